From an optimization exercise on the open Yosys and OpenROAD flow, aimed at small area, a short achievable clock period and few clock cycles per item; shortcuts taken in it are not production practice. Only simulation tests tie the RTL to the original design; equivalence was not proved. The runs stand in the order in which they began. Some may have run side by side, so a run need not build on the results above it, and the first need not be the original design. Some runs may be left out. An edit can pass the tests and still lose a function that they never use. Power figures rest on the tool's default switching activity, not on a simulated workload.

File: design/flow/config.mk
export PLATFORM = sky130hd
export DESIGN_NAME = rbc
export DESIGN_NICKNAME = rbc
export VERILOG_FILES = /design/flow/design.v
export SDC_FILE = /design/flow/constraint.sdc
export NUM_CORES = 4
export LEC_CHECK = 0
export CAP_MARGIN = 20
export CORE_MARGIN = 2
export CORE_UTILIZATION = 40
export PLACE_DENSITY = 0.6
export SLEW_MARGIN = 20
File: design/flow/constraint.sdc
create_clock -name core_clock -period 8.0 [get_ports {clk}]
set_input_delay 1.6000 -clock core_clock [delete_from_list [all_inputs] [get_ports {clk}]]
set_output_delay 1.6000 -clock core_clock [all_outputs]
set_load 0.01 [all_outputs]
File: design/flow/design.v
module rbc #(
    parameter integer N_RX        = 32,
    parameter integer N_TX        = 32,
    parameter [7:0]   ESC_CHAR    = 8'h1B,
    parameter [7:0]   CANCEL_CHAR = 8'h18
) (
    input  wire        clk,
    input  wire        rst,
    input  wire        f_cmd_valid,
    input  wire [15:0] f_cmd,
    output wire        f_cmd_ready,
    output reg         f_rsp_valid,
    output reg  [15:0] f_rsp,
    input  wire        a_enter,
    input  wire        a_leave,
    output reg         a_active,
    input  wire        a_cmd_valid,
    input  wire [15:0] a_cmd,
    output wire        a_cmd_ready,
    output reg         a_rsp_valid,
    output reg  [15:0] a_rsp,
    input  wire        rx_valid,
    input  wire [7:0]  rx_byte,
    output wire        rx_ready,
    output wire        tx_valid,
    output wire [7:0]  tx_byte,
    input  wire        tx_ready,
    output reg         cancel_pulse,
    output wire        cancel_pend
);
    localparam integer W_RX = (N_RX <= 2) ? 1 : $clog2(N_RX);
    localparam integer W_TX = (N_TX <= 2) ? 1 : $clog2(N_TX);
    localparam [7:0] CR = 8'h0D;
    localparam [7:0] LF = 8'h0A;
    localparam [3:0] OP_NOP = 4'h0, OP_RD = 4'h1, OP_WR = 4'h2, OP_RXPOP = 4'h3,
                     OP_TXPUSH = 4'h4, OP_RXEMPTY = 4'h5, OP_TXFULL = 4'h6,
                     OP_FSTEP = 4'h7, OP_CTLR = 4'h8, OP_CTLS = 4'h9, OP_CTLC = 4'hA,
                     OP_STAT = 4'hB, OP_CACK = 4'hC, OP_PTRR = 4'hD;
    reg [7:0]      rx_mem [0:N_RX-1];
    reg [7:0]      tx_mem [0:N_TX-1];
    reg [W_RX-1:0] rx_head, rx_tail;
    reg [W_TX-1:0] tx_head, tx_tail;
    reg escf;
    reg cpend;
    reg rxie, txie, crlf, imask;
    reg        busy;
    reg        cur_a;        
    reg [15:0] cmd;
    reg [3:0]  upc;
    reg [7:0]  c_reg;        
    reg        lf_reg;       
    reg [7:0]  t_reg;        
    reg        sm;           
    wire [7:0] ctrl = {4'b0000, imask, crlf, txie, rxie};
    function [W_RX-1:0] inc_rx(input [W_RX-1:0] p);
        inc_rx = (p == N_RX - 1) ? {W_RX{1'b0}} : p + 1'b1;
    endfunction
    function [W_TX-1:0] inc_tx(input [W_TX-1:0] p);
        inc_tx = (p == N_TX - 1) ? {W_TX{1'b0}} : p + 1'b1;
    endfunction
    wire rx_empty = (rx_head == rx_tail);
    wire rx_full  = (inc_rx(rx_head) == rx_tail);
    wire tx_empty = (tx_head == tx_tail);
    wire tx_full  = (inc_tx(tx_head) == tx_tail);
    wire [3:0] op = cmd[15:12];
    wire [7:0] d  = cmd[7:0];
    reg        illegal;
    always @(*) begin
        case (op)
            OP_NOP, OP_RD, OP_RXPOP, OP_RXEMPTY, OP_TXFULL,
            OP_CTLR, OP_STAT, OP_CACK:   illegal = (cmd[11:8] != 4'h0) || (d != 8'h00);
            OP_WR, OP_TXPUSH, OP_FSTEP,
            OP_CTLS, OP_CTLC:            illegal = (cmd[11:8] != 4'h0);
            OP_PTRR:                     illegal = (cmd[11:8] != 4'h0) || (d[7:3] != 5'd0);
            default:                     illegal = 1'b1;
        endcase
    end
    assign f_cmd_ready = !busy && !a_active;
    assign a_cmd_ready = !busy &&  a_active;
    wire   f_accept    = f_cmd_valid && f_cmd_ready;
    wire   a_accept    = a_cmd_valid && a_cmd_ready;
    wire   a_open      = a_enter && !a_active && !imask && !busy && !f_cmd_valid;
    wire   a_close     = a_leave &&  a_active && !busy && !a_cmd_valid;
    wire   wire_ok     = !a_active && !imask && !busy;
    assign rx_ready    = wire_ok && rxie;
    assign tx_valid    = wire_ok && txie && !tx_empty;
    assign tx_byte     = tx_mem[tx_tail];
    wire   rxp_step    = rx_valid && rx_ready;
    wire   txc_step    = tx_valid && tx_ready;
    assign cancel_pend = cpend;
    wire [7:0] filt_in     = (op == OP_WR) ? c_reg : d;
    wire       filt_cancel = escf && (filt_in == CANCEL_CHAR);
    wire       filt_none   = !escf && (filt_in == ESC_CHAR);
    wire       filt_lit    = !filt_cancel && !filt_none;
    wire       filt_escf   = !escf && (filt_in == ESC_CHAR);
    function [7:0] gray8(input [7:0] b);
        gray8 = b ^ (b >> 1);
    endfunction
    reg [7:0] ptr_val;
    always @(*) begin
        case (d[1:0])
            2'd0: ptr_val = {{(8-W_TX){1'b0}}, tx_head};
            2'd1: ptr_val = {{(8-W_TX){1'b0}}, tx_tail};
            2'd2: ptr_val = {{(8-W_RX){1'b0}}, rx_tail};
            default: ptr_val = {{(8-W_RX){1'b0}}, rx_head};
        endcase
        if (d[2]) ptr_val = gray8(ptr_val);
    end
    wire [7:0] status = {4'b0000, cpend, escf, !tx_full, !rx_empty};
    reg        respond;
    reg [15:0] rsp_word;
    always @(posedge clk) begin
        if (rst) begin
            rx_head <= 0; rx_tail <= 0;
            tx_head <= 0; tx_tail <= 0;
            escf <= 1'b0; cpend <= 1'b0;
            rxie <= 1'b0; txie <= 1'b0; crlf <= 1'b1; imask <= 1'b0;
            busy <= 1'b0; cur_a <= 1'b0; cmd <= 16'h0000; upc <= 4'd0;
            c_reg <= 8'h00; lf_reg <= 1'b0; t_reg <= 8'h00; sm <= 1'b0;
            a_active <= 1'b0;
            f_rsp_valid <= 1'b0; f_rsp <= 16'h0000;
            a_rsp_valid <= 1'b0; a_rsp <= 16'h0000;
            cancel_pulse <= 1'b0;
        end else begin
            f_rsp_valid  <= 1'b0;
            a_rsp_valid  <= 1'b0;
            cancel_pulse <= 1'b0;
            respond       = 1'b0;
            rsp_word      = 16'h0000;
            if (a_open)  a_active <= 1'b1;
            if (a_close) a_active <= 1'b0;
            if (rxp_step) begin
                rxie <= 1'b1;
                if (!rx_full) begin
                    rx_mem[rx_head] <= rx_byte;
                    rx_head <= inc_rx(rx_head);
                end
            end
            if (txc_step) begin
                txie <= 1'b1;
                tx_tail <= inc_tx(tx_tail);
            end
            if (f_accept || a_accept) begin
                busy  <= 1'b1;
                cur_a <= a_accept;
                cmd   <= a_accept ? a_cmd : f_cmd;
                upc   <= 4'd0;
            end
            if (busy) begin
                if (illegal) begin
                    respond = 1'b1; rsp_word = 16'h0200;
                end else begin
                    case (op)
                    OP_NOP: begin
                        respond = 1'b1; rsp_word = 16'h0000;
                    end
                    OP_RD: begin
                        case (upc)
                        4'd0: begin                          
                            if (!cur_a) begin sm <= imask; imask <= 1'b1; end
                            upc <= 4'd1;
                        end
                        4'd1: upc <= rx_empty ? 4'd5 : 4'd2;  
                        4'd2: begin t_reg <= rx_mem[rx_tail]; upc <= 4'd3; end  
                        4'd3: begin rx_tail <= inc_rx(rx_tail); upc <= 4'd4; end  
                        4'd4: begin                          
                            if (!cur_a) imask <= sm;
                            respond = 1'b1; rsp_word = {8'h01, t_reg};
                        end
                        default: begin                       
                            if (!cur_a) imask <= sm;
                            respond = 1'b1; rsp_word = 16'h0000;
                        end
                        endcase
                    end
                    OP_RXPOP: begin
                        case (upc)
                        4'd0: begin                          
                            if (rx_empty) begin respond = 1'b1; rsp_word = 16'h0000; end
                            else upc <= 4'd1;
                        end
                        4'd1: begin t_reg <= rx_mem[rx_tail]; upc <= 4'd2; end  
                        default: begin                       
                            rx_tail <= inc_rx(rx_tail);
                            respond = 1'b1; rsp_word = {8'h01, t_reg};
                        end
                        endcase
                    end
                    OP_TXPUSH: begin
                        case (upc)
                        4'd0: begin                          
                            if (tx_full) begin respond = 1'b1; rsp_word = 16'h0000; end
                            else upc <= 4'd1;
                        end
                        4'd1: begin tx_mem[tx_head] <= d; upc <= 4'd2; end  
                        default: begin                       
                            tx_head <= inc_tx(tx_head);
                            respond = 1'b1; rsp_word = 16'h0100;
                        end
                        endcase
                    end
                    OP_WR: begin
                        case (upc)
                        4'd0: begin                          
                            if (d == LF && crlf) begin c_reg <= CR; lf_reg <= 1'b1; end
                            else begin c_reg <= d; lf_reg <= 1'b0; end
                            upc <= 4'd1;
                        end
                        4'd1: begin                          
                            escf <= filt_escf;
                            if (filt_cancel) begin cpend <= 1'b1; cancel_pulse <= 1'b1; end
                            upc <= filt_lit ? 4'd2 : 4'd9;
                        end
                        4'd2: begin                          
                            if (!cur_a) begin sm <= imask; imask <= 1'b1; end
                            upc <= 4'd3;
                        end
                        4'd3: upc <= tx_full ? 4'd7 : 4'd4;  
                        4'd4: begin tx_mem[tx_head] <= c_reg; upc <= 4'd5; end  
                        4'd5: begin tx_head <= inc_tx(tx_head); upc <= 4'd6; end  
                        4'd6: begin                          
                            if (!cur_a) imask <= sm;
                            upc <= 4'd8;
                        end
                        4'd7: begin                          
                            if (!cur_a) imask <= sm;
                            upc <= 4'd9;
                        end
                        4'd8: begin txie <= 1'b1; upc <= 4'd9; end  
                        default: begin                       
                            if (lf_reg) begin c_reg <= LF; lf_reg <= 1'b0; upc <= 4'd1; end
                            else begin respond = 1'b1; rsp_word = 16'h0000; end
                        end
                        endcase
                    end
                    OP_RXEMPTY: begin
                        respond = 1'b1; rsp_word = rx_empty ? 16'h0100 : 16'h0000;
                    end
                    OP_TXFULL: begin
                        respond = 1'b1; rsp_word = tx_full ? 16'h0100 : 16'h0000;
                    end
                    OP_FSTEP: begin
                        escf <= filt_escf;
                        if (filt_cancel) begin cpend <= 1'b1; cancel_pulse <= 1'b1; end
                        respond = 1'b1;
                        rsp_word = filt_cancel ? 16'h0400 : filt_none ? 16'h0000 : {8'h01, d};
                    end
                    OP_CTLR: begin
                        respond = 1'b1; rsp_word = {8'h01, ctrl};
                    end
                    OP_CTLS: begin
                        {imask, crlf, txie, rxie} <= ctrl[3:0] | d[3:0];
                        respond = 1'b1; rsp_word = {8'h01, ctrl};
                    end
                    OP_CTLC: begin
                        {imask, crlf, txie, rxie} <= ctrl[3:0] & ~d[3:0];
                        respond = 1'b1; rsp_word = {8'h01, ctrl};
                    end
                    OP_STAT: begin
                        respond = 1'b1; rsp_word = {8'h01, status};
                    end
                    OP_CACK: begin
                        cpend <= 1'b0;
                        respond = 1'b1; rsp_word = cpend ? 16'h0100 : 16'h0000;
                    end
                    default: begin                           
                        respond = 1'b1; rsp_word = {8'h01, ptr_val};
                    end
                    endcase
                end
                if (respond) begin
                    busy <= 1'b0;
                    if (cur_a) begin a_rsp_valid <= 1'b1; a_rsp <= rsp_word; end
                    else       begin f_rsp_valid <= 1'b1; f_rsp <= rsp_word; end
                end
            end
        end
    end
endmodule
File: design/flow/run.sh
#!/bin/bash
# synth_recipe.tcl (not shown) runs the flow's synth.tcl, then flattens the netlist and writes it again
# the make line also repeats each setting of config.mk as NAME=value (left out here)
make -C /OpenROAD-flow-scripts/flow DESIGN_CONFIG=/design/flow/config.mk WORK_HOME=/design/flow/orfs CLKGATE_MAP_FILE= SYNTH_SCRIPT=/design/flow/synth_recipe.tcl finish
==> results.txt, run 1 <==
Traced cell by cell, the critical path runs through buf_4 -> mux4_2 -> mux4_2 -> mux2_2 -> clkdlybuf4s50_1. In this run, synthesis produced a sequential element count of 614. The start-to-end type of the worst setup path is register to output port. The part of the Yosys area used for sequential elements is 0.673. The wire-length estimate of the detail-placed layout is around 38 mm.

The share of total power dissipated in combinational logic is 0.036. The startpoint identified for the worst register-to-register timing path is cmd[12]. The number of global-route vias before repair was 14,400. The clock buffer count from CTS is approximately 60. The floorplan has between 90 and 100 rows. The fraction of power spent switching nets came out at 0.211. STA classifies the critical path startpoint as a register. The count of endpoints failing hold in the final timing report is 0. The number of DRC violations after detailed routing is 0. Setup repair after global routing left no endpoint under its margin. The total power divided by cell area came out at approximately 220 nW/µm². The largest area contributor in the synthesized netlist is sky130_fd_sc_hd__edfxtp_1. The wire length per cell is between 20 and 25 µm.

The worst hold path terminates at a_rsp[4]. The worst-case clock buffer depth is 3. The routability congestion estimate from global placement is ~0.86. The synthesized area came out at about 26,000 µm². Max-cap violations in this run came to 0.

Pin placement for this block handled 97 I/O pins. In this run the critical register-to-register path is captured at tx_mem[5][7]. The die extent in y is 258 µm. By area the synthesized netlist is led by sky130_fd_sc_hd__edfxtp_1, sky130_fd_sc_hd__mux4_2, sky130_fd_sc_hd__dfxtp_1. In the synthesized netlist, the number of instances is about 1,600. The fraction of registers with async set/reset is 0. In the final layout, the share of cells above drive strength 1 is 0.193. The multiplexer fraction of the synthesized cell area came out at 0.163. The instance count along the most critical hold path is 2. The synthesized design contains 512 enable-type register cells. The capturing element type of the critical path is an output port. TritonCTS built the clock tree. The global-route wire length before repair came out at between 90 and 100 mm. The ratio of routed vias to standard cells came out at between 5 and 6. The depth of the worst register-to-register path is 7. The width of the die came out at around 260 µm. The share of total power dissipated in the clock network is 0.428.

In this run the most critical hold path is launched from a_rsp[4]. The proportion of power drawn by flip-flops and latches is 0.536. The number of search-and-repair iterations in the first detailed-routing pass came out at 5. The layout-stage area growth over the synthesis result is 13.8%. Once detail routing completed, the nets flagged for antenna violations numbered 0. The starting utilization of the core area came out at 0.403. The flow ran to the end and the layout has no timing, DRC or antenna violations. The largest registers in the layout are rx_mem x256, tx_mem x256, cmd x16.

Derived from the worst setup path, the maximum achievable clock frequency is approximately 0.18 GHz. The number of gates resized after CTS is 0. By instance count, the cell type seen most on the critical path is sky130_fd_sc_hd__mux4_2. The final worst-path cycle share is 0.698. The primary flip-flop cell chosen by synthesis mapping is sky130_fd_sc_hd__edfxtp_1. The total of endpoints with negative setup slack in the final report came out at 0. The setup clock skew after layout came out at around 0.031 ns. The share of the synthesized area in compound gates (AO/OA/AOI/OAI) is 0.0500. Of the total synthesized cell area, the portion taken by XOR and XNOR cells is 0.00779.

The count of hold-fix buffers inserted at cts came out at 0. Across every metal layer, demand over resource in global routing totals 0.180. The number of I/O port buffers came out at 86. The post-layout minimum cycle time came out at ~5.6 ns. In the final design database the tool counted between 1,500 and 2,000 nets. The smallest hold slack is 0.467 ns. After clock tree synthesis, the clock-pin slew on the worst setup and hold paths is 0.06 ns. The insertion delay to the later sink of the worst-skew pair is about 0.63 ns.

Buffers added to address setup during post-CTS repair amount to 0. The initial antenna violation count is 0. The final layout contains routed wiring with a total length of 60.0 mm. The internal power consumption is a little over 5 mW.

Among all stages on the critical path, the largest delay is contributed by sky130_fd_sc_hd__dfxtp_4. In this run the clock root is driven by a sky130_fd_sc_hd__clkbuf_16. The tightest slew margin relative to the limit is 0.238.

The worst hold path belongs to the class register to register. The CTS H-tree depth came out at 2. Each instance of the synthesized netlist takes up on average 16.4 µm². In this run the static leakage power is 9.23 nW. Of the total synthesized cell area, the portion taken by AND, OR, NAND and NOR gates is 0.0787. The number of antenna diodes in the final layout is 0.

Summed over all failing endpoints, the final setup total negative slack is 0 ns. The total via count in the routed design is 14,500. The share of Yosys cell area claimed by the top area cell type is 0.594. The area of the placeable core is 64,200 µm². For the worst setup path, the data required time is between 6 and 7 ns. The largest net degree at the start of global routing came out at between 60 and 70.

The combinational family with the most area after synthesis is multiplexers. The delay contributed by the slowest stage of the critical path came out at 0.77 ns. Along the worst path, the maximum fanout reaches 33. The net switching power is ~1.4 mW.

The number of pins exceeding their max-slew limit in the final report came out at 0. For this run, the number of Yosys warnings is 1. Data on the critical path arrives at its endpoint at ~4.0 ns. The CTS sink count came out at 614.

After global routing the overflow that remains totals 0. The DRC marker count from the first detailed-route iteration is around 1,100. The adder-cell share of the synthesized area is 0.00677. The post-synthesis cell type count came out at a little under 80. The worst-margin pin slew is about 1.1 ns. The worst reg-to-reg setup slack is between 3 and 4 ns. The area of the die came out at approximately 67,000 µm². The peak supply drop came out at around 0.19 mV.
==> power by group through the flow <==
stage          clock network [mW]  registers [mW]  logic, mW
3_3_place_gp                    0            3.59      0.230
2_1_floorplan                   0            3.57      0.145
3_5_place_dp                    0            3.59      0.235
4_1_cts                      2.87            3.52      0.236
5_1_grt                      2.99            3.52      0.260
6_report                     2.81            3.52      0.235
==> how the worst max path moves through the flow <==
stage	startpoint	to	slack (ns)	depth (start not counted)
after CTS	register	tx_byte[6]	2.30	5
after global routing	register	tx_byte[6]	2.14	5
after global placement	register	tx_byte[6]	2.99	5
after floorplan	register	tx_byte[0]	3.88	5
final	register	tx_byte[6]	2.42	5
after detailed placement	register	tx_byte[6]	2.97	5
==> critical path: cells and delay by family (launching register included) <==
family   cells  cell delay [ns]
buf+inv      2             1.13
mux          3             1.41
flops        1             0.77
==> synth_stat cells (all sizes together) (5+ instances only) <==
master / number
o31ai: 8
nor3: 28
xnor2: 11
or2: 5
xor2: 12
mux4: 165
mux2i: 26
ha: 14
o211ai: 6
mux2: 20
nand3: 63
clkbuf: 73
inv: 10
a21oi: 46
nor4b: 5
o21ai: 43
nand3b: 7
nand2: 67
nor2b: 15
a31oi: 7
nand2b: 8
dfxtp: 102
nor2: 127
or3: 5
buf: 43
edfxtp: 512
a311oi: 19
and3: 45
or4b: 6
a211oi: 15
==> metrics by stage <==
step                total power, mW  std cells  setup slack (ns)  instance area (µm²)  utilization
global route                   6.77       2545              2.14                29400        0.458
detailed placement             3.83       2428              2.97                27500        0.428
global placement               3.82       2428              2.99                27500        0.428
CTS                            6.63       2544              2.30                29500        0.459
finish                         6.57       2545              2.42                29400        0.458
floorplan                      3.72       1588              3.88                25900            -
==> routing by layer <==
metal | GRT usage | routed length [µm] | vias to the layer above | share of wire
met1 | 0.248 | 25700 | 7568 | 0.43
li1 | - | - | 6424 | -
met5 | 0 | 0 | - | 0
met2 | 0.301 | 29900 | 409 | 0.50
met4 | 0.0474 | 1250 | 0 | 0.021
met3 | 0.0262 | 3160 | 87 | 0.053
==> kinds of logic (layout without fill, tap and decap cells) <==
family | count (synthesis) | after routing
multiplexers | 211 | 211
adder cells (fa/ha/maj) | 14 | 14
XOR/XNOR | 23 | 23
flip-flops | 614 | 614
AO/OA/AOI/OAI | 184 | 184
other | 1 | 10
buffers and inverters | 127 | 229
AND/OR/NAND/NOR | 405 | 405
==> layout by cell type, fill, tap and decap left out, drive strengths merged, types with 26 or more instances in the layout <==
cell type / Yosys / final
edfxtp: 512 / 512
nor2: 127 / 127
mux4: 165 / 165
clkbuf: 73 / 90
mux2i: 26 / 26
nor3: 28 / 28
dfxtp: 102 / 102
nand2: 67 / 67
clkdlybuf4s50: 0 / 77
and3: 45 / 45
o21ai: 43 / 43
a21oi: 46 / 46
nand3: 63 / 63
==> area by class of cell <==
cell class                      count  area [µm²]
Tap cell                          855        1070
Fill cell                        5513       34800
Inverter                           11        41.3
Timing Repair Buffer              102         943
Clock inverter                     26         255
Sequential cell                   614       17400
Clock buffer                       90        1730
Multi-Input combinational cell    847        7980
Testbench counts, summed over its fixed seeds: cycles 254,469, commands 38,712.
==> inputs of run 2 (changes only) <==
==> design/flow/design.v (replaced) <==
module rbc #(
    parameter integer N_RX        = 32,
    parameter integer N_TX        = 32,
    parameter [7:0]   ESC_CHAR    = 8'h1B,
    parameter [7:0]   CANCEL_CHAR = 8'h18
) (
    input  wire        clk,
    input  wire        rst,
    input  wire        f_cmd_valid,
    input  wire [15:0] f_cmd,
    output wire        f_cmd_ready,
    output reg         f_rsp_valid,
    output wire [15:0] f_rsp,
    input  wire        a_enter,
    input  wire        a_leave,
    output reg         a_active,
    input  wire        a_cmd_valid,
    input  wire [15:0] a_cmd,
    output wire        a_cmd_ready,
    output reg         a_rsp_valid,
    output wire [15:0] a_rsp,
    input  wire        rx_valid,
    input  wire [7:0]  rx_byte,
    output wire        rx_ready,
    output wire        tx_valid,
    output wire [7:0]  tx_byte,
    input  wire        tx_ready,
    output reg         cancel_pulse,
    output wire        cancel_pend
);
    localparam [7:0] CR = 8'h0D;
    localparam [7:0] LF = 8'h0A;
    localparam [3:0] OP_NOP = 4'h0, OP_RD = 4'h1, OP_WR = 4'h2, OP_RXPOP = 4'h3,
                     OP_TXPUSH = 4'h4, OP_RXEMPTY = 4'h5, OP_TXFULL = 4'h6,
                     OP_FSTEP = 4'h7, OP_CTLR = 4'h8, OP_CTLS = 4'h9, OP_CTLC = 4'hA,
                     OP_STAT = 4'hB, OP_CACK = 4'hC, OP_PTRR = 4'hD;
    wire [255:0] rx_flat, tx_flat;    
    reg [4:0] rx_head, rx_tail;
    reg [4:0] tx_head, tx_tail;
    reg escf;
    reg cpend;
    reg rxie, txie, crlf, imask;
    reg [10:0] rsp;
    assign f_rsp = {5'b00000, rsp};
    assign a_rsp = {5'b00000, rsp};
    wire [7:0] ctrl = {4'b0000, imask, crlf, txie, rxie};
    wire rx_empty = (rx_head == rx_tail);
    wire rx_full  = (rx_head + 5'd1 == rx_tail);
    wire tx_empty = (tx_head == tx_tail);
    wire tx_full  = (tx_head + 5'd1 == tx_tail);
    wire tx_full2 = (tx_head + 5'd2 == tx_tail);    
    assign f_cmd_ready = !a_active;
    assign a_cmd_ready =  a_active;
    wire   accept      = a_active ? a_cmd_valid : f_cmd_valid;
    wire [15:0] w      = a_active ? a_cmd : f_cmd;
    wire   a_open      = a_enter && !a_active && !imask && !f_cmd_valid;
    wire   a_close     = a_leave &&  a_active && !a_cmd_valid;
    wire   wire_ok     = !a_active && !imask;
    assign rx_ready    = wire_ok && rxie;
    assign tx_valid    = wire_ok && txie && !tx_empty;
    assign tx_byte     = tx_flat[{tx_tail, 3'b000} +: 8];
    wire   rxp_step    = rx_valid && rx_ready;
    wire   txc_step    = tx_valid && tx_ready;
    assign cancel_pend = cpend;
    wire [3:0] op = w[15:12];
    wire [7:0] d  = w[7:0];
    wire z_ok  = (w[11:8] == 4'h0);
    wire d_z   = (d == 8'h00);
    wire is_nop    = (op == OP_NOP);
    wire is_rd     = (op == OP_RD) || (op == OP_RXPOP);
    wire is_wr     = (op == OP_WR);
    wire is_txpush = (op == OP_TXPUSH);
    wire is_rxemp  = (op == OP_RXEMPTY);
    wire is_txful  = (op == OP_TXFULL);
    wire is_fstep  = (op == OP_FSTEP);
    wire is_ctlr   = (op == OP_CTLR);
    wire is_ctls   = (op == OP_CTLS);
    wire is_ctlc   = (op == OP_CTLC);
    wire is_stat   = (op == OP_STAT);
    wire is_cack   = (op == OP_CACK);
    wire is_ptrr   = (op == OP_PTRR);
    wire no_operand = is_nop || is_rd || is_rxemp || is_txful || is_ctlr || is_stat || is_cack;
    wire legal = z_ok && (op[3:1] != 3'b111) &&
                 !(no_operand && !d_z) && !(is_ptrr && (d[7:3] != 5'd0));
    wire go = accept && legal;
    wire f_cancel = escf && (d == CANCEL_CHAR);
    wire f_none   = !escf && (d == ESC_CHAR);
    wire f_lit    = !f_cancel && !f_none;
    wire crlf_ins = crlf && (d == LF);
    wire push1 = go && !tx_full && ((is_wr && f_lit) || is_txpush);
    wire push2 = go && is_wr && crlf_ins && !tx_full && !tx_full2;
    wire [7:0] tx_d1 = (is_wr && crlf_ins) ? CR : d;
    wire [7:0] tx_d_even = tx_head[0] ? LF : tx_d1;
    wire [7:0] tx_d_odd  = tx_head[0] ? tx_d1 : LF;
    wire [4:0] tx_head1  = tx_head + 5'd1;
    wire [7:0] rx_q = rx_flat[{rx_tail, 3'b000} +: 8];
    wire [7:0] ptr_sel = (d[1:0] == 2'd0) ? {3'b000, tx_head} :
                         (d[1:0] == 2'd1) ? {3'b000, tx_tail} :
                         (d[1:0] == 2'd2) ? {3'b000, rx_tail} :
                                            {3'b000, rx_head};
    wire [7:0] ptr_val = d[2] ? (ptr_sel ^ (ptr_sel >> 1)) : ptr_sel;
    wire [7:0] status = {4'b0000, cpend, escf, !tx_full, !rx_empty};
    reg [10:0] rsp_next;
    always @(*) begin
        rsp_next = 11'h000;
        if (!legal) rsp_next = 11'h200;
        else if (is_rd) rsp_next = rx_empty ? 11'h000 : {3'b001, rx_q};
        else if (is_txpush) rsp_next = tx_full ? 11'h000 : 11'h100;
        else if (is_rxemp) rsp_next = {2'b00, rx_empty, 8'h00};
        else if (is_txful) rsp_next = {2'b00, tx_full, 8'h00};
        else if (is_fstep) rsp_next = f_cancel ? 11'h400 : f_none ? 11'h000 : {3'b001, d};
        else if (is_ctlr || is_ctls || is_ctlc) rsp_next = {3'b001, ctrl};
        else if (is_stat) rsp_next = {3'b001, status};
        else if (is_cack) rsp_next = {2'b00, cpend, 8'h00};
        else if (is_ptrr) rsp_next = {3'b001, ptr_val};
    end
    genvar gi;
    generate
        for (gi = 0; gi < 32; gi = gi + 1) begin : g_slot
            wire tx_we1 = push1 && (tx_head == gi);
            wire tx_we2 = push2 && (tx_head1 == gi);
            reg [7:0] tq, rq;
            always @(posedge clk) begin
                if (tx_we1 || tx_we2) tq <= (gi % 2 == 0) ? tx_d_even : tx_d_odd;
                if (rxp_step && !rx_full && (rx_head == gi)) rq <= rx_byte;
            end
            assign tx_flat[8*gi +: 8] = tq;
            assign rx_flat[8*gi +: 8] = rq;
        end
    endgenerate
    always @(posedge clk) begin
        if (rst) begin
            rx_head <= 5'd0; rx_tail <= 5'd0;
            tx_head <= 5'd0; tx_tail <= 5'd0;
            escf <= 1'b0; cpend <= 1'b0;
            rxie <= 1'b0; txie <= 1'b0; crlf <= 1'b1; imask <= 1'b0;
            a_active <= 1'b0;
            f_rsp_valid <= 1'b0; a_rsp_valid <= 1'b0;
            cancel_pulse <= 1'b0;
        end else begin
            f_rsp_valid  <= accept && !a_active;
            a_rsp_valid  <= accept &&  a_active;
            cancel_pulse <= go && (is_wr || is_fstep) && f_cancel;
            if (a_open)  a_active <= 1'b1;
            if (a_close) a_active <= 1'b0;
            if (rxp_step && !rx_full) rx_head <= rx_head + 5'd1;
            if (txc_step) tx_tail <= tx_tail + 5'd1;
            if (go && is_rd && !rx_empty) rx_tail <= rx_tail + 5'd1;
            if (push2) tx_head <= tx_head + 5'd2;
            else if (push1) tx_head <= tx_head + 5'd1;
            if (go && (is_wr || is_fstep)) begin
                escf <= f_none;
                if (f_cancel) cpend <= 1'b1;
            end
            if (go && is_cack) cpend <= 1'b0;
            if (go && is_wr && push1) txie <= 1'b1;
            if (go && is_ctls) {imask, crlf, txie, rxie} <= ctrl[3:0] | d[3:0];
            if (go && is_ctlc) {imask, crlf, txie, rxie} <= ctrl[3:0] & ~d[3:0];
        end
    end
    always @(posedge clk) rsp <= rsp_next;
endmodule
==> run 2 against run 1 <==
  * Setup slack worse by 0.13 ns
  * Power is 11% lower
  * Fmax is 2.2% lower
  * Design area is 8.2% lower
  * Hold slack better by 0.024 ns
  * Clock power is 11% lower
  * Critical endpoint is now tx_byte[0]
  * Largest cell class unchanged
==> results.txt, run 2 <==
The tool flagged a number of max-cap violations equal to 0. Yosys attributes the largest share of cell area to sky130_fd_sc_hd__edfxtp_1, sky130_fd_sc_hd__mux4_2, sky130_fd_sc_hd__dfxtp_1. From synthesis to final layout, the design area changed by 14.3%. The area after detailed placement is between 20,000 and 30,000 µm². The run finished with no timing, DRC or antenna violations. The number of nets with antenna violations after routing is 0. In the synthesized netlist the dominant register cell turns out to be sky130_fd_sc_hd__edfxtp_1. Entering global routing, the biggest net connects 71 pins. The count of yosys warnings during synthesis came out at 1.

In the synthesized netlist the async set-or-reset flop fraction comes to 0. Of the total power, the clock network draws 0.430. The die covers 61,100 µm². The peak supply drop came out at between 0.15 and 0.2 mV. The largest registers in the layout are g_slot.rq x256, g_slot.tq x256, rsp x11. The maximum clock frequency is ~0.18 GHz. For this design the ratio of total power to cell area is about 220 nW/µm². Clock tree synthesis inserted a total of 54 buffers. After synthesis, the most frequently instantiated cells are sky130_fd_sc_hd__edfxtp_1, sky130_fd_sc_hd__mux4_2, sky130_fd_sc_hd__nor2_1.

The maximum fanout along the worst path is 39. The number of global-route vias before repair came out at 12,700. The area of the placeable core came out at between 50,000 and 60,000 µm². In this run the vertical extent of the chip is 247 µm.

The final worst-path cycle share came out at 0.713. The total of endpoints with negative setup slack in the final report came out at 0. Setup repair after global routing left no endpoint under its margin. The initial antenna violation count is 0. Of the total power, combinational logic draws 0.027. After the flow finishes, the layout carries non-filler instances totaling ~2,200. The global-route wire length before repair came out at slightly below 90 mm. The worst-case clock buffer depth came out at 3. In this run the top signal layer used is met4. The count of endpoints failing hold in the final timing report is 0. The ratio of routed vias to standard cells is approximately 5.7. The design area came out at 27,000 µm². The routed wire length on met3 came out at 3.00 mm.

The number of inserted diodes came out at 0. In the post-synthesis netlist, the cell with the most instances is sky130_fd_sc_hd__edfxtp_1. The library cell used most frequently in the layout, excluding fill and tap cells, is sky130_fd_sc_hd__edfxtp_1. sky130_fd_sc_hd__edfxtp_1 takes more of the synthesized area than any other cell.

The number of pins exceeding their max-slew limit in the final report is 0. For this design, the sink count on the clock tree is 553. The number of DRC violations after detailed routing is 0. The proportion of power drawn by flip-flops and latches is 0.542. The data arrival at the endpoint of the critical path is about 4.1 ns.

The number of filler cells placed in the layout came out at slightly below 5,000. The worst-margin pin slew is approximately 1.2 ns. The overall power after layout is just under 6 mW.

The average instance area after synthesis came out at 18.3 µm². STA classifies the critical path endpoint as an output port. The start-to-end type of the worst setup path is register to output port. The delay contributed by the slowest stage of the critical path is 0.88 ns.

The tree is rooted in a sky130_fd_sc_hd__clkbuf_16. For this design the top-level I/O count stands at 97. The total via count in the routed design is 12,600. The count of state elements after synthesis is roughly 550. The proportion of layout cells with a drive suffix above 1 is 0.240. The slowest stage of the critical path is the sky130_fd_sc_hd__dfxtp_4 cell. The number of rows created at floorplan came out at 89. The internal power of the cells totals 4.65 mW. The worst path buffer plus inverter count is 2.

The DRC marker count from the first detailed-route iteration is 1,175. The CTS tree is done. For this design the total switching power over the nets is 1.17 mW. The worst reg-to-reg setup slack is roughly 3.3 ns. The tightest slew margin relative to the limit came out at 0.220. Of the post-synthesis cell area, the dominant cell type holds 0.650. Clock-pin slew was measured on the worst setup and hold paths at 0.06 ns.

After the last flow step, the layout net total stands at 1,444. Walking the worst path, the cells encountered are buf_4 -> mux4_2 -> mux4_2 -> mux2_2 -> clkdlybuf4s50_1. The worst hold path belongs to the class register to register. The number of enable flip-flop cells after synthesis is 512. The number of gates resized after CTS came out at 0. The number of search-and-repair iterations in the first detailed-routing pass is 5. The wire length on met1 is approximately 26 mm. For the final database, setup skew stands at about 0.020 ns. Among the stages of the critical path, the cell type that occurs most often is sky130_fd_sc_hd__mux4_2.

The number of I/O port buffers came out at 86. For this run the aggregate overflow at the end of global routing stands at 0. In this run the horizontal extent of the chip is around 250 µm. The worst setup path is launched from a register. The fraction of power spent switching nets came out at 0.201. After detailed routing, the average wire length per cell comes to about 27 µm.

The post-layout minimum cycle time is approximately 5.7 ns. The number of placed instances, taps included is about 2,100. The synthesized area came out at around 24,000 µm².

The required arrival time at the worst endpoint is 6.40 ns. Summed over all failing endpoints, the final setup total negative slack is 0 ns. The total global routing track utilization is 0.194. Of the synthesized area, sequential elements account for 0.685. The CTS H-tree depth is 2. The detailed route wirelength on metal2 came out at roughly 28 mm.

The count of hold-fix buffers inserted at cts is 0. Broken down by cell family, the worst path's largest delay share belongs to multiplexers. The leakage power figure came out at about 8 nW.

The starting utilization of the core area is 0.403. The post-detailed-placement half-perimeter wirelength is 37.8 mm. The detailed-route wire length came out at roughly 58 mm.

The setup fix buffers added after clock tree synthesis came out at 0. The post-synthesis cell type count came out at 82. The routability congestion estimate from global placement is 0.837. At the later pin of the worst-skew pair, clock insertion delay measures 0.60 ns.

In the layout the commonest cells are sky130_fd_sc_hd__edfxtp_1, sky130_fd_sc_hd__mux4_2, sky130_fd_sc_hd__clkdlybuf4s50_1. In the synthesized netlist, the number of instances is roughly 1,300.
[run 2: power by group through the flow]
stage                     clock [mW]  sequential, mW  combinational [mW]
final                           2.51            3.16               0.159
after floorplan                    0            3.22              0.0776
after CTS                       2.56            3.16               0.160
after global placement             0            3.22               0.157
after global routing            2.67            3.16               0.170
after detailed placement           0            3.22               0.159
[run 2: area by class of cell]
cell class | count | area [µm²] | share of cell area
sequential | 553 | 16200 | 0.600
clock buffer | 74 | 1440 | 0.0532
timing repair buffer | 119 | 1070 | 0.0396
tap | 773 | 967 | 0.0358
multi-input combinational | 636 | 6990 | 0.259
clock inverter | 25 | 283 | 0.0105
inverter | 16 | 60.1 | 0.00222
[run 2: worst min-delay path, stage by stage (launching register included)]
cell	delay [ns]
sky130_fd_sc_hd__dfxtp_1	0.32
sky130_fd_sc_hd__o21ai_0	0.07
sky130_fd_sc_hd__nand2_1	0.05
[run 2: worst paths after layout]
path | start | to | depth (start not counted)
worst max-delay path | tx_tail[0] | tx_byte[0] | 5
worst min-delay path | register | register | 2
worst max register to register | tx_head[0] | g_slot[7].tq[6] | 10
worst min register to register | register | register | 2
[run 2: logic make-up (layout without fill, tap and decap cells)]
kind of cell    count (synthesis)  in the layout  synth area share
xor+xnor                       34             34            0.0141
mux                           214            214             0.178
buf+inv                       113            234            0.0236
compound gates                134            134            0.0410
flops                         553            553             0.685
fa+ha+maj                      16             16           0.00847
simple gates                  228            228            0.0503
other cells                     1             10          0.000159
[run 2: stage by stage]
stage / util / hold slack [ns] / setup WS [ns]
floorplan: - / 0.449 / 3.80
global placement: 0.431 / 0.465 / 2.75
detailed placement: 0.431 / 0.478 / 2.65
CTS: 0.460 / 0.489 / 2.18
global route: 0.460 / 0.516 / 2.01
finish: 0.460 / 0.491 / 2.29
[run 2: per-layer routing]
layer	GRT usage	vias up
li1	-	5437
met1	0.279	6607
met2	0.312	449
met3	0.0279	90
met4	0.0503	0
met5	0	-
Testbench counts for the RTL of run 2, summed over its fixed seeds: cycles 77,611, commands 38,712.
==> inputs of run 3 (changes only) <==
--- a/design/flow/design.v
+++ b/design/flow/design.v
@@ -9,5 +9,5 @@
     input  wire        f_cmd_valid,
     input  wire [15:0] f_cmd,
-    output wire        f_cmd_ready,
+    output reg         f_cmd_ready,
     output reg         f_rsp_valid,
     output wire [15:0] f_rsp,
@@ -22,7 +22,7 @@
     input  wire        rx_valid,
     input  wire [7:0]  rx_byte,
-    output wire        rx_ready,
-    output wire        tx_valid,
-    output wire [7:0]  tx_byte,
+    output reg         rx_ready,
+    output reg         tx_valid,
+    output reg  [7:0]  tx_byte,
     input  wire        tx_ready,
     output reg         cancel_pulse,
@@ -38,4 +38,5 @@
     reg [4:0] rx_head, rx_tail;
     reg [4:0] tx_head, tx_tail;
+    reg       tx_ne;                  
     reg escf;
     reg cpend;
@@ -47,17 +48,12 @@
     wire rx_empty = (rx_head == rx_tail);
     wire rx_full  = (rx_head + 5'd1 == rx_tail);
-    wire tx_empty = (tx_head == tx_tail);
     wire tx_full  = (tx_head + 5'd1 == tx_tail);
     wire tx_full2 = (tx_head + 5'd2 == tx_tail);    
-    assign f_cmd_ready = !a_active;
-    assign a_cmd_ready =  a_active;
+    wire tx_last  = (tx_tail + 5'd1 == tx_head);    
+    assign a_cmd_ready = a_active;
     wire   accept      = a_active ? a_cmd_valid : f_cmd_valid;
     wire [15:0] w      = a_active ? a_cmd : f_cmd;
     wire   a_open      = a_enter && !a_active && !imask && !f_cmd_valid;
     wire   a_close     = a_leave &&  a_active && !a_cmd_valid;
-    wire   wire_ok     = !a_active && !imask;
-    assign rx_ready    = wire_ok && rxie;
-    assign tx_valid    = wire_ok && txie && !tx_empty;
-    assign tx_byte     = tx_flat[{tx_tail, 3'b000} +: 8];
     wire   rxp_step    = rx_valid && rx_ready;
     wire   txc_step    = tx_valid && tx_ready;
@@ -94,4 +90,6 @@
     wire [7:0] tx_d_odd  = tx_head[0] ? tx_d1 : LF;
     wire [4:0] tx_head1  = tx_head + 5'd1;
+    wire [255:0] tx_rot = {tx_flat[7:0], tx_flat[255:8]};
+    wire [7:0]   tx_q1  = tx_rot[{tx_tail, 3'b000} +: 8];
     wire [7:0] rx_q = rx_flat[{rx_tail, 3'b000} +: 8];
     wire [7:0] ptr_sel = (d[1:0] == 2'd0) ? {3'b000, tx_head} :
@@ -100,5 +98,5 @@
                                             {3'b000, rx_head};
     wire [7:0] ptr_val = d[2] ? (ptr_sel ^ (ptr_sel >> 1)) : ptr_sel;
-    wire [7:0] status = {4'b0000, cpend, escf, !tx_full, !rx_empty};
+    wire [7:0] status = {4'b0000, cpend, escf, tx_full ? 1'b0 : 1'b1, !rx_empty};
     reg [10:0] rsp_next;
     always @(*) begin
@@ -129,11 +127,21 @@
         end
     endgenerate
+    wire a_active_n = a_open ? 1'b1 : a_close ? 1'b0 : a_active;
+    reg [3:0] ctrl_n;     
+    always @(*) begin
+        ctrl_n = {imask, crlf, txie | (push1 && is_wr), rxie};
+        if (go && is_ctls) ctrl_n = ctrl[3:0] | d[3:0];
+        if (go && is_ctlc) ctrl_n = ctrl[3:0] & ~d[3:0];
+    end
+    wire tx_ne_n = push1 || (tx_ne && !(txc_step && tx_last));
     always @(posedge clk) begin
         if (rst) begin
             rx_head <= 5'd0; rx_tail <= 5'd0;
             tx_head <= 5'd0; tx_tail <= 5'd0;
+            tx_ne <= 1'b0;
             escf <= 1'b0; cpend <= 1'b0;
             rxie <= 1'b0; txie <= 1'b0; crlf <= 1'b1; imask <= 1'b0;
-            a_active <= 1'b0;
+            a_active <= 1'b0; f_cmd_ready <= 1'b1;
+            rx_ready <= 1'b0; tx_valid <= 1'b0;
             f_rsp_valid <= 1'b0; a_rsp_valid <= 1'b0;
             cancel_pulse <= 1'b0;
@@ -142,6 +150,10 @@
             a_rsp_valid  <= accept &&  a_active;
             cancel_pulse <= go && (is_wr || is_fstep) && f_cancel;
-            if (a_open)  a_active <= 1'b1;
-            if (a_close) a_active <= 1'b0;
+            a_active    <= a_active_n;
+            f_cmd_ready <= !a_active_n;
+            {imask, crlf, txie, rxie} <= ctrl_n;
+            rx_ready <= !a_active_n && !ctrl_n[3] && ctrl_n[0];
+            tx_valid <= !a_active_n && !ctrl_n[3] && ctrl_n[1] && tx_ne_n;
+            tx_ne    <= tx_ne_n;
             if (rxp_step && !rx_full) rx_head <= rx_head + 5'd1;
             if (txc_step) tx_tail <= tx_tail + 5'd1;
@@ -154,8 +166,9 @@
             end
             if (go && is_cack) cpend <= 1'b0;
-            if (go && is_wr && push1) txie <= 1'b1;
-            if (go && is_ctls) {imask, crlf, txie, rxie} <= ctrl[3:0] | d[3:0];
-            if (go && is_ctlc) {imask, crlf, txie, rxie} <= ctrl[3:0] & ~d[3:0];
         end
+    end
+    always @(posedge clk) begin
+        if (push1 && (!tx_ne || (txc_step && tx_last))) tx_byte <= tx_d1;
+        else if (txc_step) tx_byte <= tx_q1;
     end
     always @(posedge clk) rsp <= rsp_next;
--- a/design/flow/config.mk
+++ b/design/flow/config.mk
@@ -10,3 +10,4 @@
 export CORE_UTILIZATION = 40
 export PLACE_DENSITY = 0.6
+export SETUP_SLACK_MARGIN = 5
 export SLEW_MARGIN = 20
==> run 3 against run 2 <==
  * Combinational power increased by 33%
  * Power grew 7.3%
  * Design area up 11%
  * Synthesized area is 0.95% higher
  * Clock power increased by 12%
  * Via count rose by 7.0%
==> results.txt, run 3 <==
The global-route wire length before repair is between 80 and 90 mm. For this configuration, the core starts out at a cell density of 0.404. The final worst-path cycle share came out at 0.459. For the pin with the worst max-slew slack, the measured transition is between 1 and 1.5 ns. The number of inserted diodes is 0. The clock drives 565 sinks.

The post-synthesis cell type count came out at 72. The layout-stage area growth over the synthesis result came out at 25.7%. Leaving out fill and tap cells, the most frequent cell in the layout is sky130_fd_sc_hd__edfxtp_1. The area of the placeable core came out at a little under 60,000 µm². The number of maximum-capacitance violations came out at 0. Summed over all layers, the global routing overflow is 0. After detailed routing, the average wire length per cell comes to around 27 µm. The width of the die came out at ~250 µm.

The worst setup path is captured at a register. Data on the critical path arrives at its endpoint at ~4.0 ns. Of the cells placed in the final design, the portion with a size suffix greater than 1 is 0.380.

The clock buffer count from CTS came out at 57. The flow ran to the end and the layout has no timing, DRC or antenna violations. The setup clock skew after layout came out at approximately 0.040 ns. The average instance area after synthesis came out at 18.0 µm². For this run, the post-layout net count is 1,579. Counting the fill cells in the layout gives roughly 4,700. The startpoint identified for the worst hold timing path is cpend.

The commonest cells after synthesis are sky130_fd_sc_hd__edfxtp_1, sky130_fd_sc_hd__mux4_2, sky130_fd_sc_hd__nor2_1. Sorting the synthesized cells by area gives the leading types as sky130_fd_sc_hd__edfxtp_1, sky130_fd_sc_hd__mux4_2, sky130_fd_sc_hd__dfxtp_1. The largest net degree at the start of global routing came out at ~50. The count of endpoints failing hold in the final timing report is 0. The area of the die came out at between 60,000 and 70,000 µm².

Of all flip-flops after synthesis, the portion carrying an async set or reset was 0. The die extent in y is roughly 250 µm. In this run the power density over the cells is about 210 nW/µm². The initial antenna violation count is 0. The required arrival time at the worst endpoint is between 8 and 9 ns.

The insertion delay to the later sink of the worst-skew pair is slightly above 0.6 ns. Of all cell types, the one taking the most synthesized area is sky130_fd_sc_hd__edfxtp_1. At the end of routability-driven placement, the weighted congestion stood at roughly 0.90. STA classifies the critical path startpoint as an input port. The smallest hold slack came out at 0.480 ns. The library cells used most frequently in the layout, excluding fill and tap cells, are sky130_fd_sc_hd__edfxtp_1, sky130_fd_sc_hd__mux4_2, sky130_fd_sc_hd__buf_4. The sum of negative setup slack came out at 0 ns.

Of the post-synthesis cell area, the dominant cell type holds 0.654. The maximum clock frequency came out at around 0.27 GHz. The cell count after synthesis is about 1,300. The post-layout minimum cycle time came out at about 3.7 ns. In this run the critical register-to-register path is launched from tx_head[4]. The number of global-route vias before repair came out at between 10,000 and 15,000. After the first detailed-routing iteration, the DRC count stood at approximately 1,300. The worst path buffer plus inverter count came out at 2. The critical path in this run is classified as input port to register. The synthesized netlist occupies a cell area of about 24,000 µm². The instance count along the most critical hold path is 2. The worst-case clock buffer depth is 3. After detailed routing, the number of vias per cell comes to approximately 5.8.

The worst reg-to-reg setup slack came out at 4.50 ns. The number of rows created at floorplan is slightly below 90. Clock-pin slew was measured on the worst setup and hold paths at about 0.07 ns. The analysis attributes to cell leakage a power of 9.61 nW.

The path with the worst hold slack has its endpoint at cpend. The worst-case IR drop observed on VDD is about 0.25 mV. The primary flip-flop cell chosen by synthesis mapping is sky130_fd_sc_hd__edfxtp_1. The count of yosys warnings during synthesis is 1. The largest registers in the layout are g_slot.rq x256, g_slot.tq x256, rsp x11. The min-delay analysis places its worst path in the category register to register. The CTS tree is done. Setup repair after global routing could not meet its margin everywhere. The most common cell in the synthesized netlist is sky130_fd_sc_hd__edfxtp_1.

The tightest slew margin relative to the limit came out at 0.285. In this design, the largest share of critical-path delay is due to simple AND/OR/NAND/NOR gates. After legalization and detailed placement, the total HPWL measured 37.7 mm.

The number of search-and-repair iterations in the first detailed-routing pass came out at 5. The count of state elements after synthesis came out at 565. Across all layers, the routed design uses roughly 13,000 vias. Walking the worst path, the cells encountered are dlygate4sd2_1 -> nor4_1 -> a22o_1 -> o211a_4 -> o31ai_4 -> or4b_4 -> or3_4 -> o22ai_4 -> buf_12.

In this run the remaining antenna-violating nets after routing total 0. Pin placement for this block handled 97 I/O pins. The maximum fanout along the worst path is 8.

The detailed-route wire length came out at 62.1 mm. The endpoint identified for the worst register-to-register timing path is g_slot[2].tq[5]. The number of pins exceeding their max-slew limit in the final report came to 0. Among all stages on the critical path, the largest delay is contributed by sky130_fd_sc_hd__or4b_4. The total of endpoints with negative setup slack in the final report came out at 0. In this run the number of H-tree levels came out at 2. For this run, the register share of the synthesized area comes to 0.692. The delay contributed by the slowest stage of the critical path is approximately 0.55 ns. The count of hold-fix buffers inserted at cts is 0. The cell sitting at the root of the clock tree is a sky130_fd_sc_hd__clkbuf_16. Yosys mapped a number of flops with a built-in enable equal to 520.

During placement, the flow inserted port buffers numbering 86. The number of DRC violations after detailed routing is 0. The total global routing track utilization is 0.200. The depth of the worst register-to-register path came out at 9.
[run 3: worst max path at each step]
| stage | start | to | slack (ns) | cells after the start |
|---|---|---|---|---|
| 2_1_floorplan | f_cmd[14] | g_slot[16].tq[0] | 3.88 | 9 |
| 3_3_place_gp | f_cmd[7] | g_slot[2].tq[5] | 2.37 | 8 |
| 3_5_place_dp | f_cmd[7] | g_slot[2].tq[5] | 2.29 | 8 |
| 4_1_cts | a_cmd[6] | g_slot[0].tq[1] | 4.44 | 8 |
| 5_1_grt | a_cmd[8] | g_slot[5].tq[3] | 4.30 | 12 |
| 6_report | a_cmd[8] | g_slot[2].tq[5] | 4.33 | 9 |
[run 3: report_power, final]
group	total [mW]	switching (mW)	internal [mW]
combinational	0.211	0.132	0.0785
sequential	3.22	0.00140	3.22
clock	2.82	1.18	1.64
total	6.25	1.31	4.93
[run 3: through the flow]
stage | worst slack, ns | utilization | std cells | cell area (µm²) | power [mW]
3_5_place_dp | 2.29 | 0.436 | 2115 | 25700 | 3.45
2_1_floorplan | 3.88 | - | 1335 | 24300 | 3.36
3_3_place_gp | 2.37 | 0.436 | 2115 | 25700 | 3.44
4_1_cts | 4.44 | 0.500 | 2311 | 29500 | 6.30
6_report | 4.33 | 0.509 | 2336 | 30000 | 6.25
5_1_grt | 4.30 | 0.509 | 2336 | 30000 | 6.42
[run 3: metal layers]
| metal | up-vias | track usage | part of all wire |
|---|---|---|---|
| met5 | - | 0 | 0 |
| met4 | 0 | 0.0718 | 0.035 |
| met3 | 125 | 0.0390 | 0.069 |
| met2 | 549 | 0.311 | 0.47 |
| met1 | 7040 | 0.283 | 0.42 |
| li1 | 5744 | - | - |
[run 3: final cells by class]
class / count / area, µm² / area share
Sequential cell: 565 / 16500 / 0.551
Timing Repair Buffer: 212 / 2360 / 0.0787
Clock buffer: 67 / 1560 / 0.0519
Clock inverter: 40 / 469 / 0.0156
Tap cell: 773 / 967 / 0.0322
Inverter: 15 / 60.1 / 0.00200
Multi-Input combinational cell: 664 / 8050 / 0.268
[run 3: worst min-delay path: stages (launching register included)]
cell                      delay, ns
sky130_fd_sc_hd__dfxtp_2       0.34
sky130_fd_sc_hd__inv_1         0.05
sky130_fd_sc_hd__a21oi_1       0.05
[run 3: what timing repair did]
| action | 4_1_cts | 5_1_grt |
|---|---|---|
| hold endpoints to repair | 0 | 0 |
| pin swaps | 67 | 26 |
| endpoints found under the setup margin | 696 | 585 |
| setup buffers | 85 | 22 |
| gates resized for setup | 324 | 72 |
| gates cloned | 4 | 3 |
[run 3: kinds of logic after synthesis]
| kind of cell | share of synthesized area |
|---|---|
| flops | 0.692 |
| other cells | 0.000157 |
| buf+inv | 0.0225 |
| fa+ha+maj | 0.00839 |
| simple gates | 0.0541 |
| xor+xnor | 0.0164 |
| compound gates | 0.0370 |
| mux | 0.170 |
Testbench counts for the RTL of run 3, summed over its fixed seeds: cycles 77,611, commands 38,712.
==> inputs of run 4 (changes only) <==
--- a/design/flow/config.mk
+++ b/design/flow/config.mk
@@ -10,4 +10,3 @@
 export CORE_UTILIZATION = 40
 export PLACE_DENSITY = 0.6
-export SETUP_SLACK_MARGIN = 5
 export SLEW_MARGIN = 20
==> run 4 against run 3 <==
  * Count of clock-buffer cells in the layout decreased by 1
  * Critical path depth is 1 lower
  * Fmax is 31% lower
  * Global-route usage fell by 1.0 points
  * Final cell count is 5.0% lower
  * Design area fell by 9.2%
  * Non-clock buffer count is 109 lower
  * Sequential cell count unchanged
  * Largest power group unchanged
  * Die area stayed put
==> results.txt, run 4 <==
Clock tree synthesis selected as its root buffer the cell sky130_fd_sc_hd__clkbuf_16. The clock drives about 570 sinks. The synthesized area is ~24,000 µm². Hold timing on the final database bottoms out at a slack of roughly 0.5 ns. The CTS H-tree depth came out at 2. The run finished with no timing, DRC or antenna violations. The count of state elements after synthesis came out at 565.

For this block, the via count after detailed routing is 12,700. The number of primary I/O pins is 97. The area growth from synthesis to layout is 14.2%. The sum of negative setup slack came out at 0 ns.

The number of pins exceeding their max-slew limit in the final report came to 0. The design area is 27,300 µm². The post-detailed-placement half-perimeter wirelength is between 30 and 40 mm.

Entering global routing, the biggest net connects 66 pins. The area of the placeable core is 59,000 µm². The count of placed standard cells in the final layout, fillers left out came out at roughly 2,200. The most used flip-flop cell after synthesis is sky130_fd_sc_hd__edfxtp_1. Among all cell types in the netlist, the one instantiated most often is sky130_fd_sc_hd__edfxtp_1. Counting every instance in the synthesized netlist gives 1,326.

For this run, the number of Yosys warnings is 1. The width of the die is about 250 µm. After detailed routing, the total wire length is between 50 and 60 mm. The data arrival at the endpoint of the critical path is around 5.5 ns. The leakage power figure came out at roughly 8.5 nW. In the layout the commonest cells are sky130_fd_sc_hd__edfxtp_1, sky130_fd_sc_hd__mux4_2, sky130_fd_sc_hd__clkdlybuf4s50_1.

For the pin with the worst max-slew slack, the measured transition is between 1 and 1.5 ns. The tightest min-delay check is of the register to register type. The number of gates resized after CTS is 0. The total global routing track utilization is 0.190.

The starting utilization of the core area is 0.404. The number of clock buffers added by TritonCTS is 56. The tightest slew margin relative to the limit is 0.228. The number of nets with antenna violations after routing came out at 0.

The wire length per cell is around 26 µm. The global-route wire length before repair is between 80 and 90 mm. The number of search-and-repair iterations in the first detailed-routing pass is 5.

The worst path needs between 5 and 6 ns of the cycle, external delays included. The capturing element type of the critical path is a register. The global route total overflow is 0. The number of placed instances, taps included is about 2,100. The number of enable flip-flop cells after synthesis is 520.

The maximum fanout along the worst path came out at 20. The number of filler cells placed in the layout is between 5,000 and 6,000. The required arrival time at the worst endpoint came out at 8.25 ns. Setup repair after global routing left no endpoint under its margin.

During placement, the flow inserted port buffers numbering 86. The biggest area contributor in the post-synthesis netlist is sky130_fd_sc_hd__edfxtp_1. The CTS tree is done.

The count of endpoints failing hold in the final timing report came out at 0. Of the synthesized area, sequential elements account for 0.692. The die covers about 62,000 µm². The number of inserted diodes came out at 0. In this run the power density over the cells is 221 nW/µm². The clock slew seen by the registers of the worst setup and hold paths is around 0.06 ns. Static timing analysis puts the maximum clock frequency at about 0.19 GHz. The share of synthesized area in the top cell type comes to 0.654. The total of endpoints with negative setup slack in the final report came out at 0. The proportion of layout cells with a drive suffix above 1 is 0.217.

The initial antenna violation count was 0. The final standard cell utilization of the core is 0.462. The floorplan has 89 rows. On the final layout, the worst clock skew is between 0.04 and 0.05 ns. The fraction of registers with async set/reset is 0. IR analysis of the VDD net gives a maximum drop of around 0.21 mV.

For this run, design rule violations remaining after detail routing come to 0. The setup fix buffers added after clock tree synthesis came out at 0. The final net count is ~1,500.

The area after detailed placement came out at 25,400 µm². By count the netlist is led by sky130_fd_sc_hd__edfxtp_1, sky130_fd_sc_hd__mux4_2, sky130_fd_sc_hd__nor2_1. The worst-case clock buffer depth came out at 3.

The insertion delay to the later sink of the worst-skew pair came out at 0.63 ns. The routability congestion estimate from global placement is 0.897. The synthesized netlist contains between 70 and 80 unique library cells. Sorting the synthesized cells by area gives the leading types as sky130_fd_sc_hd__edfxtp_1, sky130_fd_sc_hd__mux4_2, sky130_fd_sc_hd__dfxtp_1. The die extent in y came out at about 250 µm. The worst setup path is launched from an input port. The number of global-route vias before repair came out at between 10,000 and 15,000. The library cell used most frequently in the layout, excluding fill and tap cells, is sky130_fd_sc_hd__edfxtp_1.

The final worst-path cycle share came out at 0.661. After the first detailed-routing iteration, the DRC count stood at approximately 1,200. The ratio of routed vias to standard cells came out at 5.70. The start-to-end type of the worst setup path is input port to register.

The count of hold-fix buffers inserted at cts is 0. The number of maximum-capacitance violations came out at 0. The average instance area after synthesis is ~18 µm². In the final layout, the registers with the most flip-flops are g_slot.rq x256, g_slot.tq x256, rsp x11.
run 4: cell count changes in the layout (fill, tap and decap cells not counted), moves of 16 or more:
cell,before,now
sky130_fd_sc_hd__clkdlybuf4s50_1,6,78
sky130_fd_sc_hd__buf_4,67,15
sky130_fd_sc_hd__dlygate4sd2_1,43,0
sky130_fd_sc_hd__buf_12,36,0
sky130_fd_sc_hd__o22ai_1,5,36
sky130_fd_sc_hd__o22ai_4,30,0
sky130_fd_sc_hd__nor2_1,42,68
sky130_fd_sc_hd__buf_6,24,2
sky130_fd_sc_hd__and2_1,5,21
run 4: final cells by class:
type / instances / area [µm²] / area share
clock buffers: 66 / 1500 / 0.0548
clock inverters: 36 / 367 / 0.0134
inverters: 15 / 56.3 / 0.00206
multi-input cells: 662 / 6900 / 0.253
flip-flops and latches: 565 / 16500 / 0.606
well taps: 773 / 967 / 0.0355
repair buffers: 103 / 956 / 0.0351
run 4: kinds of logic after synthesis:
group	after synthesis	share of synthesized area
multiplexers	206	0.170
AO/OA/AOI/OAI	130	0.0370
AND/OR/NAND/NOR	257	0.0541
flip-flops	565	0.692
adder cells (fa/ha/maj)	16	0.00839
XOR/XNOR	43	0.0164
buffers and inverters	108	0.0225
other	1	0.000157
run 4: path summary, 6_finish.rpt:
check	start	to	slack (ns)	depth (start not counted)
setup reg to reg	a_active	g_slot[3].tq[0]	3.22	8
hold reg to reg	rxie	rxie	0.50	2
hold / removal	rxie	rxie	0.50	2
setup / recovery	f_cmd[7]	g_slot[3].tq[0]	2.71	8
run 4: report_power, final:
| group | leakage (nW) | total, mW | internal, mW | switching (mW) |
|---|---|---|---|---|
| Clock | 0.931 | 2.63 | 1.51 | 1.13 |
| Sequential | 5.16 | 3.22 | 3.22 | 0.000692 |
| Combinational | 2.42 | 0.162 | 0.0500 | 0.112 |
run 4: per-layer routing:
layer,routed length (µm),vias up,share of wire,GRT usage
met5,0,-,0,0
met4,1440,0,0.025,0.0567
met3,4110,87,0.071,0.0386
met2,27200,505,0.47,0.289
met1,25600,6584,0.44,0.277
li1,-,5489,-,-
run 4: through the flow:
step / total power [mW] / setup slack (ns)
3_3_place_gp: 3.44 / 2.19
2_1_floorplan: 3.36 / 3.70
3_5_place_dp: 3.44 / 2.13
5_1_grt: 6.18 / 2.55
6_report: 6.01 / 2.71
4_1_cts: 6.06 / 2.76
run 4: critical path: stages:
cell and delay (ns):
sky130_fd_sc_hd__clkdlybuf4s50_1 0.45, sky130_fd_sc_hd__mux2i_2 0.46, sky130_fd_sc_hd__o211ai_1 0.26, sky130_fd_sc_hd__nor4_1 0.51, sky130_fd_sc_hd__o31ai_4 0.31, sky130_fd_sc_hd__or4b_4 0.64
sky130_fd_sc_hd__or3_1 0.54, sky130_fd_sc_hd__o22ai_1 0.76
==> inputs of run 5 (changes only) <==
--- a/design/flow/design.v
+++ b/design/flow/design.v
@@ -87,9 +87,21 @@
     wire push2 = go && is_wr && crlf_ins && !tx_full && !tx_full2;
     wire [7:0] tx_d1 = (is_wr && crlf_ins) ? CR : d;
-    wire [7:0] tx_d_even = tx_head[0] ? LF : tx_d1;
-    wire [7:0] tx_d_odd  = tx_head[0] ? tx_d1 : LF;
-    wire [4:0] tx_head1  = tx_head + 5'd1;
+    reg       pw1, pw2;
+    reg [4:0] pw_slot;
+    reg [7:0] pw_data;
+    always @(posedge clk) begin
+        pw1     <= push1;
+        pw2     <= push2;
+        pw_slot <= tx_head;
+        pw_data <= tx_d1;
+    end
+    wire [7:0] tx_d_even = pw_slot[0] ? LF : pw_data;
+    wire [7:0] tx_d_odd  = pw_slot[0] ? pw_data : LF;
+    wire [4:0] pw_slot1  = pw_slot + 5'd1;
+    wire [4:0]   tx_tail1 = tx_tail + 5'd1;
     wire [255:0] tx_rot = {tx_flat[7:0], tx_flat[255:8]};
-    wire [7:0]   tx_q1  = tx_rot[{tx_tail, 3'b000} +: 8];
+    wire [7:0]   tx_m1  = tx_rot[{tx_tail, 3'b000} +: 8];
+    wire [7:0]   tx_q1  = (pw1 && pw_slot  == tx_tail1) ? pw_data :
+                          (pw2 && pw_slot1 == tx_tail1) ? LF : tx_m1;
     wire [7:0] rx_q = rx_flat[{rx_tail, 3'b000} +: 8];
     wire [7:0] ptr_sel = (d[1:0] == 2'd0) ? {3'b000, tx_head} :
@@ -116,6 +128,6 @@
     generate
         for (gi = 0; gi < 32; gi = gi + 1) begin : g_slot
-            wire tx_we1 = push1 && (tx_head == gi);
-            wire tx_we2 = push2 && (tx_head1 == gi);
+            wire tx_we1 = pw1 && (pw_slot == gi);
+            wire tx_we2 = pw2 && (pw_slot1 == gi);
             reg [7:0] tq, rq;
             always @(posedge clk) begin
--- a/design/flow/config.mk
+++ b/design/flow/config.mk
@@ -10,3 +10,4 @@
 export CORE_UTILIZATION = 40
 export PLACE_DENSITY = 0.6
+export SETUP_SLACK_MARGIN = 5
 export SLEW_MARGIN = 20
==> run 5 against run 4 <==
  * Via count increased by 8.4%
  * Fmax increased by 71%
  * Hold slack improved by 0.039 ns
  * Critical path type unchanged
  * Highest routed layer unchanged
  * Still clean
  * Clock skew decreased by 0.012 ns
  * Sequential power increased by 2%
  * Count of clock-buffer cells in the layout unchanged
==> results.txt, run 5 <==
The synthesized area came out at 24,600 µm². The average instance area after synthesis came out at 17.5 µm². TritonCTS built the clock tree. By instance count, the leading cell after synthesis is sky130_fd_sc_hd__edfxtp_1.

The initial antenna violation count came out at 2. The wire length per cell came out at roughly 26 µm. Across all hold checks on the routed design, the worst slack comes to ~0.54 ns.

The global-route wire length before repair is just over 90 mm. The clock slew seen by the registers of the worst setup and hold paths is ~0.060 ns. The final net count is between 1,500 and 2,000. The number of enable flip-flop cells after synthesis is 520. In the layout the commonest cells are sky130_fd_sc_hd__edfxtp_1, sky130_fd_sc_hd__mux4_2, sky130_fd_sc_hd__buf_4. The count of endpoints failing hold in the final timing report came to 0. STA classifies the critical path startpoint as an input port.

The count of yosys warnings during synthesis came out at 1. The leakage power figure is 9.80 nW. The number of nets with antenna violations after routing is 0. The library cell used most frequently in the layout, excluding fill and tap cells, is sky130_fd_sc_hd__edfxtp_1.

The data arrival at the endpoint of the critical path came out at between 3 and 4 ns. The total via count in the routed design is ~14,000. The routability congestion estimate from global placement came out at slightly below 0.9.

The number of maximum-capacitance violations came out at 0. At the end of the flow the core is filled with cells to 0.491. In this run, post-CTS hold repair placed 0 buffers. For this design the ratio of total power to cell area is 213 nW/µm². Counting flops with an async set or reset pin after synthesis yields a share of 0. In the final layout, the share of cells above drive strength 1 is 0.335. The maximum fanout along the worst path is 6. The total area of multi-input combinational cells came out at around 8000 µm². The largest area contributor in the synthesized netlist is sky130_fd_sc_hd__edfxtp_1. The depth of the worst register-to-register path came out at 8. The flow ran to the end and the layout has no timing, DRC or antenna violations. The cell at the root of the clock tree is sky130_fd_sc_hd__clkbuf_16. The instance count along the most critical hold path is 0.

The cell count after synthesis is about 1,400. In the synthesized netlist the dominant register cell turns out to be sky130_fd_sc_hd__edfxtp_1. The part of the Yosys area used for sequential elements is 0.683. The min-delay analysis places its worst path in the category register to register. The global route total overflow came out at 0. The number of primary I/O pins is 97. After floorplanning, the core was divided into 90 placement rows. The final worst-path cycle share came out at 0.386.

The total global routing track utilization is 0.199. The DRC marker count from the first detailed-route iteration is 1,479. The routed design could run at a clock period as short as 3.08 ns.

The commonest cells after synthesis are sky130_fd_sc_hd__edfxtp_1, sky130_fd_sc_hd__mux4_2, sky130_fd_sc_hd__nand2_1. The number of inserted diodes came out at 0. The area of the die is 63,500 µm². The CTS sink count is 580. For the pin with the worst max-slew slack, the measured transition is ~1.1 ns.

The start-to-end type of the worst setup path is input port to register. For the worst setup path, the data required time is around 8.4 ns. Of the post-synthesis cell area, the dominant cell type holds 0.634. After synthesis the netlist holds a flip-flop and latch count of between 500 and 600. The tightest slew margin relative to the limit is 0.287. Ranked by total cell area, the synthesized netlist is headed by sky130_fd_sc_hd__edfxtp_1, sky130_fd_sc_hd__mux4_2, sky130_fd_sc_hd__dfxtp_1. The largest net degree at the start of global routing is between 40 and 50.

The total of endpoints with negative setup slack in the final report came out at 0. Static timing analysis puts the maximum clock frequency at 0.324 GHz. The number of pins exceeding their max-slew limit in the final report was 0. The H-tree was split into 2 levels. Setup repair after global routing could not meet its margin everywhere. For this configuration, the core starts out at a cell density of 0.406. The insertion delay to the later sink of the worst-skew pair is 0.64 ns. The layout-stage area growth over the synthesis result is 20.9%. The total area of sequential cells is between 15,000 and 20,000 µm².

For the final database, setup skew stands at 0.0352 ns. From bottom edge to top edge, the die measures approximately 250 µm. The post-detailed-placement half-perimeter wirelength came out at 39.2 mm.

Adding up every negative setup slack in the final design gives 0 ns. The number of I/O port buffers is 86. The number of search-and-repair iterations in the first detailed-routing pass came out at 5.

The worst-case clock buffer depth is 3. In the routed layout, each cell is associated on average with a via count of around 5.7. The width of the die came out at approximately 250 µm.

The capturing element type of the critical path is a register. The clock buffer count from CTS came out at 60. The detailed-route wire length is 63.4 mm. The largest registers in the layout are g_slot.rq x256, g_slot.tq x256, rsp x11. The netlist uses slightly below 80 different library cells. The number of filler cells placed in the layout came out at slightly above 5,000.

The number of DRC violations after detailed routing came out at 0. In this run the standard cell core region covers ~60,000 µm². VDD sags by at most approximately 0.19 mV.

The number of global-route vias before repair came to roughly 14,000.
-- run 5: cell types whose count changed in the layout (fill, tap and decap cells not counted), moves of 15 or more --
cell and delta:
sky130_fd_sc_hd__buf_4 +61, sky130_fd_sc_hd__a21oi_1 +15, sky130_fd_sc_hd__o22ai_2 +20, sky130_fd_sc_hd__dlygate4sd2_1 +44
sky130_fd_sc_hd__nor2_1 -22, sky130_fd_sc_hd__clkdlybuf4s50_1 -73, sky130_fd_sc_hd__o22ai_1 -28, sky130_fd_sc_hd__buf_6 +25
-- run 5: routing by layer --
metal	up-vias	share of wire	GRT usage
met5	-	0	0
met3	100	0.056	0.0270
met1	7222	0.45	0.290
met4	0	0.026	0.0577
met2	445	0.47	0.314
li1	5968	-	-
-- run 5: where the power goes --
group          switching, mW  internal (mW)  total (mW)  leakage [nW]
Sequential           0.00469           3.29        3.30          5.44
Clock                   1.19           1.67        2.86         0.972
Combinational          0.124         0.0722       0.196          3.39
Total                   1.32           5.03        6.35          9.80
-- run 5: worst paths after layout --
kind / slack [ns] / endpoint / startpoint
setup / recovery: 4.92 / tx_byte[3] / a_cmd[5]
hold / removal: 0.54 / pw_slot[2] / tx_head[2]
setup reg to reg: 4.99 / tx_byte[3] / tx_head[1]
hold reg to reg: 0.54 / pw_slot[2] / tx_head[2]
-- run 5: kinds of logic (layout without fill, tap and decap cells) --
logic type	Yosys count	in the layout	share of synthesized area
muxes	202	202	0.159
xor gates and xnor gates	50	50	0.0204
buffers and inverters	120	322	0.0240
adders and majority gates	17	17	0.00864
and+or+nand+nor	275	276	0.0569
other	1	10	0.000152
DFF	580	580	0.683
AOI/OAI and AO/OA	164	164	0.0476
-- run 5: through the flow --
stage	cell area [µm²]	cells	power, mW	setup WS, ns
floorplan	24800	1418	3.44	4.43
global route	29800	2403	6.53	4.88
CTS	29400	2387	6.39	4.72
global placement	26300	2210	3.52	3.33
detailed placement	26400	2214	3.53	3.25
finish	29800	2403	6.35	4.92
-- run 5: critical path: stages --
cell and delay (ns):
sky130_fd_sc_hd__buf_4 0.12, sky130_fd_sc_hd__nor3b_4 0.26, sky130_fd_sc_hd__o22ai_2 0.17, sky130_fd_sc_hd__a2111oi_4 0.46, sky130_fd_sc_hd__o211ai_4 0.18, sky130_fd_sc_hd__and3b_4 0.44
sky130_fd_sc_hd__nor3_2 0.06, sky130_fd_sc_hd__a21o_1 0.16
-- run 5: timing repair --
item | 4_1_cts | 5_1_grt
gates cloned | 2 | 0
pin swaps | 33 | 21
resized for setup | 274 | 63
setup endpoints to repair | 524 | 405
setup buffers | 61 | 16
-- run 5: area by class of cell --
cell class | count | share of cell area
Sequential cell | 580 | 0.566
Multi-Input combinational cell | 719 | 0.271
Timing Repair Buffer | 191 | 0.0601
Clock buffer | 66 | 0.0512
Tap cell | 782 | 0.0329
Clock inverter | 44 | 0.0167
Inverter | 21 | 0.00265
Testbench counts for the RTL of run 5, summed over its fixed seeds: cycles 77,611, commands 38,712.
==> inputs of run 6 (changes only) <==
--- a/design/flow/config.mk
+++ b/design/flow/config.mk
@@ -10,4 +10,4 @@
 export CORE_UTILIZATION = 40
 export PLACE_DENSITY = 0.6
-export SETUP_SLACK_MARGIN = 5
+export SETUP_SLACK_MARGIN = 4.7
 export SLEW_MARGIN = 20
==> run 6 against run 5 <==
  * Register-to-register slack got worse by 0.17 ns
  * Critical path depth grew 1
  * Critical path type unchanged
  * Fmax decreased by 5.9%
  * Still clean on timing, DRC and antenna
  * Design area decreased by 2.2%
==> results.txt, run 6 <==
Setup repair after global routing could not meet its margin everywhere. The floorplan step defined a die boundary enclosing ~64,000 µm². Setup violations remaining at the end of the flow were counted as 0.

The number of maximum-capacitance violations came out at 0. The routability congestion estimate from global placement is roughly 0.9. The average instance area after synthesis is 17.5 µm². The maximum fanout along the worst path is 4.

The cell family contributing the most delay on the critical path is simple AND/OR/NAND/NOR gates. The number of DRC violations after detailed routing came out at 0. The number of rows created at floorplan came out at 90.

The synthesized netlist occupies a cell area of ~25,000 µm². Compared with the post-synthesis result, the final layout area differs by 18.3%. STA classifies the critical path startpoint as an input port. The DRC marker count from the first detailed-route iteration came out at about 1,400. The CTS H-tree depth is 2. The data arrival at the endpoint of the critical path is 3.79 ns. The width of the die came out at 252 µm.

The number of global-route vias before repair is around 14,000. The tightest slew margin relative to the limit came out at 0.241. For this run, the number of Yosys warnings is 1.

The wire length per cell came out at 26.0 µm. The total power divided by cell area is ~220 nW/µm². For this design the top-level I/O count stands at 97. The ratio of routed vias to standard cells came out at ~5.7.

The number of search-and-repair iterations in the first detailed-routing pass is 6. The leakage power figure came out at 9.43 nW. Sorting the synthesized cells by how often they occur yields sky130_fd_sc_hd__edfxtp_1, sky130_fd_sc_hd__mux4_2, sky130_fd_sc_hd__nand2_1. The setup slack of the critical path after layout came out at ~4.7 ns. For this run, the leading register cell type out of synthesis is sky130_fd_sc_hd__edfxtp_1. In this run, distinct cell masters in the synthesized netlist total 78.

The maximum clock frequency is 0.305 GHz. Yosys mapped a number of flops with a built-in enable equal to between 500 and 600. The clock buffer count from CTS came out at 60. The count of placed standard cells in the final layout, fillers left out is around 2,400. After legalization and detailed placement, the total HPWL measured ~40 mm. The die extent in y is ~250 µm. The count of hold-fix buffers inserted at cts came out at 0.

The initial antenna violation count is 2. Across all layers, the routed design uses 13,500 vias. Dividing the final minimum period by the clock period gives 0.410.

The area of the placeable core came out at between 60,000 and 70,000 µm². The count of endpoints failing hold in the final timing report came to 0. The insertion delay to the later sink of the worst-skew pair is approximately 0.63 ns. The required arrival time at the worst endpoint came out at around 8.5 ns.

Across the routed clock network, the largest skew measured is about 0.030 ns. Among all cell types in the netlist, the one instantiated most often is sky130_fd_sc_hd__edfxtp_1. The number of nets with antenna violations after routing came out at 0. The fraction of registers with async set/reset is 0. The global route total overflow came out at 0. The part of the Yosys area used for sequential elements is 0.683.

The cell at the root of the clock tree is sky130_fd_sc_hd__clkbuf_16. The worst setup slack before clock tree synthesis is around 3.3 ns. The peak supply drop is around 0.17 mV. For this configuration, the core starts out at a cell density of 0.406.

The worst-margin pin slew is 1.13 ns. The run finished with no timing, DRC or antenna violations. The sum of negative setup slack is 0 ns. The count of state elements after synthesis came out at between 500 and 600. The largest net degree at the start of global routing is 45. The largest registers in the layout are g_slot.rq x256, g_slot.tq x256, rsp x11. The CTS tree is done. The number of buffers and inverters on the critical path is 2.

Walking the worst path, the cells encountered are dlygate4sd2_1 -> nor3b_4 -> buf_6 -> o22ai_4 -> a2111oi_4 -> nand4_1 -> o21ai_2 -> nand2_2 -> nor4_2. The CTS sink count is a little under 600. The library cell used most frequently in the layout, excluding fill and tap cells, is sky130_fd_sc_hd__edfxtp_1. The global-route wire length before repair came out at roughly 92 mm.

Clock-pin slew was measured on the worst setup and hold paths at around 0.06 ns. STA classifies the critical path endpoint as a register. The number of placed instances, taps included came out at 2,214. The classification of the worst-slack hold path is register to register. The largest area contributor in the synthesized netlist is sky130_fd_sc_hd__edfxtp_1. The delay contributed by the slowest stage of the critical path is 0.47 ns. In the post-synthesis netlist, the biggest area contributors are sky130_fd_sc_hd__edfxtp_1, sky130_fd_sc_hd__mux4_2, sky130_fd_sc_hd__dfxtp_1. In the layout the commonest cells are sky130_fd_sc_hd__edfxtp_1, sky130_fd_sc_hd__mux4_2, sky130_fd_sc_hd__nand2_1. The cell count after synthesis came out at 1,409.

The final net count is 1,604. The number of pins exceeding their max-slew limit in the final report came out at 0. Buffers placed on the I/O ports in this run total 86. The share of synthesized area in the top cell type comes to 0.634. The worst-case clock buffer depth came out at 3.

The proportion of layout cells with a drive suffix above 1 is 0.279. The worst path needs 3.28 ns of the cycle, external delays included. For this design, the slowest cell found on the critical path is sky130_fd_sc_hd__a2111oi_4.

The total global routing track utilization is 0.195. The start-to-end type of the worst setup path is input port to register. The detailed-route wire length came out at between 60 and 70 mm. Summing internal, switching and leakage power gives between 6 and 7 mW.
run 6: cell type report:
| class | instances | area (µm²) |
|---|---|---|
| tap | 782 | 978 |
| sequential | 580 | 16800 |
| clock inverter | 30 | 338 |
| fill | 5054 | 31500 |
| antenna | 2 | 5.00 |
| timing repair buffer | 157 | 1430 |
| clock buffer | 81 | 1670 |
| multi-input combinational | 719 | 7780 |
| inverter | 21 | 78.8 |
run 6: worst reg2reg max path, cell delays in order (launching register included):
cell and delay (ns):
sky130_fd_sc_hd__dfxtp_4 0.52, sky130_fd_sc_hd__ha_2 0.40, sky130_fd_sc_hd__and3_1 0.24, sky130_fd_sc_hd__ha_1 0.35
sky130_fd_sc_hd__nor2b_1 0.36, sky130_fd_sc_hd__nand2_1 0.21, sky130_fd_sc_hd__o32a_1 0.36, sky130_fd_sc_hd__o22ai_4 0.39
run 6: power by group:
group | total, mW | internal, mW | leakage (nW) | switching [mW]
registers | 3.30 | 3.29 | 5.44 | 0.00541
logic | 0.185 | 0.0650 | 3.02 | 0.120
clock network | 2.84 | 1.66 | 0.975 | 1.17
total | 6.32 | 5.02 | 9.43 | 1.30
run 6: cells by family (layout without fill, tap and decap cells):
group,after synthesis,in the layout,synth area share
adder cells (fa/ha/maj),17,17,0.00864
other,1,12,0.000152
XOR/XNOR,50,50,0.0204
buffers and inverters,120,289,0.0240
AND/OR/NAND/NOR,275,276,0.0569
AO/OA/AOI/OAI,164,164,0.0476
flip-flops,580,580,0.683
multiplexers,202,202,0.159
run 6: repair_timing:
action,CTS,global route
pin swaps,15,9
setup endpoints to repair,414,324
gates cloned,1,0
endpoints found under the hold margin,0,0
resized for setup,81,57
setup buffers,40,3
run 6: path summary, 6_finish.rpt:
path,cells after the start,slack [ns],startpoint,end
setup / recovery,9,4.72,a_cmd[6],tx_valid
hold / removal,0,0.51,tx_head[0],pw_slot[0]
setup reg to reg,7,4.82,pw_slot[0],g_slot[19].tq[4]
hold reg to reg,0,0.51,tx_head[0],pw_slot[0]
run 6: per-layer routing:
| metal | vias to the layer above | share of wire | wire length (µm) | track usage |
|---|---|---|---|---|
| li1 | 5899 | - | - | - |
| met1 | 7103 | 0.44 | 26900 | 0.276 |
| met2 | 424 | 0.48 | 29300 | 0.313 |
| met3 | 84 | 0.062 | 3830 | 0.0320 |
| met4 | 0 | 0.025 | 1530 | 0.0544 |
| met5 | - | 0 | 0 | 0 |
run 6: per-stage QoR:
stage	instance area, µm²	hold WS (ns)	utilization
detailed placement	26300	0.498	0.434
global route	29100	0.529	0.481
floorplan	24800	0.326	-
global placement	26300	0.500	0.434
CTS	28900	0.511	0.477
finish	29100	0.505	0.481
==> inputs of run 7 (changes only) <==
--- a/design/flow/config.mk
+++ b/design/flow/config.mk
@@ -8,6 +8,6 @@
 export CAP_MARGIN = 20
 export CORE_MARGIN = 2
-export CORE_UTILIZATION = 40
-export PLACE_DENSITY = 0.6
-export SETUP_SLACK_MARGIN = 4.7
+export CORE_UTILIZATION = 55
+export PLACE_DENSITY = 0.75
+export SETUP_SLACK_MARGIN = 5
 export SLEW_MARGIN = 20
==> run 7 against run 6 <==
  * Hold slack improved by 0.020 ns
  * First-iteration DRC count is 17% higher
  * Setup slack gained 0.16 ns
  * Synthesized area unchanged
  * Design area fell by 0.14%
  * Count of clock-buffer cells in the layout is 10 lower
  * Global-route usage is 6.9 points higher
  * Sequential share of layout area grew 0.084 points
  * Final cell count shrank 7.3%
  * Largest power group unchanged
==> results.txt, run 7 <==
The cell count after synthesis came out at 1,409. The CTS sink count came out at 580. The DRC marker count from the first detailed-route iteration came out at roughly 1,600. The net count of the finished layout is between 1,500 and 2,000. The post-synthesis cell type count came out at 78. The maximum clock frequency came out at between 0.3 and 0.4 GHz. The number of inserted diodes came out at 0. The number of nets with antenna violations after routing is 0. The area of the placeable core came out at around 44,000 µm². Of the cells placed in the final design, the portion with a size suffix greater than 1 is 0.326. The total global routing track utilization is 0.264. The post-detailed-placement half-perimeter wirelength is between 30 and 40 mm. The setup slack of the critical path after layout came out at ~5 ns.

The largest net degree at the start of global routing is 70. Leaving out fill and tap cells, the most frequent cell in the layout is sky130_fd_sc_hd__edfxtp_1. The number of search-and-repair iterations in the first detailed-routing pass is 5. The CTS H-tree depth came out at 2. The layout-stage area growth over the synthesis result came out at 18.2%.

Setup repair after global routing could not meet its margin everywhere. The initial antenna violation count came out at 0. The congestion estimate from routability-driven global placement came to 0.900. In the final layout, the registers with the most flip-flops are g_slot.rq x256, g_slot.tq x256, rsp x11. The worst pin sits at a relative slew slack of 0.479.

The number of pins exceeding their max-slew limit in the final report is 0. Of the total synthesized cell area, the portion taken by full adders, half adders and majority gates is 0.00864. The number of enable flip-flop cells after synthesis came out at 520.

The number of global-route vias before repair is approximately 14,000. The die extent in y is 216 µm. The top cell types in the final layout, fill and taps aside, are sky130_fd_sc_hd__edfxtp_1, sky130_fd_sc_hd__mux4_2, sky130_fd_sc_hd__buf_4. The final layout contains routed wiring with a total length of a little over 60 mm. The die covers between 40,000 and 50,000 µm². The portion of total power attributed to the clock network came out at 0.422. The average instance area after synthesis came out at 17.5 µm².

Port buffering added 86 buffers. The startpoint identified for the worst hold timing path is cpend. The xor-xnor portion of the synthesized cell area is 0.0204. The peak supply drop is 0.205 mV. The synthesized area came out at ~25,000 µm². Max-cap violations in this run came to 0. The setup path with the least slack is of type input port to register. The run finished with no timing, DRC or antenna violations. In this run the count of I/O pins placed on the die edge is 97. The combinational family with the most area after synthesis is multiplexers.

The total of endpoints with negative setup slack in the final report is 0. The count of yosys warnings during synthesis is 1. The post-layout minimum cycle time is 3.12 ns. The count of state elements after synthesis came out at 580. The startpoint identified for the worst register-to-register timing path is tx_head[1]. STA classifies the critical path startpoint as an input port. The routed layout has ~14,000 vias.

The starting utilization of the core area is 0.557. The commonest cells after synthesis are sky130_fd_sc_hd__edfxtp_1, sky130_fd_sc_hd__mux4_2, sky130_fd_sc_hd__nand2_1. The fraction of the mapped netlist area in simple logic gates came out at 0.0569. The overall power after layout is 6.03 mW. Between clock sinks in the finished design, the worst skew comes to 0.0276 ns. The number of DRC violations after detailed routing came out at 0.

For this design the static power due to leakage is about 9.6 nW. The smallest hold slack came out at approximately 0.52 ns. The part of the total power dissipated in combinational logic came out at 0.031. The final worst-path cycle share is 0.390. The critical path starts at f_cmd[15]. The wire length per cell came out at 27.7 µm. The internal power of the cells totals ~4.8 mW. The later pin in the worst-skew pair is clocked with a latency of around 0.61 ns. The count of endpoints failing hold in the final timing report came out at 0. Of the post-synthesis cell area, the dominant cell type holds 0.634. The worst setup path is captured at a register. Of the synthesized area, sequential elements account for 0.683.

The worst register-to-register path has a setup slack of 5.10 ns. The total power divided by cell area is about 210 nW/µm². By instance count, the leading cell after synthesis is sky130_fd_sc_hd__edfxtp_1.

The maximum fanout along the worst path came out at 4. The multiplexer fraction of the synthesized cell area is 0.159. The classification of the worst-slack hold path is register to register. The sum of negative setup slack came out at 0 ns.

The net switching power came out at between 1 and 1.5 mW. By area the synthesized netlist is led by sky130_fd_sc_hd__edfxtp_1, sky130_fd_sc_hd__mux4_2, sky130_fd_sc_hd__dfxtp_1. At the worst endpoint, the required time is about 8.5 ns. Dividing the detail-routed via count by the number of cells gives 6.40. The worst-case clock buffer depth came out at 3. The number of rows created at floorplan came out at 77. Clock-pin slew was measured on the worst setup and hold paths at roughly 0.06 ns. The cell at the root of the clock tree is sky130_fd_sc_hd__clkbuf_16. In this run, CTS created clock tree buffers numbering between 50 and 60. The worst setup slack before clock tree synthesis is approximately 3.0 ns. Among all flip-flop cells after synthesis, the most frequent one is sky130_fd_sc_hd__edfxtp_1. The worst-margin pin slew came out at around 0.8 ns. TritonCTS built the clock tree. The width of the die came out at 216 µm. The proportion of power drawn by flip-flops and latches is 0.548. The share of the synthesized area in compound gates (AO/OA/AOI/OAI) is 0.0476. The data arrival at the endpoint of the critical path came out at roughly 3.6 ns.

The fraction of power spent switching nets is 0.205. The largest area contributor in the synthesized netlist is sky130_fd_sc_hd__edfxtp_1. The global-route wire length before repair came out at between 90 and 100 mm. The global route total overflow came out at 0.

Counting flops with an async set or reset pin after synthesis yields a share of 0.
[run 7: logic make-up after synthesis]
group / Yosys count
xor gates and xnor gates: 50
AOI/OAI and AO/OA: 164
DFF: 580
and+or+nand+nor: 275
adders and majority gates: 17
buffers and inverters: 120
muxes: 202
other: 1
[run 7: worst max-delay path, cell delays in order]
cell and delay (ns):
sky130_fd_sc_hd__buf_2 0.13, sky130_fd_sc_hd__mux2i_4 0.25, sky130_fd_sc_hd__buf_6 0.15, sky130_fd_sc_hd__nor3_4 0.04
sky130_fd_sc_hd__a2111oi_4 0.42, sky130_fd_sc_hd__buf_4 0.19, sky130_fd_sc_hd__nand4_1 0.16, sky130_fd_sc_hd__buf_4 0.22
sky130_fd_sc_hd__o21ai_2 0.16, sky130_fd_sc_hd__o221a_4 0.22, sky130_fd_sc_hd__nor4_2 0.05
[run 7: area by class of cell]
type	count	area, µm²
clock buffers	71	1480
clock inverters	30	250
fillers	2870	15100
inverters	21	78.8
multi-input cells	720	8070
flip-flops and latches	580	16800
well taps	592	741
repair buffers	185	1630
[run 7: routing by layer]
metal  share of wire  vias to the layer above  track usage
li1                -                     5923            -
met1            0.39                     7234        0.363
met2            0.49                      735        0.425
met3           0.077                      174       0.0467
met4           0.038                        0        0.103
met5               0                        -            0
[run 7: final timing paths]
| path | end | cells after the start |
|---|---|---|
| max | tx_valid | 11 |
| min reg2reg | cpend | 2 |
| min | cpend | 2 |
| max reg2reg | tx_byte[3] | 7 |
[run 7: per-stage QoR]
step                      instance area (µm²)  std cells   util
final                                   29100       2199  0.658
after global routing                    29100       2199  0.658
after CTS                               28800       2187  0.650
after detailed placement                26200       2028  0.591
after global placement                  26100       2026  0.591
after floorplan                         24800       1418      -
[run 7: power by group through the flow]
stage	clock (mW)	combinational, mW	sequential [mW]
after floorplan	0	0.0750	3.36
after CTS	2.56	0.174	3.30
final	2.54	0.186	3.30
after detailed placement	0	0.142	3.37
after global routing	2.68	0.195	3.30
after global placement	0	0.139	3.37
[run 7: timing repair]
action / CTS / global route
pin swaps: 28 / 24
setup endpoints to repair: 519 / 293
cloned: 3 / 0
hold buffers: 0 / 0
gates resized for setup: 254 / 64
setup buffers: 55 / 11
hold endpoints to repair: 0 / 0
==> inputs of run 8 (changes only) <==
--- a/design/flow/config.mk
+++ b/design/flow/config.mk
@@ -9,4 +9,6 @@
 export CORE_MARGIN = 2
 export CORE_UTILIZATION = 55
+export CTS_BUF_LIST = sky130_fd_sc_hd__clkbuf_8
+export CTS_CLUSTER_SIZE = 20
 export PLACE_DENSITY = 0.75
 export SETUP_SLACK_MARGIN = 5
==> run 8 against run 7 <==
  * Register-to-register slack barely moved
  * Largest cell class unchanged
  * Largest power group unchanged
  * Sequential power barely moved
  * Clock power fell by 11%
  * Count of clock-buffer cells in the layout rose by 26
  * Setup slack improved by 0.10 ns
  * Synthesized cell count did not move
  * Synthesized area did not move
  * Still clean
  * Critical path type unchanged
==> results.txt, run 8 <==
The run finished with no timing, DRC or antenna violations. The floorplan step defined a die boundary enclosing between 40,000 and 50,000 µm². The classification of the worst-slack hold path is register to register. The total via count in the routed design came out at roughly 14,000. The setup clock skew after layout came out at around 0.020 ns.

The post-layout minimum cycle time is slightly above 3 ns. The internal power consumption is 4.51 mW. For the pin with the worst max-slew slack, the measured transition is approximately 1.1 ns. The post-synthesis cell type count is slightly below 80. The initial antenna violation count came out at 0. The longest clock path from root to sink contains 3 buffers. The number of global-route vias before repair is 14,300. In this run the critical register-to-register path is captured at tx_byte[1]. The number of primary I/O pins is 97.

The number of nets with antenna violations after routing came out at 0. The average instance area after synthesis came out at ~17 µm². The detailed-route wire length is ~60 mm. TritonCTS built the clock tree.

STA classifies the critical path endpoint as a register. The starting utilization of the core area came out at 0.557. The width of the die came out at approximately 220 µm.

CTS saw 580 sinks. For this run, the detailed router's first-pass iteration total came to 8. Of the total power, the clock network draws 0.394. The required arrival time at the worst endpoint came out at 8.44 ns. The fraction of registers with async set/reset came out at 0. The total of endpoints with negative setup slack in the final report came out at 0. The peak supply drop is 0.185 mV. Yosys attributes the largest share of cell area to sky130_fd_sc_hd__edfxtp_1, sky130_fd_sc_hd__mux4_2, sky130_fd_sc_hd__dfxtp_1.

Ranked by instance count, the synthesized netlist is headed by sky130_fd_sc_hd__edfxtp_1, sky130_fd_sc_hd__mux4_2, sky130_fd_sc_hd__nand2_1. For this run, the share of the core covered by cells in the final layout is 0.655. In this run the most used layer during global routing was met2. The sum of negative setup slack came out at 0 ns. The CTS H-tree depth is 3. The synthesized design contains 520 enable-type register cells. The top cell types in the final layout, fill and taps aside, are sky130_fd_sc_hd__edfxtp_1, sky130_fd_sc_hd__mux4_2, sky130_fd_sc_hd__clkbuf_8. In the final layout, the registers with the most flip-flops are g_slot.rq x256, g_slot.tq x256, rsp x11. The global-route wire length before repair is ~90 mm. From synthesis to final layout, the design area changed by 17.6%. The routability congestion estimate from global placement came out at between 0.8 and 0.9.

After detailed routing, the number of remaining DRC violations is 0. The maximum clock frequency is about 0.33 GHz. Dividing the final minimum period by the clock period gives 0.377. Of the post-synthesis cell area, the dominant cell type holds 0.634. Data arrives at the worst endpoint at around 3.5 ns. The worst reg-to-reg setup slack came out at between 5 and 6 ns. The share of total power dissipated in combinational logic is 0.032. The synthesized area is between 20,000 and 25,000 µm². The clock buffer count from CTS is 91. In this run the power density over the cells is 199 nW/µm². The cell sitting at the root of the clock tree is a sky130_fd_sc_hd__clkbuf_8. Of the total power, the share spent switching nets is 0.216. In the final layout, the share of cells above drive strength 1 is 0.327.

The maximum fanout along the worst path came out at 5. The post-detailed-placement half-perimeter wirelength is between 30 and 40 mm. The total global routing track utilization is 0.261. The tightest slew margin relative to the limit is 0.279. Dividing the detail-routed wire length by the instance count gives ~27 µm.

Global routing finished with a remaining overflow of 0. The insertion delay to the later sink of the worst-skew pair is roughly 0.7 ns. The critical path is of the input port to register type.

The critical path starts at f_cmd[13]. The most common cell after layout, fill and taps aside is sky130_fd_sc_hd__edfxtp_1. The clock slew seen by the registers of the worst setup and hold paths is 0.07 ns. The global-route met3 utilization came out at 0.0562. sky130_fd_sc_hd__edfxtp_1 takes more of the synthesized area than any other cell. Of the total power, registers draw 0.574.

The cell count after synthesis is 1,409. The number of I/O port buffers came out at between 80 and 90. The net switching power is around 1.2 mW.

In this run the worst setup path terminates at tx_byte[3]. The count of endpoints failing hold in the final timing report came out at 0. STA classifies the critical path startpoint as an input port.

The largest net degree at the start of global routing came out at 70. The DRC marker count from the first detailed-route iteration is between 1,500 and 2,000. The number of rows created at floorplan is just under 80. The number of pins exceeding their max-slew limit in the final report is 0. The worst register-to-register path begins at tx_head[2]. The core region is 44,200 µm².

After detailed routing, the number of vias per cell comes to around 6.2. The met1 demand-to-capacity share in global routing came out at 0.356. The leakage power figure came out at 9.74 nW.

Among all flip-flop cells after synthesis, the most frequent one is sky130_fd_sc_hd__edfxtp_1. The part of the Yosys area used for sequential elements came out at 0.683. The count of hold-fix buffers inserted at cts came out at 0. For this run, the post-layout net count is about 1,700. Among all cell types in the netlist, the one instantiated most often is sky130_fd_sc_hd__edfxtp_1. Setup repair after global routing could not meet its margin everywhere.

For this run, the number of Yosys warnings is 1. The die is 216 µm tall. The count of state elements after synthesis is 580.

Max-cap violations in this run came to 0. For met2 alone, demand over resource in global routing was 0.416. The depth of the worst register-to-register path came out at 8.
## run 8: cell counts after synthesis
No cell type changed its count.
## run 8: stage by stage
stage	worst slack [ns]	hold slack (ns)	instance area (µm²)	power, mW	instances
final	4.98	0.538	28900	5.75	2265
after global placement	3.16	0.491	26100	3.51	2026
after floorplan	4.43	0.326	24800	3.44	1418
after detailed placement	3.00	0.513	26200	3.51	2028
after global routing	4.94	0.564	28900	5.92	2264
after CTS	4.97	0.518	28700	5.78	2245
## run 8: cell families after synthesis
| family | synth area share |
|---|---|
| muxes | 0.159 |
| xor gates and xnor gates | 0.0204 |
| and+or+nand+nor | 0.0569 |
| other | 0.000152 |
| DFF | 0.683 |
| adders and majority gates | 0.00864 |
| AOI/OAI and AO/OA | 0.0476 |
| buffers and inverters | 0.0240 |
## run 8: worst min path at each step
stage	from	to	cells after the start
6_report	cpend	cpend	2
5_1_grt	cpend	cpend	2
4_1_cts	cpend	cpend	2
3_5_place_dp	cpend	cpend	2
3_3_place_gp	cpend	cpend	2
2_1_floorplan	tx_head[3]	pw_slot[3]	0
## run 8: power groups by stage
| stage | Clock [mW] | Sequential [mW] | Combinational [mW] |
|---|---|---|---|
| 2_1_floorplan | 0 | 3.36 | 0.0750 |
| 3_3_place_gp | 0 | 3.37 | 0.139 |
| 3_5_place_dp | 0 | 3.37 | 0.142 |
| 4_1_cts | 2.30 | 3.30 | 0.173 |
| 5_1_grt | 2.43 | 3.30 | 0.192 |
| 6_report | 2.27 | 3.30 | 0.183 |
## run 8: critical path: stages
cell and delay, ns:
sky130_fd_sc_hd__buf_6 0.10, sky130_fd_sc_hd__or3b_4 0.40, sky130_fd_sc_hd__a211oi_4 0.32, sky130_fd_sc_hd__a2111oi_4 0.15, sky130_fd_sc_hd__o211ai_4 0.14, sky130_fd_sc_hd__and3b_2 0.30
sky130_fd_sc_hd__buf_12 0.15, sky130_fd_sc_hd__buf_4 0.12, sky130_fd_sc_hd__a21o_1 0.15
## run 8: final cells by class
type	instances	area [µm²]
diodes	1	2.50
clock inverters	66	294
well taps	592	741
flip-flops and latches	580	16800
repair buffers	188	1690
fillers	2913	15300
clock buffers	97	1340
inverters	21	78.8
multi-input cells	720	7970
## run 8: timing repair
action                                  CTS  global route
setup buffers                            51            18
gates resized for setup                 216            78
endpoints found under the setup margin  517           159
pin swaps                                29            23
cloned                                    3             1
## run 8: metal layers
metal	up-vias	wire (µm)
met2	702	29200
met1	7210	23800
met3	166	4870
met4	0	2590
li1	6024	-
met5	-	0
==> inputs of run 9 (changes only) <==
--- a/design/flow/config.mk
+++ b/design/flow/config.mk
@@ -9,6 +9,6 @@
 export CORE_MARGIN = 2
 export CORE_UTILIZATION = 55
-export CTS_BUF_LIST = sky130_fd_sc_hd__clkbuf_8
-export CTS_CLUSTER_SIZE = 20
+export CTS_CLUSTER_DIAMETER = 100
+export CTS_CLUSTER_SIZE = 30
 export PLACE_DENSITY = 0.75
 export SETUP_SLACK_MARGIN = 5
==> run 9 against run 8 <==
  * Die area did not move
  * Critical path depth rose by 2
  * Power fell by 15%
  * Synthesized cell count did not move
  * Via count fell by 2.7%
  * Critical path type unchanged
  * Critical endpoint is now tx_valid
  * Largest power group unchanged
  * Highest routed layer unchanged
==> results.txt, run 9 <==
The flow ran to the end and the layout has no timing, DRC or antenna violations. The CTS sink count came out at 580. The DRC marker count from the first detailed-route iteration came out at about 1,800. The leading cell type by number of instances after synthesis is sky130_fd_sc_hd__edfxtp_1.

The number of global-route vias before repair is 13,800. The fraction of registers with async set/reset is 0. The classification of the worst-slack hold path is register to register. The average instance area after synthesis is between 15 and 20 µm².

The tightest slew margin relative to the limit came out at 0.297. The number of DRC violations after detailed routing is 0. The routed wire length on met3 is around 4.6 mm. The count of state elements after synthesis is 580. The die extent in y came out at about 220 µm. The die covers about 46,000 µm².

The starting utilization of the core area came out at 0.557. The CTS H-tree depth is 1. The initial antenna violation count is 0. The wire length on met1 is 23.1 mm.

For the pin with the worst max-slew slack, the measured transition is around 1.1 ns. The slowest stage of the critical path is the sky130_fd_sc_hd__a2111oi_4 cell. The count of endpoints failing hold in the final timing report is 0. The worst register-to-register path ends at tx_byte[5].

Once placement finished, the instance area stood at 26,200 µm². The CTS tree is done. By area the synthesized netlist is led by sky130_fd_sc_hd__edfxtp_1, sky130_fd_sc_hd__mux4_2, sky130_fd_sc_hd__dfxtp_1. The worst-case clock buffer depth is 3. Row generation in the floorplan step produced between 70 and 80 rows. The number of maximum-capacitance violations is 0. The total power divided by cell area came out at around 180 nW/µm². The number of cells on the critical path came out at 11. The leakage power figure came out at 9.03 nW.

The proportion of layout cells with a drive suffix above 1 is 0.300. Dividing the detail-routed wire length by the instance count gives approximately 27 µm. The detail route stage leaves a number of antenna-violating nets equal to 0. After detailed routing, no signal wire sits above met4.

The share of the Yosys chip area taken by registers is 0.683. Detailed placement finished with a half-perimeter wire length of ~37 mm. The data arrival at the endpoint of the critical path came out at approximately 3.6 ns.

The total area of multi-input combinational cells came out at around 8000 µm². The design area came out at around 28,000 µm². STA classifies the critical path endpoint as a register. The worst setup path is of the input port to register kind. The final worst-path cycle share came out at 0.389. Internal power comes to 3.91 mW. The number of I/O port buffers is 86.

The fraction of power spent switching nets came out at 0.203. The gate family responsible for the most delay along the worst path is compound AO/OA/AOI/OAI gates. The ratio of routed vias to standard cells came out at 6.43.

The count of yosys warnings during synthesis is 1. In this run the power spent charging and discharging nets is approximately 1000 µW. The cell count after synthesis came out at ~1,400. The global route total overflow is 0. The startpoint identified for the worst register-to-register timing path is tx_tail[1]. The count of hold-fix buffers inserted at cts came out at 0. The maximum clock frequency is 0.321 GHz. The worst path buffer plus inverter count came out at 4.

The share of total power dissipated in sequential elements is 0.671. The setup clock skew after layout came out at between 0.03 and 0.04 ns. In this run the standard cell core region covers between 40,000 and 50,000 µm². In the final layout, the registers with the most flip-flops are g_slot.rq x256, g_slot.tq x256, rsp x11. Setup repair after global routing could not meet its margin everywhere. The layout-stage area growth over the synthesis result is 13.4%. The top cell types in the final layout, fill and taps aside, are sky130_fd_sc_hd__edfxtp_1, sky130_fd_sc_hd__mux4_2, sky130_fd_sc_hd__buf_4.

The share of Yosys cell area claimed by the top area cell type is 0.634. The peak supply drop came out at 0.228 mV. The number of primary I/O pins came out at 97. The number of enable flip-flop cells after synthesis is 520. The cell at the root of the clock tree is sky130_fd_sc_hd__clkbuf_16. Summed over all instances, the cell type with the most area after synthesis is sky130_fd_sc_hd__edfxtp_1. The critical path ends at tx_valid.

Setup violations remaining at the end of the flow were counted as 0. For this run, the slowest stage of the critical path takes about 0.48 ns. The width of the die came out at roughly 220 µm. The number of pins exceeding their max-slew limit in the final report is 0. The depth of the worst register-to-register path came out at 10. The mapped netlist covers roughly 25,000 µm². The insertion delay to the later sink of the worst-skew pair is 0.58 ns.

The final net count is ~1,600. Counting instances in the post-synthesis netlist gives the leading cell types as sky130_fd_sc_hd__edfxtp_1, sky130_fd_sc_hd__mux4_2, sky130_fd_sc_hd__nand2_1. The post-synthesis cell type count is 78. The detailed-route wire length is 58.2 mm. The most common cell after layout, fill and taps aside is sky130_fd_sc_hd__edfxtp_1.

The global-route wire length before repair came out at 87.4 mm. The maximum fanout along the worst path came out at 4. The detailed route wirelength on metal2 came out at between 20 and 30 mm. Of the total power, the clock network draws 0.292. The clock buffer count from CTS is 23. For this run, the total global-route usage over all layers was measured as 0.251. Of the total power, combinational logic draws 0.037. Entering global routing, the biggest net connects 70 pins. The required arrival time at the worst endpoint came out at 8.46 ns. The total via count in the routed design is ~14,000. The number of search-and-repair iterations in the first detailed-routing pass came out at 7. The number of antenna diodes in the final layout is 0. The routability congestion estimate from global placement came out at around 0.90. In the synthesized netlist the dominant register cell turns out to be sky130_fd_sc_hd__edfxtp_1. The sequential cells in the finished layout cover a total of 16,800 µm². The startpoint kind of the worst setup timing path is an input port.

The clock slew seen by the registers of the worst setup and hold paths came out at between 0.1 and 0.15 ns. After layout, the minimum clock period comes to between 3 and 4 ns. The filler cells instantiated in the layout total just over 3,000. Traced cell by cell, the critical path runs through buf_6 -> mux2i_4 -> buf_6 -> a211oi_4 -> a2111oi_4 -> buf_4 -> nand4_1 -> buf_4 -> o21ai_2 -> o221a_4 -> nor4_4. The critical path starts at f_cmd[15]. In the final timing run, aggregate negative setup slack is 0 ns. The worst reg-to-reg setup slack came out at 5.08 ns.
run 9: layer usage:
layer / vias up / track usage
met1: 7086 / 0.357
met3: 145 / 0.0389
met2: 667 / 0.400
met4: 0 / 0.0920
met5: - / 0
li1: 5817 / -
run 9: worst reg2reg max path: stages (launching register included):
cell	delay, ns
sky130_fd_sc_hd__dfxtp_2	0.45
sky130_fd_sc_hd__buf_16	0.24
sky130_fd_sc_hd__ha_2	0.29
sky130_fd_sc_hd__nand3_1	0.23
sky130_fd_sc_hd__xnor2_2	0.24
sky130_fd_sc_hd__xor2_1	0.16
sky130_fd_sc_hd__o41ai_1	0.37
sky130_fd_sc_hd__buf_4	0.24
sky130_fd_sc_hd__a21oi_1	0.13
sky130_fd_sc_hd__a211oi_2	0.26
sky130_fd_sc_hd__a21oi_1	0.07
run 9: cells by family (layout without fill, tap and decap cells):
logic type               Yosys count  in the layout  share of synthesized area
AO/OA/AOI/OAI                    164            164                     0.0476
multiplexers                     202            202                      0.159
XOR/XNOR                          50             50                     0.0204
adder cells (fa/ha/maj)           17             17                    0.00864
buffers and inverters            120            242                     0.0240
flip-flops                       580            580                      0.683
other                              1             10                   0.000152
AND/OR/NAND/NOR                  275            277                     0.0569
run 9: power groups by stage:
| stage | clock network, mW | logic (mW) | registers [mW] |
|---|---|---|---|
| floorplan | 0 | 0.0750 | 3.36 |
| global placement | 0 | 0.139 | 3.37 |
| detailed placement | 0 | 0.142 | 3.37 |
| CTS | 1.45 | 0.172 | 3.30 |
| global route | 1.56 | 0.192 | 3.30 |
| finish | 1.44 | 0.182 | 3.30 |
run 9: repair_timing:
item | 4_1_cts | 5_1_grt
setup buffers | 56 | 6
endpoints found under the setup margin | 519 | 239
pin swaps | 28 | 15
gates resized for setup | 271 | 43
hold endpoints to repair | 0 | 0
gates cloned | 3 | 0
run 9: worst min-delay path by stage:
stage / startpoint / endpoint / slack (ns) / cells after the start
6_report: cpend / cpend / 0.53 / 2
5_1_grt: cpend / cpend / 0.57 / 2
2_1_floorplan: tx_head[3] / pw_slot[3] / 0.33 / 0
4_1_cts: cpend / cpend / 0.52 / 2
3_3_place_gp: cpend / cpend / 0.49 / 2
3_5_place_dp: cpend / cpend / 0.51 / 2
run 9: cell type report:
cell class / count / area share
Clock inverter: 2 / 0.000897
Timing Repair Buffer: 180 / 0.0565
Multi-Input combinational cell: 720 / 0.287
Inverter: 21 / 0.00282
Sequential cell: 580 / 0.603
Clock buffer: 39 / 0.0228
Tap cell: 592 / 0.0265
run 9: stage by stage:
step                       util  total power [mW]  instances  worst slack (ns)  hold WS, ns
after global routing      0.631              5.04       2134              4.84        0.571
after global placement    0.591              3.51       2026              3.16        0.491
after floorplan               -              3.44       1418              4.43        0.326
final                     0.631              4.91       2134              4.89        0.530
after detailed placement  0.591              3.51       2028              3.00        0.513
after CTS                 0.626              4.92       2128              4.97        0.525
==> inputs of run 10 (changes only) <==
--- a/design/flow/config.mk
+++ b/design/flow/config.mk
@@ -9,5 +9,5 @@
 export CORE_MARGIN = 2
 export CORE_UTILIZATION = 55
-export CTS_CLUSTER_DIAMETER = 100
+export CTS_CLUSTER_DIAMETER = 60
 export CTS_CLUSTER_SIZE = 30
 export PLACE_DENSITY = 0.75
==> run 10 against run 9 <==
  * Register-to-register slack worse by 0.03 ns
  * First-iteration DRC count is 9.2% lower
  * Count of clock-buffer cells in the layout is 1 lower
  * Global-route usage is 0.67 points higher
  * Setup slack worse by 0.063 ns
  * Sequential power hardly changed
  * Via count is 1.7% higher
  * Fmax is 2.0% lower
  * Synthesized area stayed put
  * Utilization is 1.6 points higher
  * Largest power group unchanged
  * Critical endpoint unchanged
==> results.txt, run 10 <==
Timing would allow up to 0.315 GHz. The ratio of routed vias to standard cells is roughly 6.4. The die extent in y is 216 µm.

The maximum fanout along the worst path came out at 4. The tool flagged a number of max-cap violations equal to 0. The number of clock buffers added by TritonCTS is 36. Synthesis produced 1,409 cells. The DRC marker count from the first detailed-route iteration is 1,621. The number of pins exceeding their max-slew limit in the final report is 0. The leakage power figure is between 9 and 10 nW. The number of global-route vias before repair came out at about 14,000. The synthesized area came out at roughly 25,000 µm². Counting flops with a built-in enable in the synthesized netlist gives 520.

The number of search-and-repair iterations in the first detailed-routing pass came out at 6. By instance count, the leading cell after synthesis is sky130_fd_sc_hd__edfxtp_1. The area of the placeable core is roughly 44,000 µm².

The adder-cell share of the synthesized area came out at 0.00864. Of the total synthesized cell area, the portion taken by XOR and XNOR cells is 0.0204. The classification of the worst-slack hold path is register to register.

The final worst-path cycle share is 0.397. The number of filler cells placed in the layout came out at about 2,900. By area, the combinational part of the netlist is dominated by multiplexers. The data arrival at the endpoint of the critical path is 3.60 ns.

After clock tree synthesis, the clock-pin slew on the worst setup and hold paths is 0.07 ns. The worst-case clock buffer depth came out at 3. The proportion of power drawn by flip-flops and latches is 0.593. The CTS H-tree depth came out at 2. The routability congestion estimate from global placement is 0.900. The wire length per cell came out at 27.6 µm. The initial antenna violation count is 0. The number of I/O port buffers came out at between 80 and 90. The critical path goes through buf_2 -> mux2i_4 -> buf_6 -> a211oi_4 -> a2111oi_4 -> buf_4 -> nand4_1 -> buf_6 -> o21ai_2 -> o221a_4 -> nor4_2. The number of primary I/O pins is 97. Broken down by cell family, the worst path's largest delay share belongs to compound AO/OA/AOI/OAI gates. Summing all multi-input logic gate instances after layout gives roughly 8000 µm². The number of DRC violations after detailed routing is 0. The startpoint kind of the worst setup timing path is an input port. The part of the Yosys area used for sequential elements is 0.683. The proportion of layout cells with a drive suffix above 1 came out at 0.324. Counting stages on the worst path, the most repeated cell is sky130_fd_sc_hd__buf_6. Setup repair after global routing could not meet its margin everywhere. Yosys mapped the design onto just under 80 distinct sky130hd cell types. The flow ran to the end and the layout has no timing, DRC or antenna violations. For the pin with the worst max-slew slack, the measured transition is roughly 1.1 ns. The detailed-route wire length is approximately 60 mm. The count of yosys warnings during synthesis came out at 1. The share of Yosys cell area claimed by the top area cell type is 0.634. TritonCTS built the clock tree.

The delay contributed by the slowest stage of the critical path is approximately 0.5 ns. The width of the die came out at 216 µm. The required arrival time at the worst endpoint is roughly 8.4 ns. The layout-stage area growth over the synthesis result is 16.3%. The commonest cells after synthesis are sky130_fd_sc_hd__edfxtp_1, sky130_fd_sc_hd__mux4_2, sky130_fd_sc_hd__nand2_1.

Hold is met by 0.524 ns. The largest registers in the layout are g_slot.rq x256, g_slot.tq x256, rsp x11. The fraction of registers with async set/reset came out at 0. Leaving out fill and tap cells, the most frequent cell in the layout is sky130_fd_sc_hd__edfxtp_1. The start-to-end type of the worst setup path is input port to register. The starting utilization of the core area is 0.557. The fraction of the mapped netlist area in simple logic gates came out at 0.0569. The count of state elements after synthesis is 580.

On the critical path, the stage with the largest delay is an instance of sky130_fd_sc_hd__a2111oi_4. The total power divided by cell area is between 150 and 200 nW/µm². The internal power consumption came out at 4.36 mW. STA classifies the critical path endpoint as a register. The final net count came out at 1,612. The die covers between 40,000 and 50,000 µm². The total area of sequential cells is 16,800 µm². The global-route wire length before repair is ~89 mm. The number of inserted diodes is 0.

The CTS sink count is 580. The count of hold-fix buffers inserted at cts is 0. The peak supply drop came out at 0.212 mV.

Detailed placement ended at an HPWL of about 37 mm. The average instance area after synthesis is roughly 17 µm². The number of nets with antenna violations after routing came out at 0. The cell at the root of the clock tree is sky130_fd_sc_hd__clkbuf_16. The total via count in the routed design came out at between 10,000 and 15,000. The portion of total power attributed to the clock network is 0.373. The largest net degree at the start of global routing came out at 70.

The post-layout minimum cycle time came out at around 3.2 ns. The primary flip-flop cell chosen by synthesis mapping is sky130_fd_sc_hd__edfxtp_1. The fraction of power spent switching nets is 0.216.

The critical path contains buffers and inverters numbering 4 combined. The insertion delay to the later sink of the worst-skew pair came out at ~0.59 ns. In this run the tightest slew margin relative to its limit is 0.264. The multiplexer fraction of the synthesized cell area came out at 0.159. In the final timing run, aggregate negative setup slack is 0 ns. The synthesized design spends more area on one cell type than any other, namely sky130_fd_sc_hd__edfxtp_1. Setup violations remaining at the end of the flow were counted as 0.

The net switching power is around 1.2 mW. The total global routing track utilization is 0.258. The setup clock skew after layout is a little under 0.05 ns. The number of rows created at floorplan is 77. The share of the synthesized area in compound gates (AO/OA/AOI/OAI) is 0.0476. Sorting the synthesized cells by area gives the leading types as sky130_fd_sc_hd__edfxtp_1, sky130_fd_sc_hd__mux4_2, sky130_fd_sc_hd__dfxtp_1. Global routing finished with a remaining overflow of 0. The count of endpoints failing hold in the final timing report came out at 0. The top cell types in the final layout, fill and taps aside, are sky130_fd_sc_hd__edfxtp_1, sky130_fd_sc_hd__mux4_2, sky130_fd_sc_hd__buf_4. The share of total power dissipated in combinational logic is 0.034.
[run 10: cell counts after synthesis]
Identical to the previous run, type by type.
[run 10: layout make-up]
class                   count  area share
repair buffers            188      0.0580
flip-flops and latches    580       0.588
multi-input cells         720       0.281
inverters                  21     0.00275
clock inverters            28      0.0118
well taps                 592      0.0259
clock buffers              38      0.0325
[run 10: worst paths after layout]
| check | start | to | slack, ns | cells past startpoint |
|---|---|---|---|---|
| worst max-delay path | f_cmd[15] | tx_valid | 4.83 | 11 |
| worst min-delay path | cpend | cpend | 0.52 | 2 |
| worst max register to register | tx_tail[1] | tx_byte[6] | 5.05 | 10 |
| worst min register to register | cpend | cpend | 0.52 | 2 |
[run 10: kinds of logic after synthesis]
group,Yosys count
DFF,580
buffers and inverters,120
xor gates and xnor gates,50
muxes,202
adders and majority gates,17
other,1
and+or+nand+nor,275
AOI/OAI and AO/OA,164
[run 10: metrics by stage]
stage	setup slack (ns)	cell area [µm²]	power (mW)	utilization	std cells
CTS	4.94	28300	5.58	0.640	2154
finish	4.83	28600	5.56	0.648	2167
global route	4.79	28600	5.71	0.648	2167
floorplan	4.43	24800	3.44	-	1418
global placement	3.16	26100	3.51	0.591	2026
detailed placement	3.00	26200	3.51	0.591	2028
[run 10: metal layers]
layer	track usage	wire, µm	up-vias
li1	-	-	5885
met3	0.0481	5080	146
met1	0.358	23300	7200
met4	0.0968	2340	0
met2	0.412	29100	722
met5	0	0	-
[run 10: repair_timing]
item                                   CTS  global route
setup endpoints to repair              517           283
resized for setup                      278            54
endpoints found under the hold margin    0             0
gates cloned                             2             1
pin swaps                               31            18
setup buffers                           58            12
[run 10: power groups by stage]
stage	Sequential, mW	Combinational [mW]	Clock (mW)
3_3_place_gp	3.37	0.139	0
6_report	3.30	0.190	2.08
4_1_cts	3.30	0.175	2.10
5_1_grt	3.30	0.199	2.21
2_1_floorplan	3.36	0.0750	0
3_5_place_dp	3.37	0.142	0
[run 10: worst reg2reg max path, delay by kind of cell, from the launching register on]
kind / cells / cell delay [ns]
simple gates: 2 / 0.65
buf+inv: 3 / 0.53
flops: 1 / 0.44
xor+xnor: 2 / 0.41
compound gates: 2 / 0.39
fa+ha+maj: 1 / 0.29
==> inputs of run 11 (changes only) <==
--- a/design/flow/config.mk
+++ b/design/flow/config.mk
@@ -9,6 +9,6 @@
 export CORE_MARGIN = 2
 export CORE_UTILIZATION = 55
-export CTS_CLUSTER_DIAMETER = 60
-export CTS_CLUSTER_SIZE = 30
+export CTS_CLUSTER_DIAMETER = 100
+export CTS_CLUSTER_SIZE = 24
 export PLACE_DENSITY = 0.75
 export SETUP_SLACK_MARGIN = 5
==> run 11 against run 10 <==
  * Utilization shrank 0.92 points
  * Via count down 0.65%
  * Fmax up 2.5%
  * Sequential share of layout area up 0.86 points
  * Hold slack improved by 0.0074 ns
  * First-iteration DRC count shrank 0.68%
  * Critical path type unchanged
  * Largest cell class unchanged
==> results.txt, run 11 <==
The flow ran to the end and the layout has no timing, DRC or antenna violations. The number of rows created at floorplan is between 70 and 80. After routing, the total negative slack on setup checks comes to 0 ns. The number of primary I/O pins is 97. The root buffer cell chosen for the clock tree is sky130_fd_sc_hd__clkbuf_16. The share of synthesized area in the top cell type comes to 0.634.

The maximum clock frequency came out at between 0.3 and 0.4 GHz. Across the whole layout, storage elements account for between 15,000 and 20,000 µm². The clock slew seen by the registers of the worst setup and hold paths came out at around 0.1 ns. The total via count in the routed design is about 14,000. The die extent in y is 216 µm.

The critical path goes through buf_6 -> mux2i_4 -> buf_6 -> nand4_1 -> or4_4 -> a31oi_4 -> a21oi_2 -> and4bb_1 -> mux2_4. The final worst-path cycle share is 0.387. The leading cell type by number of instances after synthesis is sky130_fd_sc_hd__edfxtp_1. The area of the placeable core came out at 44,200 µm². The number of buffers and inverters on the critical path is 2. The library cell appearing most often on the critical path is sky130_fd_sc_hd__buf_6. The tightest slew margin relative to the limit is 0.248. In this run the remaining antenna-violating nets after routing total 0. The critical path is of the input port to register type. Counting flops and latches in the post-synthesis netlist gives between 500 and 600.

The number of global-route vias before repair is approximately 14,000. The CTS tree is done. In this run the worst hold path is classified as register to register.

CTS built an H-tree with a depth of 1. By area the synthesized netlist is led by sky130_fd_sc_hd__edfxtp_1, sky130_fd_sc_hd__mux4_2, sky130_fd_sc_hd__dfxtp_1. Once layout is complete, the utilization of the core stands at 0.638.

The clock net in this run drives a total of 580 sinks. The primary flip-flop cell chosen by synthesis mapping is sky130_fd_sc_hd__edfxtp_1. The global route total overflow is 0. Setup violations remaining at the end of the flow were counted as 0. Hold timing on the final database bottoms out at a slack of 0.531 ns. The largest individual stage delay along the critical path comes from the cell sky130_fd_sc_hd__or4_4.

The count of endpoints failing hold in the final timing report is 0. Summing all multi-input logic gate instances after layout gives roughly 8000 µm². The peak supply drop is between 0.2 and 0.25 mV. Setup repair after global routing could not meet its margin everywhere. The width of the die came out at about 220 µm. The insertion delay to the later sink of the worst-skew pair came out at around 0.60 ns. The worst-case clock buffer depth is 3. On the critical path the largest part of the delay comes from simple AND/OR/NAND/NOR gates. Using the TritonRoute via totals, the vias-per-cell ratio works out to 6.45. The fraction of registers with async set/reset is 0. For this design the static power due to leakage is a little over 9 nW. Of all cell types, the one taking the most synthesized area is sky130_fd_sc_hd__edfxtp_1. The final net count came out at roughly 1,600. The wire length per cell came out at between 20 and 30 µm. The part of the Yosys area used for sequential elements is 0.683.

The number of enable flip-flop cells after synthesis came out at 520. The layout-stage area growth over the synthesis result came out at 14.7%. The average instance area after synthesis came out at approximately 17 µm². The initial antenna violation count is 1. The synthesized area came out at between 20,000 and 25,000 µm². The worst path in the final design needs a cycle of slightly above 3 ns, including I/O delays and setup. The cell count after synthesis is 1,409. The global-route wire length before repair is about 89 mm. For the pin with the worst max-slew slack, the measured transition is ~1.1 ns. The number of pins exceeding their max-slew limit in the final report is 0. The worst setup path is launched from an input port. The setup clock skew after layout is around 0.027 ns. The most common cell after layout, fill and taps aside is sky130_fd_sc_hd__edfxtp_1. The post-synthesis cell type count is around 80. The number of maximum-capacitance violations is 0. Ranked by instance count, the synthesized netlist is headed by sky130_fd_sc_hd__edfxtp_1, sky130_fd_sc_hd__mux4_2, sky130_fd_sc_hd__nand2_1. The starting utilization of the core area is 0.557. The capturing element type of the critical path is a register. The number of DRC violations after detailed routing is 0. The count of hold-fix buffers inserted at cts came out at 0. Summed over all layers, the routed wires come to between 50 and 60 mm. The post-detailed-placement half-perimeter wirelength is roughly 37 mm.

The congestion estimate from routability-driven global placement came to around 0.90. The detailed router finished its first iteration with ~1,600 violations. In this run the tool buffered the top-level ports with between 80 and 90 buffer cells. The count of yosys warnings during synthesis came out at 1. The data arrival at the endpoint of the critical path is 3.59 ns.

Summing internal, switching and leakage power gives approximately 5.1 mW. Data on the critical path is required at its endpoint by 8.49 ns. In this design, the stage delay of the slowest critical-path cell is 0.62 ns. Fill cells in the final layout number roughly 3,000. The top cell types in the final layout, fill and taps aside, are sky130_fd_sc_hd__edfxtp_1, sky130_fd_sc_hd__mux4_2, sky130_fd_sc_hd__buf_4.

The proportion of layout cells with a drive suffix above 1 came out at 0.306. 0 antenna diodes ended up in the layout. In the global route stage, overall resource usage came out at 0.255. Of all nets on the critical path, the largest fanout is 3.

The die covers roughly 46,000 µm². The largest net degree at the start of global routing came out at 70. Buffers inserted during clock tree synthesis total 28. The largest registers in the layout are g_slot.rq x256, g_slot.tq x256, rsp x11. The total power divided by cell area came out at 180 nW/µm². The number of search-and-repair iterations in the first detailed-routing pass came out at 6.
run 11: cell counts after synthesis:
No cell type changed its count.
run 11: tightest hold or removal path, cell delays in order (launching register included):
cell,delay [ns]
sky130_fd_sc_hd__dfxtp_1,0.34
sky130_fd_sc_hd__inv_1,0.09
sky130_fd_sc_hd__a21oi_1,0.07
run 11: area by class of cell:
type | instances | area share
Clock buffer | 49 | 0.0284
Multi-Input combinational cell | 720 | 0.284
Tap cell | 592 | 0.0262
Timing Repair Buffer | 185 | 0.0606
Sequential cell | 580 | 0.597
Inverter | 21 | 0.00279
Clock inverter | 3 | 0.00102
run 11: what timing repair did:
item,CTS,global route
endpoints found under the setup margin,519,307
resized for setup,249,74
cloned,3,1
setup buffers,51,15
pin swaps,28,25
run 11: layer usage:
metal	routed length [µm]	share of wire	global-route usage	vias to the layer above
met3	4630	0.078	0.0399	166
met4	2390	0.040	0.0908	0
met2	29100	0.49	0.415	695
li1	-	-	-	5856
met1	23400	0.39	0.356	7146
met5	0	0	0	-
run 11: cell families (layout without fill, tap and decap cells):
| family | count (synthesis) | in the layout | share of synthesized area |
|---|---|---|---|
| buffers and inverters | 120 | 258 | 0.0240 |
| xor gates and xnor gates | 50 | 50 | 0.0204 |
| AOI/OAI and AO/OA | 164 | 164 | 0.0476 |
| other | 1 | 10 | 0.000152 |
| DFF | 580 | 580 | 0.683 |
| and+or+nand+nor | 275 | 277 | 0.0569 |
| adders and majority gates | 17 | 17 | 0.00864 |
| muxes | 202 | 202 | 0.159 |
run 11: per-stage QoR:
stage               cells  area [µm²]  worst slack [ns]
floorplan            1418       24800              4.43
global placement     2026       26100              3.16
detailed placement   2028       26200              3.00
CTS                  2134       27900              5.00
global route         2150       28200              4.88
finish               2150       28200              4.91
run 11: worst paths after layout:
| kind | to | startpoint | cells past startpoint | slack (ns) |
|---|---|---|---|---|
| setup / recovery | tx_head[3] | f_cmd[14] | 9 | 4.91 |
| hold / removal | cpend | cpend | 2 | 0.53 |
| setup reg to reg | tx_byte[6] | tx_tail[3] | 7 | 5.10 |
| hold reg to reg | cpend | cpend | 2 | 0.53 |
run 11: where the power goes:
part           total (mW)  switching, mW  internal, mW
registers            3.30        0.00657          3.29
logic               0.190          0.120        0.0703
clock network        1.60          0.906         0.690
==> inputs of run 12 (changes only) <==
--- a/design/flow/design.v
+++ b/design/flow/design.v
@@ -80,10 +80,18 @@
                  !(no_operand && !d_z) && !(is_ptrr && (d[7:3] != 5'd0));
     wire go = accept && legal;
+    wire acc_z     = accept && z_ok;
+    wire go_wr     = acc_z && is_wr;
+    wire go_txpush = acc_z && is_txpush;
+    wire go_fstep  = acc_z && is_fstep;
+    wire go_ctls   = acc_z && is_ctls;
+    wire go_ctlc   = acc_z && is_ctlc;
+    wire go_rd     = acc_z && is_rd && d_z;
+    wire go_cack   = acc_z && is_cack && d_z;
     wire f_cancel = escf && (d == CANCEL_CHAR);
     wire f_none   = !escf && (d == ESC_CHAR);
     wire f_lit    = !f_cancel && !f_none;
     wire crlf_ins = crlf && (d == LF);
-    wire push1 = go && !tx_full && ((is_wr && f_lit) || is_txpush);
-    wire push2 = go && is_wr && crlf_ins && !tx_full && !tx_full2;
+    wire push1 = !tx_full && ((go_wr && f_lit) || go_txpush);
+    wire push2 = go_wr && crlf_ins && !tx_full && !tx_full2;
     wire [7:0] tx_d1 = (is_wr && crlf_ins) ? CR : d;
     reg       pw1, pw2;
@@ -142,7 +150,7 @@
     reg [3:0] ctrl_n;     
     always @(*) begin
-        ctrl_n = {imask, crlf, txie | (push1 && is_wr), rxie};
-        if (go && is_ctls) ctrl_n = ctrl[3:0] | d[3:0];
-        if (go && is_ctlc) ctrl_n = ctrl[3:0] & ~d[3:0];
+        ctrl_n = {imask, crlf, txie | (go_wr && f_lit && !tx_full), rxie};
+        if (go_ctls) ctrl_n = ctrl[3:0] | d[3:0];
+        if (go_ctlc) ctrl_n = ctrl[3:0] & ~d[3:0];
     end
     wire tx_ne_n = push1 || (tx_ne && !(txc_step && tx_last));
@@ -161,5 +169,5 @@
             f_rsp_valid  <= accept && !a_active;
             a_rsp_valid  <= accept &&  a_active;
-            cancel_pulse <= go && (is_wr || is_fstep) && f_cancel;
+            cancel_pulse <= (go_wr || go_fstep) && f_cancel;
             a_active    <= a_active_n;
             f_cmd_ready <= !a_active_n;
@@ -170,16 +178,16 @@
             if (rxp_step && !rx_full) rx_head <= rx_head + 5'd1;
             if (txc_step) tx_tail <= tx_tail + 5'd1;
-            if (go && is_rd && !rx_empty) rx_tail <= rx_tail + 5'd1;
+            if (go_rd && !rx_empty) rx_tail <= rx_tail + 5'd1;
             if (push2) tx_head <= tx_head + 5'd2;
             else if (push1) tx_head <= tx_head + 5'd1;
-            if (go && (is_wr || is_fstep)) begin
+            if (go_wr || go_fstep) begin
                 escf <= f_none;
                 if (f_cancel) cpend <= 1'b1;
             end
-            if (go && is_cack) cpend <= 1'b0;
+            if (go_cack) cpend <= 1'b0;
         end
     end
     always @(posedge clk) begin
-        if (push1 && (!tx_ne || (txc_step && tx_last))) tx_byte <= tx_d1;
+        if (!tx_ne || (txc_step && tx_last)) tx_byte <= tx_d1;
         else if (txc_step) tx_byte <= tx_q1;
     end
==> run 12 against run 11 <==
  * Largest power group unchanged
  * Clock skew down 0.0046 ns
  * Utilization up 0.37 points
  * Setup slack worse by 0.044 ns
  * Highest routed layer unchanged
  * Synthesized area down 0.13%
  * Largest cell class unchanged
  * Still clean on timing, DRC and antenna
  * Critical endpoint is now rsp[3]
==> results.txt, run 12 <==
The global-route wire length before repair is 87.1 mm. The worst setup path is launched from an input port. The clock slew seen by the registers of the worst setup and hold paths came out at roughly 0.1 ns. The number of global-route vias before repair came out at 13,700. The clock buffer count from CTS is 28. The synthesized area came out at 24,600 µm².

After filler insertion, the fill cell instance count of the layout stands at around 3,000. Summed over all layers, the global routing overflow is 0. The peak supply drop came out at 0.176 mV. In this run the vertical extent of the chip is 215 µm. The total power divided by cell area is 179 nW/µm².

The post-synthesis cell type count came out at 80. For this run, the top clock speed supported by timing is 0.319 GHz. Along the worst path, the maximum fanout reaches 7. The cell count after synthesis came out at about 1,400.

The worst path buffer plus inverter count is 3. The number of I/O port buffers came out at 86. The total area of sequential cells came out at roughly 17,000 µm². Yosys instantiated no cell more often than sky130_fd_sc_hd__edfxtp_1.

The part of the Yosys area used for sequential elements is 0.684. Among the stages of the critical path, the cell type that occurs most often is sky130_fd_sc_hd__buf_6. The number of primary I/O pins came out at 97. The wire length per cell came out at between 20 and 30 µm. The setup path with the least slack is of type input port to register. The proportion of layout cells with a drive suffix above 1 is 0.276.

The number of rows created at floorplan is 77. The area of the placeable core came out at approximately 44,000 µm². The capturing element type of the critical path is a register. On the critical path, the stage with the largest delay is an instance of sky130_fd_sc_hd__or4_4.

0 antenna diodes ended up in the layout. The count of state elements after synthesis is slightly below 600. The tree is rooted in a sky130_fd_sc_hd__clkbuf_16.

Traced cell by cell, the critical path runs through buf_6 -> or4_4 -> buf_6 -> a22o_4 -> a21o_1 -> buf_6 -> and2_4 -> a222oi_1 -> a21oi_1. The primary flip-flop cell chosen by synthesis mapping is sky130_fd_sc_hd__edfxtp_1. The first detailed-routing pass took 5 iterations. The largest area contributor in the synthesized netlist is sky130_fd_sc_hd__edfxtp_1. Setup repair after global routing could not meet its margin everywhere. Dividing the final minimum period by the clock period gives 0.392. Leaving out fill and tap cells, the most frequent cell in the layout is sky130_fd_sc_hd__edfxtp_1. The count of endpoints failing hold in the final timing report came to 0.

The width of the die came out at approximately 220 µm. At the pin with the least slew margin, the transition time is between 1 and 1.5 ns. Across all layers, the routed design uses around 14,000 vias. The number of nets with antenna violations after routing came out at 0. Headroom to the max-slew limit came out at 0.258. The CTS H-tree depth is 1. The detailed-route wire length is 58.2 mm.

The number of maximum-capacitance violations is 0. For this run, the number of Yosys warnings is 1. The share of Yosys cell area claimed by the top area cell type came out at 0.635.

After synthesis, the most frequently instantiated cells are sky130_fd_sc_hd__edfxtp_1, sky130_fd_sc_hd__mux4_2, sky130_fd_sc_hd__nor2_1. The largest single stage delay on the critical path is ~0.57 ns. The post-layout minimum cycle time is 3.14 ns. The post-detailed-placement half-perimeter wirelength came out at 34.9 mm. The initial antenna violation count is 0. The worst-case clock buffer depth came out at 3. The number of pins exceeding their max-slew limit in the final report is 0. Setup violations remaining at the end of the flow were counted as 0.

For this run, the total global-route usage over all layers was measured as 0.248. In this run the worst hold path is classified as register to register. The area of the die is 46,400 µm².

For the worst setup path, the data required time is around 8.5 ns. The sum of negative setup slack is 0 ns. Leaving out fill and tap cells, the most frequent cells in the layout are sky130_fd_sc_hd__edfxtp_1, sky130_fd_sc_hd__mux4_2, sky130_fd_sc_hd__nand2_1. In the final layout, the multi-input gates occupy 8030 µm². The final net count is roughly 1,600.

Counting flops with an async set or reset pin after synthesis yields a share of 0. The count of hold-fix buffers inserted at cts is 0. The leakage power figure is between 9 and 10 nW. In this run, the number of DRC markers left after iteration 0 of detailed routing was approximately 1,900. For this configuration, the core starts out at a cell density of 0.557. The clock arrives with 0.0226 ns of skew. The largest registers in the layout are g_slot.rq x256, g_slot.tq x256, rsp x11. The layout-stage area growth over the synthesis result came out at 15.2%.

The insertion delay to the later sink of the worst-skew pair is 0.59 ns. By area the synthesized netlist is led by sky130_fd_sc_hd__edfxtp_1, sky130_fd_sc_hd__mux4_2, sky130_fd_sc_hd__dfxtp_1. The data arrival at the endpoint of the critical path is around 3.6 ns. The number of enable flip-flop cells after synthesis came out at 520. The final standard cell utilization of the core is 0.642. The kind of cell with the highest combined delay along the critical path is compound AO/OA/AOI/OAI gates. The run finished with no timing, DRC or antenna violations. The overall power after layout came out at roughly 5.1 mW.

The number of DRC violations after detailed routing came out at 0. TritonCTS built the clock tree. The largest net degree at the start of global routing came out at 67.

Clock tree synthesis found a total of 580 sinks. The routability congestion estimate from global placement came out at roughly 0.9. A synthesized cell averages 17.0 µm². The ratio of routed vias to standard cells came out at roughly 6.5.
run 12: changes by cell type in the layout (fill, tap and decap cells not counted), sizes merged, moves of 13 or more:
cell	change
and2	-16
o21ai	+21
buf	-15
nor2	+15
mux4	-13
run 12: stage by stage:
stage | instances | hold slack, ns | setup slack, ns | area, µm²
CTS | 2160 | 0.500 | 4.69 | 27900
floorplan | 1456 | 0.332 | 4.62 | 24800
global route | 2182 | 0.506 | 4.79 | 28300
finish | 2182 | 0.492 | 4.86 | 28300
global placement | 2060 | 0.458 | 3.92 | 26100
detailed placement | 2060 | 0.475 | 3.83 | 26100
run 12: metal layers:
| layer | global-route usage | vias to the layer above | part of all wire |
|---|---|---|---|
| li1 | - | 5967 | - |
| met1 | 0.375 | 7230 | 0.40 |
| met2 | 0.392 | 829 | 0.48 |
| met3 | 0.0340 | 110 | 0.095 |
| met4 | 0.0490 | 0 | 0.023 |
| met5 | 0 | - | 0 |
run 12: kinds of logic after synthesis:
kind of cell / synth area share
other: 0.000153
AO/OA/AOI/OAI: 0.0502
buffers and inverters: 0.0240
AND/OR/NAND/NOR: 0.0609
XOR/XNOR: 0.0192
adder cells (fa/ha/maj): 0.00865
flip-flops: 0.684
multiplexers: 0.153
run 12: area by class of cell:
class / count / area share
Tap cell: 592 / 0.0261
Clock buffer: 50 / 0.0284
Timing Repair Buffer: 183 / 0.0638
Multi-Input combinational cell: 757 / 0.284
Clock inverter: 2 / 0.000883
Sequential cell: 580 / 0.595
Inverter: 18 / 0.00256
run 12: report_power, final:
group | switching, mW | leakage (nW) | total, mW | internal [mW]
clock network | 0.901 | 0.394 | 1.59 | 0.692
registers | 0.00532 | 5.49 | 3.30 | 3.30
logic | 0.119 | 3.24 | 0.190 | 0.0715
total | 1.03 | 9.12 | 5.08 | 4.06
run 12: final timing paths:
path | startpoint | endpoint | slack (ns) | depth (start not counted)
max | f_cmd[7] | rsp[3] | 4.86 | 9
min | tx_head[4] | pw_slot[4] | 0.49 | 0
max reg2reg | pw_slot[2] | g_slot[16].tq[4] | 4.89 | 4
min reg2reg | tx_head[4] | pw_slot[4] | 0.49 | 0
run 12: timing repair:
action,4_1_cts,5_1_grt
resized for setup,220,58
pin swaps,32,41
setup buffers,44,22
endpoints found under the setup margin,480,483
cloned,4,0
Testbench counts for the RTL of run 12, summed over its fixed seeds: cycles 77,611, commands 38,712.
==> inputs of run 13 (changes only) <==
--- a/design/flow/config.mk
+++ b/design/flow/config.mk
@@ -8,8 +8,8 @@
 export CAP_MARGIN = 20
 export CORE_MARGIN = 2
-export CORE_UTILIZATION = 55
+export CORE_UTILIZATION = 65
 export CTS_CLUSTER_DIAMETER = 100
 export CTS_CLUSTER_SIZE = 24
-export PLACE_DENSITY = 0.75
+export PLACE_DENSITY = 0.85
 export SETUP_SLACK_MARGIN = 5
 export SLEW_MARGIN = 20
==> run 13 against run 12 <==
  * Still clean
  * Routed wire length increased by 8.8%
  * Register-to-register slack improved by 0.07 ns
  * Clock skew about the same
  * Setup slack got worse by 0.0065 ns
  * Count of clock-buffer cells in the layout unchanged
  * Synthesized cell count unchanged
  * Non-clock buffer count increased by 7
  * Combinational power about the same
  * Power about the same
  * Critical endpoint unchanged
  * Largest cell class unchanged
  * Highest routed layer unchanged
==> results.txt, run 13 <==
Traced cell by cell, the critical path runs through clkdlybuf4s15_1 -> or4bb_1 -> a22o_4 -> a21o_1 -> and2_4 -> a222oi_1 -> a21oi_2. The insertion delay to the later sink of the worst-skew pair is 0.59 ns. After the first detailed-routing iteration, the DRC count stood at 1,960. The final net count is roughly 1,600. The cell count after synthesis is 1,447. The tree is rooted in a sky130_fd_sc_hd__clkbuf_16.

The share of Yosys cell area claimed by the top area cell type is 0.635. The number of I/O port buffers is 86. The worst-margin pin slew is 1.02 ns. The run finished with no timing, DRC or antenna violations.

The initial antenna violation count was 0. The top cell types in the final layout, fill and taps aside, are sky130_fd_sc_hd__edfxtp_1, sky130_fd_sc_hd__mux4_2, sky130_fd_sc_hd__nand2_1. The routed design has 63.4 mm of wire. The tool flagged a number of max-cap violations equal to 0.

The clock buffer count from CTS is 28. The number of global-route vias before repair was between 10,000 and 15,000. The setup clock skew after layout came out at 0.0222 ns. The post-synthesis cell type count is 80. The number of primary I/O pins came out at 97.

In the routed design, unresolved DRC markers number 0. The sum of negative setup slack is 0 ns. The gate family responsible for the most delay along the worst path is compound AO/OA/AOI/OAI gates. The count of nets left with antenna violations once routing finished came out at 0. The number of rows created at floorplan is 71. The synthesized area came out at 24,600 µm². The CTS tree is done. Using the TritonRoute via totals, the vias-per-cell ratio works out to around 6.8. The number of search-and-repair iterations in the first detailed-routing pass is 6. The largest registers in the layout are g_slot.rq x256, g_slot.tq x256, rsp x11.

In this run the power density over the cells is 180 nW/µm². The fraction of registers with async set/reset came out at 0. The instance count along the most critical hold path is 0. For this configuration, the core starts out at a cell density of 0.656. The required arrival time at the worst endpoint is roughly 8.5 ns.

The slowest stage of the critical path belongs to the cell sky130_fd_sc_hd__or4bb_1. The data arrival at the endpoint of the critical path came out at ~3.6 ns. Setup repair after global routing could not meet its margin everywhere. The count of hold-fix buffers inserted at cts is 0. The largest net degree at the start of global routing came out at 65. The clock slew seen by the registers of the worst setup and hold paths is 0.10 ns. The startpoint of the worst-slack reg-to-reg timing path is pw_slot[0]. The worst reg-to-reg setup slack came out at slightly below 5 ns.

The average instance area after synthesis is approximately 17 µm². The width of the die came out at a little under 200 µm. The number of cells on the critical path is 7. The CTS H-tree depth is 1. The worst path buffer plus inverter count came out at 1. The total area of multi-input combinational cells is roughly 8000 µm². The total of endpoints with negative setup slack in the final report is 0. The count of state elements after synthesis came out at 580. By instance count, the leading cell after synthesis is sky130_fd_sc_hd__edfxtp_1. The wire length per cell is approximately 30 µm.

The delay contributed by the slowest stage of the critical path is 0.55 ns. The post-detailed-placement half-perimeter wirelength is ~38 mm. The biggest area contributor in the post-synthesis netlist is sky130_fd_sc_hd__edfxtp_1. The number of enable flip-flop cells after synthesis came out at 520. The final standard cell utilization of the core came out at 0.753. The clock passes through at most 3 buffers. The global route total overflow came out at 0. Counting I/O delays and the setup requirement, the final critical path takes about 3.1 ns. Static timing analysis puts the maximum clock frequency at between 0.3 and 0.4 GHz. The count of yosys warnings during synthesis is 1. The share of the Yosys chip area taken by registers is 0.684. The proportion of layout cells with a drive suffix above 1 came out at 0.284.

Counting every sink on the clock net gives 580. STA classifies the critical path endpoint as a register. In this run the worst setup path begins at f_cmd[2]. The area of the placeable core is between 30,000 and 40,000 µm².

The endpoint identified for the worst register-to-register timing path is g_slot[27].tq[4]. The leakage power figure came out at between 9 and 10 nW. The total area of sequential cells is 16,800 µm². The path class of the tightest hold or removal check is register to register. The maximum fanout along the worst path came out at 8. The start-to-end type of the worst setup path is input port to register. Sorting the synthesized cells by area gives the leading types as sky130_fd_sc_hd__edfxtp_1, sky130_fd_sc_hd__mux4_2, sky130_fd_sc_hd__dfxtp_1. The count of endpoints failing hold in the final timing report came out at 0. The most common cell after layout, fill and taps aside is sky130_fd_sc_hd__edfxtp_1.

The depth of the worst register-to-register path came out at 7. The die extent in y came out at ~200 µm. The final worst-path cycle share came out at 0.393. The most used flip-flop cell after synthesis is sky130_fd_sc_hd__edfxtp_1. The startpoint kind of the worst setup timing path is an input port.

The global-route wire length before repair came out at ~92 mm. Summing over every cut layer, the via total after detailed routing is about 14,000. The peak supply drop came out at about 0.23 mV. The filler cells instantiated in the layout total 2,082. The layout-stage area growth over the synthesis result is 14.9%.

By count the netlist is led by sky130_fd_sc_hd__edfxtp_1, sky130_fd_sc_hd__mux4_2, sky130_fd_sc_hd__nor2_1. The worst pin sits at a relative slew slack of 0.323. The total global routing track utilization is 0.322. The die covers roughly 39,000 µm². The endpoint of the worst setup timing path is rsp[3].

Routability-driven placement finished with a final weighted congestion of approximately 0.95. The number of pins exceeding their max-slew limit in the final report came to 0.
run 13: cell counts after synthesis:
No cell type changed its count.
run 13: worst min-delay path by stage:
stage               startpoint    endpoint  slack, ns
finish              tx_head[1]  pw_slot[1]       0.53
detailed placement    tx_valid  tx_tail[1]       0.51
global placement      tx_valid  tx_tail[1]       0.50
global route        tx_head[1]  pw_slot[1]       0.54
floorplan           tx_head[3]  pw_slot[3]       0.33
CTS                   tx_valid  tx_tail[1]       0.53
run 13: timing repair:
| item | in CTS | in global routing |
|---|---|---|
| setup buffers | 51 | 27 |
| gates resized for setup | 214 | 81 |
| setup endpoints to repair | 571 | 410 |
| gates cloned | 2 | 0 |
| pin swaps | 32 | 30 |
run 13: cell type report:
| type | count | share of cell area |
|---|---|---|
| well taps | 511 | 0.0226 |
| repair buffers | 190 | 0.0642 |
| inverters | 18 | 0.00257 |
| clock inverters | 2 | 0.000886 |
| flip-flops and latches | 580 | 0.597 |
| diodes | 1 | 0.0000886 |
| multi-input cells | 756 | 0.284 |
| clock buffers | 50 | 0.0285 |
run 13: power by group:
| part | internal (mW) | switching (mW) | total [mW] |
|---|---|---|---|
| combinational | 0.0680 | 0.119 | 0.187 |
| clock | 0.693 | 0.908 | 1.60 |
| sequential | 3.29 | 0.00598 | 3.30 |
| total | 4.06 | 1.03 | 5.09 |
run 13: logic make-up after synthesis:
family / synth area share
flops: 0.684
simple gates: 0.0609
mux: 0.153
compound gates: 0.0502
buf+inv: 0.0240
xor+xnor: 0.0192
fa+ha+maj: 0.00865
other cells: 0.000153
run 13: layer usage:
metal  global-route usage  part of all wire  wire length, µm
met1                0.437              0.36            22700
met2                0.557              0.52            32700
met3               0.0388             0.090             5710
met4               0.0954             0.035             2250
met5                    0                 0                0
run 13: per-stage QoR:
stage / power (mW) / cell area, µm² / worst slack (ns) / hold WS [ns] / cells
6_report: 5.09 / 28200 / 4.85 / 0.533 / 2108
5_1_grt: 5.18 / 28200 / 4.82 / 0.541 / 2107
4_1_cts: 5.07 / 27800 / 4.90 / 0.528 / 2080
3_5_place_dp: 3.53 / 26000 / 3.80 / 0.514 / 1975
3_3_place_gp: 3.53 / 26000 / 3.90 / 0.498 / 1975
2_1_floorplan: 3.44 / 24800 / 4.62 / 0.332 / 1456
==> inputs of run 14 (changes only) <==
==> design/flow/flow/run.sh (new file) <==
#!/bin/bash
set -euo pipefail
export BUFFER_PORTS_ARGS="-buffer_cell sky130_fd_sc_hd__buf_1"
bash standard.sh > standard_flow.log 2>&1
==> design/flow/standard.sh (new file) <==
#!/bin/bash
# synth_recipe.tcl (not shown) runs the flow's synth.tcl, then flattens the netlist and writes it again
# the make line also repeats each setting of config.mk as NAME=value (left out here)
make -C /OpenROAD-flow-scripts/flow DESIGN_CONFIG=/design/flow/config.mk WORK_HOME=/design/flow/orfs CLKGATE_MAP_FILE= SYNTH_SCRIPT=/design/flow/synth_recipe.tcl "${@:-finish}"
--- a/design/flow/config.mk
+++ b/design/flow/config.mk
@@ -8,8 +8,8 @@
 export CAP_MARGIN = 20
 export CORE_MARGIN = 2
-export CORE_UTILIZATION = 65
+export CORE_UTILIZATION = 55
 export CTS_CLUSTER_DIAMETER = 100
 export CTS_CLUSTER_SIZE = 24
-export PLACE_DENSITY = 0.85
+export PLACE_DENSITY = 0.75
 export SETUP_SLACK_MARGIN = 5
 export SLEW_MARGIN = 20
removed: design/flow/run.sh
==> run 14 against run 13 <==
  * Clock power is essentially flat
  * Global-route usage shrank 7.8 points
  * Utilization shrank 13 points
  * Critical endpoint is now rsp[10]
  * Routed wire length shrank 11%
  * Fmax grew 3.0%
  * Largest power group unchanged
  * Highest routed layer unchanged
  * Clock skew increased by 0.0050 ns
  * Largest cell class unchanged
==> results.txt, run 14 <==
The run finished with no timing, DRC or antenna violations. The routability congestion estimate from global placement came out at roughly 0.92. The number of pins exceeding their max-slew limit in the final report is 0. Before antenna repair, the detailed router went through 9 iterations.

Counting instances in the post-synthesis netlist gives the leading cell types as sky130_fd_sc_hd__edfxtp_1, sky130_fd_sc_hd__mux4_2, sky130_fd_sc_hd__nor2_1. The biggest area contributor in the post-synthesis netlist is sky130_fd_sc_hd__edfxtp_1. The depth of the worst register-to-register path came out at 6. In this run the worst path has a maximum fanout of 5. STA classifies the critical path startpoint as an input port. The number of cells on the critical path came out at 9. Of all flip-flops after synthesis, the portion carrying an async set or reset was 0. The capturing element type of the critical path is a register.

The detailed-route wire length came out at between 50 and 60 mm. The peak supply drop is 0.169 mV. The number of I/O port buffers came out at 86. The total global routing track utilization is 0.244. The number of DRC violations after detailed routing is 0. The largest registers in the layout are g_slot.rq x256, g_slot.tq x256, rsp x11. Clock-pin slew was measured on the worst setup and hold paths at between 0.1 and 0.15 ns.

CTS placed an instance of sky130_fd_sc_hd__clkbuf_16 at the clock tree root. The number of maximum-capacitance violations came out at 0. For this run, the leading register cell type out of synthesis is sky130_fd_sc_hd__edfxtp_1.

By instance count, the leading cell after synthesis is sky130_fd_sc_hd__edfxtp_1. The largest individual stage delay along the critical path comes from the cell sky130_fd_sc_hd__or4b_4. The number of placed instances, taps included, is 2,061. The leakage power figure is 8.56 nW. For this run, the number of Yosys warnings is 1.

The total power divided by cell area came out at ~180 nW/µm². The worst setup path is of the input port to register kind. The number of rows created at floorplan is 77. The CTS H-tree depth is 1. The area of the placeable core is roughly 44,000 µm². The largest net degree at the start of global routing came out at 47. After synthesis, the cell types taking the most area are sky130_fd_sc_hd__edfxtp_1, sky130_fd_sc_hd__mux4_2, sky130_fd_sc_hd__dfxtp_1.

The area after detailed placement came out at approximately 26,000 µm². The proportion of layout cells with a drive suffix above 1 came out at 0.246. The worst-margin pin slew is approximately 0.98 ns. The count of endpoints failing hold in the final timing report came to 0.

The layout-stage area growth over the synthesis result is 11.5%. The design area is 27,400 µm². The number of filler cells placed in the layout came out at around 3,100. The number of nets with antenna violations after routing came out at 0.

The width of the die is around 220 µm. For this run, the register share of the synthesized area comes to 0.684. The number of buffers and inverters on the critical path is 3. The library cell used most frequently in the layout, excluding fill and tap cells, is sky130_fd_sc_hd__edfxtp_1.

The count of state elements after synthesis is just under 600. The global-route wire length before repair is approximately 85 mm. The DRC marker count from the first detailed-route iteration is ~1,700. The total overflow left after global routing is 0. Of the post-synthesis cell area, the dominant cell type holds 0.635. The number of primary I/O pins came out at 97.

TritonCTS built the clock tree. The instance count along the most critical hold path is 0. The worst-case clock buffer depth is 3. The count of placed standard cells in the final layout, fillers left out is 2,164. The CTS sink count is 580. The cell area that synthesis handed to floorplanning was ~25,000 µm². The starting utilization of the core area is 0.557. Traced cell by cell, the critical path runs through buf_6 -> or4b_4 -> a211oi_4 -> buf_4 -> inv_1 -> o2bb2ai_1 -> o21ai_1 -> o221ai_4 -> nor4b_2. The clock buffer count from CTS came out at 28.

The final worst-path cycle share came out at 0.382. The post-synthesis cell type count came out at 80. The number of global-route vias before repair is around 13,000. The data arrival at the endpoint of the critical path came out at about 3.6 ns. The die extent in y is approximately 220 µm. The required arrival time at the worst endpoint is 8.51 ns. The number of enable flip-flop cells after synthesis is between 500 and 600. In the layout the commonest cells are sky130_fd_sc_hd__edfxtp_1, sky130_fd_sc_hd__mux4_2, sky130_fd_sc_hd__buf_1. The path class of the tightest hold or removal check is register to register. The worst path needs just over 3 ns of the cycle, external delays included.

Dividing the detail-routed wire length by the instance count gives 26.1 µm. Summing internal, switching and leakage power gives 5.05 mW. The smallest hold slack is between 0.4 and 0.5 ns. Detailed placement finished with a half-perimeter wire length of roughly 35 mm. The tightest slew margin relative to the limit is 0.342.

The total of endpoints with negative setup slack in the final report came out at 0. Clock latency on the worst-skew pair, taken at its later pin, is approximately 0.60 ns. The cell count after synthesis came out at 1,447.

On the critical path the largest part of the delay comes from simple AND/OR/NAND/NOR gates. The initial antenna violation count came to 1. The maximum clock frequency is 0.327 GHz. Setup repair after global routing could not meet its margin everywhere. The number of inserted diodes came out at 0. Summing over every cut layer, the via total after detailed routing is roughly 14,000.

At the end of the flow, the number of nets in the layout was 1,615. The setup clock skew after layout is 0.0272 ns. The average instance area after synthesis came out at between 15 and 20 µm². The ratio of routed vias to standard cells is between 6 and 7. The sum of negative setup slack is 0 ns.

The area of the die is between 40,000 and 50,000 µm². The delay contributed by the slowest stage of the critical path is 0.58 ns.
## run 14: cell count changes in the layout (fill, tap and decap cells not counted), moves of 6 or more
cell | previous run | this run
sky130_fd_sc_hd__buf_1 | 0 | 80
sky130_fd_sc_hd__clkdlybuf4s50_1 | 6 | 0
sky130_fd_sc_hd__clkdlybuf4s15_1 | 8 | 0
sky130_fd_sc_hd__buf_12 | 14 | 8
sky130_fd_sc_hd__buf_4 | 71 | 65
sky130_fd_sc_hd__buf_6 | 21 | 8
sky130_fd_sc_hd__dlygate4sd2_1 | 46 | 0
sky130_fd_sc_hd__buf_2 | 12 | 1
## run 14: timing repair
action	4_1_cts	5_1_grt
pin swaps	12	19
hold buffers	0	0
setup buffers	29	22
setup endpoints to repair	507	397
resized for setup	77	51
cloned	0	0
## run 14: cell families after synthesis
group                    Yosys count  share of synthesized area
other                              1                   0.000153
buffers and inverters            120                     0.0240
adder cells (fa/ha/maj)           17                    0.00865
AND/OR/NAND/NOR                  295                     0.0609
flip-flops                       580                      0.684
AO/OA/AOI/OAI                    179                     0.0502
XOR/XNOR                          49                     0.0192
multiplexers                     206                      0.153
## run 14: report_power, final
group          switching (mW)  total (mW)  internal, mW
Clock                   0.905        1.60         0.692
Sequential            0.00625        3.30          3.29
Combinational           0.108       0.156        0.0479
## run 14: area by class of cell
cell class / count / area, µm² / area share
clock inverter: 2 / 25.0 / 0.000913
clock buffer: 50 / 805 / 0.0294
sequential: 580 / 16900 / 0.615
tap: 592 / 741 / 0.0270
multi-input combinational: 756 / 7810 / 0.285
timing repair buffer: 166 / 1100 / 0.0400
inverter: 18 / 72.6 / 0.00265
## run 14: worst reg2reg max path, stage by stage (launching register included)
cell                      delay [ns]
sky130_fd_sc_hd__dfxtp_4        0.64
sky130_fd_sc_hd__buf_6          0.50
sky130_fd_sc_hd__mux4_2         0.46
sky130_fd_sc_hd__mux4_2         0.50
sky130_fd_sc_hd__mux2i_1        0.30
sky130_fd_sc_hd__a21oi_1        0.12
sky130_fd_sc_hd__a21o_1         0.18
## run 14: path summary, 6_finish.rpt
check	start	to	slack (ns)
max	a_cmd[5]	rsp[10]	4.95
min	tx_head[4]	pw_slot[4]	0.46
max reg2reg	tx_tail[2]	tx_byte[1]	5.06
min reg2reg	tx_head[4]	pw_slot[4]	0.46
## run 14: metal layers
layer | up-vias | part of all wire | global-route usage
met5 | - | 0 | 0
li1 | 5941 | - | -
met4 | 0 | 0.023 | 0.0552
met3 | 99 | 0.089 | 0.0386
met2 | 659 | 0.48 | 0.397
met1 | 7126 | 0.41 | 0.352
## run 14: metrics by stage
stage,utilization,setup slack (ns)
finish,0.621,4.95
global route,0.621,4.84
CTS,0.612,4.81
detailed placement,0.580,4.09
global placement,0.580,4.18
floorplan,-,4.62
==> inputs of run 15 (changes only) <==
--- a/design/flow/design.v
+++ b/design/flow/design.v
@@ -106,10 +106,9 @@
     wire [7:0] tx_d_even = pw_slot[0] ? LF : pw_data;
     wire [7:0] tx_d_odd  = pw_slot[0] ? pw_data : LF;
-    wire [4:0] pw_slot1  = pw_slot + 5'd1;
     wire [4:0]   tx_tail1 = tx_tail + 5'd1;
     wire [255:0] tx_rot = {tx_flat[7:0], tx_flat[255:8]};
     wire [7:0]   tx_m1  = tx_rot[{tx_tail, 3'b000} +: 8];
     wire [7:0]   tx_q1  = (pw1 && pw_slot  == tx_tail1) ? pw_data :
-                          (pw2 && pw_slot1 == tx_tail1) ? LF : tx_m1;
+                          (pw2 && pw_slot  == tx_tail)  ? LF : tx_m1;
     wire [7:0] rx_q = rx_flat[{rx_tail, 3'b000} +: 8];
     wire [7:0] ptr_sel = (d[1:0] == 2'd0) ? {3'b000, tx_head} :
@@ -119,23 +118,30 @@
     wire [7:0] ptr_val = d[2] ? (ptr_sel ^ (ptr_sel >> 1)) : ptr_sel;
     wire [7:0] status = {4'b0000, cpend, escf, tx_full ? 1'b0 : 1'b1, !rx_empty};
-    reg [10:0] rsp_next;
-    always @(*) begin
-        rsp_next = 11'h000;
-        if (!legal) rsp_next = 11'h200;
-        else if (is_rd) rsp_next = rx_empty ? 11'h000 : {3'b001, rx_q};
-        else if (is_txpush) rsp_next = tx_full ? 11'h000 : 11'h100;
-        else if (is_rxemp) rsp_next = {2'b00, rx_empty, 8'h00};
-        else if (is_txful) rsp_next = {2'b00, tx_full, 8'h00};
-        else if (is_fstep) rsp_next = f_cancel ? 11'h400 : f_none ? 11'h000 : {3'b001, d};
-        else if (is_ctlr || is_ctls || is_ctlc) rsp_next = {3'b001, ctrl};
-        else if (is_stat) rsp_next = {3'b001, status};
-        else if (is_cack) rsp_next = {2'b00, cpend, 8'h00};
-        else if (is_ptrr) rsp_next = {3'b001, ptr_val};
-    end
+    wire l_rd    = z_ok && is_rd && d_z;
+    wire l_push  = z_ok && is_txpush;
+    wire l_rxemp = z_ok && is_rxemp && d_z;
+    wire l_txful = z_ok && is_txful && d_z;
+    wire l_fstep = z_ok && is_fstep;
+    wire l_ctl   = z_ok && ((is_ctlr && d_z) || is_ctls || is_ctlc);
+    wire l_stat  = z_ok && is_stat && d_z;
+    wire l_cack  = z_ok && is_cack && d_z;
+    wire l_ptrr  = z_ok && is_ptrr && (d[7:3] == 5'd0);
+    wire [10:0] rsp_next =
+        {1'b0, !legal, 9'h000} |
+        ({11{l_rd && !rx_empty}}    & {3'b001, rx_q}) |
+        ({11{l_push && !tx_full}}   & 11'h100) |
+        ({11{l_rxemp && rx_empty}}  & 11'h100) |
+        ({11{l_txful && tx_full}}   & 11'h100) |
+        ({11{l_fstep && f_cancel}}  & 11'h400) |
+        ({11{l_fstep && f_lit}}     & {3'b001, d}) |
+        ({11{l_ctl}}                & {3'b001, ctrl}) |
+        ({11{l_stat}}               & {3'b001, status}) |
+        ({11{l_cack && cpend}}      & 11'h100) |
+        ({11{l_ptrr}}               & {3'b001, ptr_val});
     genvar gi;
     generate
         for (gi = 0; gi < 32; gi = gi + 1) begin : g_slot
             wire tx_we1 = pw1 && (pw_slot == gi);
-            wire tx_we2 = pw2 && (pw_slot1 == gi);
+            wire tx_we2 = pw2 && (pw_slot == (gi + 31) % 32);    
             reg [7:0] tq, rq;
             always @(posedge clk) begin
==> design/flow/run.sh (new file) <==
#!/bin/bash
# synth_recipe.tcl (not shown) runs the flow's synth.tcl, then flattens the netlist and writes it again
# the make line also repeats each setting of config.mk as NAME=value (left out here)
make -C /OpenROAD-flow-scripts/flow DESIGN_CONFIG=/design/flow/config.mk WORK_HOME=/design/flow/orfs CLKGATE_MAP_FILE= SYNTH_SCRIPT=/design/flow/synth_recipe.tcl finish
removed: design/flow/flow/run.sh
removed: design/flow/standard.sh
==> run 15 against run 14 <==
  * Setup slack improved by 0.091 ns
  * Register-to-register slack gained 0.03 ns
  * Fmax grew 3.1%
  * Critical path depth decreased by 1
  * Final cell count shrank 0.55%
  * First-iteration DRC count down 5.6%
  * Synthesized cell count is 0.62% higher
  * Sequential cell count unchanged
  * Clock skew rose by 0.012 ns
  * Design area rose by 0.26%
  * Sequential power about the same
==> results.txt, run 15 <==
After global routing the overflow that remains totals 0. In the layout the commonest cells are sky130_fd_sc_hd__edfxtp_1, sky130_fd_sc_hd__mux4_2, sky130_fd_sc_hd__nor2_1. 97 I/O pins were placed.

The worst-margin pin slew is roughly 1.1 ns. The worst hold path belongs to the class register to register. The count of endpoints failing hold in the final timing report is 0. The cell at the root of the clock tree is sky130_fd_sc_hd__clkbuf_16. The endpoint of the worst setup timing path is rx_tail[4]. The fraction of registers with async set/reset came out at 0. The number of nets with antenna violations after routing came out at 0.

The number of rows created at floorplan came out at 77. The startpoint kind of the worst setup timing path is an input port. The final standard cell utilization of the core is 0.621. The critical path launch point is f_cmd[10].

The internal power consumption is 4.05 mW. Dividing the detail-routed via count by the number of cells gives roughly 6.4. sky130_fd_sc_hd__edfxtp_1 is the most common cell in the netlist.

The insertion delay to the later sink of the worst-skew pair came out at approximately 0.6 ns. The startpoint of the worst-slack reg-to-reg timing path is tx_tail[2]. The setup slack of the critical path after layout is between 5 and 6 ns.

Summed over all instances, the cell type with the most area after synthesis is sky130_fd_sc_hd__edfxtp_1. The share of the Yosys chip area taken by registers is 0.684. The largest registers in the layout are g_slot.rq x256, g_slot.tq x256, rsp x11. After detailed routing, the average wire length per cell comes to 26.6 µm. STA puts the critical path data arrival time at around 3.5 ns. The width of the die came out at around 220 µm. The post-detailed-placement half-perimeter wirelength came out at ~36 mm.

The number of maximum-capacitance violations came out at 0. In the synthesized netlist the dominant register cell turns out to be sky130_fd_sc_hd__edfxtp_1. The instance count along the most critical hold path is 0. The peak supply drop is 0.159 mV. Setup repair after global routing could not meet its margin everywhere. The sum of negative setup slack came out at 0 ns. The net switching power came out at around 1.0 mW.

The maximum clock frequency is 0.337 GHz. The area of the placeable core is 44,200 µm². The signal on the critical path passes through clkdlybuf4s50_1 -> nor4_4 -> buf_4 -> mux2i_2 -> nor3_4 -> nand3_2 -> or3_1 -> a21oi_1. The worst path needs 2.96 ns of the cycle, external delays included. The worst reg-to-reg setup slack is between 5 and 6 ns. The setup clock skew after layout is about 0.039 ns. The number of inserted diodes is 0.

The count of yosys warnings during synthesis is 1. CTS built an H-tree with a depth of 1. The detailed router put a total of about 24 mm of wire on met1. The total of endpoints with negative setup slack in the final report came out at 0.

The cell count after synthesis is 1,456. In the detailed route, the total length drawn on met2 is approximately 27 mm. Ranked by instance count, the synthesized netlist is headed by sky130_fd_sc_hd__edfxtp_1, sky130_fd_sc_hd__mux4_2, sky130_fd_sc_hd__nor2_1. For this run, the total global-route usage over all layers was measured as 0.245. The die extent in y is between 200 and 250 µm.

The CTS sink count came out at 580. The post-synthesis cell type count is 80. In the routed design, unresolved DRC markers number 0. Yosys attributes the largest share of cell area to sky130_fd_sc_hd__edfxtp_1, sky130_fd_sc_hd__mux4_2, sky130_fd_sc_hd__dfxtp_1. The share of Yosys cell area claimed by the top area cell type came out at 0.635. Entering global routing, the biggest net connects approximately 60 pins.

The portion of total power attributed to the clock network came out at 0.316. The area of the die came out at around 46,000 µm². The worst setup slack before clock tree synthesis is between 3 and 4 ns. The DRC marker count from the first detailed-route iteration came out at 1,578.

The final worst-path cycle share is 0.370. The detailed-route wire length came out at roughly 57 mm. Measured against its own limit, the worst slew margin works out to 0.278. For this configuration, the core starts out at a cell density of 0.556. The number of pins exceeding their max-slew limit in the final report came out at 0. For this design the ratio of total power to cell area is between 150 and 200 nW/µm².

The first detailed-routing pass took 5 iterations. The CTS tree is done. In this run the critical register-to-register path is captured at tx_byte[0]. The synthesized area is between 20,000 and 25,000 µm². Leaving out fill and tap cells, the most frequent cell in the layout is sky130_fd_sc_hd__edfxtp_1. The number of global-route vias before repair came to approximately 13,000. The routed wire length on met3 came out at 4.99 mm. The flow ran to the end and the layout has no timing, DRC or antenna violations. For this design, the slowest cell found on the critical path is sky130_fd_sc_hd__clkdlybuf4s50_1. The proportion of power drawn by flip-flops and latches came out at 0.650.

The leakage power figure came out at 9.04 nW. The highest metal layer with signal wires is met4. The clock slew seen by the registers of the worst setup and hold paths is ~0.1 ns. The worst setup path is captured at a register. The average instance area after synthesis is around 17 µm².

The initial antenna violation count came to 0. The required arrival time at the worst endpoint is 8.54 ns. The layout-stage area growth over the synthesis result is 11.7%. The total via count in the routed design is 13,800. The routability congestion estimate from global placement is between 0.8 and 0.9.

The maximum fanout along the worst path is 4. The part of the total power dissipated in combinational logic came out at 0.035. The worst-case clock buffer depth is 3. The delay contributed by the slowest stage of the critical path is between 0.4 and 0.5 ns. The global-route wire length before repair is around 85 mm. The final net count came out at 1,596. In the final layout, the share of cells above drive strength 1 is 0.239.

During placement, the flow inserted port buffers numbering 86. The number of clock buffers added by TritonCTS is 28. The critical path is of the input port to register type. After clock tree synthesis, the flow added hold-fix buffers numbering 0. The fraction of power spent switching nets came out at 0.203. For the worst flop-to-flop path, the logic depth is 6. The number of enable flip-flop cells after synthesis is 520. In this run, synthesis produced a sequential element count of 580.
run 15: changes by cell type after synthesis, moves of 6 or more:
cell                      delta
sky130_fd_sc_hd__a22oi_1     +8
sky130_fd_sc_hd__and2_1     +20
sky130_fd_sc_hd__nor2b_1     +8
sky130_fd_sc_hd__xnor2_1     -9
sky130_fd_sc_hd__ha_1        -7
sky130_fd_sc_hd__nor3b_1    +11
sky130_fd_sc_hd__a21oi_1     -9
sky130_fd_sc_hd__a31oi_1     -9
sky130_fd_sc_hd__o22ai_1     -6
sky130_fd_sc_hd__o21ai_0     -8
sky130_fd_sc_hd__nor3_1      +7
sky130_fd_sc_hd__or2_2       +6
sky130_fd_sc_hd__nand2_1    -14
run 15: cells by family (layout without fill, tap and decap cells):
family | after synthesis | after routing | share of synthesized area
AO/OA/AOI/OAI | 154 | 154 | 0.0445
XOR/XNOR | 38 | 38 | 0.0141
adder cells (fa/ha/maj) | 10 | 10 | 0.00509
buffers and inverters | 115 | 210 | 0.0235
flip-flops | 580 | 580 | 0.684
multiplexers | 206 | 206 | 0.153
other | 1 | 10 | 0.000152
AND/OR/NAND/NOR | 352 | 352 | 0.0765
run 15: timing repair:
action	CTS	global route
pin swaps	18	19
resized for setup	155	52
gates cloned	0	1
setup buffers	26	12
endpoints found under the setup margin	329	269
run 15: area by class of cell:
type | count | area (µm²)
flip-flops and latches | 580 | 16800
fillers | 3085 | 16700
repair buffers | 143 | 1270
inverters | 15 | 60.1
multi-input cells | 770 | 7720
clock buffers | 50 | 805
well taps | 592 | 741
clock inverters | 2 | 27.5
run 15: per-layer routing:
metal / vias up / global-route usage
li1: 5912 / -
met1: 7093 / 0.361
met2: 685 / 0.390
met3: 97 / 0.0379
met4: 0 / 0.0584
met5: - / 0
run 15: through the flow:
step | std cells | total power, mW | instance area (µm²) | hold slack (ns)
after floorplan | 1465 | 3.44 | 24700 | 0.370
after global placement | 2060 | 3.53 | 25900 | 0.480
after detailed placement | 2060 | 3.53 | 25900 | 0.482
after CTS | 2138 | 5.09 | 27300 | 0.509
after global routing | 2152 | 5.21 | 27500 | 0.539
final | 2152 | 5.08 | 27500 | 0.523
run 15: worst max-delay path: cells and delay by family:
kind	cells	cell delay [ns]
AOI/OAI and AO/OA	1	0.15
muxes	1	0.14
buffers and inverters	2	0.63
and+or+nand+nor	4	0.98
run 15: how the worst min path moves through the flow:
| stage | start | end |
|---|---|---|
| 3_3_place_gp | tx_head[0] | pw_slot[0] |
| 2_1_floorplan | tx_head[1] | pw_slot[1] |
| 3_5_place_dp | tx_head[4] | pw_slot[4] |
| 4_1_cts | cpend | cpend |
| 6_report | tx_head[0] | pw_slot[0] |
| 5_1_grt | tx_head[0] | pw_slot[0] |
run 15: power by group through the flow:
stage	combinational, mW	clock (mW)	sequential (mW)
after global placement	0.155	0	3.37
after floorplan	0.0710	0	3.37
after CTS	0.171	1.62	3.30
after detailed placement	0.157	0	3.37
after global routing	0.187	1.72	3.30
final	0.175	1.60	3.30
Testbench counts for the RTL of run 15, summed over its fixed seeds: cycles 77,611, commands 38,712.
==> inputs of run 16 (changes only) <==
==> design/flow/flow/run.sh (new file) <==
#!/bin/bash
set -euo pipefail
export BUFFER_PORTS_ARGS="-buffer_cell sky130_fd_sc_hd__buf_1"
bash standard.sh > standard_flow.log 2>&1
==> design/flow/standard.sh (new file) <==
#!/bin/bash
# synth_recipe.tcl (not shown) runs the flow's synth.tcl, then flattens the netlist and writes it again
# the make line also repeats each setting of config.mk as NAME=value (left out here)
make -C /OpenROAD-flow-scripts/flow DESIGN_CONFIG=/design/flow/config.mk WORK_HOME=/design/flow/orfs CLKGATE_MAP_FILE= SYNTH_SCRIPT=/design/flow/synth_recipe.tcl "${@:-finish}"
removed: design/flow/run.sh
==> run 16 against run 15 <==
  * Still clean
  * Hold slack worse by 0.035 ns
  * Synthesized cell count unchanged
  * Utilization down 1.9 points
  * Fmax about the same
  * Count of clock-buffer cells in the layout down 1
  * Register-to-register slack better by 0.02 ns
  * Design area down 3.1%
  * Final cell count down 0.98%
  * Setup slack worse by 0.00062 ns
  * Power down 0.73%
  * Clock skew down 0.0081 ns
  * Die area unchanged
  * Highest routed layer unchanged
==> results.txt, run 16 <==
For flop-to-flop paths, the worst setup slack is approximately 5.1 ns. The cell count after synthesis is roughly 1,500. The CTS H-tree depth is 1. Summed over all nets, the half-perimeter wirelength after detailed placement is around 36 mm. The width of the die came out at between 200 and 250 µm. The multiplexer fraction of the synthesized cell area is 0.153. The post-synthesis cell type count is 80. The die covers 46,400 µm². The count of yosys warnings during synthesis is 1. The critical path in this run is classified as input port to register. Dividing the final minimum period by the clock period gives 0.370.

The final net count is 1,576. The number of rows created at floorplan is between 70 and 80. The CTS sink count is between 500 and 600. The worst hold path passes through 0 cells. The share of the synthesized area in compound gates (AO/OA/AOI/OAI) came to 0.0445. The total power divided by cell area is 189 nW/µm². The layout-stage area growth over the synthesis result is 8.25%. The met2 global-route usage came out at 0.384. The clock buffer count from CTS came out at 28. At the worst endpoint, the arrival time is ~3.4 ns. The worst-margin pin slew came out at roughly 1.1 ns. In this run the most used layer during global routing was met2. The worst setup path is captured at a register. The leakage power figure came out at roughly 8.4 nW. The area of the placeable core came out at 44,200 µm². The largest net degree at the start of global routing came out at 50. The number of DRC violations after detailed routing is 0. The depth of the worst register-to-register path is 8. The ratio of routed vias to standard cells came out at around 6.4. Sorting the synthesized cells by how often they occur yields sky130_fd_sc_hd__edfxtp_1, sky130_fd_sc_hd__mux4_2, sky130_fd_sc_hd__nor2_1. The number of enable flip-flop cells after synthesis is 520.

The run finished with no timing, DRC or antenna violations. The met1 demand-to-capacity share in global routing is 0.350. The number of I/O port buffers came out at between 80 and 90. The proportion of layout cells with a drive suffix above 1 came out at 0.203.

The final route contains around 14,000 vias. Of the total synthesized cell area, the portion taken by AND, OR, NAND and NOR gates is 0.0765. The maximum fanout along the worst path came out at 7.

The number of pins exceeding their max-slew limit in the final report came out at 0. The first global-routing pass estimated 84.3 mm of wire. In this run the critical register-to-register path is captured at tx_byte[1]. For the final database, setup skew stands at approximately 0.031 ns. The number of filler cells placed in the layout is about 3,200. The count of state elements after synthesis is just under 600. The wire length per cell is 26.3 µm. 0 antenna diodes ended up in the layout.

Sorting the synthesized cells by area gives the leading types as sky130_fd_sc_hd__edfxtp_1, sky130_fd_sc_hd__mux4_2, sky130_fd_sc_hd__dfxtp_1. The number of maximum-capacitance violations came out at 0. After clock tree synthesis, the clock-pin slew on the worst setup and hold paths is ~0.10 ns.

The number of search-and-repair iterations in the first detailed-routing pass came out at 6. The worst register-to-register path begins at tx_tail[1]. The number of nets with antenna violations after routing is 0. Of the total synthesized cell area, the portion taken by XOR and XNOR cells is 0.0141.

Setup repair after global routing could not meet its margin everywhere. The synthesized area came out at 24,600 µm². The worst-case clock buffer depth is 3. Headroom to the max-slew limit came out at 0.259. The part of the Yosys area used for sequential elements is 0.684. The die extent in y is 216 µm. The adder-cell share of the synthesized area came out at 0.00509. In the synthesized netlist the dominant register cell turns out to be sky130_fd_sc_hd__edfxtp_1. At the later pin of the worst-skew pair, clock insertion delay measures ~0.60 ns. In the final layout, the registers with the most flip-flops are g_slot.rq x256, g_slot.tq x256, rsp x11. sky130_fd_sc_hd__edfxtp_1 takes more of the synthesized area than any other cell.

Summing all multi-input logic gate instances after layout gives 7480 µm². The total area of sequential cells is between 15,000 and 20,000 µm². The peak supply drop is between 0.1 and 0.15 mV.

For hold timing, the worst endpoint is pw_slot[4]. The sum of negative setup slack is 0 ns. Leaving out fill and tap cells, the most frequent cell in the layout is sky130_fd_sc_hd__edfxtp_1. The top cell types in the final layout, fill and taps aside, are sky130_fd_sc_hd__edfxtp_1, sky130_fd_sc_hd__mux4_2, sky130_fd_sc_hd__buf_1. The average instance area after synthesis came out at ~17 µm². The maximum clock frequency came out at roughly 0.34 GHz. Of the post-synthesis cell area, the dominant cell type holds 0.635. The number of global-route vias before repair is about 13,000. The classification of the worst-slack hold path is register to register. The DRC marker count from the first detailed-route iteration came out at about 1,600. The total global routing track utilization is 0.242. TritonCTS built the clock tree. Total power for the finished layout comes to 5.04 mW.

The worst setup path is launched from an input port. The cell at the root of the clock tree is sky130_fd_sc_hd__clkbuf_16. The required arrival time at the worst endpoint is between 8 and 9 ns. By instance count, the leading cell after synthesis is sky130_fd_sc_hd__edfxtp_1. The post-layout minimum cycle time came out at around 3.0 ns. Setup violations remaining at the end of the flow were counted as 0. The global route total overflow is 0.

After synthesis, the largest family of logic cells by area is multiplexers. The starting utilization of the core area is 0.556. The global-route met3 utilization is 0.0526.

The fraction of registers with async set/reset is 0. The initial antenna violation count came out at 1. 97 I/O pins were placed. The routability congestion estimate from global placement is 0.868.

The count of endpoints failing hold in the final timing report came out at 0. The detailed-route wire length is about 56 mm. The launch instance of the worst min-delay path is tx_head[4].
## run 16: cell counts after synthesis
No cell type changed its count.
## run 16: report_power, final
group / switching (mW) / internal, mW / leakage, nW
registers: 0.00728 / 3.29 / 5.43
clock network: 0.902 / 0.690 / 0.392
logic: 0.106 / 0.0435 / 2.53
## run 16: worst max path at each step
stage	cells past startpoint	slack [ns]	start	endpoint
floorplan	6	4.75	a_cmd[0]	tx_head[3]
global placement	7	4.26	tx_tail[0]	tx_byte[6]
detailed placement	7	4.19	tx_tail[0]	tx_byte[6]
CTS	7	5.01	f_cmd[1]	tx_head[3]
global route	8	4.95	a_cmd[0]	rsp[8]
finish	8	5.04	a_cmd[1]	rsp[1]
## run 16: metal layers
metal | wire [µm] | vias up
met1 | 22900 | 6965
li1 | - | 5884
met2 | 26800 | 676
met3 | 5430 | 75
met4 | 1010 | 0
met5 | 0 | -
## run 16: area by class of cell
| type | count | share of cell area |
|---|---|---|
| Sequential cell | 580 | 0.633 |
| Clock inverter | 2 | 0.000940 |
| Inverter | 15 | 0.00226 |
| Multi-Input combinational cell | 770 | 0.281 |
| Tap cell | 592 | 0.0278 |
| Timing Repair Buffer | 123 | 0.0255 |
| Clock buffer | 49 | 0.0301 |
## run 16: repair_timing
action	CTS	global route
endpoints found under the setup margin	279	232
endpoints found under the hold margin	0	0
pin swaps	1	7
setup buffers	3	10
gates resized for setup	40	34
hold buffers	0	0
## run 16: critical path, cell delays in order
cell	delay (ns)
sky130_fd_sc_hd__clkbuf_2	0.15
sky130_fd_sc_hd__or2_4	0.24
sky130_fd_sc_hd__mux4_2	0.49
sky130_fd_sc_hd__buf_4	0.16
sky130_fd_sc_hd__nor2_1	0.13
sky130_fd_sc_hd__nor2_2	0.12
sky130_fd_sc_hd__a221oi_1	0.36
sky130_fd_sc_hd__nand3_1	0.19
## run 16: cells by family (layout without fill, tap and decap cells)
group | Yosys count | count (layout)
flip-flops | 580 | 580
XOR/XNOR | 38 | 38
buffers and inverters | 115 | 189
multiplexers | 206 | 206
AO/OA/AOI/OAI | 154 | 154
other | 1 | 10
AND/OR/NAND/NOR | 352 | 352
adder cells (fa/ha/maj) | 10 | 10
## run 16: through the flow
stage	hold WS, ns	instance area, µm²	worst slack (ns)	instances	utilization
3_3_place_gp	0.466	25500	4.26	2067	0.576
6_report	0.488	26600	5.04	2131	0.602
5_1_grt	0.518	26600	4.95	2131	0.602
3_5_place_dp	0.469	25500	4.19	2067	0.576
4_1_cts	0.483	26400	5.01	2121	0.598
2_1_floorplan	0.370	24700	4.75	1465	-
==> inputs of run 17 (changes only) <==
==> design/flow/flow/run.sh (replaced) <==
#!/bin/bash
set -euo pipefail
export BUFFER_PORTS_ARGS="-buffer_cell sky130_fd_sc_hd__buf_1"
sed 's/SETUP_SLACK_MARGIN=5 /SETUP_SLACK_MARGIN=5.3 /' standard.sh > standard_m.sh
grep -q 'SETUP_SLACK_MARGIN=5.3 ' standard_m.sh
bash standard_m.sh > standard_flow.log 2>&1
==> run 17 against run 16 <==
  * Critical endpoint is now tx_head[3]
  * Power increased by 0.71%
  * Die area unchanged
  * Non-clock buffer count increased by 50
==> results.txt, run 17 <==
The wire length on met1 came out at 22.9 mm. Dividing the detail-routed via count by the number of cells gives 6.48. The total of endpoints with negative setup slack in the final report is 0. By count the netlist is led by sky130_fd_sc_hd__edfxtp_1, sky130_fd_sc_hd__mux4_2, sky130_fd_sc_hd__nor2_1.

The detailed route wirelength on metal2 is ~30 mm. The final worst-path cycle share is 0.367. The largest registers in the layout are g_slot.rq x256, g_slot.tq x256, rsp x11. The width of the die came out at about 220 µm.

Setup repair after global routing could not meet its margin everywhere. The initial antenna violation count came to 2. The share of the Yosys chip area taken by registers is 0.684. The area of the die came out at between 40,000 and 50,000 µm². The layout-stage area growth over the synthesis result came out at 13.0%. The total area of sequential cells is between 15,000 and 20,000 µm².

The share of Yosys cell area claimed by the top area cell type is 0.635. The signal on the critical path passes through buf_8 -> or2_4 -> mux4_2 -> or3b_4 -> a32oi_2 -> or4_4 -> a21oi_2. The setup clock skew after layout came out at around 0.026 ns. At the pin with the least slew margin, the transition time is 1.08 ns. The worst setup slack before clock tree synthesis is 4.31 ns. The largest total area in the synthesized netlist belongs to sky130_fd_sc_hd__edfxtp_1. The synthesized area came out at between 20,000 and 25,000 µm². The worst path buffer plus inverter count came out at 1. The net switching power came out at just over 1 mW. The clock slew seen by the registers of the worst setup and hold paths is approximately 0.10 ns. Adding up every negative setup slack in the final design gives 0 ns. The maximum clock frequency is roughly 0.34 GHz. TritonCTS built the clock tree. Wire segments on met3 add up to 5.21 mm in the final route. The proportion of layout cells with a drive suffix above 1 came out at 0.294.

After detailed routing, the average wire length per cell comes to roughly 27 µm. The total via count in the routed design is 14,100. The count of yosys warnings during synthesis came out at 1. The count of endpoints failing hold in the final timing report came to 0.

The worst setup path is captured at a register. The number of global-route vias before repair is approximately 14,000. The slowest stage of the critical path is the sky130_fd_sc_hd__mux4_2 cell. Of all nets on the critical path, the largest fanout is 5. The first routing iteration left around 1,600 violations. The total global routing track utilization is 0.248. The number of pins exceeding their max-slew limit in the final report came out at 0. The number of enable flip-flop cells after synthesis is between 500 and 600. The primary flip-flop cell chosen by synthesis mapping is sky130_fd_sc_hd__edfxtp_1. The average instance area after synthesis is ~17 µm². During placement, the flow inserted port buffers numbering 86. Leaving out fill and tap cells, the most frequent cell in the layout is sky130_fd_sc_hd__edfxtp_1. In this design, the stage delay of the slowest critical-path cell is approximately 0.5 ns. The gate family responsible for the most delay along the worst path is simple AND/OR/NAND/NOR gates.

The die extent in y came out at roughly 220 µm. The highest metal layer with signal wires is met5. In this run the standard cell core region covers roughly 44,000 µm². The number of filler cells placed in the layout came out at 3,047. At the later pin of the worst-skew pair, clock insertion delay measures ~0.60 ns. The number of DRC violations after detailed routing came out at 0. The worst-case clock buffer depth is 3. For the worst setup path, the data required time is roughly 8.5 ns.

The worst setup path is launched from an input port. The critical path in this run is classified as input port to register. The peak supply drop came out at roughly 0.21 mV. The global route total overflow is 0. In the layout the commonest cells are sky130_fd_sc_hd__edfxtp_1, sky130_fd_sc_hd__mux4_2, sky130_fd_sc_hd__buf_4. The total power divided by cell area came out at around 180 nW/µm². In this run, CTS created clock tree buffers numbering 28. The global-route wire length before repair came out at 87.1 mm. The final net count came out at 1,626. The detail route stage leaves a number of antenna-violating nets equal to 0.

The CTS sink count is 580. The setup slack of the critical path after layout is 5.06 ns. The share of total power dissipated in sequential elements is 0.650. The number of search-and-repair iterations in the first detailed-routing pass came out at 6. The worst hold path belongs to the class register to register.

The number of rows created at floorplan is between 70 and 80. The routability congestion estimate from global placement came out at 0.866. After layout, the minimum clock period comes to a little under 3 ns. The largest net degree at the start of global routing came out at 60. Data arrives at the worst endpoint at approximately 3.4 ns.

Measured against its own limit, the worst slew margin works out to 0.281. The repair_antennas step left the layout with diodes totalling 0. Cell internal power was estimated by the tool at approximately 4.0 mW. The fraction of registers with async set/reset came out at 0.

The number of maximum-capacitance violations came out at 0. The portion of total power attributed to the clock network came out at 0.316. The final standard cell utilization of the core is 0.629. The run finished with no timing, DRC or antenna violations. The number of primary I/O pins is 97. In this run the number of H-tree levels came out at 1.

The part of the total power dissipated in combinational logic is 0.034. Summing all multi-input logic gate instances after layout gives 7920 µm². In the post-synthesis netlist, the cell with the most instances is sky130_fd_sc_hd__edfxtp_1.

The detailed-route wire length came out at 59.1 mm. The cell count after synthesis came out at roughly 1,500. The count of state elements after synthesis is between 500 and 600.

The post-synthesis cell type count came out at 80. The starting utilization of the core area came out at 0.556. For this design the static power due to leakage is roughly 8.9 nW.

The cell at the root of the clock tree is sky130_fd_sc_hd__clkbuf_16. Summed over all nets, the half-perimeter wirelength after detailed placement is around 36 mm. Yosys attributes the largest share of cell area to sky130_fd_sc_hd__edfxtp_1, sky130_fd_sc_hd__mux4_2, sky130_fd_sc_hd__dfxtp_1.

Of the total power, the share spent switching nets is 0.204.
run 17: cell types whose count changed in the layout (fill, tap and decap cells not counted), sizes merged:
cell | before | now
buf | 118 | 165
clkinv | 1 | 0
inv | 15 | 16
clkbuf | 54 | 58
run 17: per-layer routing:
layer | vias to the layer above | global-route usage
li1 | 5984 | -
met1 | 7270 | 0.350
met2 | 756 | 0.412
met3 | 115 | 0.0351
met4 | 4 | 0.0678
met5 | - | 0
run 17: power groups by stage:
stage	clock network [mW]	registers (mW)	logic [mW]
finish	1.60	3.30	0.174
global route	1.71	3.30	0.185
CTS	1.62	3.30	0.160
detailed placement	0	3.38	0.141
global placement	0	3.38	0.137
floorplan	0	3.37	0.0733
run 17: path summary, 6_finish.rpt:
| kind | from | endpoint | slack (ns) | depth (start not counted) |
|---|---|---|---|---|
| max | a_cmd[1] | tx_head[3] | 5.06 | 7 |
| min | tx_head[4] | pw_slot[4] | 0.51 | 0 |
| max reg2reg | tx_tail[4] | tx_head[3] | 5.31 | 6 |
| min reg2reg | tx_head[4] | pw_slot[4] | 0.51 | 0 |
run 17: cells by family after synthesis:
family	share of synthesized area
AND/OR/NAND/NOR	0.0765
other	0.000152
multiplexers	0.153
adder cells (fa/ha/maj)	0.00509
flip-flops	0.684
buffers and inverters	0.0235
XOR/XNOR	0.0141
AO/OA/AOI/OAI	0.0445
run 17: stage by stage:
step	instances	instance area, µm²	hold slack [ns]	power, mW
6_report	2182	27800	0.512	5.08
5_1_grt	2182	27800	0.511	5.20
4_1_cts	2151	27300	0.508	5.08
3_5_place_dp	2070	25700	0.473	3.52
3_3_place_gp	2070	25700	0.475	3.51
2_1_floorplan	1465	24900	0.370	3.45
run 17: layout make-up:
| cell class | count | share of cell area |
|---|---|---|
| well taps | 592 | 0.0266 |
| clock inverters | 2 | 0.000900 |
| clock buffers | 50 | 0.0289 |
| inverters | 15 | 0.00216 |
| flip-flops and latches | 580 | 0.607 |
| multi-input cells | 770 | 0.285 |
| repair buffers | 173 | 0.0496 |
run 17: what timing repair did:
action / 4_1_cts / 5_1_grt
cloned: 0 / 1
setup endpoints to repair: 340 / 320
gates resized for setup: 153 / 65
pin swaps: 22 / 25
hold endpoints to repair: 0 / 0
setup buffers: 29 / 30
hold buffers: 0 / 0
==> inputs of run 18 (changes only) <==
==> design/flow/flow/run.sh (replaced) <==
#!/bin/bash
set -euo pipefail
export BUFFER_PORTS_ARGS="-buffer_cell sky130_fd_sc_hd__buf_1"
bash standard.sh > standard_flow.log 2>&1
--- a/design/flow/config.mk
+++ b/design/flow/config.mk
@@ -11,4 +11,5 @@
 export CTS_CLUSTER_DIAMETER = 100
 export CTS_CLUSTER_SIZE = 24
+export GPL_ROUTABILITY_DRIVEN = 0
 export PLACE_DENSITY = 0.75
 export SETUP_SLACK_MARGIN = 5
==> run 18 against run 17 <==
  * Still clean on timing, DRC and antenna
  * Setup slack got worse by 0.026 ns
  * Die area is the same
  * Clock skew is 0.0057 ns higher
  * Global-route usage is 0.62 points lower
  * Fmax decreased by 0.86%
==> results.txt, run 18 <==
The worst hold path passes through 0 cells. The share of total power dissipated in the clock network is 0.316. The post-synthesis cell type count is 80. The initial antenna violation count came to 1. After routing, the total negative slack on setup checks comes to 0 ns. The most common cell after layout, fill and taps aside is sky130_fd_sc_hd__edfxtp_1. After clock tree synthesis, the flow added hold-fix buffers numbering 0. From left edge to right edge, the die measures 216 µm. Counting flops with an async set or reset pin after synthesis yields a share of 0.

Of the cells placed in the final design, the portion with a size suffix greater than 1 is 0.203. The area of the die is 46,400 µm². The post-detailed-placement half-perimeter wirelength is between 30 and 40 mm. Measured in cells, the most critical reg-to-reg path has a length of 8. The peak supply drop is approximately 0.15 mV. The insertion delay to the later sink of the worst-skew pair came out at approximately 0.60 ns. The leading cell type by number of instances after synthesis is sky130_fd_sc_hd__edfxtp_1. The worst path buffer plus inverter count came out at 2.

The share of the synthesized area in compound gates (AO/OA/AOI/OAI) is 0.0445. Timing would allow up to roughly 0.34 GHz. The proportion of power drawn by flip-flops and latches came out at 0.655. The wire length per cell came out at roughly 26 µm. For this run, the number of Yosys warnings is 1.

The largest registers in the layout are g_slot.rq x256, g_slot.tq x256, rsp x11. The endpoint identified for the worst register-to-register timing path is tx_byte[1]. The number of global-route vias before repair is approximately 13,000. The number of search-and-repair iterations in the first detailed-routing pass came out at 6. The synthesized area came out at 24,600 µm². The total power divided by cell area came out at 189 nW/µm². Entering global routing, the biggest net connects 50 pins. The number of maximum-capacitance violations is 0.

In this run the critical register-to-register path is launched from tx_tail[1]. The total of endpoints with negative setup slack in the final report is 0. The number of primary I/O pins came out at 97.

The area after detailed placement is 25,500 µm². The overall power after layout is just over 5 mW. Summed over all cells, the static leakage comes to about 8.4 nW. The DRC marker count from the first detailed-route iteration is about 1,600. The final worst-path cycle share is 0.370. The CTS H-tree depth is 1. After global routing the overflow that remains totals 0. The signal on the critical path passes through clkbuf_2 -> or2_4 -> mux4_2 -> buf_4 -> nor2_1 -> nor2_2 -> a221oi_1 -> nand3_1. The path with the worst hold slack has its endpoint at pw_slot[4].

No sink is reached through more buffers than the 3 on the longest clock path. The start-to-end type of the worst setup path is input port to register. The routed layout has roughly 14,000 vias. Counting flops with a built-in enable in the synthesized netlist gives 520. Ranked by total cell area, the synthesized netlist is headed by sky130_fd_sc_hd__edfxtp_1, sky130_fd_sc_hd__mux4_2, sky130_fd_sc_hd__dfxtp_1. In the synthesized netlist the dominant register cell turns out to be sky130_fd_sc_hd__edfxtp_1. The total global routing track utilization came out at 0.242. The number of filler cells placed in the layout came out at roughly 3,200. In this run the worst hold path is classified as register to register.

TritonCTS built the clock tree. The post-layout minimum cycle time is around 3.0 ns. The count of endpoints failing hold in the final timing report came out at 0. The worst reg-to-reg setup slack is approximately 5 ns.

The number of rows created at floorplan is a little under 80. The flow ran to the end and the layout has no timing, DRC or antenna violations. The number of inserted diodes is 0.

The setup clock skew after layout is about 0.031 ns. The internal power consumption came out at 4.03 mW. The maximum fanout along the worst path came out at 7. The number of pins exceeding their max-slew limit in the final report is 0. The worst hold path begins at tx_head[4]. Summed over all nets, the switching power comes to 1.02 mW.

The clock slew seen by the registers of the worst setup and hold paths is approximately 0.10 ns. The area of the placeable core came out at 44,200 µm². Of the total synthesized cell area, the portion taken by XOR and XNOR cells is 0.0141. The part of the total power dissipated in combinational logic is 0.030. The cell at the root of the clock tree is sky130_fd_sc_hd__clkbuf_16. The tightest slew margin relative to the limit is 0.259. The ratio of routed vias to standard cells came out at roughly 6.4. The delay contributed by the slowest stage of the critical path is just under 0.5 ns.

The gate family responsible for the most delay along the worst path is simple AND/OR/NAND/NOR gates. In this run, synthesis produced a sequential element count of 580. The final net count came out at about 1,600. The number of I/O port buffers is 86. The number of DRC violations after detailed routing came out at 0. For this block, the routed nets add up to around 56 mm of wire. The count of nets left with antenna violations once routing finished came out at 0. The cell count after synthesis came out at between 1,000 and 1,500. The part of the Yosys area used for sequential elements came out at 0.684.

The clock buffer count from CTS is 28. The multiplexer fraction of the synthesized cell area is 0.153. Setup repair after global routing could not meet its margin everywhere. The starting utilization of the core area is 0.556. The data arrival at the endpoint of the critical path is 3.42 ns. The average instance area after synthesis came out at 16.9 µm². The worst setup path is captured at a register. The largest area contributor in the synthesized netlist is sky130_fd_sc_hd__edfxtp_1. The die is ~220 µm tall.

The adder-cell share of the synthesized area came out at 0.00509. Of the total synthesized cell area, the portion taken by AND, OR, NAND and NOR gates is 0.0765. After synthesis, the most frequently instantiated cells are sky130_fd_sc_hd__edfxtp_1, sky130_fd_sc_hd__mux4_2, sky130_fd_sc_hd__nor2_1.

The fraction of power spent switching nets came out at 0.201. STA puts the critical path data required time at ~8.5 ns. The startpoint kind of the worst setup timing path is an input port. In the layout the commonest cells are sky130_fd_sc_hd__edfxtp_1, sky130_fd_sc_hd__mux4_2, sky130_fd_sc_hd__buf_1. From synthesis to final layout, the design area changed by 8.25%.

For this design, the slowest cell found on the critical path is sky130_fd_sc_hd__mux4_2. By area, the combinational part of the netlist is dominated by multiplexers. The design area is approximately 27,000 µm².

The global-route wire length before repair came out at about 84 mm. The CTS sink count is 580. At the pin with the least slew margin, the transition time is between 1 and 1.5 ns.

The share of Yosys cell area claimed by the top area cell type came out at 0.635.
## run 18: cell counts after synthesis
Identical to the previous run, type by type.
## run 18: what timing repair did
item | CTS | global route
endpoints found under the setup margin | 279 | 232
setup buffers | 3 | 10
pin swaps | 1 | 7
gates resized for setup | 40 | 34
## run 18: worst register-to-register path, delay by kind of cell (launching register included)
kind	cells	cell delay (ns)
AO/OA/AOI/OAI	5	1.43
adder cells (fa/ha/maj)	1	0.40
buffers and inverters	1	0.35
flip-flops	1	0.33
AND/OR/NAND/NOR	1	0.14
## run 18: metal layers
metal | share of wire | routed length [µm] | track usage | vias to the layer above
met5 | 0 | 0 | 0 | -
met4 | 0.018 | 1010 | 0.0540 | 0
met3 | 0.097 | 5430 | 0.0526 | 75
met2 | 0.48 | 26800 | 0.384 | 676
met1 | 0.41 | 22900 | 0.350 | 6965
li1 | - | - | - | 5884
## run 18: layout make-up
cell class / instances / area (µm²) / share of cell area
flip-flops and latches: 580 / 16800 / 0.633
multi-input cells: 770 / 7480 / 0.281
clock buffers: 49 / 801 / 0.0301
well taps: 592 / 741 / 0.0278
repair buffers: 123 / 679 / 0.0255
inverters: 15 / 60.1 / 0.00226
clock inverters: 2 / 25.0 / 0.000940
## run 18: per-stage QoR
step / setup WS [ns] / utilization / instances / hold WS [ns]
2_1_floorplan: 4.75 / - / 1465 / 0.370
3_3_place_gp: 4.26 / 0.576 / 2067 / 0.466
3_5_place_dp: 4.19 / 0.576 / 2067 / 0.469
4_1_cts: 5.01 / 0.598 / 2121 / 0.483
5_1_grt: 4.95 / 0.602 / 2131 / 0.518
6_report: 5.04 / 0.602 / 2131 / 0.488
## run 18: power by group through the flow
stage / Sequential, mW / Combinational [mW] / Clock [mW]
2_1_floorplan: 3.37 / 0.0710 / 0
3_3_place_gp: 3.37 / 0.135 / 0
3_5_place_dp: 3.37 / 0.139 / 0
4_1_cts: 3.30 / 0.143 / 1.62
5_1_grt: 3.30 / 0.161 / 1.72
6_report: 3.30 / 0.150 / 1.59
## run 18: worst max path at each step
| stage | from | endpoint | slack (ns) | cells after the start |
|---|---|---|---|---|
| after detailed placement | tx_tail[0] | tx_byte[6] | 4.19 | 7 |
| after floorplan | a_cmd[0] | tx_head[3] | 4.75 | 6 |
| final | a_cmd[1] | rsp[1] | 5.04 | 8 |
| after global placement | tx_tail[0] | tx_byte[6] | 4.26 | 7 |
| after CTS | f_cmd[1] | tx_head[3] | 5.01 | 7 |
| after global routing | a_cmd[0] | rsp[8] | 4.95 | 8 |
## run 18: logic make-up (layout without fill, tap and decap cells)
group                      count (synthesis)  after routing
DFF                                      580            580
and+or+nand+nor                          352            352
muxes                                    206            206
AOI/OAI and AO/OA                        154            154
buffers and inverters                    115            189
xor gates and xnor gates                  38             38
adders and majority gates                 10             10
other                                      1             10
==> inputs of run 19 (changes only) <==
--- a/design/flow/config.mk
+++ b/design/flow/config.mk
@@ -9,7 +9,6 @@
 export CORE_MARGIN = 2
 export CORE_UTILIZATION = 55
-export CTS_CLUSTER_DIAMETER = 100
-export CTS_CLUSTER_SIZE = 24
-export GPL_ROUTABILITY_DRIVEN = 0
+export CTS_CLUSTER_DIAMETER = 120
+export CTS_CLUSTER_SIZE = 28
 export PLACE_DENSITY = 0.75
 export SETUP_SLACK_MARGIN = 5
==> run 19 against run 18 <==
  * Sequential share of layout area grew 0.35 points
  * Setup slack got worse by 0.028 ns
  * Via count shrank 0.37%
  * Critical path depth did not move
==> results.txt, run 19 <==
The area of the die came out at 46,400 µm². The part of the Yosys area used for sequential elements came out at 0.684. In the final timing run, aggregate negative setup slack is 0 ns. The repair_antennas step left the layout with diodes totalling 0. The mapped netlist covers roughly 25,000 µm². Measured in cells, the most critical reg-to-reg path has a length of 9.

The largest net degree at the start of global routing is 50. Counting instances, the worst hold path has a depth of 0. The number of global-route vias before repair is 13,300. The total of endpoints with negative setup slack in the final report came out at 0. In the final layout, the registers with the most flip-flops are g_slot.rq x256, g_slot.tq x256, rsp x11.

The number of placed instances, taps included is around 2,100. After clock tree synthesis, the clock-pin slew on the worst setup and hold paths is approximately 0.11 ns. In the finished design, the share of the clock period the worst path needs comes to 0.374. For this design, the CTS-stage hold fixing added 0 buffers. The setup clock skew after layout is between 0.02 and 0.025 ns.

By startpoint and endpoint, the worst setup path is classified as input port to register. The clock buffer count from CTS came out at 24. Among all stages on the critical path, the largest delay is contributed by sky130_fd_sc_hd__mux4_2. The starting utilization of the core area is 0.556. The startpoint of the worst-slack reg-to-reg timing path is rx_head[1].

The peak supply drop is around 0.16 mV. The worst hold path terminates at pw_slot[4]. Setup repair after global routing could not meet its margin everywhere. The cell count after synthesis is roughly 1,500.

The number of pins exceeding their max-slew limit in the final report came to 0. After layout, the minimum clock period comes to approximately 3 ns. The required arrival time at the worst endpoint is 8.47 ns. The initial antenna violation count came out at 0. The number of DRC violations after detailed routing is 0.

Leaving out fill and tap cells, the most frequent cell in the layout is sky130_fd_sc_hd__edfxtp_1. The total power divided by cell area came out at approximately 190 nW/µm². In this run the critical register-to-register path is captured at g_slot[22].rq[7]. The number of I/O port buffers is 86. The pre-antenna-repair detailed-routing pass consisted of 5 iterations. The signal on the critical path passes through clkbuf_2 -> or2_4 -> mux4_2 -> buf_4 -> o211ai_1 -> o311ai_1 -> a221oi_1 -> o21ai_1. The number of maximum-capacitance violations came out at 0. The detail route stage leaves a number of antenna-violating nets equal to 0. At the end of the flow the core is filled with cells to 0.599.

The number of primary I/O pins is between 90 and 100. The width of the die is 216 µm. The insertion delay to the later sink of the worst-skew pair came out at around 0.59 ns. The die extent in y is roughly 220 µm.

The overall power after layout came out at around 4.9 mW. In the synthesized netlist the async set-or-reset flop fraction comes to 0. The data arrival at the endpoint of the critical path is roughly 3.5 ns.

The routability congestion estimate from global placement came out at slightly below 0.9. Broken down by cell family, the worst path's largest delay share belongs to compound AO/OA/AOI/OAI gates. The global route total overflow came out at 0. By instance count, the leading cell after synthesis is sky130_fd_sc_hd__edfxtp_1. The synthesized design spends more area on one cell type than any other, namely sky130_fd_sc_hd__edfxtp_1.

The finished layout holds about 2,100 standard cells, fillers aside. Across all layers, the routed design uses between 10,000 and 15,000 vias. The worst path buffer plus inverter count came out at 2. Dividing the detail-routed wire length by the instance count gives between 20 and 30 µm. The ratio of routed vias to standard cells came out at around 6.4. The flow ran to the end and the layout has no timing, DRC or antenna violations.

The smallest hold slack is 0.488 ns. The CTS tree is done. The worst setup slack before clock tree synthesis is around 4.2 ns.

The CTS sink count came out at slightly below 600. The proportion of layout cells with a drive suffix above 1 came out at 0.198. The synthesized design contains slightly below 600 register bits.

The number of rows created at floorplan is a little under 80. The worst-case clock buffer depth is 3. In this run the number of H-tree levels came out at 1. The cell sitting at the root of the clock tree is a sky130_fd_sc_hd__clkbuf_16. The average instance area after synthesis came out at 16.9 µm². The layout-stage area growth over the synthesis result is 7.64%.

The global-route wire length before repair is approximately 84 mm. Setup slack on the critical path of the routed design comes to approximately 5.0 ns. The area after detailed placement came out at between 20,000 and 30,000 µm². Summing all non-filler instances in the final layout gives an area of between 20,000 and 30,000 µm². In this run the worst hold path is classified as register to register. The total global routing track utilization is 0.241. Of all nets on the critical path, the largest fanout is 7. After synthesis, the netlist uses 80 different library cells. The final net count came out at 1,567. At the pin with the least slew margin, the transition time is 1.09 ns.

The leakage power figure is between 8 and 9 nW. The maximum clock frequency came out at roughly 0.33 GHz. In this run the tightest slew margin relative to its limit is 0.275. The total area inside the core boundary comes to approximately 44,000 µm².

The delay contributed by the slowest stage of the critical path is a little under 0.5 ns. Summed over all layers, the routed wires come to ~56 mm. The capturing element type of the critical path is a register. The count of yosys warnings during synthesis came out at 1. In the layout the commonest cells are sky130_fd_sc_hd__edfxtp_1, sky130_fd_sc_hd__mux4_2, sky130_fd_sc_hd__buf_1. For this run, the leading register cell type out of synthesis is sky130_fd_sc_hd__edfxtp_1. The post-detailed-placement half-perimeter wirelength is 35.9 mm. STA classifies the critical path startpoint as an input port. The count of endpoints failing hold in the final timing report is 0. Sorting the synthesized cells by area gives the leading types as sky130_fd_sc_hd__edfxtp_1, sky130_fd_sc_hd__mux4_2, sky130_fd_sc_hd__dfxtp_1. Ranked by instance count, the synthesized netlist is headed by sky130_fd_sc_hd__edfxtp_1, sky130_fd_sc_hd__mux4_2, sky130_fd_sc_hd__nor2_1. The DRC marker count from the first detailed-route iteration is between 1,500 and 2,000.

In this run the most critical hold path is launched from tx_head[4]. The share of Yosys cell area claimed by the top area cell type is 0.635. The number of enable flip-flop cells after synthesis came out at 520.

The worst reg-to-reg setup slack came out at around 5.1 ns.
run 19: cell count changes in the layout (fill, tap and decap cells not counted), moves of 2 or more:
cell	before	now
sky130_fd_sc_hd__buf_4	28	24
sky130_fd_sc_hd__nor2_4	0	2
sky130_fd_sc_hd__clkbuf_16	29	25
sky130_fd_sc_hd__clkbuf_1	20	18
run 19: worst max path at each step:
stage,start,to,cells past startpoint
after global routing,a_cmd[0],rsp[8],8
after floorplan,a_cmd[0],tx_head[3],6
after global placement,tx_tail[0],tx_byte[6],7
after detailed placement,tx_tail[0],tx_byte[6],7
final,a_cmd[0],rsp[8],8
after CTS,rx_head[0],g_slot[18].rq[6],9
run 19: kinds of logic after synthesis:
kind of cell,synth area share
adder cells (fa/ha/maj),0.00509
buffers and inverters,0.0235
XOR/XNOR,0.0141
flip-flops,0.684
AND/OR/NAND/NOR,0.0765
multiplexers,0.153
other,0.000152
AO/OA/AOI/OAI,0.0445
run 19: worst register-to-register path, delay by kind of cell, from the launching register on:
kind,cells,cell delay [ns]
compound gates,1,0.31
xor+xnor,1,0.15
fa+ha+maj,2,0.53
flops,1,0.46
simple gates,5,1.18
run 19: timing repair:
item / in CTS / in global routing
setup buffers: 4 / 4
resized for setup: 44 / 31
gates cloned: 0 / 0
pin swaps: 2 / 6
setup endpoints to repair: 278 / 249
run 19: where the power goes:
group | switching, mW | total [mW] | internal (mW)
Combinational | 0.107 | 0.151 | 0.0441
Sequential | 0.00750 | 3.30 | 3.29
Clock | 0.866 | 1.46 | 0.598
run 19: final cells by class:
type                       count  area (µm²)
clock buffer                  43         693
clock inverter                 1        8.76
fill                        3181       17700
inverter                      15        56.3
multi-input combinational    770        7510
sequential                   580       16800
tap                          592         741
timing repair buffer         118         632
run 19: routing by layer:
| metal | part of all wire | up-vias | track usage |
|---|---|---|---|
| met5 | 0 | - | 0 |
| met2 | 0.48 | 670 | 0.382 |
| met4 | 0.020 | 0 | 0.0526 |
| met3 | 0.089 | 69 | 0.0371 |
| met1 | 0.41 | 6960 | 0.360 |
| li1 | - | 5851 | - |
==> inputs of run 20 (changes only) <==
--- a/design/flow/config.mk
+++ b/design/flow/config.mk
@@ -8,8 +8,8 @@
 export CAP_MARGIN = 20
 export CORE_MARGIN = 2
-export CORE_UTILIZATION = 55
-export CTS_CLUSTER_DIAMETER = 120
-export CTS_CLUSTER_SIZE = 28
-export PLACE_DENSITY = 0.75
+export CORE_UTILIZATION = 62
+export CTS_CLUSTER_DIAMETER = 100
+export CTS_CLUSTER_SIZE = 24
+export PLACE_DENSITY = 0.8
 export SETUP_SLACK_MARGIN = 5
 export SLEW_MARGIN = 20
==> run 20 against run 19 <==
  * Design area up 0.42%
  * Clock power up 12%
  * Utilization up 8.4 points
  * Setup slack better by 0.035 ns
  * Sequential cell count unchanged
  * Die area down 11%
  * Power up 3.5%
  * Highest routed layer is now met5
==> results.txt, run 20 <==
The met2 global-route usage is 0.452. The clock buffer count from CTS came out at 28. The number of nets with antenna violations after routing is 0.

In the finished design, the share of the clock period the worst path needs comes to 0.370. The largest area contributor in the synthesized netlist is sky130_fd_sc_hd__edfxtp_1. The count of state elements after synthesis is just under 600.

In the routed layout, each cell is associated on average with a via count of 6.79. The number of enable flip-flop cells after synthesis is 520. Dividing the detail-routed wire length by the instance count gives 28.1 µm. The global route total overflow came out at 0. Once layout is complete, the utilization of the core stands at 0.683.

The fraction of power spent switching nets is 0.199. The number of filler cells placed in the layout is 2,430. Of the post-synthesis cell area, the dominant cell type holds 0.635. In this run the critical register-to-register path is captured at rsp[3]. The flow ran to the end and the layout has no timing, DRC or antenna violations.

The worst setup slack before clock tree synthesis is between 4 and 5 ns. The startpoint identified for the worst hold timing path is tx_head[4]. The maximum fanout along the worst path is 5. Setup violations remaining at the end of the flow were counted as 0. The leakage power figure is about 8.4 nW. The repair_antennas step left the layout with diodes totalling 0. The CTS sink count is 580. The post-layout minimum cycle time is approximately 3 ns. The internal power consumption came out at approximately 4.1 mW. The post-synthesis cell type count came out at 80. The maximum clock frequency came out at between 0.3 and 0.4 GHz.

The number of I/O port buffers is 86. 97 I/O pins were placed. The area of the placeable core came out at 38,900 µm². The count of yosys warnings during synthesis is 1. The worst setup path is captured at a register.

The count of cells in the finished layout, fillers not included, comes to 2,059. The number of pins exceeding their max-slew limit in the final report is 0. The part of the total power dissipated in combinational logic came out at 0.030. In the layout the commonest cells are sky130_fd_sc_hd__edfxtp_1, sky130_fd_sc_hd__mux4_2, sky130_fd_sc_hd__buf_1. The average instance area after synthesis came out at 16.9 µm². Summed over all failing endpoints, the final setup total negative slack is 0 ns.

Total power for the finished layout comes to between 5 and 6 mW. The CTS tree is done. In this run the power spent charging and discharging nets is 1.01 mW.

The data arrival at the endpoint of the critical path is about 3.5 ns. The number of maximum-capacitance violations is 0. After synthesis, the cell types taking the most area are sky130_fd_sc_hd__edfxtp_1, sky130_fd_sc_hd__mux4_2, sky130_fd_sc_hd__dfxtp_1. The fraction of registers with async set/reset came out at 0.

The number of placed instances, taps included came out at roughly 2,000. The starting utilization of the core area is 0.632. The design area came out at 26,600 µm². The congestion estimate from routability-driven global placement came to between 0.8 and 0.9. The count of endpoints failing hold in the final timing report came out at 0. Setup repair after global routing could not meet its margin everywhere. Entering global routing, the biggest net connects 62 pins. The die is between 200 and 250 µm wide. For this run, the total global-route usage over all layers was measured as 0.283. The portion of total power attributed to the clock network came out at 0.322. Clock latency on the worst-skew pair, taken at its later pin, is about 0.6 ns. The cell count after synthesis came out at 1,456. The smallest hold slack came out at 0.514 ns.

After the first detailed-routing iteration, the DRC count stood at between 1,500 and 2,000. The worst setup path is of the input port to register kind. The most common cell after layout, fill and taps aside is sky130_fd_sc_hd__edfxtp_1. The count of hold-fix buffers inserted at cts is 0. The area of the die came out at slightly above 40,000 µm². The instance count along the most critical hold path is 0. The number of rows created at floorplan came out at slightly above 70. The worst-case hold path end point is pw_slot[4]. The leading cell type by number of instances after synthesis is sky130_fd_sc_hd__edfxtp_1. Across all setup checks in the final design, the least slack found is 5.04 ns. The total power divided by cell area came out at 191 nW/µm². The setup clock skew after layout is about 0.026 ns.

The post-detailed-placement half-perimeter wirelength came out at ~36 mm. The first TritonRoute pass finished after 6 iterations. The largest registers in the layout are g_slot.rq x256, g_slot.tq x256, rsp x11. In the final layout, the share of cells above drive strength 1 is 0.205. The total area of multi-input combinational cells is 7490 µm². The layout-stage area growth over the synthesis result came out at 8.10%. Counting instances in the post-synthesis netlist gives the leading cell types as sky130_fd_sc_hd__edfxtp_1, sky130_fd_sc_hd__mux4_2, sky130_fd_sc_hd__nor2_1. The depth of the worst register-to-register path came out at 6. After detailed routing, the number of remaining DRC violations is 0. The cell at the root of the clock tree is sky130_fd_sc_hd__clkbuf_16.

For the pin with the worst max-slew slack, the measured transition is between 1 and 1.5 ns. Of the synthesized area, sequential elements account for 0.684. For this run, global-route usage on met1 was measured as 0.399. The first global-routing pass estimated 86.6 mm of wire.

met2 is the most crowded layer. The startpoint identified for the worst register-to-register timing path is rx_tail[1]. The peak supply drop is 0.157 mV.

The initial antenna violation count came out at 1. The primary flip-flop cell chosen by synthesis mapping is sky130_fd_sc_hd__edfxtp_1. The synthesized area is 24,600 µm². The total area of sequential cells is around 17,000 µm². STA puts the critical path data required time at about 8.5 ns. The detailed-route wire length came out at a little under 60 mm. The clock slew seen by the registers of the worst setup and hold paths came out at 0.10 ns. Summing all placed instances gives a cell area of 25,400 µm². The number of global-route vias before repair is about 14,000. The total via count in the routed design is ~14,000. The global-route met3 utilization came out at 0.0620.

The worst setup path is launched from an input port. The final net count is around 1,600. The worst reg-to-reg setup slack came out at 5.08 ns.

The clock passes through at most 3 buffers. The proportion of power drawn by flip-flops and latches came out at 0.649. The tightest slew margin relative to the limit came out at 0.240. The tightest min-delay check is of the register to register type. The CTS H-tree depth came out at 1.

The floorplan step set the die height to about 200 µm.
## run 20: cell counts after synthesis
No cell type changed its count.
## run 20: area by class of cell
cell class | instances | share of cell area
Inverter | 15 | 0.00226
Timing Repair Buffer | 124 | 0.0260
Clock inverter | 3 | 0.00240
Clock buffer | 49 | 0.0301
Multi-Input combinational cell | 770 | 0.282
Sequential cell | 580 | 0.633
Tap cell | 518 | 0.0244
## run 20: what timing repair did
action,4_1_cts,5_1_grt
setup endpoints to repair,277,282
endpoints found under the hold margin,0,0
setup buffers,6,9
gates cloned,0,0
resized for setup,46,26
pin swaps,1,4
## run 20: cell families (layout without fill, tap and decap cells)
kind of cell / count (synthesis) / count (layout) / synth area share
AOI/OAI and AO/OA: 154 / 154 / 0.0445
xor gates and xnor gates: 38 / 38 / 0.0141
adders and majority gates: 10 / 10 / 0.00509
buffers and inverters: 115 / 191 / 0.0235
DFF: 580 / 580 / 0.684
muxes: 206 / 206 / 0.153
other: 1 / 10 / 0.000152
and+or+nand+nor: 352 / 352 / 0.0765
## run 20: worst max-delay path by stage
stage | from | to | slack, ns | cells after the start
floorplan | a_cmd[0] | tx_head[3] | 4.75 | 6
global placement | tx_ready | tx_byte[7] | 4.34 | 5
detailed placement | tx_ready | tx_byte[0] | 4.18 | 5
CTS | rx_head[0] | g_slot[11].rq[3] | 5.01 | 9
global route | f_cmd[14] | rx_tail[4] | 4.94 | 7
finish | f_cmd[14] | rsp[0] | 5.04 | 7
## run 20: critical path, stage by stage
cell	delay (ns)
sky130_fd_sc_hd__buf_1	0.11
sky130_fd_sc_hd__nor3_1	0.47
sky130_fd_sc_hd__o21ai_0	0.23
sky130_fd_sc_hd__a31oi_2	0.34
sky130_fd_sc_hd__nand3_1	0.29
sky130_fd_sc_hd__a41o_1	0.32
sky130_fd_sc_hd__o211ai_1	0.11
## run 20: routing by layer
metal | routed length [µm] | share of wire
met4 | 1680 | 0.029
met3 | 6630 | 0.11
met1 | 21800 | 0.38
met2 | 27600 | 0.48
met5 | 9 | 0.00016
## run 20: power by group through the flow
stage          combinational, mW  clock, mW  sequential [mW]
5_1_grt                    0.160       1.75             3.30
3_3_place_gp               0.134          0             3.37
2_1_floorplan             0.0710          0             3.37
3_5_place_dp               0.138          0             3.37
4_1_cts                    0.142       1.65             3.30
6_report                   0.150       1.64             3.30
==> inputs of run 21 (changes only) <==
--- a/design/flow/design.v
+++ b/design/flow/design.v
@@ -95,5 +95,5 @@
     wire push2 = go_wr && crlf_ins && !tx_full && !tx_full2;
     wire [7:0] tx_d1 = (is_wr && crlf_ins) ? CR : d;
-    reg       pw1, pw2;
+    reg       pw1, pw2, byp1, byp2;
     reg [4:0] pw_slot;
     reg [7:0] pw_data;
@@ -101,4 +101,6 @@
         pw1     <= push1;
         pw2     <= push2;
+        byp1    <= push1 && tx_last;
+        byp2    <= push2 && !tx_ne;
         pw_slot <= tx_head;
         pw_data <= tx_d1;
@@ -106,9 +108,7 @@
     wire [7:0] tx_d_even = pw_slot[0] ? LF : pw_data;
     wire [7:0] tx_d_odd  = pw_slot[0] ? pw_data : LF;
-    wire [4:0]   tx_tail1 = tx_tail + 5'd1;
     wire [255:0] tx_rot = {tx_flat[7:0], tx_flat[255:8]};
     wire [7:0]   tx_m1  = tx_rot[{tx_tail, 3'b000} +: 8];
-    wire [7:0]   tx_q1  = (pw1 && pw_slot  == tx_tail1) ? pw_data :
-                          (pw2 && pw_slot  == tx_tail)  ? LF : tx_m1;
+    wire [7:0]   tx_q1  = byp1 ? pw_data : byp2 ? LF : tx_m1;
     wire [7:0] rx_q = rx_flat[{rx_tail, 3'b000} +: 8];
     wire [7:0] ptr_sel = (d[1:0] == 2'd0) ? {3'b000, tx_head} :
--- a/design/flow/config.mk
+++ b/design/flow/config.mk
@@ -8,8 +8,8 @@
 export CAP_MARGIN = 20
 export CORE_MARGIN = 2
-export CORE_UTILIZATION = 62
+export CORE_UTILIZATION = 55
 export CTS_CLUSTER_DIAMETER = 100
 export CTS_CLUSTER_SIZE = 24
-export PLACE_DENSITY = 0.8
+export PLACE_DENSITY = 0.75
 export SETUP_SLACK_MARGIN = 5
 export SLEW_MARGIN = 20
==> run 21 against run 20 <==
  * Highest routed layer is now met4
  * Largest power group unchanged
  * Synthesized area shrank 1.8%
  * Clock skew shrank 0.0022 ns
  * Non-clock buffer count grew 25
  * Critical endpoint is now tx_head[2]
  * Hold slack lost 0.022 ns
==> results.txt, run 21 <==
For hold timing, the worst endpoint is byp2. The total power divided by cell area is ~190 nW/µm². TritonCTS built the clock tree. The run finished with no timing, DRC or antenna violations. The detailed-route wire length is around 54 mm. The startpoint kind of the worst setup timing path is an input port. The total via count in the routed design came out at 12,800. The number of DRC violations after detailed routing came out at 0.

The number of inserted diodes is 0. At the worst endpoint, the required time is around 8.5 ns. The global route total overflow is 0.

The part of the Yosys area used for sequential elements came out at 0.698. The launch instance of the worst min-delay path is tx_ne. Summed over all instances, the cell type with the most area after synthesis is sky130_fd_sc_hd__edfxtp_1. Leaving out fill and tap cells, the most frequent cell in the layout is sky130_fd_sc_hd__edfxtp_1. In the synthesized netlist the dominant register cell turns out to be sky130_fd_sc_hd__edfxtp_1. The clock buffer count from CTS came out at 28. The worst-case clock buffer depth came out at 3.

The endpoint identified for the worst register-to-register timing path is rsp[0]. The initial antenna violation count is 0. The count of yosys warnings during synthesis came out at 1. In the synthesized netlist, the number of instances is ~1,400. The overall power after layout came out at 5.06 mW. Dividing the detail-routed via count by the number of cells gives ~6.3. CTS built an H-tree with a depth of 1. The number of enable flip-flop cells after synthesis came out at 520.

The synthesized area is 24,200 µm². The area of the placeable core is ~43,000 µm². Along the worst path, the maximum fanout reaches 4.

In this run the mean area of a mapped cell was between 15 and 20 µm². The die is around 210 µm wide. The number of nets with antenna violations after routing came out at 0. The final net count came out at ~1,500. From synthesis to final layout, the design area changed by 10.8%. The routed design could run at a clock period as short as slightly above 3 ns.

The number of filler cells placed in the layout is between 2,000 and 3,000. The worst setup path is of the input port to register kind. The setup slack of the critical path after layout is about 5 ns. Input and output buffers added on the ports amount to 86. The leakage power figure is roughly 8 nW. The routability congestion estimate from global placement came out at ~0.93.

Entering global routing, the biggest net connects 71 pins. The count of state elements after synthesis is 582. The cell at the root of the clock tree is sky130_fd_sc_hd__clkbuf_16.

The worst setup slack before clock tree synthesis came out at 4.25 ns. After clock tree synthesis, the clock-pin slew on the worst setup and hold paths is roughly 0.10 ns. The worst register-to-register path has a setup slack of 5.06 ns. In this run the worst hold path is classified as register to register. The proportion of layout cells with a drive suffix above 1 came out at 0.252. In the layout the commonest cells are sky130_fd_sc_hd__edfxtp_1, sky130_fd_sc_hd__mux4_2, sky130_fd_sc_hd__nor2_1, sky130_fd_sc_hd__buf_1, sky130_fd_sc_hd__nand2_1. The die extent in y came out at between 200 and 250 µm. The tightest hold path in the finished design has a slack of about 0.49 ns.

Across the routed clock network, the largest skew measured is 0.0240 ns. The leading cell type by number of instances after synthesis is sky130_fd_sc_hd__edfxtp_1. Of the available clock period, the critical path in the final layout requires 0.381. Derived from the worst setup path, the maximum achievable clock frequency is about 0.33 GHz. The tightest slew margin relative to the limit came out at 0.359.

The starting utilization of the core area came out at 0.559. Setup repair after global routing could not meet its margin everywhere. The worst setup path is captured at a register. The total global routing track utilization is 0.241. The number of maximum-capacitance violations came out at 0. The number of rows created at floorplan is 76. In the synthesized netlist the async set-or-reset flop fraction comes to 0. The post-detailed-placement half-perimeter wirelength is around 34 mm. For the worst-skew pair, the clock arrives at the later sink with an insertion delay of roughly 0.60 ns. The number of pins exceeding their max-slew limit in the final report is 0. Setup violations remaining at the end of the flow were counted as 0. The CTS sink count is around 580. The worst-margin pin slew came out at 0.958 ns. By count the netlist is led by sky130_fd_sc_hd__edfxtp_1, sky130_fd_sc_hd__mux4_2, sky130_fd_sc_hd__nor2_1. The sum of negative setup slack is 0 ns. The instance count along the most critical hold path came out at 1.

The wire length per cell is about 26 µm. By area the synthesized netlist is led by sky130_fd_sc_hd__edfxtp_1, sky130_fd_sc_hd__mux4_2, sky130_fd_sc_hd__dfxtp_1. The first global-routing pass estimated about 80 mm of wire. The startpoint identified for the worst register-to-register timing path is rx_tail[1]. The largest registers in the layout are g_slot.rq x256, g_slot.tq x256, rsp x11. The data arrival at the endpoint of the critical path is ~3.6 ns. The share of Yosys cell area claimed by the top area cell type is 0.646.

The peak supply drop came out at between 0.2 and 0.25 mV. In this run the count of I/O pins placed on the die edge is just under 100. The count of endpoints failing hold in the final timing report is 0. The area of the die came out at around 46,000 µm². The number of global-route vias before repair was about 13,000. The DRC marker count from the first detailed-route iteration is between 1,000 and 1,500. The count of hold-fix buffers inserted at cts came out at 0.

The depth of the worst register-to-register path is 6. The number of search-and-repair iterations in the first detailed-routing pass is 5. The post-synthesis cell type count came out at 67.
==> run 21: cell types whose count changed in the layout (fill, tap and decap cells not counted), sizes merged, moves of 7 or more <==
cell	change
mux4	+26
a221oi	-7
nand3	-13
and2	-22
o22ai	-8
nor3	-7
a22oi	-18
mux2i	-16
nor2	+25
mux2	-9
o21ai	-8
and3	-7
buf	+19
==> run 21: critical path, cell delays in order <==
cell and delay (ns):
sky130_fd_sc_hd__buf_1 0.07, sky130_fd_sc_hd__or4_4 0.58, sky130_fd_sc_hd__o22a_4 0.29, sky130_fd_sc_hd__a211o_4 0.30, sky130_fd_sc_hd__or4b_4 0.54, sky130_fd_sc_hd__a31oi_4 0.18
==> run 21: cell type report <==
cell class	instances	area, µm²	share of cell area
Multi-Input combinational cell	669	7300	0.273
Tap cell	585	732	0.0273
Timing Repair Buffer	149	988	0.0369
Clock inverter	2	22.5	0.000841
Clock buffer	50	805	0.0300
Inverter	15	56.3	0.00210
Sequential cell	582	16900	0.630
==> run 21: what timing repair did <==
| item | 4_1_cts | 5_1_grt |
|---|---|---|
| setup endpoints to repair | 262 | 264 |
| gates resized for setup | 35 | 55 |
| cloned | 1 | 0 |
| pin swaps | 4 | 12 |
| setup buffers | 18 | 19 |
| hold endpoints to repair | 0 | 0 |
==> run 21: how the worst max path moves through the flow <==
stage / start / end / cells after the start
after floorplan: f_cmd[12] / tx_head[2] / 7
after global routing: f_cmd[0] / rsp[3] / 8
final: a_cmd[8] / tx_head[2] / 6
after global placement: f_cmd[12] / tx_head[4] / 7
after detailed placement: f_cmd[12] / tx_head[4] / 7
after CTS: rx_head[1] / g_slot[12].rq[6] / 8
==> run 21: logic make-up (layout without fill, tap and decap cells) <==
family | count (synthesis) | in the layout | synth area share
flip-flops | 582 | 582 | 0.698
AND/OR/NAND/NOR | 298 | 298 | 0.0608
other | 1 | 10 | 0.000155
buffers and inverters | 113 | 216 | 0.0232
adder cells (fa/ha/maj) | 10 | 10 | 0.00518
AO/OA/AOI/OAI | 109 | 109 | 0.0307
multiplexers | 207 | 207 | 0.169
XOR/XNOR | 35 | 35 | 0.0133
==> run 21: where the power goes <==
part	switching, mW	internal, mW
Clock	0.903	0.690
Combinational	0.109	0.0496
Sequential	0.00565	3.30
Total	1.02	4.04
==> run 21: routing by layer <==
layer  part of all wire  up-vias  wire [µm]  global-route usage
met5                  0        -          0                   0
met1               0.41     6655      22100               0.348
met3              0.070       90       3800              0.0290
li1                   -     5544          -                   -
met4              0.030        0       1610              0.0699
met2               0.49      558      26900               0.393
==> run 21: stage by stage <==
stage                     instance area [µm²]  cells   util
after global routing                    26800   2052  0.619
after global placement                  25200   1962  0.583
final                                   26800   2052  0.619
after floorplan                         24500   1364      -
after detailed placement                25200   1962  0.583
after CTS                               26400   2033  0.610
Testbench counts for the RTL of run 21, summed over its fixed seeds: cycles 77,611, commands 38,712.
==> inputs of run 22 (changes only) <==
--- a/design/flow/config.mk
+++ b/design/flow/config.mk
@@ -8,8 +8,8 @@
 export CAP_MARGIN = 20
 export CORE_MARGIN = 2
-export CORE_UTILIZATION = 55
+export CORE_UTILIZATION = 45
 export CTS_CLUSTER_DIAMETER = 100
 export CTS_CLUSTER_SIZE = 24
-export PLACE_DENSITY = 0.75
+export PLACE_DENSITY = 0.65
 export SETUP_SLACK_MARGIN = 5
 export SLEW_MARGIN = 20
==> run 22 against run 21 <==
  * Still clean on timing, DRC and antenna
  * Register-to-register slack gained 0.02 ns
  * Critical path depth increased by 2
  * Count of clock-buffer cells in the layout unchanged
  * Die area increased by 22%
  * Sequential cell count unchanged
  * Clock power barely moved
  * Clock skew increased by 0.010 ns
  * Via count decreased by 1.7%
  * Utilization fell by 11 points
  * Largest power group unchanged
==> results.txt, run 22 <==
The run finished with no timing, DRC or antenna violations. The total area of sequential cells is between 15,000 and 20,000 µm². After the first detailed-routing iteration, the DRC count stood at approximately 1,400. The starting utilization of the core area came out at 0.457.

The tightest slew margin relative to the limit came out at 0.271. The part of the Yosys area used for sequential elements is 0.698. The net count of the finished layout is approximately 1,500. In the layout the commonest cells are sky130_fd_sc_hd__edfxtp_1, sky130_fd_sc_hd__mux4_2, sky130_fd_sc_hd__buf_1. Synthesis inferred between 500 and 600 register bits. By area the synthesized netlist is led by sky130_fd_sc_hd__edfxtp_1, sky130_fd_sc_hd__mux4_2, sky130_fd_sc_hd__dfxtp_1.

The tightest min-delay check is of the register to register type. The fraction of registers with async set/reset is 0. The number of search-and-repair iterations in the first detailed-routing pass came out at 5. The peak supply drop is between 0.15 and 0.2 mV. The required arrival time at the worst endpoint came out at roughly 8.5 ns. The area of the placeable core came out at 52,900 µm². The cell at the root of the clock tree is sky130_fd_sc_hd__clkbuf_16. In the finished design, the share of the clock period the worst path needs comes to 0.379.

The number of antenna diodes in the final layout is 0. For this run, the top clock speed supported by timing is 0.330 GHz. The detailed-route wire length came out at 54.8 mm. Counting the fill cells in the layout gives 4,274. Dividing the detail-routed wire length by the instance count gives ~25 µm. Across the routed clock network, the largest skew measured is 0.0344 ns. The number of nets with antenna violations after routing came out at 0.

The initial antenna violation count is 1. In this run the cell area measured after placement is between 20,000 and 30,000 µm². The largest total area in the synthesized netlist belongs to sky130_fd_sc_hd__edfxtp_1. The number of global-route vias before repair came to 12,600. The clock slew seen by the registers of the worst setup and hold paths came out at around 0.11 ns. The maximum fanout along the worst path is 10. The floorplan step set the die height to about 240 µm. The worst setup path is launched from an input port. The number of pins exceeding their max-slew limit in the final report is 0. The number of rows created at floorplan came out at 84. The largest net degree at the start of global routing came out at 56.

At the later pin of the worst-skew pair, clock insertion delay measures roughly 0.60 ns. The start-to-end type of the worst setup path is input port to register. STA classifies the critical path endpoint as a register.

The library cell used most frequently in the layout, excluding fill and tap cells, is sky130_fd_sc_hd__edfxtp_1. The count of yosys warnings during synthesis is 1. In the final layout, the multi-input gates occupy 7300 µm². The ratio of routed vias to standard cells came out at slightly below 6. At the end of routability-driven placement, the weighted congestion stood at 0.868. The number of enable flip-flop cells after synthesis came out at 520. The total via count in the routed design is about 13,000. The sum of negative setup slack came out at 0 ns.

The tool flagged a number of max-cap violations equal to 0. Setup repair after global routing could not meet its margin everywhere. The synthesized area came out at roughly 24,000 µm². The number of DRC violations after detailed routing is 0.

The average instance in the mapped netlist occupies 17.8 µm². The design area is approximately 27,000 µm². Input and output buffers added on the ports amount to 86. The width of the die is 236 µm. The CTS sink count came out at approximately 580.

The most common cell in the synthesized netlist is sky130_fd_sc_hd__edfxtp_1. The cell count after synthesis came out at around 1,400. The clock buffer count from CTS came out at 28.

The most used flip-flop cell after synthesis is sky130_fd_sc_hd__edfxtp_1. The leakage power figure is ~8.0 nW. The worst-case clock buffer depth is 3. The proportion of layout cells with a drive suffix above 1 is 0.252. The area of the die is approximately 56,000 µm². The commonest cells after synthesis are sky130_fd_sc_hd__edfxtp_1, sky130_fd_sc_hd__mux4_2, sky130_fd_sc_hd__nor2_1. The global-route wire length before repair came out at slightly above 80 mm.

The HPWL after detailed placement is roughly 35 mm. TritonCTS built the clock tree. The data arrival at the endpoint of the critical path came out at around 3.6 ns.

The total global routing track utilization is 0.195. The layout-stage area growth over the synthesis result came out at 11.2%. CTS built an H-tree with a depth of 1. In this run the power density over the cells is between 150 and 200 nW/µm².

The total of endpoints with negative setup slack in the final report is 0. The post-layout minimum cycle time is approximately 3.0 ns. The share of Yosys cell area claimed by the top area cell type came out at 0.646. The global route total overflow is 0. The count of endpoints failing hold in the final timing report came out at 0. The worst-margin pin slew came out at between 1 and 1.5 ns. The largest registers in the layout are g_slot.rq x256, g_slot.tq x256, rsp x11. The post-synthesis cell type count came out at 67. The number of primary I/O pins is 97.
==> run 22: path summary, 6_finish.rpt <==
| kind | depth (start not counted) | slack [ns] | to | startpoint |
|---|---|---|---|---|
| setup / recovery | 8 | 4.97 | tx_head[0] | f_cmd[12] |
| hold / removal | 0 | 0.48 | pw_slot[4] | tx_head[4] |
| setup reg to reg | 6 | 5.08 | tx_byte[0] | tx_tail[1] |
| hold reg to reg | 0 | 0.48 | pw_slot[4] | tx_head[4] |
==> run 22: cells by family (layout without fill, tap and decap cells) <==
family / count (synthesis) / count (layout) / synth area share
other: 1 / 10 / 0.000155
buffers and inverters: 113 / 211 / 0.0232
xor gates and xnor gates: 35 / 35 / 0.0133
and+or+nand+nor: 298 / 298 / 0.0608
adders and majority gates: 10 / 10 / 0.00518
DFF: 582 / 582 / 0.698
AOI/OAI and AO/OA: 109 / 109 / 0.0307
muxes: 207 / 208 / 0.169
==> run 22: stage by stage <==
stage	setup slack, ns	power, mW	util	cells	hold slack, ns
final	4.97	5.07	0.508	2151	0.483
after CTS	5.00	5.09	0.502	2133	0.478
after global placement	4.21	3.51	0.479	2063	0.423
after floorplan	4.54	3.45	-	1364	0.329
after detailed placement	4.15	3.52	0.479	2063	0.426
after global routing	4.95	5.22	0.508	2151	0.513
==> run 22: layout make-up <==
class	count	area share
flip-flops and latches	582	0.628
multi-input cells	670	0.272
repair buffers	144	0.0355
well taps	688	0.0320
clock buffers	50	0.0300
inverters	15	0.00209
clock inverters	2	0.000838
==> run 22: repair_timing <==
item	4_1_cts	5_1_grt
cloned	1	2
setup buffers	17	16
hold buffers	0	0
endpoints found under the setup margin	267	260
resized for setup	48	36
pin swaps	4	12
==> run 22: routing by layer <==
layer | global-route usage | up-vias | wire length, µm
met5 | 0 | - | 0
met4 | 0.0413 | 0 | 1070
met3 | 0.0308 | 63 | 3560
met2 | 0.310 | 412 | 26000
met1 | 0.287 | 6612 | 24300
li1 | - | 5547 | -
==> run 22: report_power, final <==
| group | total [mW] | internal (mW) | leakage (nW) | switching [mW] |
|---|---|---|---|---|
| Clock | 1.60 | 0.692 | 0.396 | 0.910 |
| Combinational | 0.157 | 0.0480 | 2.43 | 0.109 |
| Sequential | 3.31 | 3.30 | 5.17 | 0.00528 |
==> run 22: worst max-delay path, stage by stage <==
cell and delay (ns):
sky130_fd_sc_hd__clkbuf_2 0.16, sky130_fd_sc_hd__or3b_4 0.43, sky130_fd_sc_hd__o2bb2ai_4 0.16, sky130_fd_sc_hd__o21bai_1 0.19, sky130_fd_sc_hd__a211o_1 0.35, sky130_fd_sc_hd__buf_4 0.17
sky130_fd_sc_hd__or3_1 0.34, sky130_fd_sc_hd__a21oi_2 0.16
==> inputs of run 23 (changes only) <==
--- a/design/flow/design.v
+++ b/design/flow/design.v
@@ -127,6 +127,9 @@
     wire l_cack  = z_ok && is_cack && d_z;
     wire l_ptrr  = z_ok && is_ptrr && (d[7:3] == 5'd0);
+    wire l_nop   = z_ok && is_nop && d_z;
+    wire l_any   = l_nop || (z_ok && is_wr) || l_rd || l_push || l_rxemp || l_txful || l_fstep ||
+                   l_ctl || l_stat || l_cack || l_ptrr;
     wire [10:0] rsp_next =
-        {1'b0, !legal, 9'h000} |
+        {1'b0, !l_any, 9'h000} |
         ({11{l_rd && !rx_empty}}    & {3'b001, rx_q}) |
         ({11{l_push && !tx_full}}   & 11'h100) |
--- a/design/flow/config.mk
+++ b/design/flow/config.mk
@@ -8,8 +8,8 @@
 export CAP_MARGIN = 20
 export CORE_MARGIN = 2
-export CORE_UTILIZATION = 45
+export CORE_UTILIZATION = 55
 export CTS_CLUSTER_DIAMETER = 100
 export CTS_CLUSTER_SIZE = 24
-export PLACE_DENSITY = 0.65
+export PLACE_DENSITY = 0.75
 export SETUP_SLACK_MARGIN = 5
 export SLEW_MARGIN = 20
==> run 23 against run 22 <==
  * Still clean
  * Count of clock-buffer cells in the layout is the same
  * Fmax shrank 5.3%
  * First-iteration DRC count increased by 11%
  * Die area fell by 18%
==> results.txt, run 23 <==
Walking the worst path, the cells encountered are buf_1 -> or4b_4 -> o22ai_4 -> buf_6 -> nand2_4 -> or4_4 -> nor4b_4 -> xnor2_1 -> nor2_1. The share of Yosys cell area claimed by the top area cell type came out at 0.649. Port buffering added 86 buffers. The area of the die came out at 45,400 µm².

The part of the total power dissipated in combinational logic came out at 0.028. Buffers inserted during clock tree synthesis total 28. The peak supply drop came out at 0.219 mV.

The count of yosys warnings during synthesis is 1. The final standard cell utilization of the core is 0.619. The overall power after layout came out at 5.07 mW. The number of placed instances, taps included came out at 1,930. The setup clock skew after layout is just over 0.02 ns.

The ratio of routed vias to standard cells is slightly above 6. In this run the number of H-tree levels came out at 1. In the finished design, the share of the clock period the worst path needs comes to 0.400. The worst path buffer plus inverter count came out at 2. The width of the die came out at ~210 µm. STA classifies the critical path startpoint as an input port.

In this run the critical register-to-register path is captured at g_slot[29].rq[4]. The leakage power figure is between 8 and 9 nW. The share of total power dissipated in sequential elements is 0.653. Setup slack on the critical path of the routed design comes to between 4 and 5 ns. The launch instance of the worst min-delay path is tx_head[4].

Across every metal layer, demand over resource in global routing totals 0.233. The critical path in this run is classified as input port to register. The smallest hold slack is 0.448 ns. The data arrival at the endpoint of the critical path came out at 3.68 ns. The tree is rooted in a sky130_fd_sc_hd__clkbuf_16. The clock slew seen by the registers of the worst setup and hold paths came out at ~0.1 ns.

The sum of negative setup slack is 0 ns. The global route total overflow is 0. The worst setup slack before clock tree synthesis came out at between 3 and 4 ns. The most common cell after layout, fill and taps aside is sky130_fd_sc_hd__edfxtp_1. The depth of the worst register-to-register path is 8. The smallest clock period supported by the final layout is computed as 3.20 ns. The DRC marker count from the first detailed-route iteration came out at ~1,500. STA classifies the critical path endpoint as a register. The adder-cell share of the synthesized area is 0.00520.

The number of primary I/O pins is between 90 and 100. The total power divided by cell area is between 150 and 200 nW/µm². The worst-case hold path end point is pw_slot[4].

The slowest stage of the critical path belongs to the cell sky130_fd_sc_hd__or4_4. The area after detailed placement came out at approximately 25,000 µm². The initial antenna violation count came out at 0.

In the final layout, the registers with the most flip-flops are g_slot.rq x256, g_slot.tq x256, rsp x11. For the pin with the worst max-slew slack, the measured transition is ~1.2 ns. The number of pins exceeding their max-slew limit in the final report is 0. Counting flops with a built-in enable in the synthesized netlist gives between 500 and 600. The part of the Yosys area used for sequential elements is 0.701. The worst reg-to-reg setup slack is a little over 5 ns. The net switching power came out at around 1000 µW. The number of DRC violations after detailed routing is 0.

Setup repair after global routing could not meet its margin everywhere. In this run the worst hold path is classified as register to register. The net count of the finished layout is about 1,500. The clock reaches the later pin of the worst-skew pair after 0.60 ns.

The maximum clock frequency is between 0.3 and 0.4 GHz. The number of global-route vias before repair came out at between 10,000 and 15,000. The portion of total power attributed to the clock network came out at 0.319. After synthesis, the largest family of logic cells by area is multiplexers. The worst hold path passes through 0 cells.

The CTS tree is done. The post-detailed-placement half-perimeter wirelength is ~33 mm. The average instance area after synthesis is between 15 and 20 µm².

The cell area that synthesis handed to floorplanning was about 24,000 µm². The count of state elements after synthesis came out at a little under 600. 0 antenna diodes ended up in the layout.

Summed over all instances, the cell type with the most area after synthesis is sky130_fd_sc_hd__edfxtp_1. The required arrival time at the worst endpoint came out at around 8.5 ns. Of the cells placed in the final design, the portion with a size suffix greater than 1 is 0.271.

The fraction of registers with async set/reset is 0. The multiplexer fraction of the synthesized cell area came out at 0.170. The die is 213 µm tall.

The tightest slew margin relative to the limit came out at 0.227. The number of nets with antenna violations after routing came out at 0. The fraction of the mapped netlist area in simple logic gates came out at 0.0606. Relative to the synthesized area, the layout overhead comes to 11.0%. The count of hold-fix buffers inserted at cts is 0. The cell count after synthesis is about 1,300. The congestion estimate from routability-driven global placement came to 0.874. The global-route wire length before repair came out at 77.6 mm.

The largest net degree at the start of global routing is 60. The number of search-and-repair iterations in the first detailed-routing pass came out at 5. The total area inside the core boundary comes to between 40,000 and 50,000 µm².

Of all nets on the critical path, the largest fanout is 7. The flow ran to the end and the layout has no timing, DRC or antenna violations. In the post-synthesis netlist, the biggest area contributors are sky130_fd_sc_hd__edfxtp_1, sky130_fd_sc_hd__mux4_2, sky130_fd_sc_hd__dfxtp_1. The total of endpoints with negative setup slack in the final report is 0.

The worst-case clock buffer depth came out at 3. The post-synthesis cell type count came out at a little under 70. The detailed-route wire length is ~53 mm.

The count of endpoints failing hold in the final timing report is 0. Counting instances in the post-synthesis netlist gives the leading cell types as sky130_fd_sc_hd__edfxtp_1, sky130_fd_sc_hd__mux4_2, sky130_fd_sc_hd__nor2_1. The internal portion of the total power is 4.07 mW. The floorplan has 76 rows. The count of placed standard cells in the final layout, fillers left out came out at between 2,000 and 2,500. The design area is between 20,000 and 30,000 µm².

The total via count in the routed design is between 10,000 and 15,000. The cell family contributing the most delay on the critical path is simple AND/OR/NAND/NOR gates. Among all flip-flop cells after synthesis, the most frequent one is sky130_fd_sc_hd__edfxtp_1. The number of maximum-capacitance violations is 0. Among all cell types in the netlist, the one instantiated most often is sky130_fd_sc_hd__edfxtp_1.

The share of the synthesized area in compound gates (AO/OA/AOI/OAI) is 0.0288. The startpoint identified for the worst register-to-register timing path is rx_head[0]. In the layout the commonest cells are sky130_fd_sc_hd__edfxtp_1, sky130_fd_sc_hd__mux4_2, sky130_fd_sc_hd__buf_1.

The largest single stage delay on the critical path is 0.57 ns. The starting utilization of the core area is 0.557. The fraction of power spent switching nets is 0.197. After detailed routing, the average wire length per cell comes to 26.2 µm. The CTS sink count is approximately 580. Of the total synthesized cell area, the portion taken by XOR and XNOR cells is 0.0127.
-- run 23: changes by cell type after synthesis, sizes merged, moves of 6 or more --
cell | previous run | this run
o221ai | 6 | 0
xor2 | 18 | 12
nand3 | 14 | 22
xnor2 | 16 | 22
buf | 57 | 50
nand2b | 8 | 18
and2 | 10 | 31
nor2b | 16 | 10
nand2 | 59 | 51
nor2 | 109 | 85
-- run 23: layer usage --
layer  share of wire  GRT usage  vias up
li1                -          -     5412
met1            0.41      0.341     6448
met2            0.47      0.369      609
met3           0.091     0.0384       94
met4           0.027     0.0656        0
met5               0          0        -
-- run 23: area by class of cell --
class / instances / area (µm²)
Sequential cell: 582 / 16900
Fill cell: 2962 / 16500
Multi-Input combinational cell: 639 / 7220
Timing Repair Buffer: 142 / 965
Clock buffer: 50 / 805
Tap cell: 585 / 732
Inverter: 17 / 63.8
Clock inverter: 2 / 46.3
-- run 23: cells by family (layout without fill, tap and decap cells) --
group           Yosys count  after routing
buf+inv                 108            211
compound gates          103            103
xor+xnor                 34             34
simple gates            276            276
mux                     206            206
other cells               1             10
flops                   582            582
fa+ha+maj                10             10
-- run 23: what timing repair did --
action,4_1_cts,5_1_grt
cloned,0,2
gates resized for setup,92,58
setup buffers,20,11
setup endpoints to repair,281,274
pin swaps,17,22
-- run 23: worst max-delay path by stage --
stage,start,to,slack [ns],depth (start not counted)
6_report,a_cmd[8],rx_tail[4],4.80,9
5_1_grt,a_cmd[8],rx_tail[4],4.74,9
4_1_cts,a_cmd[7],rx_tail[4],4.88,8
3_5_place_dp,a_cmd[10],rx_tail[4],3.97,9
3_3_place_gp,a_cmd[10],rx_tail[4],4.02,9
2_1_floorplan,f_cmd[5],rx_tail[4],4.46,8
-- run 23: power groups by stage --
| stage | logic, mW | clock network [mW] | registers, mW |
|---|---|---|---|
| floorplan | 0.0622 | 0 | 3.38 |
| global placement | 0.119 | 0 | 3.38 |
| detailed placement | 0.124 | 0 | 3.38 |
| CTS | 0.133 | 1.64 | 3.31 |
| global route | 0.154 | 1.74 | 3.31 |
| finish | 0.143 | 1.61 | 3.31 |
Testbench counts for the RTL of run 23, summed over its fixed seeds: cycles 77,611, commands 38,712.
==> inputs of run 24 (changes only) <==
--- a/design/flow/design.v
+++ b/design/flow/design.v
@@ -95,5 +95,5 @@
     wire push2 = go_wr && crlf_ins && !tx_full && !tx_full2;
     wire [7:0] tx_d1 = (is_wr && crlf_ins) ? CR : d;
-    reg       pw1, pw2, byp1, byp2;
+    reg       pw1, pw2;
     reg [4:0] pw_slot;
     reg [7:0] pw_data;
@@ -101,6 +101,4 @@
         pw1     <= push1;
         pw2     <= push2;
-        byp1    <= push1 && tx_last;
-        byp2    <= push2 && !tx_ne;
         pw_slot <= tx_head;
         pw_data <= tx_d1;
@@ -108,7 +106,9 @@
     wire [7:0] tx_d_even = pw_slot[0] ? LF : pw_data;
     wire [7:0] tx_d_odd  = pw_slot[0] ? pw_data : LF;
+    wire [4:0]   tx_tail1 = tx_tail + 5'd1;
     wire [255:0] tx_rot = {tx_flat[7:0], tx_flat[255:8]};
     wire [7:0]   tx_m1  = tx_rot[{tx_tail, 3'b000} +: 8];
-    wire [7:0]   tx_q1  = byp1 ? pw_data : byp2 ? LF : tx_m1;
+    wire [7:0]   tx_q1  = (pw1 && pw_slot  == tx_tail1) ? pw_data :
+                          (pw2 && pw_slot  == tx_tail)  ? LF : tx_m1;
     wire [7:0] rx_q = rx_flat[{rx_tail, 3'b000} +: 8];
     wire [7:0] ptr_sel = (d[1:0] == 2'd0) ? {3'b000, tx_head} :
@@ -127,9 +127,6 @@
     wire l_cack  = z_ok && is_cack && d_z;
     wire l_ptrr  = z_ok && is_ptrr && (d[7:3] == 5'd0);
-    wire l_nop   = z_ok && is_nop && d_z;
-    wire l_any   = l_nop || (z_ok && is_wr) || l_rd || l_push || l_rxemp || l_txful || l_fstep ||
-                   l_ctl || l_stat || l_cack || l_ptrr;
     wire [10:0] rsp_next =
-        {1'b0, !l_any, 9'h000} |
+        {1'b0, !legal, 9'h000} |
         ({11{l_rd && !rx_empty}}    & {3'b001, rx_q}) |
         ({11{l_push && !tx_full}}   & 11'h100) |
--- a/design/flow/config.mk
+++ b/design/flow/config.mk
@@ -8,8 +8,8 @@
 export CAP_MARGIN = 20
 export CORE_MARGIN = 2
-export CORE_UTILIZATION = 55
+export CORE_UTILIZATION = 45
 export CTS_CLUSTER_DIAMETER = 100
 export CTS_CLUSTER_SIZE = 24
-export PLACE_DENSITY = 0.75
+export PLACE_DENSITY = 0.65
 export SETUP_SLACK_MARGIN = 5
 export SLEW_MARGIN = 20
==> run 24 against run 23 <==
  * Sequential power about the same
  * Synthesized cell count up 10%
  * Sequential cell count is 2 lower
  * Routed wire length rose by 13%
  * Largest cell class unchanged
==> results.txt, run 24 <==
The wire length per cell is roughly 27 µm. The count of endpoints failing hold in the final timing report was 0. The worst register-to-register path ends at g_slot[10].rq[3].

The floorplan step defined a die boundary enclosing 56,600 µm². The CTS sink count came out at 580. Counting instances in the post-synthesis netlist gives the leading cell types as sky130_fd_sc_hd__edfxtp_1, sky130_fd_sc_hd__mux4_2, sky130_fd_sc_hd__nor2_1. The clock slew seen by the registers of the worst setup and hold paths is roughly 0.10 ns. For hold timing, the worst endpoint is pw_slot[0]. The delay contributed by the slowest stage of the critical path came out at approximately 0.52 ns. The number of placed instances, taps included came out at 2,173. The capturing element type of the critical path is a register. The synthesized design spends more area on one cell type than any other, namely sky130_fd_sc_hd__edfxtp_1. The total via count in the routed design came out at between 10,000 and 15,000. The worst-case IR drop observed on VDD is between 0.15 and 0.2 mV. The total global routing track utilization came out at 0.208. After global routing the overflow that remains totals 0.

The startpoint kind of the worst setup timing path is an input port. The startpoint of the worst-slack reg-to-reg timing path is rx_head[1]. Wires add up to about 60 mm.

The initialized floorplan defines 85 standard-cell rows. The post-synthesis cell type count came out at 80. The number of global-route vias before repair came out at between 10,000 and 15,000. The gate family responsible for the most delay along the worst path is simple AND/OR/NAND/NOR gates. Counting flops with an async set or reset pin after synthesis yields a share of 0. Entering global routing, the biggest net connects 45 pins. The insertion delay to the later sink of the worst-skew pair came out at approximately 0.6 ns.

The layout-stage area growth over the synthesis result is 9.00%. Among all stages on the critical path, the largest delay is contributed by sky130_fd_sc_hd__or4_1. The number of nets with antenna violations after routing came out at 0. The final worst-path cycle share is 0.368.

The DRC marker count from the first detailed-route iteration came out at roughly 1,800. The die is 238 µm tall. The startpoint identified for the worst hold timing path is tx_head[0]. After synthesis, the cell types taking the most area are sky130_fd_sc_hd__edfxtp_1, sky130_fd_sc_hd__mux4_2, sky130_fd_sc_hd__dfxtp_1. For this design the ratio of total power to cell area is 189 nW/µm².

Data on the critical path is required at its endpoint by 8.55 ns. The worst-case clock buffer depth came out at 3. The sum of negative setup slack is 0 ns.

The floorplan step set the die width to about 240 µm. The leakage power figure is around 8.4 nW. Setup repair after global routing left no endpoint under its margin. For the final database, setup skew stands at a little over 0.04 ns. Traced cell by cell, the critical path runs through buf_1 -> nor4_4 -> mux2_4 -> nand2_2 -> or2_1 -> or4_1 -> a21oi_1. The starting utilization of the core area is 0.456. The critical path in this run is classified as input port to register.

In this run the worst path has a maximum fanout of 8. Routability-driven placement finished with a final weighted congestion of 0.868. The number of I/O port buffers came out at 86. The primary flip-flop cell chosen by synthesis mapping is sky130_fd_sc_hd__edfxtp_1.

In the final layout, the registers with the most flip-flops are g_slot.rq x256, g_slot.tq x256, rsp x11. The CTS tree is done. Before antenna repair, the detailed router went through 5 iterations. Buffers inserted during clock tree synthesis total 28. The worst register-to-register path has a depth of 9.

Using the TritonRoute via totals, the vias-per-cell ratio works out to ~6.1. The count of state elements after synthesis came out at just under 600. The number of pins exceeding their max-slew limit in the final report is 0. The count of placed standard cells in the final layout, fillers left out is 2,242.

The number of primary I/O pins is 97. The initial antenna violation count came out at 0. The worst reg-to-reg setup slack is 5.08 ns. The tightest min-delay check is of the register to register type. The final net count came out at 1,582. The post-layout minimum cycle time is approximately 2.9 ns.

The global-route wire length before repair is slightly below 90 mm. The number of DRC violations after detailed routing is 0. A synthesized cell averages 16.9 µm². The run finished with no timing, DRC or antenna violations. The proportion of layout cells with a drive suffix above 1 came out at 0.205. The CTS H-tree depth came out at 1.

The share of Yosys cell area claimed by the top area cell type came out at 0.635. The worst-margin pin slew is between 1 and 1.5 ns. The number of maximum-capacitance violations came out at 0. The number of enable flip-flop cells after synthesis is between 500 and 600. The part of the Yosys area used for sequential elements is 0.684. The leading cell type by number of instances after synthesis is sky130_fd_sc_hd__edfxtp_1. The wire-length estimate of the detail-placed layout is about 38 mm. In the layout the commonest cells are sky130_fd_sc_hd__edfxtp_1, sky130_fd_sc_hd__mux4_2, sky130_fd_sc_hd__buf_1. The instance count along the most critical hold path came out at 0.

The most common cell after layout, fill and taps aside is sky130_fd_sc_hd__edfxtp_1. Setup violations remaining at the end of the flow were counted as 0. The cell at the root of the clock tree is sky130_fd_sc_hd__clkbuf_16. The maximum clock frequency came out at ~0.34 GHz.

For this run, the number of Yosys warnings is 1. Synthesis produced between 1,000 and 1,500 cells. The number of antenna diodes in the final layout is 0.

The data arrival at the endpoint of the critical path came out at about 3.5 ns. The count of hold-fix buffers inserted at cts is 0. The synthesized area is approximately 25,000 µm².

The area of the placeable core is approximately 54,000 µm². The worst path buffer plus inverter count is 1. In this run the tightest slew margin relative to its limit is 0.267.
[run 24: cell types whose count changed in the layout (fill, tap and decap cells not counted), sizes merged, moves of 7 or more]
cell	previous run	this run
a221oi	1	9
nor3	13	24
nor2b	10	20
or2	4	11
o221ai	0	8
o22ai	6	16
nand2	51	65
mux2i	30	51
xor2	12	22
nor3b	6	15
a22oi	7	21
mux4	160	133
buf	138	127
[run 24: layout make-up]
type                    instances  area (µm²)
clock buffers                  50         805
clock inverters                 2        22.5
fillers                      4369       27100
inverters                      15        60.1
multi-input cells             770        7460
flip-flops and latches        580       16800
well taps                     696         871
repair buffers                129         752
[run 24: routing by layer]
layer / routed length (µm) / global-route usage / vias to the layer above
met2: 28500 / 0.335 / 581
met1: 25500 / 0.303 / 7051
met4: 1060 / 0.0433 / 0
met3: 4570 / 0.0340 / 60
met5: 0 / 0 / -
li1: - / - / 5875
[run 24: cell families (layout without fill, tap and decap cells)]
family / after synthesis / count (layout) / share of synthesized area
flops: 580 / 580 / 0.684
simple gates: 352 / 352 / 0.0765
mux: 206 / 206 / 0.153
compound gates: 154 / 154 / 0.0445
buf+inv: 115 / 196 / 0.0235
xor+xnor: 38 / 38 / 0.0141
fa+ha+maj: 10 / 10 / 0.00509
other cells: 1 / 10 / 0.000152
[run 24: how the worst max path moves through the flow]
stage | start | end | slack [ns] | depth (start not counted)
final | f_cmd[8] | tx_head[0] | 5.06 | 7
after global routing | f_cmd[0] | rsp[8] | 4.96 | 7
after CTS | tx_tail[1] | tx_byte[1] | 5.00 | 8
after detailed placement | rx_head[1] | g_slot[7].rq[2] | 4.11 | 9
after global placement | tx_ready | tx_byte[7] | 4.19 | 5
after floorplan | a_cmd[0] | tx_head[3] | 4.75 | 6
[run 24: what timing repair did]
item	4_1_cts	5_1_grt
pin swaps	1	6
gates cloned	0	0
gates resized for setup	47	19
setup endpoints to repair	278	206
setup buffers	7	10
[run 24: stage by stage]
stage          total power, mW  setup slack [ns]   util  hold WS (ns)  area [µm²]
2_1_floorplan             3.44              4.75      -         0.370       24700
3_3_place_gp              3.52              4.19  0.475         0.485       25600
3_5_place_dp              3.52              4.11  0.475         0.490       25600
4_1_cts                   5.09              5.00  0.494         0.509       26700
5_1_grt                   5.23              4.96  0.497         0.517       26800
6_report                  5.06              5.06  0.497         0.506       26800
[run 24: where the power goes]
part	switching [mW]	internal, mW
sequential	0.00739	3.29
clock	0.919	0.692
combinational	0.110	0.0421
Testbench counts for the RTL of run 24, summed over its fixed seeds: cycles 77,611, commands 38,712.
==> inputs of run 25 (changes only) <==
--- a/design/flow/config.mk
+++ b/design/flow/config.mk
@@ -8,8 +8,8 @@
 export CAP_MARGIN = 20
 export CORE_MARGIN = 2
-export CORE_UTILIZATION = 45
+export CORE_UTILIZATION = 35
 export CTS_CLUSTER_DIAMETER = 100
 export CTS_CLUSTER_SIZE = 24
-export PLACE_DENSITY = 0.65
+export PLACE_DENSITY = 0.55
 export SETUP_SLACK_MARGIN = 5
 export SLEW_MARGIN = 20
==> run 25 against run 24 <==
  * Still clean
  * Non-clock buffer count decreased by 1
  * Global-route usage shrank 4.2 points
  * Via count decreased by 1.3%
  * Synthesized area did not move
  * Highest routed layer unchanged
==> results.txt, run 25 <==
The number of inserted diodes came out at 0. Setup repair after global routing could not meet its margin everywhere. The wire length per cell came out at about 25 µm. In the synthesized netlist the dominant register cell turns out to be sky130_fd_sc_hd__edfxtp_1. The count of hold-fix buffers inserted at cts came out at 0. The instance count along the most critical hold path is 0.

The post-synthesis cell type count is 80. The global route total overflow is 0. The worst-case clock buffer depth came out at 3. A synthesized cell averages about 17 µm². The total via count in the routed design is between 10,000 and 15,000.

The maximum fanout along the worst path is 7. The tightest slew margin relative to the limit is 0.274. In the layout the commonest cells are sky130_fd_sc_hd__edfxtp_1, sky130_fd_sc_hd__mux4_2, sky130_fd_sc_hd__buf_1. In this run the critical register-to-register path is captured at rsp[7]. The fraction of registers with async set/reset came out at 0.

After synthesis the cells add up to roughly 25,000 µm². The cell count after synthesis came out at around 1,500. The global-route wire length before repair came out at between 90 and 100 mm. The number of enable flip-flop cells after synthesis is 520. The startpoint kind of the worst setup timing path is an input port.

The worst setup slack before clock tree synthesis came out at between 4 and 5 ns. The layout-stage area growth over the synthesis result came out at 10.6%. The flow ran to the end and the layout has no timing, DRC or antenna violations. In this run, the number of DRC markers left after iteration 0 of detailed routing was about 1,100.

The proportion of layout cells with a drive suffix above 1 came out at 0.212. For the worst-skew pair, the clock arrives at the later sink with an insertion delay of 0.59 ns. The classification of the worst-slack hold path is register to register. The multiplexer fraction of the synthesized cell area is 0.153. The number of pins exceeding their max-slew limit in the final report is 0. Sorting the synthesized cells by area gives the leading types as sky130_fd_sc_hd__edfxtp_1, sky130_fd_sc_hd__mux4_2, sky130_fd_sc_hd__dfxtp_1. The number of nets with antenna violations after routing is 0. The part of the Yosys area used for sequential elements is 0.684. The CTS sink count came out at 580.

In the global route stage, overall resource usage came out at 0.166. Sorting the synthesized cells by how often they occur yields sky130_fd_sc_hd__edfxtp_1, sky130_fd_sc_hd__mux4_2, sky130_fd_sc_hd__nor2_1. For this design the ratio of total power to cell area is ~190 nW/µm². The area of the die is between 70,000 and 80,000 µm². TritonCTS built the clock tree. The post-detailed-placement half-perimeter wirelength is roughly 39 mm. The count of state elements after synthesis came out at 580. The maximum clock frequency came out at roughly 0.34 GHz. The fraction of the mapped netlist area in simple logic gates came out at 0.0765. The share of the synthesized area in compound gates (AO/OA/AOI/OAI) came out at 0.0445. Buffers placed on the I/O ports in this run total 86. The worst setup path is captured at a register. At the pin with the least slew margin, the transition time is 1.08 ns. The data arrival at the endpoint of the critical path is approximately 3.5 ns. The number of rows created at floorplan came out at 97.

At the end of the flow the core is filled with cells to 0.390. The startpoint identified for the worst register-to-register timing path is rx_tail[1]. The critical path is of the input port to register type. 97 I/O pins were placed. Before antenna repair, the detailed router went through 7 iterations. The initial antenna violation count was 0. Of the total synthesized cell area, the portion taken by full adders, half adders and majority gates is 0.00509. The starting utilization of the core area is 0.353. The number of filler cells placed in the layout is between 6,000 and 7,000. The setup slack of the critical path after layout is 5.04 ns. The final worst-path cycle share came out at 0.371. The cell at the root of the clock tree is sky130_fd_sc_hd__clkbuf_16. The required arrival time at the worst endpoint is 8.53 ns.

The number of DRC violations after detailed routing is 0. Of the post-synthesis cell area, the dominant cell type holds 0.635. On the final layout, the worst clock skew is just over 0.02 ns. The number of global-route vias before repair came out at between 10,000 and 15,000. sky130_fd_sc_hd__edfxtp_1 takes more of the synthesized area than any other cell. The clock slew seen by the registers of the worst setup and hold paths is about 0.1 ns. In the final layout, the registers with the most flip-flops are g_slot.rq x256, g_slot.tq x256, rsp x11. The worst reg-to-reg setup slack came out at between 5 and 6 ns. The xor-xnor portion of the synthesized cell area is 0.0141. The ratio of routed vias to standard cells is approximately 5.4.

The number of maximum-capacitance violations came out at 0. The routability congestion estimate from global placement is between 0.8 and 0.9. By area, the combinational part of the netlist is dominated by multiplexers. From left edge to right edge, the die measures about 270 µm. Measured in cells, the most critical reg-to-reg path has a length of 5. The total of endpoints with negative setup slack in the final report is 0. The sum of negative setup slack is 0 ns. After layout, the design draws a total of slightly above 5 mW. For this run, the number of Yosys warnings is 1. The library cell used most frequently in the layout, excluding fill and tap cells, is sky130_fd_sc_hd__edfxtp_1.

The path with the worst hold slack has its endpoint at pw_slot[4]. The worst-case IR drop observed on VDD is roughly 0.15 mV. The launch instance of the worst min-delay path is tx_head[4].

The CTS H-tree depth came out at 1. The die extent in y is ~270 µm. The area of the placeable core came out at 69,800 µm². The leakage power figure came out at 8.41 nW.

The leading cell type by number of instances after synthesis is sky130_fd_sc_hd__edfxtp_1. The final net count is 1,582. The worst path in the final design needs a cycle of slightly below 3 ns, including I/O delays and setup. The count of endpoints failing hold in the final timing report came out at 0. The clock buffer count from CTS came out at 28. The largest net degree at the start of global routing is around 50.

For this block, the routed nets add up to roughly 60 mm of wire.
-- run 25: power breakdown --
group	internal (mW)	total, mW	switching, mW
clock	0.693	1.61	0.921
sequential	3.29	3.30	0.00751
combinational	0.0433	0.152	0.109
total	4.03	5.07	1.04
-- run 25: cells by family (layout without fill, tap and decap cells) --
logic type / after synthesis / count (layout)
adders and majority gates: 10 / 10
other: 1 / 10
muxes: 206 / 206
xor gates and xnor gates: 38 / 38
DFF: 580 / 580
AOI/OAI and AO/OA: 154 / 155
and+or+nand+nor: 352 / 352
buffers and inverters: 115 / 195
-- run 25: per-layer routing --
| metal | global-route usage | vias to the layer above | share of wire |
|---|---|---|---|
| li1 | - | 5895 | - |
| met1 | 0.245 | 7069 | 0.45 |
| met2 | 0.266 | 372 | 0.48 |
| met3 | 0.0215 | 61 | 0.055 |
| met4 | 0.0322 | 0 | 0.018 |
| met5 | 0 | - | 0 |
-- run 25: worst max-delay path by stage --
stage	startpoint	to	slack, ns	cells past startpoint
after global placement	tx_tail[0]	tx_byte[0]	4.13	7
after global routing	f_cmd[0]	rsp[8]	4.91	7
after CTS	f_cmd[1]	tx_head[3]	5.00	7
after detailed placement	tx_tail[0]	tx_byte[5]	4.07	7
after floorplan	a_cmd[0]	tx_head[3]	4.75	6
final	a_cmd[1]	tx_head[2]	5.04	7
-- run 25: layout make-up --
type                            count  area (µm²)  share of cell area
Clock buffer                       50         805              0.0296
Clock inverter                      2        22.5            0.000827
Inverter                           15        60.1             0.00221
Multi-Input combinational cell    771        7570               0.278
Sequential cell                   580       16800               0.619
Tap cell                          940        1180              0.0432
Timing Repair Buffer              128         739              0.0272
-- run 25: stage by stage --
step | cell area (µm²) | instances | hold WS, ns
2_1_floorplan | 24700 | 1465 | 0.370
3_3_place_gp | 25900 | 2416 | 0.470
3_5_place_dp | 25900 | 2416 | 0.485
4_1_cts | 27000 | 2476 | 0.522
5_1_grt | 27200 | 2486 | 0.541
6_report | 27200 | 2486 | 0.504
-- run 25: worst max-delay path: stages --
cell	delay [ns]
sky130_fd_sc_hd__buf_1	0.15
sky130_fd_sc_hd__or2_4	0.25
sky130_fd_sc_hd__mux4_2	0.52
sky130_fd_sc_hd__or3b_4	0.44
sky130_fd_sc_hd__and2_1	0.19
sky130_fd_sc_hd__nand3b_1	0.17
sky130_fd_sc_hd__a31oi_1	0.18
-- run 25: what timing repair did --
action                                  4_1_cts  5_1_grt
setup buffers                                 8        9
gates resized for setup                      57       31
cloned                                        0        1
endpoints found under the setup margin      286      226
pin swaps                                     3        4
==> inputs of run 26 (changes only) <==
--- a/design/flow/config.mk
+++ b/design/flow/config.mk
@@ -8,8 +8,8 @@
 export CAP_MARGIN = 20
 export CORE_MARGIN = 2
-export CORE_UTILIZATION = 35
+export CORE_UTILIZATION = 40
 export CTS_CLUSTER_DIAMETER = 100
 export CTS_CLUSTER_SIZE = 24
-export PLACE_DENSITY = 0.55
+export PLACE_DENSITY = 0.6
 export SETUP_SLACK_MARGIN = 5
 export SLEW_MARGIN = 20
==> run 26 against run 25 <==
  * Still clean on timing, DRC and antenna
  * Die area is 12% lower
  * Sequential power hardly changed
  * Setup slack better by 0.012 ns
  * Clock skew is 0.029 ns higher
  * First-iteration DRC count is 26% higher
  * Final cell count is 6.5% lower
  * Design area is 1.1% lower
  * Global-route usage is 1.8 points higher
  * Hold slack worse by 0.0016 ns
  * Via count is 0.76% lower
  * Critical path depth is 6 lower
  * Critical endpoint is now a_rsp[4]
==> results.txt, run 26 <==
The worst register-to-register path has a depth of 9. After detailed routing, the average wire length per cell comes to approximately 25 µm. The clock buffer count from CTS came out at 28. The number of search-and-repair iterations in the first detailed-routing pass came out at 6.

The clock slew seen by the registers of the worst setup and hold paths came out at 0.10 ns. The post-layout minimum cycle time is 2.95 ns. The largest registers in the layout are g_slot.rq x256, g_slot.tq x256, rsp x11. The starting utilization of the core area came out at 0.406. The number of global-route vias before repair came out at 13,200. Summed over all instances, the cell type with the most area after synthesis is sky130_fd_sc_hd__edfxtp_1.

The share of the synthesized area in compound gates (AO/OA/AOI/OAI) came out at 0.0445. The most common cell after layout, fill and taps aside is sky130_fd_sc_hd__edfxtp_1. Of the total synthesized cell area, the portion taken by AND, OR, NAND and NOR gates is 0.0765. Broken down by cell family, the worst path's largest delay share belongs to flip-flops. The run finished with no timing, DRC or antenna violations. The average instance area after synthesis is 16.9 µm².

The total global routing track utilization came out at 0.184. The area of the die came out at roughly 64,000 µm². Derived from the worst setup path, the maximum achievable clock frequency is 0.339 GHz.

Of the total synthesized cell area, the portion taken by XOR and XNOR cells is 0.0141. The cell at the root of the clock tree is sky130_fd_sc_hd__clkbuf_16. The total of endpoints with negative setup slack in the final report is 0.

The post-detailed-placement half-perimeter wirelength is around 38 mm. Walking the worst path, the cells encountered are buf_1. Of the total power, the share spent switching nets is 0.206. Of all flip-flops after synthesis, the portion carrying an async set or reset was 0. The CTS H-tree depth is 1. After routing the design area is ~27,000 µm².

The number of pins exceeding their max-slew limit in the final report came out at 0. The global-route wire length before repair came out at just under 90 mm. The peak supply drop came out at ~0.16 mV.

The portion of total power attributed to the clock network came out at 0.318. The count of endpoints failing hold in the final timing report is 0. The worst-margin pin slew is about 1.1 ns.

The largest net degree at the start of global routing is 50. The leakage power figure is approximately 8.4 nW. On the worst path, the slowest cell contributes a delay of roughly 0.50 ns. The worst setup path is of the register to output port kind. The part of the total power dissipated in combinational logic came out at 0.030.

The instance count along the most critical hold path came out at 0. After the last flow step, the layout net total stands at around 1,600. The detailed-route wire length came out at roughly 59 mm. The die extent in y is between 200 and 300 µm. The insertion delay to the later sink of the worst-skew pair is between 0.6 and 0.7 ns.

The layout-stage area growth over the synthesis result is 9.45%. The mapped netlist covers 24,600 µm². sky130_fd_sc_hd__edfxtp_1 is the most common cell in the netlist. TritonCTS built the clock tree.

The count of nets left with antenna violations once routing finished came out at 0. The clock net in this run drives a total of between 500 and 600 sinks. The part of the Yosys area used for sequential elements is 0.684. The width of the die came out at about 250 µm.

The count of yosys warnings during synthesis came out at 1. Summed over all nets, the switching power comes to between 1 and 1.5 mW. The data arrival at the endpoint of the critical path came out at 1.35 ns.

The classification of the worst-slack hold path is register to register. The final worst-path cycle share came out at 0.369. The routability congestion estimate from global placement is ~0.85. By area the synthesized netlist is led by sky130_fd_sc_hd__edfxtp_1, sky130_fd_sc_hd__mux4_2, sky130_fd_sc_hd__dfxtp_1. The proportion of power drawn by flip-flops and latches is 0.653. Along the worst path, the maximum fanout reaches 2.

The setup clock skew after layout is ~0.05 ns. The primary flip-flop cell chosen by synthesis mapping is sky130_fd_sc_hd__edfxtp_1. The total via count in the routed design is approximately 13,000. The ratio of routed vias to standard cells came out at 5.72. On the critical path, the stage with the largest delay is an instance of sky130_fd_sc_hd__dfxtp_1. The adder-cell share of the synthesized area came out at 0.00509. The post-synthesis cell type count came out at 80. The library cells used most frequently in the layout, excluding fill and tap cells, are sky130_fd_sc_hd__edfxtp_1, sky130_fd_sc_hd__mux4_2, sky130_fd_sc_hd__buf_1.

The number of DRC violations after detailed routing is 0. The cell count after synthesis came out at between 1,000 and 1,500. For this design the ratio of total power to cell area is ~190 nW/µm². The internal power consumption came out at roughly 4 mW. Setup repair after global routing could not meet its margin everywhere.

The worst setup path is launched from a register. The worst path buffer plus inverter count is 1. The tightest slew margin relative to the limit is 0.280.

Setup slack closes at 5.05 ns. The initial antenna violation count came out at 0. The number of inserted diodes came out at 0. The worst-case clock buffer depth is 3. The number of enable flip-flop cells after synthesis came out at between 500 and 600. After synthesis, the largest family of logic cells by area is multiplexers. The number of I/O port buffers came out at 86.

Summed over all failing endpoints, the final setup total negative slack is 0 ns. The worst setup path is captured at an output port. Measured against the total synthesized area, the mux share comes to 0.153. The proportion of layout cells with a drive suffix above 1 came out at 0.205.

In this run the cell area measured after placement is roughly 26,000 µm². The number of maximum-capacitance violations came out at 0. The commonest cells after synthesis are sky130_fd_sc_hd__edfxtp_1, sky130_fd_sc_hd__mux4_2, sky130_fd_sc_hd__nor2_1.

The count of state elements after synthesis is 580. The global route total overflow came out at 0. The area of the placeable core came out at 60,600 µm². Timing analysis after detailed placement gives a worst setup slack of roughly 4.2 ns. The number of cells on the critical path is 1. For the worst setup path, the data required time is around 6.4 ns. The share of Yosys cell area claimed by the top area cell type is 0.635. Row generation in the floorplan step produced 90 rows.

For this design the top-level I/O count stands at slightly below 100. The DRC marker count from the first detailed-route iteration is ~1,400.
[run 26: cell counts after synthesis]
Identical to the previous run, type by type.
[run 26: layout make-up]
type | count | area (µm²)
Tap cell | 782 | 978
Multi-Input combinational cell | 770 | 7500
Inverter | 15 | 60.1
Fill cell | 5245 | 33700
Timing Repair Buffer | 126 | 729
Clock buffer | 49 | 779
Clock inverter | 3 | 41.3
Sequential cell | 580 | 16800
[run 26: worst paths after layout]
path,from,endpoint,slack (ns)
min reg2reg,tx_head[4],pw_slot[4],0.50
min,tx_head[4],pw_slot[4],0.50
max,rsp[4],a_rsp[4],5.05
max reg2reg,rx_head[1],g_slot[23].rq[5],5.13
[run 26: layer usage]
layer / routed length [µm] / up-vias / track usage / share of wire
met1: 26500 / 6935 / 0.272 / 0.45
met3: 3570 / 53 / 0.0202 / 0.060
met2: 28200 / 444 / 0.300 / 0.48
met4: 907 / 0 / 0.0326 / 0.015
met5: 0 / - / 0 / 0
li1: - / 5863 / - / -
[run 26: logic make-up (layout without fill, tap and decap cells)]
logic type | Yosys count | after routing
xor+xnor | 38 | 38
flops | 580 | 580
other cells | 1 | 10
simple gates | 352 | 352
buf+inv | 115 | 193
compound gates | 154 | 154
fa+ha+maj | 10 | 10
mux | 206 | 206
[run 26: per-stage QoR]
| step | std cells | util | hold slack (ns) | power (mW) |
|---|---|---|---|---|
| 2_1_floorplan | 1465 | - | 0.370 | 3.44 |
| 3_3_place_gp | 2257 | 0.424 | 0.491 | 3.51 |
| 5_1_grt | 2325 | 0.444 | 0.528 | 5.21 |
| 3_5_place_dp | 2257 | 0.424 | 0.478 | 3.52 |
| 6_report | 2325 | 0.444 | 0.502 | 5.06 |
| 4_1_cts | 2315 | 0.442 | 0.497 | 5.09 |
[run 26: timing repair]
item	CTS	global route
pin swaps	1	3
setup buffers	6	10
setup endpoints to repair	279	225
hold buffers	0	0
resized for setup	48	28
[run 26: power groups by stage]
stage | clock, mW | sequential [mW] | combinational, mW
finish | 1.61 | 3.30 | 0.150
global route | 1.74 | 3.30 | 0.164
CTS | 1.64 | 3.30 | 0.150
detailed placement | 0 | 3.37 | 0.143
global placement | 0 | 3.37 | 0.140
floorplan | 0 | 3.37 | 0.0710
==> inputs of run 27 (changes only) <==
--- a/design/flow/config.mk
+++ b/design/flow/config.mk
@@ -10,5 +10,5 @@
 export CORE_UTILIZATION = 40
 export CTS_CLUSTER_DIAMETER = 100
-export CTS_CLUSTER_SIZE = 24
+export CTS_CLUSTER_SIZE = 27
 export PLACE_DENSITY = 0.6
 export SETUP_SLACK_MARGIN = 5
==> run 27 against run 26 <==
  * Still clean
  * Via count grew 0.28%
  * Utilization shrank 0.093 points
  * Hold slack gained 0.011 ns
  * Critical path depth grew 6
  * Fmax grew 1.1%
  * Combinational power is essentially flat
  * Sequential power is essentially flat
  * Global-route usage shrank 0.060 points
  * First-iteration DRC count shrank 4.7%
  * Synthesized area is the same
  * Sequential share of layout area grew 0.13 points
  * Highest routed layer unchanged
==> results.txt, run 27 <==
The number of inserted diodes came out at 0. The post-synthesis cell type count came out at 80. The kind of cell with the highest combined delay along the critical path is simple AND/OR/NAND/NOR gates. The number of search-and-repair iterations in the first detailed-routing pass came out at 5. The instance count along the most critical hold path is 0.

The die is about 250 µm tall. In the final layout, the registers with the most flip-flops are g_slot.rq x256, g_slot.tq x256, rsp x11. The endpoint identified for the worst register-to-register timing path is g_slot[21].rq[6]. Setup slack on the worst reg-to-reg path comes out at ~5.1 ns. The width of the die came out at approximately 250 µm.

The path with the worst hold slack has its endpoint at pw_slot[3]. The placed instances occupy a cell area of 25,700 µm². The total power divided by cell area is between 150 and 200 nW/µm². The global route total overflow came out at 0.

The library cell used most frequently in the layout, excluding fill and tap cells, is sky130_fd_sc_hd__edfxtp_1. The post-layout minimum cycle time came out at between 2 and 3 ns. The average instance area after synthesis came out at approximately 17 µm².

The CTS H-tree depth is 1. The part of the Yosys area used for sequential elements came out at 0.684. The proportion of layout cells with a drive suffix above 1 came out at 0.207.

The worst setup path is of the input port to register kind. The total global routing track utilization is 0.184. The critical path goes through clkbuf_2 -> or2_4 -> mux4_2 -> or3b_4 -> a32oi_2 -> or4_1 -> a21oi_1. Of all flip-flops after synthesis, the portion carrying an async set or reset was 0. The count of endpoints failing hold in the final timing report came out at 0. The run finished with no timing, DRC or antenna violations.

The number of cells on the worst reg-to-reg path is 9. At the end of the flow, the number of nets in the layout was roughly 1,600. The final worst-path cycle share is 0.365. The initial utilization of the core area, before any placement, comes to 0.406. The total area of multi-input combinational cells came out at 7530 µm².

In this run the critical register-to-register path is launched from rx_head[1]. At the worst endpoint, the required time is approximately 8.5 ns. The number of primary I/O pins came out at 97. Clock tree synthesis found a total of 580 sinks. In the post-synthesis netlist, the cell with the most instances is sky130_fd_sc_hd__edfxtp_1. The sum of negative setup slack came out at 0 ns.

By area the synthesized netlist is led by sky130_fd_sc_hd__edfxtp_1, sky130_fd_sc_hd__mux4_2, sky130_fd_sc_hd__dfxtp_1. The routability congestion estimate from global placement came out at approximately 0.85. The DRC marker count from the first detailed-route iteration is roughly 1,300. Derived from the worst setup path, the maximum achievable clock frequency is roughly 0.34 GHz. The biggest area contributor in the post-synthesis netlist is sky130_fd_sc_hd__edfxtp_1. On the final layout, the worst hold slack is 0.513 ns.

The overall power after layout is 4.99 mW. The maximum fanout along the worst path is 7. The total via count in the routed design came out at between 10,000 and 15,000. The number of filler cells placed in the layout came out at between 5,000 and 6,000. The post-detailed-placement half-perimeter wirelength is 38.0 mm. Yosys mapped a number of flops with a built-in enable equal to between 500 and 600. The number of DRC violations after detailed routing is 0.

Dividing the detail-routed wire length by the instance count gives roughly 26 µm. At the pin with the least slew margin, the transition time is roughly 1.1 ns. At the later pin of the worst-skew pair, clock insertion delay measures 0.59 ns. The share of Yosys cell area claimed by the top area cell type came out at 0.635. The data arrival at the endpoint of the critical path is ~3.4 ns. The detailed-route wire length came out at 59.2 mm. The number of I/O port buffers came out at between 80 and 90.

The worst setup path is launched from an input port. The ratio of routed vias to standard cells came out at 5.75. The area of the die came out at approximately 64,000 µm². The area of the placeable core came out at about 61,000 µm². The number of nets with antenna violations after routing came out at 0. The worst-case clock buffer depth came out at 3. The clock buffer count from CTS is 25.

From synthesis to final layout, the design area changed by 9.22%. The delay contributed by the slowest stage of the critical path is between 0.5 and 0.6 ns. In this run the cell area of the synthesized design comes to approximately 25,000 µm². The worst pin sits at a relative slew slack of 0.271.

TritonCTS built the clock tree. The setup clock skew after layout is ~0.022 ns. Ranked by instance count, the synthesized netlist is headed by sky130_fd_sc_hd__edfxtp_1, sky130_fd_sc_hd__mux4_2, sky130_fd_sc_hd__nor2_1. The number of cells on the critical path is 7.

The classification of the worst-slack hold path is register to register. Entering global routing, the biggest net connects 50 pins. Registers take roughly 17,000 µm². The worst path buffer plus inverter count is 1. For this run, the leading register cell type out of synthesis is sky130_fd_sc_hd__edfxtp_1. Setup repair after global routing could not meet its margin everywhere. The count of state elements after synthesis came out at slightly below 600. The total of endpoints with negative setup slack in the final report came out at 0. The slowest stage of the critical path belongs to the cell sky130_fd_sc_hd__mux4_2. The launch instance of the worst min-delay path is tx_head[3].

The number of global-route vias before repair came out at between 10,000 and 15,000. The clock slew seen by the registers of the worst setup and hold paths is about 0.11 ns. The cell count after synthesis came out at approximately 1,500. The peak supply drop came out at 0.184 mV.

The finished cells cover 26,900 µm². The initial antenna violation count is 0. The number of pins exceeding their max-slew limit in the final report came out at 0. The tree is rooted in a sky130_fd_sc_hd__clkbuf_16. The worst setup path is captured at a register. After floorplanning, the core was divided into 90 placement rows. The global-route wire length before repair is about 87 mm.

The top cell types in the final layout, fill and taps aside, are sky130_fd_sc_hd__edfxtp_1, sky130_fd_sc_hd__mux4_2, sky130_fd_sc_hd__buf_1. The count of yosys warnings during synthesis is 1. The leakage power figure came out at roughly 8.4 nW. The number of maximum-capacitance violations came out at 0.
==> run 27: cell counts after synthesis <==
No cell type changed its count.
==> run 27: final cells by class <==
type | count | area share
clock inverter | 3 | 0.00158
inverter | 15 | 0.00224
multi-input combinational | 770 | 0.280
tap | 782 | 0.0364
timing repair buffer | 126 | 0.0271
clock buffer | 42 | 0.0257
sequential | 580 | 0.627
==> run 27: logic make-up (layout without fill, tap and decap cells) <==
| family | count (synthesis) | in the layout | synth area share |
|---|---|---|---|
| flops | 580 | 580 | 0.684 |
| simple gates | 352 | 352 | 0.0765 |
| mux | 206 | 206 | 0.153 |
| compound gates | 154 | 154 | 0.0445 |
| buf+inv | 115 | 186 | 0.0235 |
| xor+xnor | 38 | 38 | 0.0141 |
| fa+ha+maj | 10 | 10 | 0.00509 |
| other cells | 1 | 10 | 0.000152 |
==> run 27: how the worst max path moves through the flow <==
stage               start               end  slack, ns
3_5_place_dp   rx_head[1]  g_slot[19].rq[7]       4.16
4_1_cts          a_active       a_cmd_ready       5.00
5_1_grt        rx_head[1]  g_slot[20].rq[0]       4.96
2_1_floorplan    a_cmd[0]        tx_head[3]       4.75
3_3_place_gp   rx_head[1]  g_slot[16].rq[5]       4.21
6_report         a_cmd[0]        tx_head[3]       5.08
==> run 27: repair_timing <==
action / CTS / global route
endpoints found under the setup margin: 279 / 225
pin swaps: 2 / 5
hold buffers: 0 / 0
resized for setup: 50 / 34
setup buffers: 5 / 11
endpoints found under the hold margin: 0 / 0
cloned: 0 / 0
==> run 27: power breakdown <==
part / switching [mW] / internal, mW
combinational: 0.108 / 0.0438
sequential: 0.00696 / 3.29
clock: 0.901 / 0.632
total: 1.02 / 3.97
==> run 27: layer usage <==
| layer | GRT usage | vias up | share of wire |
|---|---|---|---|
| li1 | - | 5859 | - |
| met2 | 0.300 | 474 | 0.48 |
| met1 | 0.271 | 6956 | 0.45 |
| met5 | 0 | - | 0 |
| met4 | 0.0308 | 0 | 0.013 |
| met3 | 0.0199 | 43 | 0.063 |
==> run 27: per-stage QoR <==
step / worst slack (ns) / utilization / instances
after detailed placement: 4.16 / 0.424 / 2257
final: 5.08 / 0.444 / 2318
after floorplan: 4.75 / - / 1465
after CTS: 5.00 / 0.440 / 2307
after global placement: 4.21 / 0.424 / 2257
after global routing: 4.96 / 0.444 / 2318
==> inputs of run 28 (changes only) <==
--- a/design/flow/config.mk
+++ b/design/flow/config.mk
@@ -10,5 +10,5 @@
 export CORE_UTILIZATION = 40
 export CTS_CLUSTER_DIAMETER = 100
-export CTS_CLUSTER_SIZE = 27
+export CTS_CLUSTER_SIZE = 30
 export PLACE_DENSITY = 0.6
 export SETUP_SLACK_MARGIN = 5
==> run 28 against run 27 <==
  * Non-clock buffer count increased by 3
  * Utilization is 0.068 points lower
  * Still clean
  * Synthesized area unchanged
  * Largest power group unchanged
  * Design area fell by 0.15%
  * Setup slack lost 0.0093 ns
  * Power decreased by 1.1%
==> results.txt, run 28 <==
The run finished with no timing, DRC or antenna violations. The data arrival at the endpoint of the critical path is about 3.4 ns. TritonCTS built the clock tree.

The average instance area after synthesis came out at 16.9 µm². The leakage power figure came out at ~8.4 nW. The tool flagged a number of max-cap violations equal to 0. The count of endpoints failing hold in the final timing report came out at 0.

After detailed routing, the average wire length per cell comes to 25.5 µm. The fraction of power spent switching nets is 0.204. The worst setup slack before clock tree synthesis came out at between 4 and 5 ns. The width of the die is 252 µm.

Static timing analysis puts the maximum clock frequency at between 0.3 and 0.4 GHz. The overall power after layout is slightly below 5 mW. In this run, CTS created clock tree buffers numbering 23. The final worst-path cycle share is 0.366. The global-route wire length before repair came out at between 80 and 90 mm. The initial antenna violation count is 0. The cell count after synthesis is 1,456. The share of total power dissipated in sequential elements is 0.669. The area of the die came out at between 60,000 and 70,000 µm². The count of yosys warnings during synthesis came out at 1. The required arrival time at the worst endpoint is roughly 8.5 ns. The portion of total power attributed to the clock network is 0.300.

By count the netlist is led by sky130_fd_sc_hd__edfxtp_1, sky130_fd_sc_hd__mux4_2, sky130_fd_sc_hd__nor2_1. The detail route stage leaves a number of antenna-violating nets equal to 0. The global route total overflow came out at 0. The total global routing track utilization came out at 0.183.

The starting utilization of the core area is 0.406. The number of pins exceeding their max-slew limit in the final report came out at 0. The final net count came out at between 1,500 and 2,000. The maximum fanout along the worst path came out at 7. The total of endpoints with negative setup slack in the final report is 0. For the final routed database, the setup TNS stands at 0 ns.

The final standard cell utilization of the core is 0.443. The largest registers in the layout are g_slot.rq x256, g_slot.tq x256, rsp x11. The library cells used most frequently in the layout, excluding fill and tap cells, are sky130_fd_sc_hd__edfxtp_1, sky130_fd_sc_hd__mux4_2, sky130_fd_sc_hd__buf_1. The peak supply drop came out at between 0.1 and 0.15 mV.

The worst-case clock buffer depth is 3. Clock latency on the worst-skew pair, taken at its later pin, is between 0.5 and 0.6 ns. The clock drives 580 sinks. The internal power consumption is slightly below 4 mW.

The clock slew seen by the registers of the worst setup and hold paths came out at roughly 0.11 ns. In the synthesized netlist the dominant register cell turns out to be sky130_fd_sc_hd__edfxtp_1. The total power divided by cell area is 184 nW/µm². The count of state elements after synthesis is 580. The number of search-and-repair iterations in the first detailed-routing pass is 5. The startpoint kind of the worst setup timing path is an input port. The worst path meets setup with 5.07 ns of slack. Counting flops with a built-in enable in the synthesized netlist gives 520.

From bottom edge to top edge, the die measures between 200 and 300 µm. The largest net degree at the start of global routing came out at 53. The CTS H-tree depth is 1. Setup repair after global routing could not meet its margin everywhere.

Pin placement for this block handled 97 I/O pins. The total via count in the routed design came out at 13,300. The part of the total power dissipated in combinational logic came out at 0.031.

The setup clock skew after layout is 0.0152 ns. In this run the clock root is driven by a sky130_fd_sc_hd__clkbuf_16. The number of placed instances, taps included is ~2,300. In the final layout, the share of cells above drive strength 1 is 0.206.

The total area inside the core boundary comes to ~60,000 µm². The DRC marker count from the first detailed-route iteration is ~1,500. By instance count, the leading cell after synthesis is sky130_fd_sc_hd__edfxtp_1. After legalization and detailed placement, the total HPWL measured 38.0 mm. The number of rows created at floorplan came out at 90.

The count of placed standard cells in the final layout, fillers left out is approximately 2,300. The fraction of registers with async set/reset is 0. In the routed design, unresolved DRC markers number 0. The worst setup path is captured at a register.

The tightest min-delay check is of the register to register type. Yosys mapped the design onto 80 distinct sky130hd cell types. The congestion estimate from routability-driven global placement came to roughly 0.85. The synthesized area came out at between 20,000 and 25,000 µm². The detailed-route wire length is ~59 mm. The most common cell after layout, fill and taps aside is sky130_fd_sc_hd__edfxtp_1. The analysis attributes to net switching a power of 1.01 mW.

The number of global-route vias before repair came out at ~13,000. The layout-stage area growth over the synthesis result came out at 9.05%. The share of Yosys cell area claimed by the top area cell type is 0.635. After detailed routing, the number of vias per cell comes to ~5.7. The post-layout minimum cycle time came out at ~3 ns. sky130_fd_sc_hd__edfxtp_1 takes more of the synthesized area than any other cell. The count of buffers added on input and output ports is 86. The worst pin sits at a relative slew slack of 0.247. The worst-margin pin slew came out at about 1.1 ns.

The start-to-end type of the worst setup path is input port to register. By area the synthesized netlist is led by sky130_fd_sc_hd__edfxtp_1, sky130_fd_sc_hd__mux4_2, sky130_fd_sc_hd__dfxtp_1. For this run, the register share of the synthesized area comes to 0.684.
[run 28: stage by stage]
stage          hold WS (ns)  area [µm²]
5_1_grt               0.539       26800
4_1_cts               0.504       26600
3_5_place_dp          0.478       25700
3_3_place_gp          0.491       25700
2_1_floorplan         0.370       24700
6_report              0.510       26800
[run 28: path summary, 6_finish.rpt]
kind	slack [ns]	cells after the start	startpoint	endpoint
max	5.07	7	a_cmd[0]	tx_head[2]
min	0.51	0	tx_head[3]	pw_slot[3]
max reg2reg	5.17	8	tx_tail[1]	tx_byte[1]
min reg2reg	0.51	0	tx_head[3]	pw_slot[3]
[run 28: cells by family after synthesis]
| family | share of synthesized area |
|---|---|
| AO/OA/AOI/OAI | 0.0445 |
| multiplexers | 0.153 |
| AND/OR/NAND/NOR | 0.0765 |
| XOR/XNOR | 0.0141 |
| buffers and inverters | 0.0235 |
| other | 0.000152 |
| flip-flops | 0.684 |
| adder cells (fa/ha/maj) | 0.00509 |
[run 28: timing repair]
action	4_1_cts	5_1_grt
setup buffers	4	15
gates resized for setup	52	22
endpoints found under the hold margin	0	0
hold buffers	0	0
endpoints found under the setup margin	280	213
pin swaps	1	7
[run 28: area by class of cell]
cell class                 count  area [µm²]
fill                        5250       33800
sequential                   580       16800
multi-input combinational    770        7510
tap                          782         978
timing repair buffer         129         754
clock buffer                  38         632
inverter                      15        60.1
clock inverter                 3        47.5
antenna                        1        2.50
[run 28: power by group through the flow]
stage / logic (mW) / clock network, mW / registers (mW)
after floorplan: 0.0710 / 0 / 3.37
after global placement: 0.140 / 0 / 3.37
after detailed placement: 0.143 / 0 / 3.37
after CTS: 0.144 / 1.51 / 3.30
after global routing: 0.165 / 1.60 / 3.30
final: 0.152 / 1.48 / 3.30
[run 28: critical path, cell delays in order]
cell	delay, ns
sky130_fd_sc_hd__clkbuf_2	0.14
sky130_fd_sc_hd__or2_4	0.25
sky130_fd_sc_hd__mux4_2	0.51
sky130_fd_sc_hd__or3b_4	0.44
sky130_fd_sc_hd__and2_1	0.18
sky130_fd_sc_hd__nand3b_1	0.15
sky130_fd_sc_hd__a31oi_1	0.16
[run 28: layer usage]
layer  part of all wire  global-route usage
met1               0.44               0.268
met3              0.064              0.0206
met4              0.019              0.0379
met2               0.48               0.296
met5                  0                   0

[re-timing with driven ports]
The results above use ideal ports. As a check the final layouts listed here were re-extracted and re-timed, cells and wires unchanged. Step 1 sets driving cells, clkbuf_16 on the clock port and buf_2 on the other inputs (assumed; they add their load-dependent delay and slew). Step 2 also shifts input and output timing later by t, the mid clock arrival at the registers, as if the neighbouring blocks saw the same clock. a / b / c = ideal ports / drivers / drivers and shift; a / b = the first two.
run | shift t [ns] | setup WS [ns] | worst register clock-pin slew, ns
run 1 | 0.673 | 2.418 / 2.363 / 3.036 | 0.07 / 0.07
run 2 | 0.653 | 2.292 / 2.234 / 2.696 | 0.07 / 0.07
run 3 | 0.671 | 4.327 / 4.347 / 3.675 | 0.07 / 0.07
run 4 | 0.666 | 2.714 / 2.748 / 2.082 | 0.07 / 0.07
run 5 | 0.676 | 4.915 / 4.930 / 4.253 | 0.07 / 0.07
run 6 | 0.665 | 4.721 / 4.740 / 4.075 | 0.06 / 0.06
run 7 | 0.659 | 4.878 / 4.908 / 4.249 | 0.07 / 0.07
run 8 | 0.724 | 4.981 / 4.999 / 4.275 | 0.07 / 0.07
run 9 | 0.628 | 4.889 / 4.906 / 4.278 | 0.12 / 0.12
run 10 | 0.629 | 4.826 / 4.860 / 4.232 | 0.11 / 0.11
run 11 | 0.646 | 4.905 / 4.932 / 4.286 | 0.10 / 0.10
run 12 | 0.647 | 4.861 / 4.885 / 4.239 | 0.10 / 0.10
run 13 | 0.637 | 4.855 / 4.873 / 4.236 | 0.11 / 0.11
run 14 | 0.644 | 4.946 / 4.970 / 4.326 | 0.11 / 0.11
run 15 | 0.649 | 5.037 / 5.034 / 4.419 | 0.10 / 0.10
run 16 | 0.645 | 5.036 / 5.074 / 4.429 | 0.10 / 0.10
run 17 | 0.643 | 5.062 / 5.056 / 4.432 | 0.10 / 0.10
run 18 | 0.645 | 5.036 / 5.074 / 4.429 | 0.10 / 0.10
run 19 | 0.633 | 5.008 / 5.043 / 4.410 | 0.11 / 0.11
run 20 | 0.641 | 5.044 / 5.073 / 4.432 | 0.10 / 0.10
run 21 | 0.647 | 4.954 / 4.965 / 4.341 | 0.10 / 0.10
run 22 | 0.648 | 4.969 / 4.981 / 4.354 | 0.11 / 0.11
run 23 | 0.641 | 4.801 / 4.829 / 4.187 | 0.10 / 0.10
run 24 | 0.653 | 5.058 / 5.067 / 4.444 | 0.10 / 0.10
run 25 | 0.647 | 5.035 / 5.031 / 4.425 | 0.10 / 0.10
run 26 | 0.659 | 5.048 / 4.988 / 4.447 | 0.10 / 0.10
run 27 | 0.639 | 5.079 / 5.027 / 4.472 | 0.11 / 0.11
run 28 | 0.631 | 5.070 / 5.010 / 4.475 | 0.12 / 0.12
After both steps every run listed still meets setup and hold. The setup slack of run 8, which loses most, moves by +0.018 ns with the drivers and by -0.706 ns with both steps.
